Context: an optimization exercise on an open-source flow, tuned for small area, a short achievable clock period and few clock cycles per item. The choices shown serve that exercise and are no tape-out recipe. Where RTL was checked, it was by simulation tests only, not by an equivalence proof against the original. Runs are listed by start time; runs that overlapped did not see each other's results, and the first one shown may already differ from the original design. Some runs may be left out. An edit can pass the tests and still lose a function that they never use. The RTL of runs 5 to 8 and 12 was laid out without a check of its function. Power is estimated from default activity; no workload was simulated.

`design/flow/run.sh`:
```
#!/bin/bash
# synth_recipe.tcl (not shown) runs the flow's synth.tcl, then flattens the netlist and writes it again
# the make line also repeats each setting of config.mk as NAME=value (left out here)
make -C /OpenROAD-flow-scripts/flow DESIGN_CONFIG=/design/flow/config.mk WORK_HOME=/design/flow/orfs CLKGATE_MAP_FILE= SYNTH_SCRIPT=/design/flow/synth_recipe.tcl finish
```
`design/flow/design.v`:
```
module pf_engine (
    input  wire        clk,
    input  wire        rst,
    input  wire        cmd_valid,
    output wire        cmd_ready,
    input  wire [1:0]  cmd_op,
    input  wire [7:0]  cmd_klen,
    input  wire [7:0]  cmd_tlen,
    input  wire        in_valid,
    output wire        in_ready,
    input  wire [7:0]  in_data,
    output wire        out_valid,
    input  wire        out_ready,
    output wire [7:0]  out_data,
    output wire        done,
    output wire [2:0]  err_code,
    output wire [15:0] err_info
);
    localparam OP_ENC = 2'd0, OP_DEC = 2'd1, OP_MAT = 2'd2;
    localparam ERR_NONE = 3'd0, ERR_INVCHAR = 3'd1, ERR_EMPTYKEY = 3'd3,
               ERR_ODDLEN = 3'd4, ERR_BADCMD = 3'd5;
    localparam S_IDLE = 4'd0, S_KEY = 4'd1, S_FILL = 4'd2, S_TXT = 4'd3,
               S_CALC = 4'd4, S_OUT0 = 4'd5, S_OUT1 = 4'd6, S_MOUT = 4'd7,
               S_DONE = 4'd8;
    localparam [5:0] SYM_X = 6'd23;
    function [7:0] to_upper(input [7:0] b);
        to_upper = (b >= 8'h61 && b <= 8'h7a) ? b - 8'h20 : b;
    endfunction
    function is_an36(input [7:0] b);
        is_an36 = (b >= 8'h41 && b <= 8'h5a) || (b >= 8'h30 && b <= 8'h39);
    endfunction
    function [5:0] to_sym(input [7:0] b);
        to_sym = (b >= 8'h41) ? b[5:0] - 6'd1 : b[5:0] - 6'd22;
    endfunction
    function [7:0] to_ascii(input [5:0] s);
        to_ascii = (s < 6'd26) ? 8'h41 + {2'b00, s} : 8'h16 + {2'b00, s};
    endfunction
    function [2:0] inc6(input [2:0] v);
        inc6 = (v == 3'd5) ? 3'd0 : v + 3'd1;
    endfunction
    function [2:0] dec6(input [2:0] v);
        dec6 = (v == 3'd0) ? 3'd5 : v - 3'd1;
    endfunction
    reg [3:0]  state;
    reg [1:0]  op;
    reg [7:0]  klen, tlen;
    reg [7:0]  kcnt;         
    reg [7:0]  tcnt;         
    reg [7:0]  pidx;         
    reg [5:0]  mcnt;         
    reg [2:0]  mrow, mcol;   
    reg [5:0]  fsym;         
    reg        have_a;
    reg [5:0]  a_sym, b_sym;
    reg [7:0]  o0, o1;       
    reg [2:0]  err_r;
    reg [15:0] info_r;
    reg [5:0]  mat   [0:35];
    reg [2:0]  pos_r [0:35];
    reg [2:0]  pos_c [0:35];
    reg [35:0] used;
    wire       dec_dir = (op == OP_DEC);
    wire [2:0] ra = pos_r[a_sym], ca = pos_c[a_sym];
    wire [2:0] rb = pos_r[b_sym], cb = pos_c[b_sym];
    reg  [2:0] ora, oca, orb, ocb;
    always @(*) begin
        if (ra == rb) begin
            ora = ra;
            orb = rb;
            oca = dec_dir ? dec6(ca) : inc6(ca);
            ocb = dec_dir ? dec6(cb) : inc6(cb);
        end else if (ca == cb) begin
            ora = dec_dir ? dec6(ra) : inc6(ra);
            orb = dec_dir ? dec6(rb) : inc6(rb);
            oca = ca;
            ocb = cb;
        end else begin
            ora = ra;
            oca = cb;
            orb = rb;
            ocb = ca;
        end
    end
    wire [5:0] cell0 = ora * 6 + oca;
    wire [5:0] cell1 = orb * 6 + ocb;
    wire [7:0] key_u   = to_upper(in_data);
    wire [7:0] txt_b   = (op == OP_ENC) ? to_upper(in_data) : in_data;
    wire       txt_sp  = (op == OP_ENC) && (txt_b == 8'h20);
    wire       txt_ok  = is_an36(txt_b);
    assign cmd_ready = (state == S_IDLE);
    assign in_ready  = (state == S_KEY && kcnt != klen) ||
                       (state == S_TXT && tcnt != tlen);
    assign out_valid = (state == S_OUT0) || (state == S_OUT1) || (state == S_MOUT);
    assign out_data  = (state == S_OUT0) ? o0 :
                       (state == S_OUT1) ? o1 : to_ascii(mat[mcnt]);
    assign done      = (state == S_DONE);
    assign err_code  = err_r;
    assign err_info  = info_r;
    wire in_fire  = in_valid && in_ready;
    wire out_fire = out_valid && out_ready;
    task append(input [5:0] s);
        begin
            mat[mcnt] <= s;
            pos_r[s]  <= mrow;
            pos_c[s]  <= mcol;
            used[s]   <= 1'b1;
            mcnt      <= mcnt + 6'd1;
            if (mcol == 3'd5) begin
                mcol <= 3'd0;
                mrow <= mrow + 3'd1;
            end else begin
                mcol <= mcol + 3'd1;
            end
        end
    endtask
    always @(posedge clk) begin
        if (rst) begin
            state  <= S_IDLE;
            err_r  <= ERR_NONE;
            info_r <= 16'd0;
        end else begin
            case (state)
            S_IDLE: begin
                if (cmd_valid) begin
                    op     <= cmd_op;
                    klen   <= cmd_klen;
                    tlen   <= cmd_tlen;
                    kcnt   <= 8'd0;
                    tcnt   <= 8'd0;
                    pidx   <= 8'd0;
                    mcnt   <= 6'd0;
                    mrow   <= 3'd0;
                    mcol   <= 3'd0;
                    fsym   <= 6'd0;
                    have_a <= 1'b0;
                    used   <= 36'd0;
                    err_r  <= ERR_NONE;
                    info_r <= 16'd0;
                    if (cmd_op == 2'd3) begin
                        err_r  <= ERR_BADCMD;
                        info_r <= 16'd3;
                        state  <= S_DONE;
                    end else begin
                        state  <= S_KEY;
                    end
                end
            end
            S_KEY: begin
                if (kcnt == klen) begin
                    state <= S_FILL;
                end else if (in_fire) begin
                    kcnt <= kcnt + 8'd1;
                    if (is_an36(key_u) && !used[to_sym(key_u)])
                        append(to_sym(key_u));
                end
            end
            S_FILL: begin
                if (!used[fsym])
                    append(fsym);
                fsym <= fsym + 6'd1;
                if (fsym == 6'd35) begin
                    if (op == OP_MAT) begin
                        mcnt  <= 6'd0;
                        state <= S_MOUT;
                    end else begin
                        state <= S_TXT;
                        if (klen == 8'd0) begin
                            err_r  <= ERR_EMPTYKEY;
                            info_r <= 16'd2;
                        end else if (op == OP_DEC && tlen[0]) begin
                            err_r  <= ERR_ODDLEN;
                            info_r <= {tlen, 8'd0};
                        end
                    end
                end
            end
            S_TXT: begin
                if (tcnt == tlen) begin
                    if (err_r == ERR_NONE && have_a) begin
                        b_sym  <= SYM_X;
                        have_a <= 1'b0;
                        state  <= S_CALC;
                    end else begin
                        state  <= S_DONE;
                    end
                end else if (in_fire) begin
                    tcnt <= tcnt + 8'd1;
                    if (err_r == ERR_NONE && !txt_sp) begin
                        pidx <= pidx + 8'd1;
                        if (!txt_ok) begin
                            err_r  <= ERR_INVCHAR;
                            info_r <= {pidx, txt_b};
                        end else if (!have_a) begin
                            a_sym  <= to_sym(txt_b);
                            have_a <= 1'b1;
                        end else begin
                            b_sym  <= to_sym(txt_b);
                            have_a <= 1'b0;
                            state  <= S_CALC;
                        end
                    end
                end
            end
            S_CALC: begin
                o0    <= to_ascii(mat[cell0]);
                o1    <= to_ascii(mat[cell1]);
                state <= S_OUT0;
            end
            S_OUT0: if (out_fire) state <= S_OUT1;
            S_OUT1: if (out_fire) state <= S_TXT;
            S_MOUT: begin
                if (out_fire) begin
                    mcnt <= mcnt + 6'd1;
                    if (mcnt == 6'd35)
                        state <= S_DONE;
                end
            end
            S_DONE: state <= S_IDLE;
            default: state <= S_IDLE;
            endcase
        end
    end
endmodule
```
`design/flow/constraint.sdc`:
```
create_clock -name core_clock -period 10.0 [get_ports {clk}]
set_input_delay 2.0000 -clock core_clock [delete_from_list [all_inputs] [get_ports {clk}]]
set_output_delay 2.0000 -clock core_clock [all_outputs]
set_load 0.01 [all_outputs]
```
`design/flow/config.mk`:
```
export PLATFORM = sky130hd
export DESIGN_NAME = pf_engine
export DESIGN_NICKNAME = pf_engine
export VERILOG_FILES = /design/flow/design.v
export SDC_FILE = /design/flow/constraint.sdc
export NUM_CORES = 4
export LEC_CHECK = 0
export CAP_MARGIN = 20
export CORE_MARGIN = 2
export CORE_UTILIZATION = 40
export SLEW_MARGIN = 20
```
==> run summary, run 1 <==
register area share after synthesis=50.43%; largest net degree at the start of global routing=62; Iter 0 DRT Violations=4165; Slew Limit Fails=0; Num CTS Buffers=68; Residual DRC=0; Fin Setup TNS=0 ns; Yosys reg bits=598; final core area utilization=45.21%; initial antenna violation count=3; row cnt=108; Syn Area/Cell=12.09 sq um; Leak=13.38 nW; gpl congestion=1.042; status=timing/DRC/antenna clean; Reg2Reg Capture Point=o0[5]$_DFFE_PP_; H-tree Lvls=3; Synth Flop Type=edfxtp_1; DIE AREA=89360 sq um; Initial Util=40.23%; critical path type=reg -> reg; first-pass GRT wire length=175900 um; Layout Nets=2998; cell depth of the worst flop-to-flop path=30; Area growth, synth to finish=12.37%; CTS tree=done; Ys Warns=1; DR WL/cell=28.86 um; Root Buffer=clkbuf_16; number of global-route vias before repair=26110; Worst-Skew Late Latency=0.63 ns; clock period minus worst slack=9.161 ns; share of the synthesized area in the top cell type=48.07%; via count=26760; PortBufs=61; Fmax=0.1092 GHz; Final ANT Viol Nets=0; max-cap violations=0; Synth async-reset ratio=0%; Worst Tran Pin Value=1.195 ns; Core ar.=86480 sq um; worst path required time=10.41 ns; unrepaired setup endpoints after global routing=no; Final period util=91.61%; Finish-stage setup viols=0; aggregate global-route resource usage=26.27%; Syn Inst Count=2878; CTS Buffer Depth=3; Hold WC Path Type=reg -> reg; Critical Path AT=9.57 ns; share of layout cells above drive strength 1=15.03%; 1st-pass router iterations=6; peak supply drop=0.3057 mV; Setup crit end kind=flip-flop; slowest library cell on the worst path=dfxtp_4; slowest cell delay on critical path=0.98 ns; die height=298.9 um; post_cts resized=0; # IOs=62; Worst path most repeated cell=nor2_1; Min-Delay Startpoint=a_sym[3]$_DFFE_PP_; largest cells by area after synthesis=edfxtp_1, mux4_2, mux2i_1, nor2_1, dfxtp_1; Worst Skew=0.02331 ns; Max FO, Critical Path=61; Synth cell types=108; most common cell after layout, fill and taps aside=edfxtp_1; worst hold path depth=2; postcts setup bufs=0; final wirelength=119200 um; area leader, netlist=edfxtp_1; Mapped Area=34790 sq um; CTS clk-pin slew, worst paths=0.06 ns; DIE WIDTH=298.9 um; most frequent cells in the layout=edfxtp_1, nor2_1, mux2i_1; Final HPWL DP=84160 um; Slew HR=19.94%; Final Hold Vio Count=0; vias per cell=6.479; Post-synth EDFFs=557; Sink Count=598; Overflow after GRT=0; Pwr Density=214.5 nW/um^2; Setup crit start kind=flip-flop; FF-to-FF setup slack=0.84 ns; CTS Hold Bufs=0
==> synthesized netlist by cell type (all sizes together), types with 42 or more instances <==
| library cell | count |
|---|---|
| nor2 | 307 |
| mux4 | 135 |
| nand2 | 215 |
| o22ai | 73 |
| clkbuf | 98 |
| nand3 | 74 |
| a21oi | 111 |
| a221oi | 52 |
| edfxtp | 557 |
| a22o | 42 |
| buf | 83 |
| inv | 52 |
| xor2 | 51 |
| ha | 45 |
| mux2i | 253 |
| nor3 | 52 |
| o21ai | 92 |
==> critical path: cells and delay by family (launching register included) <==
family	cells	cell delay, ns
AOI/OAI and AO/OA	8	2.04
xor gates and xnor gates	2	0.77
adders and majority gates	3	1.00
buffers and inverters	3	0.62
DFF	1	0.98
muxes	1	0.16
and+or+nand+nor	13	3.27
==> report_power, final <==
group	switching (W)	internal, W
Sequential	0.000339	0.00307
Clock	0.00108	0.00158
Combinational	0.00136	0.000952
Total	0.00278	0.00561
==> cell type report <==
type / instances / area [sq um]
sequential: 598 / 17570
timing repair buffer: 150 / 1279
inverter: 54 / 202.7
fill: 7860 / 47390
clock buffer: 89 / 1924
tap: 1155 / 1445
multi-input combinational: 2046 / 16230
antenna: 1 / 2.502
clock inverter: 37 / 441.7
==> metal layers <==
layer | wire [um] | track usage, % | part of all wire, %
met3 | 13460 | 6.965 | 11
met1 | 47090 | 35.37 | 40
met2 | 53850 | 40.59 | 45
met4 | 4747 | 10.15 | 4.0
met5 | 34 | 0 | 0.029
==> kinds of logic (layout without fill, tap and decap cells) <==
group	Yosys count	after routing	share of synthesized area (%)
flops	598	598	50.43
mux	417	417	16.97
other cells	1	3	0.01078
simple gates	857	857	11.71
xor+xnor	79	79	2.215
buf+inv	235	330	3.291
compound gates	642	642	13.53
fa+ha+maj	49	49	1.848
==> how the worst max path moves through the flow <==
stage               start               endpoint  cells after the start
2_1_floorplan  in_data[0]  mcol[0]$_SDFFCE_PP0P_                     17
3_3_place_gp    flip-flop        o0[5]$_DFFE_PP_                     29
3_5_place_dp    flip-flop        o0[3]$_DFFE_PP_                     31
4_1_cts         flip-flop        o0[3]$_DFFE_PP_                     31
5_1_grt         flip-flop        o0[3]$_DFFE_PP_                     31
6_report        flip-flop        o0[5]$_DFFE_PP_                     30
==> metrics by stage <==
stage | cells | hold slack (ns) | instance area [sq um] | power, W | setup WS [ns]
CTS | 4129 | 0.4372 | 39080 | 0.008388 | 1.106
global route | 4129 | 0.4565 | 39090 | 0.008713 | 0.2183
floorplan | 2879 | 0.4155 | 34800 | 0.004813 | 2.089
global placement | 4003 | 0.4242 | 36700 | 0.005687 | 1.230
finish | 4130 | 0.4444 | 39100 | 0.008387 | 0.8387
detailed placement | 4003 | 0.4364 | 36710 | 0.005731 | 1.157
==> sequential cells by signal, summed over array words and instances (netlist names), 8 cells and up, named ones only <==
register / flops
klen: 8
o1: 8
tlen: 8
o0: 8
tcnt: 8
pos_c: 108
info_r: 16
used: 36
kcnt: 8
mat: 216
pos_r: 108
pidx: 8
Testbench counts, summed over its fixed seeds: cycles 62,110, bytes 24,035.
==> run 2: changes to the inputs <==
==> design/flow/design.v (replaced) <==
module pf_engine (
    input  wire        clk,
    input  wire        rst,
    input  wire        cmd_valid,
    output wire        cmd_ready,
    input  wire [1:0]  cmd_op,
    input  wire [7:0]  cmd_klen,
    input  wire [7:0]  cmd_tlen,
    input  wire        in_valid,
    output wire        in_ready,
    input  wire [7:0]  in_data,
    output wire        out_valid,
    input  wire        out_ready,
    output wire [7:0]  out_data,
    output wire        done,
    output wire [2:0]  err_code,
    output wire [15:0] err_info
);
    localparam OP_ENC = 2'd0, OP_DEC = 2'd1, OP_MAT = 2'd2;
    localparam SC_NONE = 2'd0, SC_EMPTY = 2'd1, SC_ODD = 2'd2, SC_BAD = 2'd3;
    localparam IS_IDLE = 2'd0, IS_CAP = 2'd1, IS_STREAM = 2'd2;
    function [5:0] alpha(input integer i);
        alpha = (i < 26) ? (6'd33 + i) : (i - 10);
    endfunction
    reg [1:0] ist;
    reg       cmd_ready_r, in_ready_r;
    reg [1:0] op_in;
    reg [7:0] krem, trem;
    reg [1:0] sc_in;
    reg       started;
    reg       init_req;
    reg [7:0] mb, sb;
    reg       m_v, s_v;
    reg       m_first, m_last, m_text, m_null;
    reg       s_first, s_last, s_text, s_null;
    assign cmd_ready = cmd_ready_r;
    assign in_ready  = in_ready_r;
    wire cmd_fire = cmd_valid & cmd_ready_r;
    wire in_fire  = in_valid & in_ready_r;
    wire cap_op3  = (op_in == 2'd3);
    wire cap_kz   = (krem == 8'd0);
    wire cap_tz   = (trem == 8'd0);
    wire cap_has  = !cap_op3 & (!cap_kz | (!op_in[1] & !cap_tz));
    wire null_fire = (ist == IS_CAP) & !cap_has & !s_v;
    wire rem_last = (krem == 8'd1 & trem == 8'd0) | (krem == 8'd0 & trem == 8'd1);
    wire enq      = in_fire | null_fire;
    wire e_first  = null_fire | !started;
    wire e_last   = null_fire | rem_last;
    wire e_text   = !null_fire & (krem == 8'd0);
    wire e_null   = null_fire;
    reg  [5:0]  L [0:35];
    reg  [35:0] T;           
    wire [5:0] s = {mb[6], mb[4:0]};
    wire [35:0] m;
    genvar gi;
    generate for (gi = 0; gi < 36; gi = gi + 1) begin : g_cmp
        assign m[gi] = (L[gi] == s);
    end endgenerate
    wire [35:0] ge0 = m;
    wire [35:0] ge1 = ge0 | {1'b0,  ge0[35:1]};
    wire [35:0] ge2 = ge1 | {2'b0,  ge1[35:2]};
    wire [35:0] ge3 = ge2 | {4'b0,  ge2[35:4]};
    wire [35:0] ge4 = ge3 | {8'b0,  ge3[35:8]};
    wire [35:0] ge5 = ge4 | {16'b0, ge4[35:16]};
    wire [35:0] ge  = ge5 | {32'b0, ge5[35:32]};
    wire [35:0] firstcell = T & ~{T[34:0], 1'b0};
    wire [35:0] region    = T & ge;
    wire [5:0] row_s, col_s;
    generate for (gi = 0; gi < 6; gi = gi + 1) begin : g_rc
        assign row_s[gi] = |m[6*gi +: 6];
        assign col_s[gi] = m[gi] | m[gi+6] | m[gi+12] | m[gi+18] | m[gi+24] | m[gi+30];
    end endgenerate
    wire is_upper = (mb >= 8'h41 && mb <= 8'h5a);
    wire is_lower = (mb >= 8'h61 && mb <= 8'h7a);
    wire is_digit = (mb >= 8'h30 && mb <= 8'h39);
    wire is_space = (mb == 8'h20);
    wire ok_enc   = is_upper | is_lower | is_digit;
    wire ok_dec   = is_upper | is_digit;
    wire [7:0] mb_up = is_lower ? {mb[7:6], 1'b0, mb[4:0]} : mb;
    reg [1:0] op_a;
    reg [1:0] sc_a;
    reg       err_i;
    reg       have_a;
    reg [5:0] pa_r, pa_c;
    reg [2:0] err_r;
    reg [15:0] info_r;       
    reg [5:0] cur_r, cur_c, nxt_r, nxt_c;
    reg       busy_b, has_nxt, mat_mode, end_b;
    reg [7:0] f0, f1;
    reg       v0, v1;
    reg       done_r;
    wire room      = !v1;
    wire emit      = busy_b & room;
    wire cur_last  = cur_r[5] & cur_c[5];
    wire last_emit = mat_mode ? cur_last : !has_nxt;
    wire busy_after = busy_b & !(emit & last_emit);
    wire ev_key  = m_v & !m_text & !m_null;
    wire ev_text = m_v & m_text;
    wire op_enc  = (op_a == OP_ENC);
    wire proc_en = ev_text & !m_first & (sc_a == SC_NONE) & !err_i;
    wire t_space = op_enc & is_space;
    wire t_ok    = op_enc ? ok_enc : ok_dec;
    wire t_bad   = proc_en & !t_space & !t_ok;
    wire t_sym   = proc_en & !t_space & t_ok;
    wire t_pair  = t_sym & have_a;
    wire have_n  = t_sym ? !have_a : have_a;
    wire pad     = ev_text & m_last & op_enc & proc_en & !t_bad & have_n;
    wire [1:0] sc_now = m_first ? sc_in : sc_a;
    wire [1:0] op_now = m_first ? op_in : op_a;
    wire is_end  = m_v & m_last & !pad;
    wire mat_end = is_end & (op_now == OP_MAT);
    wire need_b  = (ev_text & t_pair) | mat_end | ev_key;
    wire need_c  = ev_text | is_end;
    wire stall   = (need_b & busy_after) | (need_c & (end_b | done_r));
    wire hold_f  = init_req & m_first;
    wire take    = m_v & !stall & !hold_f;
    wire do_init = init_req & (!m_v | m_first) & !busy_after;
    wire do_ins  = take & ev_key & ok_enc;
    wire dec_dir = (op_a == OP_DEC);
    function [5:0] step(input [5:0] x, input d);
        step = d ? {x[0], x[5:1]} : {x[4:0], x[5]};
    endfunction
    wire sr = |(pa_r & row_s);
    wire scl = |(pa_c & col_s);
    wire colrule = scl & !sr;
    wire [5:0] c0_r = colrule ? step(pa_r, dec_dir) : pa_r;
    wire [5:0] c0_c = sr ? step(pa_c, dec_dir) : (scl ? pa_c : col_s);
    wire [5:0] c1_r = colrule ? step(row_s, dec_dir) : row_s;
    wire [5:0] c1_c = sr ? step(col_s, dec_dir) : (scl ? col_s : pa_c);
    wire load_pair = take & ev_text & t_pair;
    wire load_mat  = take & mat_end;
    wire end_now   = take & is_end;
    wire [7:0] pidx_n = (take & ev_text & !err_i & !t_bad & !t_space) ? info_r[15:8] + 8'd1
                                                                   : info_r[15:8];
    wire       err_n  = (err_i & !m_first) | t_bad;
    wire [7:0] eb_n   = t_bad ? (op_enc ? mb_up : mb) : info_r[7:0];
    reg [5:0] rd;
    integer k;
    always @(*) begin
        rd = 6'd0;
        for (k = 0; k < 36; k = k + 1)
            rd = rd | (L[k] & {6{cur_r[k/6] & cur_c[k%6]}});
    end
    wire [7:0] rd_ascii = {1'b0, rd[5], ~rd[5], rd[4:0]};
    wire consume = take;
    wire pop     = v0 & out_ready;
    reg        m_v_n, s_v_n, mf_n, sf_n;
    always @(*) begin
        m_v_n = m_v;
        s_v_n = s_v;
        if (take & pad) begin
            m_v_n = 1'b1;
            if (enq) s_v_n = 1'b1;
        end else if (s_v) begin
            if (consume) begin m_v_n = 1'b1; s_v_n = 1'b0; end
        end else if (!m_v | consume) begin
            m_v_n = enq;
        end else if (enq) begin
            s_v_n = 1'b1;
        end
    end
    wire [1:0] ist_n = cmd_fire ? IS_CAP :
                       (ist == IS_CAP) ? (cap_has ? IS_STREAM : (null_fire ? IS_IDLE : IS_CAP)) :
                       (ist == IS_STREAM && in_fire && rem_last) ? IS_IDLE : ist;
    wire mfirst_n = (take & pad) ? 1'b0 :
                    (s_v & consume) ? s_first :
                    (!s_v & (!m_v | consume)) ? (enq & e_first) : (m_v & m_first);
    wire sfirst_n = (take & pad) ? (s_v ? s_first : (enq & e_first)) :
                    (s_v & consume) ? 1'b0 :
                    s_v ? s_first :
                    (!s_v & m_v & !consume) ? (enq & e_first) : 1'b0;
    always @(posedge clk) begin
        if (cmd_ready_r) begin
            op_in <= cmd_op;
            krem  <= cmd_klen;
            trem  <= cmd_tlen;
        end
        if (ist == IS_CAP) begin
            sc_in <= cap_op3 ? SC_BAD :
                     (!op_in[1] & cap_kz) ? SC_EMPTY :
                     (op_in == OP_DEC & trem[0]) ? SC_ODD : SC_NONE;
            if (op_in[1]) trem <= 8'd0;
            if (cap_op3)  krem <= 8'd0;
            started <= 1'b0;
        end else if (ist == IS_STREAM && in_fire) begin
            started <= 1'b1;
            if (krem != 8'd0) krem <= krem - 8'd1;
            else              trem <= trem - 8'd1;
        end
        if (take & pad) begin
            mb <= 8'h58;
            m_first <= 1'b0; m_last <= 1'b1; m_text <= 1'b1; m_null <= 1'b0;
            if (!s_v) begin
                sb <= in_data;
                s_first <= e_first; s_last <= e_last; s_text <= e_text; s_null <= e_null;
            end
        end else if (s_v) begin
            if (consume) begin
                mb <= sb;
                m_first <= s_first; m_last <= s_last; m_text <= s_text; m_null <= s_null;
            end
        end else begin
            if (!m_v | consume) begin
                mb <= in_data;
                m_first <= e_first; m_last <= e_last; m_text <= e_text; m_null <= e_null;
            end
            sb <= in_data;
            s_first <= e_first; s_last <= e_last; s_text <= e_text; s_null <= e_null;
        end
        if (do_init) begin : init_blk
            integer i;
            for (i = 0; i < 36; i = i + 1) L[i] <= alpha(i);
            T <= {36{1'b1}};
        end else if (do_ins) begin : ins_blk
            integer i;
            for (i = 0; i < 36; i = i + 1)
                if (region[i])
                    L[i] <= firstcell[i] ? s : L[(i + 35) % 36];
            T <= T & ~(firstcell & region);
        end
        if (take) begin
            if (m_first) begin
                op_a   <= op_in;
                sc_a   <= sc_in;
                have_a <= 1'b0;
                err_i  <= 1'b0;
            end
            if (ev_text) begin
                if (t_sym & !have_a) begin
                    pa_r <= row_s;
                    pa_c <= col_s;
                end
                have_a <= have_n;
                if (t_bad) err_i <= 1'b1;
                info_r <= {pidx_n, eb_n};
            end
            if (is_end) begin
                err_r  <= (sc_now == SC_BAD)   ? 3'd5 :
                          (sc_now == SC_EMPTY) ? 3'd3 :
                          (sc_now == SC_ODD)   ? 3'd4 :
                          err_n                ? 3'd1 : 3'd0;
                info_r <= (sc_now == SC_BAD)   ? 16'd3 :
                          (sc_now == SC_EMPTY) ? 16'd2 :
                          (sc_now == SC_ODD)   ? {pidx_n, 8'd0} :
                          err_n                ? {pidx_n, eb_n} : 16'd0;
            end
        end
        if (done_r) info_r <= 16'd0;
        if (load_pair) begin
            cur_r <= c0_r; cur_c <= c0_c;
            nxt_r <= c1_r; nxt_c <= c1_c;
        end else if (load_mat) begin
            cur_r <= 6'b000001; cur_c <= 6'b000001;
        end else if (emit) begin
            if (mat_mode) begin
                if (cur_c[5]) begin
                    cur_c <= 6'b000001;
                    cur_r <= {cur_r[4:0], cur_r[5]};
                end else begin
                    cur_c <= {cur_c[4:0], cur_c[5]};
                end
            end else begin
                cur_r <= nxt_r; cur_c <= nxt_c;
            end
        end
        if (!v0 | pop) f0 <= v1 ? f1 : rd_ascii;
        if (!v1)       f1 <= rd_ascii;
        if (rst) begin
            ist         <= IS_IDLE;
            cmd_ready_r <= 1'b1;
            in_ready_r  <= 1'b0;
            init_req    <= 1'b0;
            m_v         <= 1'b0;
            s_v         <= 1'b0;
            busy_b      <= 1'b0;
            has_nxt     <= 1'b0;
            mat_mode    <= 1'b0;
            end_b       <= 1'b0;
            v0          <= 1'b0;
            v1          <= 1'b0;
            done_r      <= 1'b0;
            info_r      <= 16'd0;
            err_i       <= 1'b0;
        end else begin
            ist         <= ist_n;
            cmd_ready_r <= (ist_n == IS_IDLE) & !mfirst_n & !sfirst_n;
            in_ready_r  <= (ist_n == IS_STREAM) & !s_v_n;
            m_v         <= m_v_n;
            s_v         <= s_v_n;
            if (ist == IS_CAP & ist_n != IS_CAP) init_req <= !cap_op3;
            else if (do_init)                     init_req <= 1'b0;
            if (load_pair) begin
                busy_b <= 1'b1; has_nxt <= 1'b1; mat_mode <= 1'b0;
            end else if (load_mat) begin
                busy_b <= 1'b1; has_nxt <= 1'b0; mat_mode <= 1'b1;
            end else if (emit) begin
                if (last_emit) begin busy_b <= 1'b0; mat_mode <= 1'b0; end
                if (!mat_mode) has_nxt <= 1'b0;
            end
            v0 <= v1 ? 1'b1 : (v0 ? (!pop | emit) : emit);
            v1 <= v1 ? !pop : (v0 & !pop & emit);
            done_r <= end_b & !busy_after & !(load_pair | load_mat) &
                      !(v1 ? 1'b1 : (v0 ? (!pop | emit) : emit)) &
                      !(v1 ? !pop : (v0 & !pop & emit));
            if (end_now)                  end_b <= 1'b1;
            else if (end_b & !busy_after &
                     !(v1 ? 1'b1 : (v0 ? (!pop | emit) : emit)) &
                     !(v1 ? !pop : (v0 & !pop & emit)))
                                          end_b <= 1'b0;
        end
    end
    assign out_valid = v0;
    assign out_data  = f0;
    assign done      = done_r;
    assign err_code  = err_r;
    assign err_info  = info_r;
endmodule
==> run summary, run 2 <==
Post-synth EDFFs=68 (-88%); first-pass GRT wire length=113300 um (-36%); most common cell after layout, fill and taps aside=dfxtp_1; Syn Inst Count=2481 (-14%); postcts setup bufs=0 (unchanged); max-cap violations=0 (unchanged); number of global-route vias before repair=18110 (-31%); Ys Warns=2 (+1); DIE WIDTH=239.7 um (-20%); Overflow after GRT=0 (unchanged); Synth Flop Type=dfxtp_1; CTS Hold Bufs=0 (unchanged); cell area after layout=24520 sq um (-37%); share of the synthesized area in the top cell type=28.83% (-19 points); Synth async-reset ratio=0% (unchanged); Fin Setup TNS=0 ns (unchanged); Critical Path AT=5.97 ns (-3.60 ns); Largest Register=L; post_cts resized=0 (unchanged); Post-Layout Cell Count=3184 (-23%); CP top delay family=simple AND/OR/NAND/NOR gates; CTS tree=done; most frequent cells in the layout=dfxtp_1, mux2i_1, nor2_1; status=timing/DRC/antenna clean; Pwr Density=215.5 nW/um^2 (+0.45%); Final ANT Viol Nets=0 (unchanged); Finish-stage setup viols=0 (unchanged); Final Hold Vio Count=0 (unchanged); Area after DPL=22960 sq um (-37%); worst path required time=10.40 ns (about the same); register area share after synthesis=38.02% (-12 points); aggregate global-route resource usage=25.42% (-0.86 points); Area growth, synth to finish=10.35%; DR WL/cell=23.40 um (-19%); vias per cell=6.020 (-7.1%); Worst-Skew Late Latency=0.61 ns (-0.02 ns); Placed Cells incl. Taps=3098 (-23%); DIE AREA=57450 sq um (-36%); slowest library cell on the worst path=inv_1; largest cells by area after synthesis=dfxtp_1, mux2i_1, edfxtp_1, xnor2_1, xor2_1; Iter 0 DRT Violations=2222 (-47%); Slew Limit Fails=0 (unchanged); unrepaired setup endpoints after global routing=no; slowest cell delay on critical path=0.96 ns (-0.02 ns); Syn Area/Cell=8.957 sq um (-26%); PortBufs=61 (unchanged); final wirelength=74510 um (-37%); largest net degree at the start of global routing=81 (+31%); Fmax=0.1793 GHz (+64%); share of layout cells above drive strength 1=7.518% (-7.5 points); CP bufs+invs=1 (-2); Max FO, Critical Path=29 (-52%); Worst Tran Pin Value=1.230 ns (+0.03456 ns); Design Power=0.005284 W (-37%); Core ar.=54990 sq um (-36%); Mapped Area=22220 sq um (-36%); Num CTS Buffers=45 (-34%); Synth cell types=80 (-26%); CTS clk-pin slew, worst paths=0.06 ns (about the same); Final period util=55.76% (-36 points); via count=19170 (-28%); Sink Count=388 (-35%); row cnt=86 (-20%); initial antenna violation count=1 (-2); Hold WC Path Type=reg -> reg; H-tree Lvls=2 (-1); Yosys reg bits=388 (-35%); peak supply drop=0.1195 mV (-61%); CTS Buffer Depth=3 (unchanged); Leak=9.461 nW (-29%); worst path cell trace=or4_1, nor2_1, nor4b_1, nor3_1, and2_1, ha_1, a221oi_1, o31a_1, nand3_1, inv_1, nand2_1, o21ai_0; clock period minus worst slack=5.576 ns (-3.585 ns); Largest register FFs=216 (unchanged); Final HPWL DP=52130 um (-38%); Setup crit end kind=flip-flop; Setup crit start kind=flip-flop; Layout Nets=2437 (-19%); # IOs=62 (unchanged); area leader, netlist=dfxtp_1; Residual DRC=0 (unchanged); 1st-pass router iterations=9 (+3); Worst Skew=0.03822 ns (+0.01491 ns); count leader, synth=dfxtp_1; Initial Util=40.41% (+0.18 points); Slew HR=17.38% (-2.6 points); Largest regs=L (216), T (36), info_r (16); die height=239.7 um (-20%); most common library cells after synthesis=dfxtp_1, mux2i_1, nor2_1; Root Buffer=clkbuf_16; gpl congestion=0.9585 (-8.0%); critical path type=reg -> reg
run 2: cell count changes after synthesis, moves of 27 or more:
cell	change
a211oi_1	+49
a221oi_1	-46
clkbuf_1	+33
dfxtp_1	+279
edfxtp_1	-489
ha_1	-36
mux4_2	-135
nor2_1	-92
o211ai_1	+58
o221ai_1	-27
o22ai_1	-57
xnor2_1	+106
xor2_1	+44
run 2: report_power, final:
part	switching (W)	internal [W]
logic	0.000727	0.000588
registers	0.000411	0.00183
clock network	0.000701	0.00103
run 2: per-stage QoR:
step	hold slack [ns]	utilization, %	worst slack [ns]
6_report	0.4575	44.60	4.424
5_1_grt	0.4770	44.59	4.086
4_1_cts	0.4544	44.59	4.493
3_5_place_dp	0.4444	41.76	4.549
3_3_place_gp	0.4357	41.76	4.609
2_1_floorplan	0.4175	-	5.868
run 2: layout make-up:
class                           instances  area [sq um]
Timing Repair Buffer                   87         805.8
Clock buffer                           66          1318
Fill cell                            5291         30460
Antenna cell                            2         5.005
Sequential cell                       388          8471
Clock inverter                         18         237.7
Inverter                               55         206.4
Tap cell                              748         935.9
Multi-Input combinational cell       1820         12540
run 2: final timing paths:
path,startpoint,end,slack (ns),cells after the start
setup / recovery,mb[1]$_SDFFE_PP0P_,cur_c[1]$_DFFE_PP_,4.42,12
hold / removal,f1[6]$_DFF_P_,f1[6]$_DFF_P_,0.46,2
setup reg to reg,mb[1]$_SDFFE_PP0P_,cur_c[1]$_DFFE_PP_,4.42,12
hold reg to reg,f1[6]$_DFF_P_,f1[6]$_DFF_P_,0.46,2
run 2: kinds of logic after synthesis:
kind of cell / count (synthesis) / share of synthesized area (%)
AND/OR/NAND/NOR: 719 / 15.20
AO/OA/AOI/OAI: 568 / 18.03
flip-flops: 388 / 38.02
multiplexers: 301 / 13.82
buffers and inverters: 273 / 5.636
XOR/XNOR: 223 / 8.789
adder cells (fa/ha/maj): 9 / 0.5068
run 2: layer usage:
| metal | vias up | track usage, % | wire length, um |
|---|---|---|---|
| met3 | 221 | 4.379 | 5669 |
| met4 | 0 | 12.97 | 4030 |
| met5 | - | 0 | 0 |
| li1 | 8849 | - | - |
| met1 | 9231 | 34.19 | 31920 |
| met2 | 866 | 39.07 | 32890 |
run 2: tightest hold or removal path, delay by kind of cell (launching register included):
kind                   cells  cell delay (ns)
AOI/OAI and AO/OA          1             0.07
DFF                        1             0.29
buffers and inverters      1             0.04
Testbench counts for the RTL of run 2, summed over its fixed seeds: cycles 24,755, bytes 24,035.
==> run 3: changes to the inputs <==
--- a/design/flow/design.v
+++ b/design/flow/design.v
@@ -33,6 +33,12 @@
     reg       m_v, s_v;
     reg       m_first, m_last, m_text, m_null;
     reg       s_first, s_last, s_text, s_null;
+    reg       m_okE, m_okD, m_sp, m_low;
+    reg       s_okE, s_okD, s_sp, s_low;
+    wire i_up  = (in_data >= 8'h41 && in_data <= 8'h5a);
+    wire i_low = (in_data >= 8'h61 && in_data <= 8'h7a);
+    wire i_dig = (in_data >= 8'h30 && in_data <= 8'h39);
+    wire i_sp  = (in_data == 8'h20);
     assign cmd_ready = cmd_ready_r;
     assign in_ready  = in_ready_r;
     wire cmd_fire = cmd_valid & cmd_ready_r;
@@ -70,16 +76,15 @@
         assign row_s[gi] = |m[6*gi +: 6];
         assign col_s[gi] = m[gi] | m[gi+6] | m[gi+12] | m[gi+18] | m[gi+24] | m[gi+30];
     end endgenerate
-    wire is_upper = (mb >= 8'h41 && mb <= 8'h5a);
-    wire is_lower = (mb >= 8'h61 && mb <= 8'h7a);
-    wire is_digit = (mb >= 8'h30 && mb <= 8'h39);
-    wire is_space = (mb == 8'h20);
-    wire ok_enc   = is_upper | is_lower | is_digit;
-    wire ok_dec   = is_upper | is_digit;
-    wire [7:0] mb_up = is_lower ? {mb[7:6], 1'b0, mb[4:0]} : mb;
+    wire is_space = m_sp;
+    wire ok_enc   = m_okE;
+    wire ok_dec   = m_okD;
+    wire [7:0] mb_up = m_low ? {mb[7:6], 1'b0, mb[4:0]} : mb;
     reg [1:0] op_a;
     reg [1:0] sc_a;
     reg       err_i;
+    reg       pok;           
+    reg       openc;         
     reg       have_a;
     reg [5:0] pa_r, pa_c;
     reg [2:0] err_r;
@@ -96,8 +101,8 @@
     wire busy_after = busy_b & !(emit & last_emit);
     wire ev_key  = m_v & !m_text & !m_null;
     wire ev_text = m_v & m_text;
-    wire op_enc  = (op_a == OP_ENC);
-    wire proc_en = ev_text & !m_first & (sc_a == SC_NONE) & !err_i;
+    wire op_enc  = openc;
+    wire proc_en = ev_text & !m_first & pok;
     wire t_space = op_enc & is_space;
     wire t_ok    = op_enc ? ok_enc : ok_dec;
     wire t_bad   = proc_en & !t_space & !t_ok;
@@ -115,7 +120,8 @@
     wire hold_f  = init_req & m_first;
     wire take    = m_v & !stall & !hold_f;
     wire do_init = init_req & (!m_v | m_first) & !busy_after;
-    wire do_ins  = take & ev_key & ok_enc;
+    wire do_ins  = m_v & !m_text & !m_null & ok_enc & !busy_after &
+                   !(m_last & (end_b | done_r)) & !(init_req & m_first);
     wire dec_dir = (op_a == OP_DEC);
     function [5:0] step(input [5:0] x, input d);
         step = d ? {x[0], x[5:1]} : {x[4:0], x[5]};
@@ -127,7 +133,8 @@
     wire [5:0] c0_c = sr ? step(pa_c, dec_dir) : (scl ? pa_c : col_s);
     wire [5:0] c1_r = colrule ? step(row_s, dec_dir) : row_s;
     wire [5:0] c1_c = sr ? step(col_s, dec_dir) : (scl ? col_s : pa_c);
-    wire load_pair = take & ev_text & t_pair;
+    wire load_pair = m_v & m_text & !m_first & pok & have_a & t_ok & !t_space &
+                     !busy_after & !end_b & !done_r;
     wire load_mat  = take & mat_end;
     wire end_now   = take & is_end;
     wire [7:0] pidx_n = (take & ev_text & !err_i & !t_bad & !t_space) ? info_r[15:8] + 8'd1
@@ -190,22 +197,27 @@
         if (take & pad) begin
             mb <= 8'h58;
             m_first <= 1'b0; m_last <= 1'b1; m_text <= 1'b1; m_null <= 1'b0;
+            m_okE <= 1'b1; m_okD <= 1'b1; m_sp <= 1'b0; m_low <= 1'b0;
             if (!s_v) begin
                 sb <= in_data;
                 s_first <= e_first; s_last <= e_last; s_text <= e_text; s_null <= e_null;
+                s_okE <= i_up | i_low | i_dig; s_okD <= i_up | i_dig; s_sp <= i_sp; s_low <= i_low;
             end
         end else if (s_v) begin
             if (consume) begin
                 mb <= sb;
                 m_first <= s_first; m_last <= s_last; m_text <= s_text; m_null <= s_null;
+                m_okE <= s_okE; m_okD <= s_okD; m_sp <= s_sp; m_low <= s_low;
             end
         end else begin
             if (!m_v | consume) begin
                 mb <= in_data;
                 m_first <= e_first; m_last <= e_last; m_text <= e_text; m_null <= e_null;
+                m_okE <= i_up | i_low | i_dig; m_okD <= i_up | i_dig; m_sp <= i_sp; m_low <= i_low;
             end
             sb <= in_data;
             s_first <= e_first; s_last <= e_last; s_text <= e_text; s_null <= e_null;
+            s_okE <= i_up | i_low | i_dig; s_okD <= i_up | i_dig; s_sp <= i_sp; s_low <= i_low;
         end
         if (do_init) begin : init_blk
             integer i;
@@ -220,6 +232,8 @@
         end
         if (take) begin
             if (m_first) begin
+                pok    <= (sc_in == SC_NONE);
+                openc  <= (op_in == OP_ENC);
                 op_a   <= op_in;
                 sc_a   <= sc_in;
                 have_a <= 1'b0;
@@ -231,7 +245,7 @@
                     pa_c <= col_s;
                 end
                 have_a <= have_n;
-                if (t_bad) err_i <= 1'b1;
+                if (t_bad) begin err_i <= 1'b1; pok <= 1'b0; end
                 info_r <= {pidx_n, eb_n};
             end
             if (is_end) begin
==> design/flow/flow/run.sh (new file) <==
#!/bin/bash
set -euo pipefail
bash standard.sh BUFFER_PORTS_ARGS="-buffer_cell sky130_fd_sc_hd__buf_4" finish > standard_flow.log 2>&1
==> design/flow/standard.sh (new file) <==
#!/bin/bash
# synth_recipe.tcl (not shown) runs the flow's synth.tcl, then flattens the netlist and writes it again
# the make line also repeats each setting of config.mk as NAME=value (left out here)
make -C /OpenROAD-flow-scripts/flow DESIGN_CONFIG=/design/flow/config.mk WORK_HOME=/design/flow/orfs CLKGATE_MAP_FILE= SYNTH_SCRIPT=/design/flow/synth_recipe.tcl "${@:-finish}"
removed: design/flow/run.sh
==> run summary, run 3 <==
PortBufs=61 (unchanged); CTS Buffer Depth=3 (unchanged); # diodes=0 (-2); Root Buffer=clkbuf_16; peak supply drop=0.1598 mV (+34%); met1 global-route usage=35.45% (+1.3 points); Overflow after GRT=0 (unchanged); CTS clk-pin slew, worst paths=0.06 ns (about the same); Iter 0 DRT Violations=2271 (+2.2%); count leader, synth=dfxtp_1; final core area utilization=44.07% (-0.52 points); cell area after layout=24800 sq um (+1.1%); largest cells by area after synthesis=dfxtp_1, mux2i_1, edfxtp_1, xor2_1, nand2_1; status=timing/DRC/antenna clean; Largest regs=L (216), T (36), info_r (16); slowest library cell on the worst path=nor4_1; Syn Area/Cell=9.008 sq um (+0.57%); Final Hold Vio Count=0 (unchanged); hold_ws=0.4493 ns (-0.008247 ns); Mapped Area=22720 sq um (+2.2%); postcts setup bufs=0 (unchanged); slowest cell delay on critical path=0.83 ns (-0.13 ns); Largest register FFs=216 (unchanged); Critical Path AT=5.22 ns (-0.75 ns); Initial Util=40.37% (-0.046 points); Sink Count=398 (+2.6%); share of layout cells above drive strength 1=9.835% (+2.3 points); most common cell after layout, fill and taps aside=dfxtp_1; register area share after synthesis=38.33% (+0.31 points); Post-synth EDFFs=74 (+8.8%); initial antenna violation count=1 (unchanged); aggregate global-route resource usage=24.93% (-0.48 points); Area after DPL=23330 sq um (+1.6%); grt peak-use layer=met2; Synth async-reset ratio=0% (unchanged); Hold WC Path Type=reg -> reg; Final HPWL DP=51740 um (-0.75%); Layout Nets=2483 (+1.9%); Final period util=48.92% (-6.8 points); Finish-stage setup viols=0 (unchanged); max-cap violations=0 (unchanged); Worst-Skew Late Latency=0.61 ns (about the same); Design Power=0.005391 W (+2.0%); Max FO, Critical Path=57 (+97%); first-pass GRT wire length=115600 um (+2.0%); Worst Tran Pin Value=1.115 ns (-0.1145 ns); Residual DRC=0 (unchanged); GR Layer Usage met3=4.487% (+0.11 points); Pwr Density=217.4 nW/um^2 (+0.87%); most frequent cells in the layout=dfxtp_1, mux2i_1, nand2_1; share of the synthesized area in the top cell type=28.55% (-0.28 points); Synth cell types=82 (+2.5%); via count=19690 (+2.7%); worst path required time=10.33 ns (-0.07 ns); gpl congestion=0.9501 (-0.88%); Num CTS Buffers=46 (+2.2%); Slew Limit Fails=0 (unchanged); Largest Register=L; H-tree Lvls=2 (unchanged); # IOs=62 (unchanged); CP top delay family=simple AND/OR/NAND/NOR gates; Synth Flop Type=dfxtp_1; Worst Skew=0.04114 ns (+0.002920 ns); area leader, netlist=dfxtp_1; clock period minus worst slack=4.892 ns (-0.6842 ns); 1st-pass router iterations=9 (unchanged); Worst path most repeated cell=nor4_1; Final ANT Viol Nets=0 (unchanged); M2 GR Usage=37.16% (-1.9 points); Area growth, synth to finish=9.175%; unrepaired setup endpoints after global routing=no; number of global-route vias before repair=18610 (+2.8%); row cnt=87 (+1.2%); CTS tree=done; die height=242.3 um (+1.1%); DIE AREA=58720 sq um (+2.2%); Setup crit start kind=flip-flop; Ys Warns=2 (unchanged); DR WL/cell=23.26 um (-0.60%); worst path cell trace=buf_4, xor2_1, nor4_1, and2_1, nor4_1, nand2_1, a221o_1, o21ai_1, mux2_2; Yosys reg bits=398 (+2.6%); post_cts resized=0 (unchanged); largest net degree at the start of global routing=78 (-3.7%); Setup crit end kind=flip-flop; Core ar.=56280 sq um (+2.4%); Leak=9.776 nW (+3.3%); most common library cells after synthesis=dfxtp_1, mux2i_1, nand2_1; CTS Hold Bufs=0 (unchanged); vias per cell=6.083 (+1.1%); Slew HR=24.96% (+7.6 points); DIE WIDTH=242.3 um (+1.1%); critical path type=reg -> reg; Fin Setup TNS=0 ns (unchanged); Syn Inst Count=2522 (+1.7%); Fmax=0.2044 GHz (+14%); CP bufs+invs=1 (unchanged); final wirelength=75300 um (+1.1%)
==> run 3: kinds of logic after synthesis <==
family / count (synthesis) / synth area share (%)
buffers and inverters: 263 / 5.452
AO/OA/AOI/OAI: 574 / 17.92
XOR/XNOR: 223 / 8.630
AND/OR/NAND/NOR: 754 / 15.61
multiplexers: 301 / 13.55
flip-flops: 398 / 38.33
adder cells (fa/ha/maj): 9 / 0.4957
==> run 3: final cells by class <==
cell class | instances | area, sq um
clock inverter | 22 | 215.2
sequential | 398 | 8731
clock buffer | 64 | 1259
tap | 756 | 945.9
inverter | 43 | 161.4
fill | 5515 | 31480
multi-input combinational | 1861 | 12790
timing repair buffer | 93 | 698.2
==> run 3: worst paths after layout <==
path	startpoint	end	slack (ns)	depth (start not counted)
hold / removal	f1[5]$_DFF_P_	f1[5]$_DFF_P_	0.45	1
hold reg to reg	f1[5]$_DFF_P_	f1[5]$_DFF_P_	0.45	1
setup / recovery	mb[4]$_SDFFE_PP1P_	nxt_r[4]$_DFFE_PP_	5.11	9
setup reg to reg	mb[4]$_SDFFE_PP1P_	nxt_r[4]$_DFFE_PP_	5.11	9
==> run 3: power by group <==
group	switching (W)	total [W]	internal [W]
combinational	0.000783	0.00140	0.000620
clock	0.000722	0.00166	0.000940
sequential	0.000437	0.00233	0.00189
total	0.00194	0.00539	0.00345
==> run 3: stage by stage <==
step | std cells | setup slack, ns
floorplan | 2522 | 6.455
global placement | 3151 | 5.295
detailed placement | 3151 | 5.269
CTS | 3237 | 5.205
global route | 3237 | 4.954
finish | 3237 | 5.108
==> run 3: worst reg2reg max path, cell delays in order, from the launching register on <==
cell and delay (ns):
dfxtp_4 0.51, buf_4 0.81, xor2_1 0.32, nor4_1 0.09, and2_1 0.18, nor4_1 0.83
nand2_1 0.25, a221o_1 0.43, o21ai_1 0.76, mux2_2 0.43
==> run 3: routing by layer <==
metal,wire length [um],up-vias
met5,9,-
met4,2937,2
met3,6716,180
met2,32200,930
met1,33430,9580
li1,-,9000
Testbench counts for the RTL of run 3, summed over its fixed seeds: cycles 24,755, bytes 24,035.
==> run 4: changes to the inputs <==
==> design/flow/flow/run.sh (replaced) <==
#!/bin/bash
set -euo pipefail
bash standard.sh BUFFER_PORTS_ARGS="-buffer_cell sky130_fd_sc_hd__buf_4" \
    SETUP_SLACK_MARGIN=6.8 TNS_END_PERCENT=100 finish > standard_flow.log 2>&1
==> run summary, run 4 <==
final core area utilization=47.57% (+3.5 points); M1 wire length=35450 um (+6.0%); clock period minus worst slack=3.292 ns (-1.599 ns); 1st-pass router iterations=7 (-2); # IOs=62 (unchanged); area leader, netlist=dfxtp_1; worst hold path depth=1 (unchanged); Num CTS Buffers=46 (unchanged); Initial Util=40.37% (unchanged); Post-synth EDFFs=74 (unchanged); # diodes=0 (unchanged); Area growth, synth to finish=17.84%; Largest register FFs=216 (unchanged); FF/Latch Area=8740 sq um (+0.10%); Final period util=32.92% (-16 points); most common library cells after synthesis=dfxtp_1, mux2i_1, nand2_1; WL met2=35720 um (+11%); Ys Warns=2 (unchanged); Synth cell types=82 (unchanged); Largest Register=L; largest net degree at the start of global routing=79 (+1.3%); unrepaired setup endpoints after global routing=yes; Sink Count=398 (unchanged); via count=20830 (+5.8%); Post-Layout Cell Count=3350 (+3.5%); cell depth of the worst flop-to-flop path=12 (+3); Worst Skew=0.03304 ns (-0.008101 ns); Final ANT Viol Nets=0 (unchanged); Yosys reg bits=398 (unchanged); Worst Tran Pin Value=1.137 ns (+0.02139 ns); Layout Nets=2596 (+4.6%); Mapped Area=22720 sq um (unchanged); Residual DRC=0 (unchanged); vias per cell=6.219 (+2.2%); Fmax=0.3037 GHz (+49%); Fillers=5293 (-4.0%); share of layout cells above drive strength 1=16.73% (+6.9 points); most frequent cells in the layout=dfxtp_1, mux2i_1, nand2_1; first-pass GRT wire length=124600 um (+7.8%); CTS clk-pin slew, worst paths=0.06 ns (about the same); status=timing/DRC/antenna clean; most common cell after layout, fill and taps aside=dfxtp_1; Core ar.=56280 sq um (unchanged); DIE WIDTH=242.3 um (unchanged); Syn Inst Count=2522 (unchanged); Final HPWL DP=52210 um (+0.91%); Hold WC Path Type=reg -> reg; Slew Limit Fails=0 (unchanged); Worst-Skew Late Latency=0.63 ns (+0.02 ns); CTS Hold Bufs=0 (unchanged); row cnt=87 (unchanged); Max FO, Critical Path=11 (-81%); Finish-stage setup viols=0 (unchanged); Leak=10.68 nW (+9.2%); largest cells by area after synthesis=dfxtp_1, mux2i_1, edfxtp_1, xor2_1, nand2_1; critical path type=reg -> reg; initial antenna violation count=1 (unchanged); final wirelength=84410 um (+12%); PortBufs=61 (unchanged); DIE AREA=58720 sq um (unchanged); gpl congestion=0.9374 (-1.3%); Critical Path AT=3.62 ns (-1.60 ns); multi-input logic area=13280 sq um (+3.8%); Root Buffer=clkbuf_16; Overflow after GRT=0 (unchanged); worst path required time=10.33 ns (about the same); Setup crit start kind=flip-flop; metal3 WL=9035 um (+35%); Synth async-reset ratio=0% (unchanged); Syn Area/Cell=9.008 sq um (unchanged); Iter 0 DRT Violations=2797 (+23%); DR top layer=met5; H-tree Lvls=2 (unchanged); Pwr Density=216.9 nW/um^2 (-0.21%); count leader, synth=dfxtp_1; aggregate global-route resource usage=27.28% (+2.3 points); peak supply drop=0.1358 mV (-15%); DR WL/cell=25.20 um (+8.3%); die height=242.3 um (unchanged); max-cap violations=0 (unchanged); Synth Flop Type=dfxtp_1; share of the synthesized area in the top cell type=28.55% (unchanged); Largest regs=L (216), T (36), info_r (16); number of global-route vias before repair=19440 (+4.5%); CTS Buffer Depth=3 (unchanged); CTS tree=done; Placed Cells incl. Taps=3146 (-0.16%); Setup crit end kind=flip-flop; register area share after synthesis=38.33% (unchanged); Fin Setup TNS=0 ns (unchanged); Final Hold Vio Count=0 (unchanged); Slew HR=24.13% (-0.83 points)
==> run 4: area by class of cell <==
cell class | instances | share of cell area [%]
Multi-Input combinational cell | 1866 | 49.60
Sequential cell | 398 | 32.64
Timing Repair Buffer | 200 | 7.655
Clock buffer | 64 | 4.851
Tap cell | 756 | 3.533
Clock inverter | 22 | 1.075
Inverter | 43 | 0.6169
Timing Repair inverter | 1 | 0.01869
==> run 4: worst paths after layout <==
kind | endpoint | slack, ns | start
worst min register to register | f1[7]$_DFF_P_ | 0.46 | f1[7]$_DFF_P_
worst max-delay path | cur_c[4]$_DFFE_PP_ | 6.71 | mb[4]$_SDFFE_PP1P_
worst min-delay path | f1[7]$_DFF_P_ | 0.46 | f1[7]$_DFF_P_
worst max register to register | cur_c[4]$_DFFE_PP_ | 6.71 | mb[4]$_SDFFE_PP1P_
==> run 4: metal layers <==
layer | up-vias | GRT usage [%]
li1 | 9237 | -
met4 | 2 | 12.55
met2 | 1252 | 40.43
met5 | - | 0
met1 | 10060 | 37.29
met3 | 288 | 6.724
==> run 4: logic make-up after synthesis <==
kind of cell | Yosys count | share of synthesized area (%)
simple gates | 754 | 15.61
flops | 398 | 38.33
compound gates | 574 | 17.92
fa+ha+maj | 9 | 0.4957
mux | 301 | 13.55
xor+xnor | 223 | 8.630
buf+inv | 263 | 5.452
==> run 4: repair_timing <==
action | 4_1_cts | 5_1_grt
pin swaps | 15 | 14
setup endpoints to repair | 361 | 223
cloned | 7 | 8
setup buffers | 62 | 41
gates resized for setup | 64 | 60
==> run 4: per-stage QoR <==
stage                     cell area, sq um  hold slack [ns]  power, W  worst slack (ns)
after floorplan                      22760           0.4225  0.003289             6.809
after global placement               23320           0.4372  0.003666             5.268
after detailed placement             23320           0.4479  0.003692             5.237
after CTS                            25990           0.4620  0.005641             6.755
after global routing                 26770           0.4958  0.006015             6.654
final                                26770           0.4605  0.005807             6.708
==> run 4: power breakdown <==
| group | leakage [nW] | switching, W | internal (W) |
|---|---|---|---|
| logic | 6.54 | 0.000930 | 0.000790 |
| clock network | 0.783 | 0.000744 | 0.00104 |
| registers | 3.36 | 0.000409 | 0.00189 |
| total | 10.7 | 0.00208 | 0.00372 |
==> run 4: worst max-delay path: stages, from the launching register on <==
cell and delay [ns]:
dfxtp_4 0.46, buf_4 0.19, buf_16 0.18, xor2_1 0.08
nor4_1 0.47, a22o_1 0.38, nand4bb_1 0.23, nand2b_4 0.18
nand2_1 0.11, and4_4 0.24, buf_4 0.15, nand2_1 0.17
o221ai_1 0.15
==> run 5: changes to the inputs <==
--- a/design/flow/design.v
+++ b/design/flow/design.v
@@ -55,7 +55,12 @@
     wire e_text   = !null_fire & (krem == 8'd0);
     wire e_null   = null_fire;
     reg  [5:0]  L [0:35];
-    reg  [35:0] T;           
+    reg  [5:0]  nkey;        
+    wire [35:0] T;           
+    genvar gt;
+    generate for (gt = 0; gt < 36; gt = gt + 1) begin : g_t
+        assign T[gt] = (nkey <= gt);
+    end endgenerate
     wire [5:0] s = {mb[6], mb[4:0]};
     wire [35:0] m;
     genvar gi;
@@ -222,13 +227,13 @@
         if (do_init) begin : init_blk
             integer i;
             for (i = 0; i < 36; i = i + 1) L[i] <= alpha(i);
-            T <= {36{1'b1}};
+            nkey <= 6'd0;
         end else if (do_ins) begin : ins_blk
             integer i;
             for (i = 0; i < 36; i = i + 1)
                 if (region[i])
                     L[i] <= firstcell[i] ? s : L[(i + 35) % 36];
-            T <= T & ~(firstcell & region);
+            if (|(firstcell & region)) nkey <= nkey + 6'd1;
         end
         if (take) begin
             if (m_first) begin
--- a/design/flow/config.mk
+++ b/design/flow/config.mk
@@ -8,4 +8,7 @@
 export CAP_MARGIN = 20
 export CORE_MARGIN = 2
 export CORE_UTILIZATION = 40
+export CTS_BUF_LIST = sky130_fd_sc_hd__clkbuf_8 sky130_fd_sc_hd__clkbuf_16
+export CTS_CLUSTER_DIAMETER = 100
+export CTS_CLUSTER_SIZE = 25
 export SLEW_MARGIN = 20
==> run summary, run 5 <==
max-cap violations=0 (unchanged); worst path required time=10.49 ns (+0.16 ns); Ys Warns=2 (unchanged); Slew HR=31.28% (+7.2 points); CTS tree=done; first-pass GRT wire length=144000 um (+16%); Final HPWL DP=66470 um (+27%); number of global-route vias before repair=21010 (+8.1%); Initial Util=40.46% (+0.091 points); Fillers=5335 (+0.79%); CTS Hold Bufs=0 (unchanged); PortBufs=61 (unchanged); Final Hold Vio Count=0 (unchanged); count leader, synth=nand2_1; Setup crit end kind=flip-flop; area leader, netlist=dfxtp_1; Final period util=35.18% (+2.3 points); Slew Limit Fails=0 (unchanged); Fmax=0.2843 GHz (-6.4%); unrepaired setup endpoints after global routing=yes; DIE WIDTH=240.1 um (-0.93%); # diodes=0 (unchanged); share of the synthesized area in the top cell type=26.40% (-2.1 points); DR WL/cell=28.22 um (+12%); aggregate global-route resource usage=33.58% (+6.3 points); 1st-pass router iterations=7 (unchanged); Core ar.=55090 sq um (-2.1%); hold_ws=0.4641 ns (+0.003583 ns); Worst path most repeated cell=nand2_1; multi-input logic area=14200 sq um (+7.0%); Num CTS Buffers=21 (-54%); largest net degree at the start of global routing=72 (-8.9%); CTS Buffer Depth=3 (unchanged); Final ANT Viol Nets=0 (unchanged); largest cells by area after synthesis=dfxtp_1, edfxtp_1, mux2i_1, nand2_1, nor2_1; most common library cells after synthesis=nand2_1, nor2_1, dfxtp_1; Residual DRC=0 (unchanged); register area share after synthesis=36.37% (-2.0 points); Synth cell types=87 (+6.1%); Syn Inst Count=2714 (+7.6%); row cnt=86 (-1.1%); Leak=10.66 nW (-0.17%); Yosys reg bits=368 (-7.5%); initial antenna violation count=3 (+2); Layout Nets=2848 (+9.7%); # IOs=62 (unchanged); H-tree Lvls=1 (-1); Pwr Density=188.9 nW/um^2 (-13%); die height=240.1 um (-0.93%); Setup crit start kind=flip-flop; Syn Area/Cell=8.213 sq um (-8.8%); Synth Flop Type=dfxtp_1; Worst Tran Pin Value=1.031 ns (-0.1060 ns); CTS clk-pin slew, worst paths=0.10 ns (+0.04 ns); worst path cell trace=nand2_1, inv_1, nand2_1, nand3_2, o221ai_1, nor4_4, and4_4, a21oi_4, a22o_1; Iter 0 DRT Violations=3550 (+27%); Finish-stage setup viols=0 (unchanged); via count=23160 (+11%); share of layout cells above drive strength 1=19.01% (+2.3 points); FF/Latch Area=8150 sq um (-6.7%); Mapped Area=22290 sq um (-1.9%); Fin Setup TNS=0 ns (unchanged); slowest cell delay on critical path=0.76 ns (+0.29 ns); DIE AREA=57630 sq um (-1.9%); Overflow after GRT=0 (unchanged); Critical Path AT=4.01 ns (+0.39 ns); gpl congestion=1.019 (+8.7%); Synth async-reset ratio=0% (unchanged); most frequent cells in the layout=nand2_1, nor2_1, dfxtp_1; Max FO, Critical Path=14 (+3); Root Buffer=clkbuf_16; Largest Register=L; Area growth, synth to finish=19.83%; Post-synth EDFFs=74 (unchanged); critical path type=reg -> reg; Sink Count=368 (-7.5%); status=timing/DRC/antenna clean; clock period minus worst slack=3.518 ns (+0.2256 ns); Largest regs=L (216), info_r (16); peak supply drop=0.1109 mV (-18%); Worst Skew=0.04916 ns (+0.01612 ns); vias per cell=6.492 (+4.4%); slowest library cell on the worst path=dfxtp_1; Worst-Skew Late Latency=0.60 ns (-0.03 ns); most common cell after layout, fill and taps aside=nand2_1; Hold WC Path Type=reg -> reg; Largest register FFs=216 (unchanged); final wirelength=100700 um (+19%)
## run 5: changes by cell type after synthesis, sizes merged, moves of 50 or more
| cell | before | now |
|---|---|---|
| xnor2 | 57 | 118 |
| mux2i | 248 | 143 |
| a21oi | 74 | 150 |
| nand3 | 77 | 159 |
| nand2 | 233 | 374 |
| buf | 91 | 41 |
| nor2 | 225 | 298 |
| xor2 | 166 | 106 |
## run 5: worst max-delay path, delay by kind of cell, from the launching register on
kind / cells / cell delay [ns]
AND/OR/NAND/NOR: 5 / 1.85
flip-flops: 1 / 0.76
AO/OA/AOI/OAI: 3 / 0.68
buffers and inverters: 1 / 0.14
## run 5: power by group
group	total, W	leakage (nW)	internal (W)	switching, W
clock	0.000984	0.347	0.000406	0.000578
sequential	0.00211	3.11	0.00172	0.000384
combinational	0.00195	7.20	0.000861	0.00109
## run 5: kinds of logic (layout without fill, tap and decap cells)
group | count (synthesis) | in the layout | synth area share, %
buffers and inverters | 242 | 339 | 5.024
XOR/XNOR | 224 | 224 | 8.802
AND/OR/NAND/NOR | 1067 | 1075 | 21.67
flip-flops | 368 | 368 | 36.37
adder cells (fa/ha/maj) | 12 | 12 | 0.6736
AO/OA/AOI/OAI | 613 | 613 | 18.77
multiplexers | 188 | 188 | 8.695
## run 5: metrics by stage
stage / cells / util [%] / instance area [sq um] / total power [W] / setup WS (ns)
3_5_place_dp: 3379 / 42.24 / 23270 / 0.003432 / 4.883
6_report: 3567 / 48.48 / 26710 / 0.005045 / 6.482
3_3_place_gp: 3379 / 42.22 / 23260 / 0.003408 / 4.736
2_1_floorplan: 2714 / - / 22390 / 0.002952 / 6.760
4_1_cts: 3514 / 46.84 / 25800 / 0.004777 / 6.573
5_1_grt: 3567 / 48.48 / 26710 / 0.005207 / 6.449
## run 5: area by class of cell
cell class | instances | share of cell area [%]
Sequential cell | 368 | 30.51
Inverter | 46 | 0.6746
Tap cell | 748 | 3.504
Clock inverter | 16 | 0.5293
Multi-Input combinational cell | 2112 | 53.18
Timing Repair Buffer | 256 | 9.631
Clock buffer | 21 | 1.967
## run 5: repair_timing
item	in CTS	in global routing
endpoints found under the setup margin	336	221
pin swaps	46	49
cloned	11	4
setup buffers	87	49
gates resized for setup	162	102
## run 5: final timing paths
kind / from / endpoint / slack [ns] / depth (start not counted)
worst max-delay path: nkey[4]$_SDFFE_PP0P_ / nkey[5]$_SDFFE_PP0P_ / 6.48 / 9
worst min-delay path: f1[1]$_DFF_P_ / f1[1]$_DFF_P_ / 0.46 / 2
worst max register to register: nkey[4]$_SDFFE_PP0P_ / nkey[5]$_SDFFE_PP0P_ / 6.48 / 9
worst min register to register: f1[1]$_DFF_P_ / f1[1]$_DFF_P_ / 0.46 / 2
## run 5: layer usage
metal / global-route usage [%] / share of wire, % / up-vias
met5: 1.126 / 0.13 / -
met4: 17.54 / 6.8 / 8
met3: 8.565 / 12 / 396
met2: 48.53 / 41 / 1565
met1: 45.77 / 41 / 11160
li1: - / - / 10030
==> run 6: changes to the inputs <==
--- a/design/flow/design.v
+++ b/design/flow/design.v
@@ -96,10 +96,10 @@
     reg [15:0] info_r;       
     reg [5:0] cur_r, cur_c, nxt_r, nxt_c;
     reg       busy_b, has_nxt, mat_mode, end_b;
-    reg [7:0] f0, f1;
-    reg       v0, v1;
+    reg [7:0] f0;
+    reg       v0;
     reg       done_r;
-    wire room      = !v1;
+    wire room      = !v0 | out_ready;
     wire emit      = busy_b & room;
     wire cur_last  = cur_r[5] & cur_c[5];
     wire last_emit = mat_mode ? cur_last : !has_nxt;
@@ -233,7 +233,7 @@
             for (i = 0; i < 36; i = i + 1)
                 if (region[i])
                     L[i] <= firstcell[i] ? s : L[(i + 35) % 36];
-            if (|(firstcell & region)) nkey <= nkey + 6'd1;
+            if (|(m & T)) nkey <= nkey + 6'd1;
         end
         if (take) begin
             if (m_first) begin
@@ -282,8 +282,7 @@
                 cur_r <= nxt_r; cur_c <= nxt_c;
             end
         end
-        if (!v0 | pop) f0 <= v1 ? f1 : rd_ascii;
-        if (!v1)       f1 <= rd_ascii;
+        if (emit) f0 <= rd_ascii;
         if (rst) begin
             ist         <= IS_IDLE;
             cmd_ready_r <= 1'b1;
@@ -296,7 +295,6 @@
             mat_mode    <= 1'b0;
             end_b       <= 1'b0;
             v0          <= 1'b0;
-            v1          <= 1'b0;
             done_r      <= 1'b0;
             info_r      <= 16'd0;
             err_i       <= 1'b0;
@@ -316,15 +314,12 @@
                 if (last_emit) begin busy_b <= 1'b0; mat_mode <= 1'b0; end
                 if (!mat_mode) has_nxt <= 1'b0;
             end
-            v0 <= v1 ? 1'b1 : (v0 ? (!pop | emit) : emit);
-            v1 <= v1 ? !pop : (v0 & !pop & emit);
+            v0 <= emit | (v0 & !out_ready);
             done_r <= end_b & !busy_after & !(load_pair | load_mat) &
-                      !(v1 ? 1'b1 : (v0 ? (!pop | emit) : emit)) &
-                      !(v1 ? !pop : (v0 & !pop & emit));
+                      !emit & !(v0 & !out_ready);
             if (end_now)                  end_b <= 1'b1;
             else if (end_b & !busy_after &
-                     !(v1 ? 1'b1 : (v0 ? (!pop | emit) : emit)) &
-                     !(v1 ? !pop : (v0 & !pop & emit)))
+                     !emit & !(v0 & !out_ready))
                                           end_b <= 1'b0;
         end
     end
--- a/design/flow/config.mk
+++ b/design/flow/config.mk
@@ -8,7 +8,4 @@
 export CAP_MARGIN = 20
 export CORE_MARGIN = 2
 export CORE_UTILIZATION = 40
-export CTS_BUF_LIST = sky130_fd_sc_hd__clkbuf_8 sky130_fd_sc_hd__clkbuf_16
-export CTS_CLUSTER_DIAMETER = 100
-export CTS_CLUSTER_SIZE = 25
 export SLEW_MARGIN = 20
==> run summary, run 6 <==
status=timing/DRC/antenna clean; worst path required time=10.55 ns (+0.06 ns); area leader, netlist=dfxtp_1; DIE AREA=56560 sq um (-1.9%); Pwr Density=191.2 nW/um^2 (+1.2%); Synth Flop Type=dfxtp_1; Final ANT Viol Nets=0 (unchanged); Final Hold Vio Count=0 (unchanged); Root Buffer=clkbuf_16; Syn Area/Cell=8.696 sq um (+5.9%); Min-Delay Startpoint=krem[7]$_DFF_P_; share of layout cells above drive strength 1=23.41% (+4.4 points); Syn Inst Count=2515 (-7.3%); final wirelength=97750 um (-2.9%); largest net degree at the start of global routing=71 (-1.4%); Largest register FFs=216 (unchanged); Area growth, synth to finish=25.98%; row cnt=85 (-1.2%); Final HPWL DP=61310 um (-7.8%); Overflow after GRT=0 (unchanged); aggregate global-route resource usage=32.82% (-0.76 points); worst path cell trace=buf_6, nand2b_4, nand2_8, o21a_4, or3_4, buf_6, a311oi_4, buf_4, clkbuf_16, nor3_4, a21oi_1; CTS Hold Bufs=0 (unchanged); DIE WIDTH=237.8 um (-0.93%); Yosys reg bits=358 (-2.7%); most common library cells after synthesis=dfxtp_1, nor2_1, mux2i_1; pre-CTS WS=5.062 ns (+0.1788 ns); Fmax=0.2999 GHz (+5.5%); slowest library cell on the worst path=or3_4; Largest Register=L; Post-synth EDFFs=73 (-1.4%); Num CTS Buffers=41 (+95%); slowest cell delay on critical path=0.41 ns (-0.35 ns); vias per cell=6.566 (+1.1%); cell depth of the worst flop-to-flop path=7 (-2); unrepaired setup endpoints after global routing=yes; Synth cell types=86 (-1.1%); Max FO, Critical Path=5 (-9); largest cells by area after synthesis=dfxtp_1, mux2i_1, edfxtp_1, xor2_1, nor2_1; Ys Warns=2 (unchanged); initial antenna violation count=5 (+2); PortBufs=60 (-1.6%); Worst Tran Pin Value=1.062 ns (+0.03123 ns); die height=237.8 um (-0.93%); Leak=11.42 nW (+7.1%); Reg2Reg Capture Point=f0[6]$_DFFE_PP_; Final WS setup=6.666 ns (+0.1838 ns); clock period minus worst slack=3.334 ns (-0.1838 ns); Hold WC Path Type=reg -> reg; Largest regs=L (216), info_r (16); Worst Hold End=krem[7]$_DFF_P_; Iter 0 DRT Violations=3480 (-2.0%); CTS tree=done; Mapped Area=21870 sq um (-1.9%); most common cell after layout, fill and taps aside=dfxtp_1; 1st-pass router iterations=9 (+2); RR Startpoint=cur_c[0]$_DFFE_PP_; Final period util=33.34% (-1.8 points); max-cap violations=0 (unchanged); number of global-route vias before repair=20410 (-2.9%); count leader, synth=dfxtp_1; Slew Limit Fails=0 (unchanged); FF-to-FF setup slack=6.68 ns (+0.20 ns); DR WL/cell=28.86 um (+2.3%); H-tree Lvls=2 (+1); CTS clk-pin slew, worst paths=0.06 ns (-0.04 ns); Setup crit end kind=flip-flop; via count=22240 (-4.0%); Slew HR=28.77% (-2.5 points); register area share after synthesis=36.11% (-0.26 points); Fin Setup TNS=0 ns (unchanged); Core ar.=53920 sq um (-2.1%); critical path type=in -> reg; share of the synthesized area in the top cell type=26.09% (-0.32 points); Critical Path AT=3.88 ns (-0.13 ns); Synth async-reset ratio=0% (unchanged); CTS Buffer Depth=3 (unchanged); first-pass GRT wire length=138800 um (-3.6%); Worst-Skew Late Latency=0.63 ns (+0.03 ns); worst hold path depth=2 (unchanged); Worst Skew=0.02697 ns (-0.02219 ns); Sink Count=358 (-2.7%); peak supply drop=0.1198 mV (+8.1%); most frequent cells in the layout=dfxtp_1, nor2_1, mux2i_1; gpl congestion=1.021 (+0.27%); # IOs=62 (unchanged); Worst path most repeated cell=buf_6; Layout Nets=2699 (-5.2%); Initial Util=40.56% (+0.10 points); Residual DRC=0 (unchanged); Setup crit start kind=input pin; Finish-stage setup viols=0 (unchanged)
==> run 6: through the flow <==
step	hold WS, ns	power [W]	instances	instance area (sq um)	util, %
2_1_floorplan	0.4350	0.002770	2515	22320	-
4_1_cts	0.4720	0.005026	3304	26140	48.48
6_report	0.4726	0.005268	3387	27550	51.10
3_5_place_dp	0.4525	0.003163	3114	22850	42.39
3_3_place_gp	0.4526	0.003141	3112	22830	42.33
5_1_grt	0.4944	0.005435	3384	27540	51.08
==> run 6: where the power goes <==
part	switching (W)	total (W)	internal (W)
Clock	0.000677	0.00162	0.000945
Sequential	0.000360	0.00203	0.00167
Combinational	0.000880	0.00162	0.000735
==> run 6: layout make-up <==
type                    instances  area (sq um)
clock inverters                16         227.7
fillers                      4870         26370
well taps                     696         870.8
flip-flops and latches        358          7939
multi-input cells            1924         14150
repair buffers                281          2965
clock buffers                  58          1194
inverters                      50         197.7
diodes                          4         10.01
==> run 6: worst max-delay path by stage <==
stage                                end  depth (start not counted)  slack, ns            startpoint
finish              L[1][5]$_SDFFE_PP1P_                         11       6.67             out_ready
floorplan           L[1][4]$_SDFFE_PP0P_                          9       6.39             out_ready
global route        nkey[4]$_SDFFE_PP0P_                         11       6.65  nkey[0]$_SDFFE_PP0P_
detailed placement  L[9][0]$_SDFFE_PP0P_                          9       5.06    mb[4]$_SDFFE_PP1P_
CTS                 L[1][2]$_SDFFE_PP0P_                         10       6.73             out_ready
global placement    L[9][4]$_SDFFE_PP0P_                          9       5.16    mb[6]$_SDFFE_PP1P_
==> run 6: worst max-delay path: cells and delay by family <==
family	cells	cell delay, ns
and+or+nand+nor	4	0.65
AOI/OAI and AO/OA	3	0.65
buffers and inverters	4	0.56
==> run 6: per-layer routing <==
layer	wire length (um)	global-route usage [%]	part of all wire, %
met1	37620	42.14	38
met5	27	0	0.028
met3	11070	8.422	11
met4	7513	20.37	7.7
met2	41520	49.27	42
==> run 6: cell families after synthesis <==
| logic type | after synthesis | synth area share, % |
|---|---|---|
| simple gates | 821 | 17.46 |
| flops | 358 | 36.11 |
| mux | 291 | 13.61 |
| other cells | 1 | 0.01715 |
| fa+ha+maj | 12 | 0.6865 |
| xor+xnor | 224 | 8.971 |
| buf+inv | 240 | 5.063 |
| compound gates | 568 | 18.08 |
==> run 6: timing repair <==
| item | CTS | global route |
|---|---|---|
| cloned | 11 | 9 |
| resized for setup | 133 | 139 |
| pin swaps | 39 | 51 |
| endpoints found under the setup margin | 334 | 236 |
| setup buffers | 105 | 70 |
| endpoints found under the hold margin | 0 | 0 |
==> run 7: changes to the inputs <==
==> design/flow/flow/run.sh (replaced) <==
#!/bin/bash
set -euo pipefail
bash standard.sh BUFFER_PORTS_ARGS="-buffer_cell sky130_fd_sc_hd__buf_4" \
    SETUP_SLACK_MARGIN=7.2 TNS_END_PERCENT=100 finish > standard_flow.log 2>&1
==> run summary, run 7 <==
Root Buffer=clkbuf_16; Worst path most repeated cell=buf_4; Overflow after GRT=0 (unchanged); 1st-pass router iterations=13 (+4); CTS clk-pin slew, worst paths=0.06 ns (about the same); Final HPWL DP=61740 um (+0.69%); Final ANT Viol Nets=0 (unchanged); Fillers=4289 (-12%); # IOs=62 (unchanged); Synth async-reset ratio=0% (unchanged); worst hold path depth=2 (unchanged); area leader, netlist=dfxtp_1; Iter 0 DRT Violations=4141 (+19%); number of global-route vias before repair=22970 (+13%); Int Pwr=0.003579 W (+6.8%); Ys Warns=2 (unchanged); Slew Limit Fails=0 (unchanged); Syn Inst Count=2515 (unchanged); Num CTS Buffers=42 (+2.4%); share of layout cells above drive strength 1=38.91% (+16 points); Gate power share=35.1% (+4.4 points); PortBufs=60 (unchanged); cell depth of the worst flop-to-flop path=15 (+8); final wirelength=113700 um (+16%); most common library cells after synthesis=dfxtp_1, nor2_1, mux2i_1; Worst-Skew Late Latency=0.64 ns (about the same); register area share after synthesis=36.11% (unchanged); largest cells by area after synthesis=dfxtp_1, mux2i_1, edfxtp_1, xor2_1, nor2_1; most frequent cells in the layout=dfxtp_1, mux2i_1, buf_4; FF-to-FF setup slack=6.63 ns (-0.05 ns); Final period util=33.72% (+0.38 points); status=timing/DRC/antenna clean; count leader, synth=dfxtp_1; Synth cell types=86 (unchanged); Residual DRC=0 (unchanged); Setup crit start kind=flip-flop; Post-synth EDFFs=73 (unchanged); Slew HR=21.44% (-7.3 points); CP top delay family=buffers and inverters; Final Hold Vio Count=0 (unchanged); slowest cell delay on critical path=0.53 ns (+0.12 ns); Sink Count=358 (unchanged); CTS tree=done; row cnt=85 (unchanged); largest net degree at the start of global routing=36 (-49%); H-tree Lvls=2 (unchanged); DIE WIDTH=237.8 um (unchanged); unrepaired setup endpoints after global routing=yes; Worst Tran Pin Value=1.166 ns (+0.1041 ns); Area growth, synth to finish=47.41%; Layout Nets=2908 (+7.7%); Largest regs=L (216), info_r (16); CTS Buffer Depth=3 (unchanged); Worst Hold End=info_r[7]$_SDFFE_PP0P_; via count=24680 (+11%); Critical Path AT=3.72 ns (-0.16 ns); Switching Share=37.88% (+1.5 points); Synth Flop Type=dfxtp_1; hold_ws=0.4851 ns (+0.01244 ns); Pwr Density=178.7 nW/um^2 (-6.5%); Max FO, Critical Path=7 (+2); die height=237.8 um (unchanged); clock network fraction of total power=29.1% (-1.7 points); worst path required time=10.34 ns (-0.21 ns); vias per cell=6.852 (+4.4%); critical path depth=15 (+4); Yosys reg bits=358 (unchanged); Reg2Reg Capture Point=cur_r[1]$_DFFE_PP_; final core area utilization=59.79% (+8.7 points); critical path type=reg -> reg; Mapped Area=21870 sq um (unchanged); clock period minus worst slack=3.372 ns (+0.03797 ns); Leak=13.21 nW (+16%); worst path cell trace=buf_16, buf_12, buf_4, buf_4, xnor2_1, nand4_1, nor3_2, nand4b_1, buf_4, a22o_4, nor3_4, buf_6, buf_4, o211ai_1, o311ai_4; FF/Latch Area=7996 sq um (+0.73%); first-pass GRT wire length=158800 um (+14%); Worst Skew=0.04466 ns (+0.01769 ns); CP bufs+invs=7 (+3); Largest Register=L; Psw=0.002182 W (+14%); most common cell after layout, fill and taps aside=dfxtp_1; max-cap violations=0 (unchanged); multi-input logic area=15930 sq um (+13%); Min-Delay Startpoint=mb[7]$_SDFFE_PP0P_; aggregate global-route resource usage=38.09% (+5.3 points); Hold WC Path Type=reg -> reg; Setup crit end kind=flip-flop; Initial Util=40.56% (unchanged); RR Startpoint=mb[2]$_SDFFE_PP0P_; DIE AREA=56560 sq um (unchanged); Final WS setup=6.628 ns (-0.03797 ns); Largest register FFs=216 (unchanged); pre-CTS WS=5.309 ns (+0.2478 ns); Syn Area/Cell=8.696 sq um (unchanged); initial antenna violation count=9 (+4); peak supply drop=0.1437 mV (+20%); sequential share of power=35.8% (-2.8 points); gpl congestion=1.076 (+5.3%); slowest library cell on the worst path=dfxtp_4; Fmax=0.2966 GHz (-1.1%); Fin Setup TNS=0 ns (unchanged); Core ar.=53920 sq um (unchanged); DR WL/cell=31.57 um (+9.4%); Finish-stage setup viols=0 (unchanged); share of the synthesized area in the top cell type=26.09% (unchanged)
run 7: cell counts after synthesis:
Identical to the previous run, type by type.
run 7: logic make-up after synthesis:
group	share of synthesized area, %
xor+xnor	8.971
fa+ha+maj	0.6865
simple gates	17.46
other cells	0.01715
mux	13.61
compound gates	18.08
flops	36.11
buf+inv	5.063
run 7: layer usage:
layer / GRT usage (%) / wire length (um) / vias up
li1: - / - / 9986
met1: 45.88 / 39820 / 11830
met2: 55.40 / 46510 / 2094
met3: 14.51 / 16110 / 766
met4: 27.67 / 11220 / 10
met5: 0 / 61 / -
run 7: what timing repair did:
item | in CTS | in global routing
resized for setup | 588 | 296
cloned | 63 | 1
pin swaps | 182 | 157
setup buffers | 255 | 85
hold buffers | 0 | 0
setup endpoints to repair | 381 | 372
run 7: tightest hold or removal path, cell delays in order (launching register included):
cell,delay (ns)
dfxtp_1,0.33
nand2_1,0.06
a21oi_1,0.05
run 7: per-stage QoR:
stage	total power [W]	instance area (sq um)	cells
final	0.005761	32240	3602
after global routing	0.005885	32220	3595
after CTS	0.005407	30290	3509
after detailed placement	0.003179	22940	3113
after global placement	0.003153	22920	3113
after floorplan	0.002781	22450	2515
run 7: worst max path at each step:
stage / startpoint / endpoint
final: mb[2]$_SDFFE_PP0P_ / cur_r[1]$_DFFE_PP_
after global routing: mb[2]$_SDFFE_PP0P_ / cur_r[1]$_DFFE_PP_
after CTS: out_ready / L[4][1]$_SDFFE_PP0P_
after detailed placement: out_ready / L[4][1]$_SDFFE_PP0P_
after global placement: mb[4]$_SDFFE_PP1P_ / L[9][4]$_SDFFE_PP0P_
after floorplan: out_ready / L[1][4]$_SDFFE_PP0P_
run 7: power groups by stage:
stage          Clock, W  Sequential, W  Combinational, W
2_1_floorplan         0        0.00186          0.000925
3_3_place_gp          0        0.00206           0.00109
3_5_place_dp          0        0.00206           0.00111
4_1_cts         0.00167        0.00201           0.00172
5_1_grt         0.00174        0.00206           0.00208
6_report        0.00168        0.00206           0.00202
run 7: final cells by class:
| type | count | share of cell area, % |
|---|---|---|
| multi-input cells | 1943 | 49.42 |
| flip-flops and latches | 358 | 24.80 |
| repair buffers | 469 | 17.69 |
| clock buffers | 52 | 3.582 |
| well taps | 696 | 2.701 |
| clock inverters | 26 | 1.040 |
| inverters | 50 | 0.6753 |
| diodes | 7 | 0.05434 |
| repair inverters | 1 | 0.03493 |
==> run 8: changes to the inputs <==
--- a/design/flow/design.v
+++ b/design/flow/design.v
@@ -55,12 +55,7 @@
     wire e_text   = !null_fire & (krem == 8'd0);
     wire e_null   = null_fire;
     reg  [5:0]  L [0:35];
-    reg  [5:0]  nkey;        
-    wire [35:0] T;           
-    genvar gt;
-    generate for (gt = 0; gt < 36; gt = gt + 1) begin : g_t
-        assign T[gt] = (nkey <= gt);
-    end endgenerate
+    reg  [35:0] T;           
     wire [5:0] s = {mb[6], mb[4:0]};
     wire [35:0] m;
     genvar gi;
@@ -94,14 +89,15 @@
     reg [5:0] pa_r, pa_c;
     reg [2:0] err_r;
     reg [15:0] info_r;       
-    reg [5:0] cur_r, cur_c, nxt_r, nxt_c;
+    reg [5:0] ba_r, ba_c, bb_r, bb_c;
+    reg       b_dec;
     reg       busy_b, has_nxt, mat_mode, end_b;
-    reg [7:0] f0;
-    reg       v0;
+    reg [7:0] f0, f1;
+    reg       v0, v1;
     reg       done_r;
-    wire room      = !v0 | out_ready;
+    wire room      = !v1;
     wire emit      = busy_b & room;
-    wire cur_last  = cur_r[5] & cur_c[5];
+    wire cur_last  = ba_r[5] & ba_c[5];
     wire last_emit = mat_mode ? cur_last : !has_nxt;
     wire busy_after = busy_b & !(emit & last_emit);
     wire ev_key  = m_v & !m_text & !m_null;
@@ -131,13 +127,16 @@
     function [5:0] step(input [5:0] x, input d);
         step = d ? {x[0], x[5:1]} : {x[4:0], x[5]};
     endfunction
-    wire sr = |(pa_r & row_s);
-    wire scl = |(pa_c & col_s);
+    wire sr  = |(ba_r & bb_r);
+    wire scl = |(ba_c & bb_c);
     wire colrule = scl & !sr;
-    wire [5:0] c0_r = colrule ? step(pa_r, dec_dir) : pa_r;
-    wire [5:0] c0_c = sr ? step(pa_c, dec_dir) : (scl ? pa_c : col_s);
-    wire [5:0] c1_r = colrule ? step(row_s, dec_dir) : row_s;
-    wire [5:0] c1_c = sr ? step(col_s, dec_dir) : (scl ? col_s : pa_c);
+    wire [5:0] x_r = has_nxt ? ba_r : bb_r;
+    wire [5:0] x_c = has_nxt ? ba_c : bb_c;
+    wire [5:0] y_c = has_nxt ? bb_c : ba_c;
+    wire [5:0] o_r = colrule ? step(x_r, b_dec) : x_r;
+    wire [5:0] o_c = sr ? step(x_c, b_dec) : (scl ? x_c : y_c);
+    wire [5:0] cur_r = mat_mode ? ba_r : o_r;
+    wire [5:0] cur_c = mat_mode ? ba_c : o_c;
     wire load_pair = m_v & m_text & !m_first & pok & have_a & t_ok & !t_space &
                      !busy_after & !end_b & !done_r;
     wire load_mat  = take & mat_end;
@@ -227,13 +226,13 @@
         if (do_init) begin : init_blk
             integer i;
             for (i = 0; i < 36; i = i + 1) L[i] <= alpha(i);
-            nkey <= 6'd0;
+            T <= {36{1'b1}};
         end else if (do_ins) begin : ins_blk
             integer i;
             for (i = 0; i < 36; i = i + 1)
                 if (region[i])
                     L[i] <= firstcell[i] ? s : L[(i + 35) % 36];
-            if (|(m & T)) nkey <= nkey + 6'd1;
+            T <= T & ~(firstcell & region);
         end
         if (take) begin
             if (m_first) begin
@@ -266,23 +265,21 @@
         end
         if (done_r) info_r <= 16'd0;
         if (load_pair) begin
-            cur_r <= c0_r; cur_c <= c0_c;
-            nxt_r <= c1_r; nxt_c <= c1_c;
+            ba_r <= pa_r; ba_c <= pa_c;
+            bb_r <= row_s; bb_c <= col_s;
+            b_dec <= dec_dir;
         end else if (load_mat) begin
-            cur_r <= 6'b000001; cur_c <= 6'b000001;
-        end else if (emit) begin
-            if (mat_mode) begin
-                if (cur_c[5]) begin
-                    cur_c <= 6'b000001;
-                    cur_r <= {cur_r[4:0], cur_r[5]};
-                end else begin
-                    cur_c <= {cur_c[4:0], cur_c[5]};
-                end
+            ba_r <= 6'b000001; ba_c <= 6'b000001;
+        end else if (emit & mat_mode) begin
+            if (ba_c[5]) begin
+                ba_c <= 6'b000001;
+                ba_r <= {ba_r[4:0], ba_r[5]};
             end else begin
-                cur_r <= nxt_r; cur_c <= nxt_c;
+                ba_c <= {ba_c[4:0], ba_c[5]};
             end
         end
-        if (emit) f0 <= rd_ascii;
+        if (!v0 | pop) f0 <= v1 ? f1 : rd_ascii;
+        if (!v1)       f1 <= rd_ascii;
         if (rst) begin
             ist         <= IS_IDLE;
             cmd_ready_r <= 1'b1;
@@ -295,6 +292,7 @@
             mat_mode    <= 1'b0;
             end_b       <= 1'b0;
             v0          <= 1'b0;
+            v1          <= 1'b0;
             done_r      <= 1'b0;
             info_r      <= 16'd0;
             err_i       <= 1'b0;
@@ -314,12 +312,15 @@
                 if (last_emit) begin busy_b <= 1'b0; mat_mode <= 1'b0; end
                 if (!mat_mode) has_nxt <= 1'b0;
             end
-            v0 <= emit | (v0 & !out_ready);
+            v0 <= v1 ? 1'b1 : (v0 ? (!pop | emit) : emit);
+            v1 <= v1 ? !pop : (v0 & !pop & emit);
             done_r <= end_b & !busy_after & !(load_pair | load_mat) &
-                      !emit & !(v0 & !out_ready);
+                      !(v1 ? 1'b1 : (v0 ? (!pop | emit) : emit)) &
+                      !(v1 ? !pop : (v0 & !pop & emit));
             if (end_now)                  end_b <= 1'b1;
             else if (end_b & !busy_after &
-                     !emit & !(v0 & !out_ready))
+                     !(v1 ? 1'b1 : (v0 ? (!pop | emit) : emit)) &
+                     !(v1 ? !pop : (v0 & !pop & emit)))
                                           end_b <= 1'b0;
         end
     end
==> design/flow/flow/run.sh (replaced) <==
#!/bin/bash
set -euo pipefail
bash standard.sh BUFFER_PORTS_ARGS="-buffer_cell sky130_fd_sc_hd__buf_4" \
    SETUP_SLACK_MARGIN=6.8 TNS_END_PERCENT=100 finish > standard_flow.log 2>&1
==> run summary, run 8 <==
via count=22370 (-9.4%); Worst Tran Pin Value=1.194 ns (+0.02821 ns); slowest library cell on the worst path=or4_1; CTS clk-pin slew, worst paths=0.06 ns (about the same); most frequent cells in the layout=dfxtp_1, nor2_1, nand2_1; count leader, synth=dfxtp_1; # IOs=62 (unchanged); unrepaired setup endpoints after global routing=yes; Worst-Skew Late Latency=0.62 ns (-0.02 ns); Largest register FFs=216 (unchanged); Core ar.=56390 sq um (+4.6%); DIE AREA=58970 sq um (+4.3%); post-synthesis mux area share=11.79% (-1.8 points); worst path cell trace=buf_4, buf_4, and2_1, a221o_1, a311oi_4, nor2_4, buf_12, a22oi_2, o32ai_1, or4_1, o41a_1; largest cells by area after synthesis=dfxtp_1, mux2i_1, edfxtp_1, xnor2_1, nor2_1; CTS tree=done; Final HPWL DP=59480 um (-3.7%); Slew HR=20.30% (-1.1 points); Mapped Area=22820 sq um (+4.3%); Hold WC Path Type=reg -> reg; Final period util=34.29% (+0.57 points); largest net degree at the start of global routing=85 (+140%); Yosys reg bits=399 (+11%); most common library cells after synthesis=dfxtp_1, nor2_1, nand2_1; Syn Area/Cell=8.762 sq um (+0.77%); max-cap violations=0 (unchanged); register area share after synthesis=38.30% (+2.2 points); Area growth, synth to finish=24.94%; die height=242.8 um (+2.1%); Root Buffer=clkbuf_16; Adder-Cell Fraction of Synth Area=0.4935% (-0.19 points); Num CTS Buffers=47 (+12%); Iter 0 DRT Violations=3209 (-23%); post-synthesis compound-gate area fraction=17.77% (-0.31 points); first-pass GRT wire length=136800 um (-14%); Critical Path AT=3.77 ns (+0.05 ns); Post-synth EDFFs=75 (+2.7%); Synth cell types=90 (+4.7%); Area after DPL=23640 sq um (+3.1%); Sink Count=399 (+11%); final wirelength=94310 um (-17%); clock period minus worst slack=3.429 ns (+0.05695 ns); Fillers=5301 (+24%); row cnt=87 (+2.4%); largest family of logic cells by synthesized area=simple AND/OR/NAND/NOR gates; # diodes=0 (-7); Max FO, Critical Path=8 (+1); Leak=10.97 nW (-17%); Setup crit end kind=flip-flop; Final Hold Vio Count=0 (unchanged); number of global-route vias before repair=20580 (-10%); Layout Nets=2788 (-4.1%); aggregate global-route resource usage=30.46% (-7.6 points); share of layout cells above drive strength 1=20.50% (-18 points); Initial Util=40.47% (-0.094 points); critical path type=reg -> reg; Largest Register=L; Final ANT Viol Nets=0 (unchanged); xor/xnor cell area share of the yosys netlist=8.560% (-0.41 points); share of the synthesized area in the top cell type=28.43% (+2.3 points); Largest regs=L (216), T (36), info_r (16); DIE WIDTH=242.8 um (+2.1%); Synth async-reset ratio=0% (unchanged); area leader, netlist=dfxtp_1; Overflow after GRT=0 (unchanged); initial antenna violation count=2 (-7); Fin Setup TNS=0 ns (unchanged); vias per cell=6.317 (-7.8%); cell area after layout=28510 sq um (-12%); Pwr Density=177.7 nW/um^2 (-0.57%); slowest cell delay on critical path=0.57 ns (+0.04 ns); PortBufs=61 (+1.7%); most common cell after layout, fill and taps aside=dfxtp_1; Setup crit start kind=flip-flop; Simple-Gate Fraction of Synth Area=18.22% (+0.77 points); worst path required time=10.35 ns (about the same); Fmax=0.2916 GHz (-1.7%); Ys Warns=2 (unchanged); Worst Skew=0.03763 ns (-0.007026 ns); 1st-pass router iterations=10 (-3); gpl congestion=1.024 (-4.8%); status=timing/DRC/antenna clean; H-tree Lvls=2 (unchanged); Residual DRC=0 (unchanged); Worst path most repeated cell=buf_4; Syn Inst Count=2604 (+3.5%); Synth Flop Type=dfxtp_1; peak supply drop=0.1226 mV (-15%); Finish-stage setup viols=0 (unchanged); Slew Limit Fails=0 (unchanged); DR WL/cell=26.63 um (-16%); CTS Buffer Depth=3 (unchanged)
-- run 8: cell types whose count changed after synthesis, moves of 15 or more --
cell,before,now
o211ai_1,73,39
xor2_1,158,80
nor2b_1,10,39
xnor2_1,66,143
a211oi_1,58,79
nand4_1,20,44
dfxtp_1,285,324
o21ai_0,87,102
a21oi_1,114,134
nand2b_1,20,36
mux2_2,51,16
-- run 8: layout make-up --
cell class	instances	area, sq um	share of cell area, %
Multi-Input combinational cell	1963	14030	49.23
Clock buffer	68	1358	4.762
Timing Repair inverter	1	7.507	0.02633
Timing Repair Buffer	287	2935	10.30
Inverter	49	202.7	0.7110
Tap cell	756	945.9	3.318
Clock inverter	18	242.7	0.8515
Sequential cell	399	8782	30.81
-- run 8: report_power, final --
part           internal, W  switching (W)  leakage, nW
sequential         0.00180       0.000315         3.36
combinational     0.000513       0.000652         6.83
clock              0.00103       0.000748        0.779
total              0.00335        0.00172         11.0
-- run 8: timing repair --
action | in CTS | in global routing
pin swaps | 57 | 56
endpoints found under the hold margin | 0 | 0
gates resized for setup | 185 | 108
gates cloned | 18 | 2
setup endpoints to repair | 377 | 262
setup buffers | 126 | 58
hold buffers | 0 | 0
-- run 8: cell families (layout without fill, tap and decap cells) --
group | Yosys count | count (layout)
adders and majority gates | 9 | 9
muxes | 253 | 253
xor gates and xnor gates | 223 | 223
and+or+nand+nor | 883 | 889
AOI/OAI and AO/OA | 589 | 589
buffers and inverters | 248 | 423
DFF | 399 | 399
-- run 8: worst paths after layout --
check | startpoint | endpoint | slack, ns | depth (start not counted)
setup / recovery | ba_c[2]$_DFFE_PP_ | f0[1]$_DFFE_PP_ | 6.57 | 11
hold reg to reg | trem[7]$_DFF_P_ | trem[7]$_DFF_P_ | 0.46 | 2
hold / removal | trem[7]$_DFF_P_ | trem[7]$_DFF_P_ | 0.46 | 2
setup reg to reg | ba_c[2]$_DFFE_PP_ | f0[1]$_DFFE_PP_ | 6.57 | 11
-- run 8: critical path: cells and delay by family (launching register included) --
family / cells / cell delay, ns
flip-flops: 1 / 0.44
buffers and inverters: 3 / 0.49
AND/OR/NAND/NOR: 3 / 0.80
AO/OA/AOI/OAI: 5 / 1.43
-- run 8: layer usage --
| layer | track usage, % | wire [um] | vias up |
|---|---|---|---|
| met5 | 0 | 27 | - |
| li1 | - | - | 9747 |
| met1 | 41.18 | 38250 | 10840 |
| met3 | 7.917 | 11400 | 349 |
| met4 | 16.20 | 5715 | 4 |
| met2 | 44.37 | 38920 | 1427 |
-- run 8: metrics by stage --
stage	worst slack [ns]	hold slack, ns	total power, W	utilization, %	instances
final	6.571	0.4589	0.005066	50.56	3541
after global placement	5.324	0.4365	0.002991	41.89	3250
after CTS	6.671	0.4533	0.004942	48.80	3481
after floorplan	6.778	0.4175	0.002680	-	2604
after detailed placement	5.604	0.4407	0.003011	41.93	3251
after global routing	6.498	0.4693	0.005214	50.56	3541
==> run 9: changes to the inputs <==
==> design/flow/design.v: back to that of run 3 <==
==> design/flow/config.mk (replaced) <==
export PLATFORM = sky130hd
export DESIGN_NAME = pf_engine
export DESIGN_NICKNAME = pf_engine
export VERILOG_FILES = /design/flow/design.v
export SDC_FILE = /design/flow/constraint.sdc
export NUM_CORES = 4
export LEC_CHECK = 0
export CAP_MARGIN = 25
export CORE_MARGIN = 2
export CORE_UTILIZATION = 52
export SLEW_MARGIN = 25
==> run summary, run 9 <==
Worst Tran Pin Value=1.018 ns (-0.1762 ns); final wirelength=85650 um (-9.2%); Slew Limit Fails=0 (unchanged); Iter 0 DRT Violations=2415 (-25%); most common cell after layout, fill and taps aside=dfxtp_1; register area share after synthesis=38.33% (about the same); Initial Util=52.74% (+12 points); Final period util=32.94% (-1.4 points); pre-CTS WS=5.296 ns (-0.3084 ns); Fmax=0.3036 GHz (+4.1%); Largest register FFs=216 (unchanged); CTS Buffer Depth=3 (unchanged); largest cells by area after synthesis=dfxtp_1, mux2i_1, edfxtp_1, xor2_1, nand2_1; Final ANT Viol Nets=0 (unchanged); most common library cells after synthesis=dfxtp_1, mux2i_1, nand2_1; peak supply drop=0.1369 mV (+12%); DIE AREA=45380 sq um (-23%); Residual DRC=0 (unchanged); critical path type=reg -> reg; Synth async-reset ratio=0% (unchanged); Largest Register=L; Worst-Skew Late Latency=0.61 ns (about the same); max-cap violations=0 (unchanged); most frequent cells in the layout=dfxtp_1, mux2i_1, nand2_1; worst path required time=10.54 ns (+0.19 ns); Finish-stage setup viols=0 (unchanged); Fin Setup TNS=0 ns (unchanged); Design Power=0.005812 W (+15%); Hold WC Path Type=reg -> reg; CTS Hold Bufs=0 (unchanged); Setup crit start kind=flip-flop; die height=213.0 um (-12%); unrepaired setup endpoints after global routing=yes; Num CTS Buffers=45 (-4.3%); DR WL/cell=26.80 um (+0.62%); hold_ws=0.4524 ns (-0.006523 ns); first-pass GRT wire length=125500 um (-8.2%); Leak=10.79 nW (-1.6%); Mapped Area=22720 sq um (-0.43%); H-tree Lvls=2 (unchanged); share of layout cells above drive strength 1=18.01% (-2.5 points); Fillers=3719 (-30%); CTS clk-pin slew, worst paths=0.06 ns (about the same); Final Hold Vio Count=0 (unchanged); Layout Nets=2615 (-6.2%); share of the synthesized area in the top cell type=28.55% (+0.12 points); Synth Flop Type=dfxtp_1; initial antenna violation count=0 (-2); slowest library cell on the worst path=or4_4; slowest cell delay on critical path=0.44 ns (-0.13 ns); worst path cell trace=mux2i_1, nor4b_4, ha_1, nor4_4, a21oi_4, a22oi_2, o221a_4, a21boi_4, nand4_1, or4_4, a21oi_2; number of global-route vias before repair=19340 (-6.0%); 1st-pass router iterations=10 (unchanged); Post-synth EDFFs=74 (-1.3%); Critical Path AT=3.83 ns (+0.06 ns); Pwr Density=216.1 nW/um^2 (+22%); DIE WIDTH=213.0 um (-12%); gpl congestion=0.9763 (-4.7%); Largest regs=L (216), T (36), info_r (16); row cnt=76 (-13%); clock period minus worst slack=3.294 ns (-0.1352 ns); Core ar.=43080 sq um (-24%); status=timing/DRC/antenna clean; Yosys reg bits=398 (-0.25%); CP bufs+invs=0 (-3); Max FO, Critical Path=6 (-2); Syn Area/Cell=9.008 sq um (+2.8%); Area growth, synth to finish=18.41%; area leader, netlist=dfxtp_1; Root Buffer=clkbuf_16; Syn Inst Count=2522 (-3.1%); # IOs=62 (unchanged); Ys Warns=2 (unchanged); vias per cell=6.499 (+2.9%); Slew HR=32.13% (+12 points); CP top delay family=simple AND/OR/NAND/NOR gates; Final WS setup=6.706 ns (+0.1352 ns); Final HPWL DP=53200 um (-11%); CTS tree=done; aggregate global-route resource usage=37.17% (+6.7 points); Overflow after GRT=0 (unchanged); via count=20770 (-7.1%); Setup crit end kind=flip-flop; Post-Layout Cell Count=3196 (-9.7%); PortBufs=61 (unchanged); largest net degree at the start of global routing=78 (-8.2%); count leader, synth=dfxtp_1; Placed Cells incl. Taps=2977 (-8.4%); Synth cell types=82 (-8.9%); Sink Count=398 (-0.25%); Worst Skew=0.02364 ns (-0.01399 ns)
run 9: worst register-to-register path, stage by stage (launching register included):
cell      delay (ns)
edfxtp_1        0.43
mux2i_1         0.20
nor4b_4         0.33
ha_1            0.32
nor4_4          0.31
a21oi_4         0.12
a22oi_2         0.24
o221a_4         0.29
a21boi_4        0.27
nand4_1         0.15
or4_4           0.44
a21oi_2         0.13
run 9: cell type report:
class | instances | area, sq um | area share (%)
multi-input combinational | 1864 | 13350 | 49.62
clock buffer | 72 | 1353 | 5.028
sequential | 398 | 8742 | 32.50
timing repair inverter | 1 | 5.005 | 0.01860
inverter | 43 | 165.2 | 0.6140
tap | 585 | 732.0 | 2.721
clock inverter | 10 | 155.1 | 0.5767
antenna | 1 | 2.502 | 0.009302
timing repair buffer | 222 | 2399 | 8.916
run 9: cells by family after synthesis:
| group | after synthesis | synth area share [%] |
|---|---|---|
| flops | 398 | 38.33 |
| simple gates | 754 | 15.61 |
| mux | 301 | 13.55 |
| xor+xnor | 223 | 8.630 |
| compound gates | 574 | 17.92 |
| buf+inv | 263 | 5.452 |
| fa+ha+maj | 9 | 0.4957 |
run 9: timing repair:
item                       in CTS  in global routing
gates resized for setup        90                 71
setup buffers                  60                 60
cloned                         12                  4
setup endpoints to repair     360                227
pin swaps                      14                 21
run 9: layer usage:
metal	global-route usage [%]	vias to the layer above	wire [um]
met5	0	-	0
met3	8.207	318	8391
met4	22.93	0	5816
li1	-	9272	-
met2	56.45	1200	37230
met1	48.13	9981	34210
run 9: path summary, 6_finish.rpt:
| path | from | cells past startpoint | to | slack (ns) |
|---|---|---|---|---|
| setup / recovery | openc$_DFFE_PP_ | 11 | info_r[14]$_SDFFE_PP0P_ | 6.71 |
| hold / removal | f1[5]$_DFF_P_ | 1 | f1[5]$_DFF_P_ | 0.45 |
| setup reg to reg | openc$_DFFE_PP_ | 11 | info_r[14]$_SDFFE_PP0P_ | 6.71 |
| hold reg to reg | f1[5]$_DFF_P_ | 1 | f1[5]$_DFF_P_ | 0.45 |
run 9: report_power, final:
part / switching [W] / total, W / leakage, nW / internal (W)
sequential: 0.000423 / 0.00231 / 3.36 / 0.00189
combinational: 0.000940 / 0.00179 / 6.69 / 0.000848
clock: 0.000705 / 0.00171 / 0.740 / 0.00101
total: 0.00207 / 0.00581 / 10.8 / 0.00374
run 9: metrics by stage:
| step | utilization, % | instance area [sq um] |
|---|---|---|
| final | 62.45 | 26900 |
| after global routing | 62.44 | 26900 |
| after global placement | 53.69 | 23130 |
| after floorplan | - | 22760 |
| after detailed placement | 53.69 | 23130 |
| after CTS | 60.25 | 25950 |
Testbench counts for the RTL of run 9, summed over its fixed seeds: cycles 24,755, bytes 24,035.
==> run 10: changes to the inputs <==
==> design/flow/flow/run.sh (replaced) <==
#!/bin/bash
set -euo pipefail
bash standard.sh BUFFER_PORTS_ARGS="-buffer_cell sky130_fd_sc_hd__buf_4" \
    SETUP_SLACK_MARGIN=6.4 TNS_END_PERCENT=100 finish > standard_flow.log 2>&1
==> design/flow/config.mk (replaced) <==
export PLATFORM = sky130hd
export DESIGN_NAME = pf_engine
export DESIGN_NICKNAME = pf_engine
export VERILOG_FILES = /design/flow/design.v
export SDC_FILE = /design/flow/constraint.sdc
export NUM_CORES = 4
export LEC_CHECK = 0
export CAP_MARGIN = 20
export CORE_MARGIN = 2
export CORE_UTILIZATION = 40
export SLEW_MARGIN = 20
==> run summary, run 10 <==
Root Buffer=clkbuf_16; Final HPWL DP=51740 um (-2.7%); Hold WC Path Type=reg -> reg; grt peak-use layer=met2; M2 GR Usage=38.04% (-18 points); Worst Skew=0.04016 ns (+0.01652 ns); PortBufs=61 (unchanged); Area after DPL=23330 sq um (+0.88%); clock period minus worst slack=3.484 ns (+0.1899 ns); Largest regs=L (216), T (36), info_r (16); worst path required time=10.32 ns (-0.22 ns); Num CTS Buffers=46 (+2.2%); DIE AREA=58720 sq um (+29%); via count=20250 (-2.5%); Largest Register=L; count leader, synth=dfxtp_1; Fin Setup TNS=0 ns (unchanged); largest net degree at the start of global routing=78 (unchanged); cell depth of the worst flop-to-flop path=11 (unchanged); hold_ws=0.4495 ns (-0.002855 ns); DIE WIDTH=242.3 um (+14%); Worst Tran Pin Value=1.077 ns (+0.05888 ns); Overflow after GRT=0 (unchanged); peak supply drop=0.1602 mV (+17%); worst hold path depth=1 (unchanged); CTS clk-pin slew, worst paths=0.06 ns (about the same); Iter 0 DRT Violations=2487 (+3.0%); CTS Buffer Depth=3 (unchanged); gpl congestion=0.9501 (-2.7%); H-tree Lvls=2 (unchanged); number of global-route vias before repair=19060 (-1.4%); Worst-Skew Late Latency=0.62 ns (about the same); Syn Area/Cell=9.008 sq um (unchanged); Mapped Area=22720 sq um (unchanged); vias per cell=6.135 (-5.6%); share of the synthesized area in the top cell type=28.55% (unchanged); final core area utilization=45.61% (-17 points); Leak=10.21 nW (-5.4%); Setup crit end kind=flip-flop; Slew Limit Fails=0 (unchanged); final wirelength=78820 um (-8.0%); met1 global-route usage=36.22% (-12 points); Fmax=0.2870 GHz (-5.5%); Residual DRC=0 (unchanged); first-pass GRT wire length=118700 um (-5.5%); Yosys reg bits=398 (unchanged); Synth async-reset ratio=0% (unchanged); share of layout cells above drive strength 1=12.94% (-5.1 points); unrepaired setup endpoints after global routing=no; Syn Inst Count=2522 (unchanged); Max FO, Critical Path=29 (+23); Final ANT Viol Nets=0 (unchanged); Core ar.=56280 sq um (+31%); cell area after layout=25670 sq um (-4.6%); Finish-stage setup viols=0 (unchanged); Critical Path AT=3.80 ns (-0.03 ns); Setup crit start kind=flip-flop; Ys Warns=2 (unchanged); Pwr Density=216.6 nW/um^2 (+0.24%); Layout Nets=2545 (-2.7%); Placed Cells incl. Taps=3151 (+5.8%); die height=242.3 um (+14%); Slew HR=28.12% (-4.0 points); Sink Count=398 (unchanged); Final Hold Vio Count=0 (unchanged); most common library cells after synthesis=dfxtp_1, mux2i_1, nand2_1; area leader, netlist=dfxtp_1; Post-Layout Cell Count=3300 (+3.3%); Area growth, synth to finish=12.98%; status=timing/DRC/antenna clean; 1st-pass router iterations=6 (-4); initial antenna violation count=1 (+1); Largest register FFs=216 (unchanged); largest cells by area after synthesis=dfxtp_1, mux2i_1, edfxtp_1, xor2_1, nand2_1; Synth Flop Type=dfxtp_1; Post-synth EDFFs=74 (unchanged); row cnt=87 (+14%); Final period util=34.84% (+1.9 points); aggregate global-route resource usage=25.75% (-11 points); Synth cell types=82 (unchanged); Initial Util=40.37% (-12 points); CTS tree=done; most common cell after layout, fill and taps aside=dfxtp_1; DR WL/cell=23.88 um (-11%); # IOs=62 (unchanged); critical path type=reg -> reg; most frequent cells in the layout=dfxtp_1, mux2i_1, nand2_1; max-cap violations=0 (unchanged); GR Layer Usage met3=4.963% (-3.2 points); register area share after synthesis=38.33% (unchanged)
## run 10: metrics by stage
stage / setup slack [ns] / total power, W
5_1_grt: 6.392 / 0.005790
3_3_place_gp: 5.295 / 0.003685
6_report: 6.516 / 0.005559
4_1_cts: 6.365 / 0.005483
3_5_place_dp: 5.269 / 0.003706
2_1_floorplan: 6.455 / 0.003288
## run 10: path summary, 6_finish.rpt
| check | from | endpoint | slack [ns] |
|---|---|---|---|
| hold reg to reg | f1[5]$_DFF_P_ | f1[5]$_DFF_P_ | 0.45 |
| setup / recovery | mb[6]$_SDFFE_PP1P_ | cur_c[3]$_DFFE_PP_ | 6.52 |
| setup reg to reg | mb[6]$_SDFFE_PP1P_ | cur_c[3]$_DFFE_PP_ | 6.52 |
| hold / removal | f1[5]$_DFF_P_ | f1[5]$_DFF_P_ | 0.45 |
## run 10: cell type report
| cell class | instances | area [sq um] |
|---|---|---|
| Clock inverter | 22 | 215.2 |
| Antenna cell | 1 | 2.502 |
| Fill cell | 5450 | 30610 |
| Timing Repair Buffer | 153 | 1395 |
| Inverter | 43 | 161.4 |
| Sequential cell | 398 | 8733 |
| Clock buffer | 64 | 1259 |
| Multi-Input combinational cell | 1863 | 12950 |
| Tap cell | 756 | 945.9 |
## run 10: per-layer routing
| layer | share of wire, % | vias to the layer above |
|---|---|---|
| li1 | - | 9148 |
| met1 | 43 | 9754 |
| met2 | 42 | 1101 |
| met3 | 10 | 242 |
| met4 | 4.7 | 0 |
| met5 | 0 | - |
## run 10: report_power, final
group	internal, W	switching, W
Sequential	0.00189	0.000413
Clock	0.000940	0.000727
Combinational	0.000725	0.000864
## run 10: critical path, stage by stage (launching register included)
cell and delay (ns):
dfxtp_4 0.41, buf_16 0.26, xor2_1 0.21, nor4_1 0.08
nand3_1 0.21, nand2_1 0.17, or4b_4 0.63, a221o_2 0.53
nor2_4 0.16, buf_4 0.16, mux2i_1 0.21, o221ai_1 0.15
## run 10: cells by family (layout without fill, tap and decap cells)
| family | count (synthesis) | count (layout) | share of synthesized area [%] |
|---|---|---|---|
| fa+ha+maj | 9 | 9 | 0.4957 |
| simple gates | 754 | 756 | 15.61 |
| mux | 301 | 301 | 13.55 |
| compound gates | 574 | 574 | 17.92 |
| xor+xnor | 223 | 223 | 8.630 |
| buf+inv | 263 | 282 | 5.452 |
| other cells | 0 | 1 | 0 |
| flops | 398 | 398 | 38.33 |
## run 10: timing repair
action | CTS | global route
setup buffers | 27 | 31
hold buffers | 0 | 0
resized for setup | 36 | 20
endpoints found under the hold margin | 0 | 0
cloned | 3 | 1
endpoints found under the setup margin | 236 | 127
pin swaps | 6 | 6
==> run 11: changes to the inputs <==
==> design/flow/flow/run.sh (replaced) <==
#!/bin/bash
set -euo pipefail
bash standard.sh BUFFER_PORTS_ARGS="-buffer_cell sky130_fd_sc_hd__buf_4" \
    SETUP_SLACK_MARGIN=6.8 TNS_END_PERCENT=100 finish > standard_flow.log 2>&1
--- a/design/flow/config.mk
+++ b/design/flow/config.mk
@@ -8,4 +8,6 @@
 export CAP_MARGIN = 20
 export CORE_MARGIN = 2
 export CORE_UTILIZATION = 40
+export CTS_CLUSTER_DIAMETER = 100
+export CTS_CLUSTER_SIZE = 25
 export SLEW_MARGIN = 20
==> run summary, run 11 <==
Critical Path AT=3.84 ns (+0.04 ns); worst path required time=10.49 ns (+0.17 ns); CTS tree=done; Residual DRC=0 (unchanged); Root Buffer=clkbuf_16; unrepaired setup endpoints after global routing=yes; Final ANT Viol Nets=0 (unchanged); Leak=10.26 nW (+0.43%); Num CTS Buffers=21 (-54%); worst hold path depth=2 (+1); most frequent cells in the layout=dfxtp_1, mux2i_1, nand2_1; DIE AREA=58720 sq um (unchanged); share of the synthesized area in the top cell type=28.55% (unchanged); Max FO, Critical Path=8 (-72%); vias per cell=6.247 (+1.8%); RR Startpoint=openc$_DFFE_PP_; final wirelength=84040 um (+6.6%); status=timing/DRC/antenna clean; Yosys reg bits=398 (unchanged); Hold WC Path Type=reg -> reg; Iter 0 DRT Violations=2965 (+19%); worst path cell trace=mux2i_4, nor4b_4, ha_4, nor4_4, a21oi_4, a22oi_2, o221a_4, a21boi_4, nand4_1, or4_1, a21oi_1; Reg2Reg Capture Point=info_r[14]$_SDFFE_PP0P_; Layout Nets=2590 (+1.8%); xor/xnor cell area share of the yosys netlist=8.630% (unchanged); Worst Tran Pin Value=0.9055 ns (-0.1714 ns); cell depth of the worst flop-to-flop path=11 (unchanged); Core ar.=56280 sq um (unchanged); Largest Register=L; H-tree Lvls=1 (-1); largest net degree at the start of global routing=79 (+1.3%); Final HPWL DP=52210 um (+0.91%); Slew HR=39.57% (+11 points); Mapped Area=22720 sq um (unchanged); Simple-Gate Fraction of Synth Area=15.61% (unchanged); CP bufs+invs=0 (-2); peak supply drop=0.1306 mV (-18%); post-synthesis compound-gate area fraction=17.92% (unchanged); initial antenna violation count=2 (+1); Area growth, synth to finish=15.10%; Final Hold Vio Count=0 (unchanged); area leader, netlist=dfxtp_1; DIE WIDTH=242.3 um (unchanged); Setup crit end kind=flip-flop; critical path depth=11 (unchanged); Sink Count=398 (unchanged); via count=20730 (+2.4%); PortBufs=61 (unchanged); number of global-route vias before repair=18910 (-0.79%); Slew Limit Fails=0 (unchanged); Ys Warns=2 (unchanged); Overflow after GRT=0 (unchanged); Post-synth EDFFs=74 (unchanged); Placed Cells incl. Taps=3146 (-0.16%); Initial Util=40.37% (unchanged); largest cells by area after synthesis=dfxtp_1, mux2i_1, edfxtp_1, xor2_1, nand2_1; CTS Buffer Depth=3 (unchanged); Min-Delay Startpoint=f1[6]$_DFF_P_; 1st-pass router iterations=8 (+2); largest family of logic cells by synthesized area=compound AO/OA/AOI/OAI gates; Post-Layout Cell Count=3318 (+0.55%); Fmax=0.2989 GHz (+4.1%); Syn Area/Cell=9.008 sq um (unchanged); Finish-stage setup viols=0 (unchanged); Adder-Cell Fraction of Synth Area=0.4957% (unchanged); share of layout cells above drive strength 1=16.82% (+3.9 points); max-cap violations=0 (unchanged); post-synthesis mux area share=13.55% (unchanged); Setup crit start kind=flip-flop; CP top delay family=simple AND/OR/NAND/NOR gates; clock period minus worst slack=3.345 ns (-0.1386 ns); register area share after synthesis=38.33% (unchanged); most common cell after layout, fill and taps aside=dfxtp_1; most common library cells after synthesis=dfxtp_1, mux2i_1, nand2_1; die height=242.3 um (unchanged); final core area utilization=46.46% (+0.85 points); Worst Skew=0.02725 ns (-0.01291 ns); CTS Hold Bufs=0 (unchanged); Syn Inst Count=2522 (unchanged); first-pass GRT wire length=122500 um (+3.2%); Synth Flop Type=dfxtp_1; Synth async-reset ratio=0% (unchanged); aggregate global-route resource usage=26.65% (+0.90 points); row cnt=87 (unchanged); Pwr Density=193.7 nW/um^2 (-11%); Largest register FFs=216 (unchanged); Fin Setup TNS=0 ns (unchanged); FF-to-FF setup slack=6.65 ns (+0.14 ns); Synth cell types=82 (unchanged); # IOs=62 (unchanged); Final period util=33.45% (-1.4 points); CTS clk-pin slew, worst paths=0.10 ns (+0.04 ns); Largest regs=L (216), T (36), info_r (16); gpl congestion=0.9374 (-1.3%); # diodes=0 (-1); slowest cell delay on critical path=0.52 ns (-0.11 ns); DR WL/cell=25.33 um (+6.0%); Worst Hold End=f1[6]$_DFF_P_; count leader, synth=dfxtp_1; slowest library cell on the worst path=edfxtp_1; Worst-Skew Late Latency=0.58 ns (-0.04 ns); critical path type=reg -> reg
[run 11: cell counts after synthesis]
Identical to the previous run, type by type.
[run 11: report_power, final]
part	switching, W	leakage (nW)	internal [W]
clock network	0.000587	0.307	0.000412
registers	0.000409	3.36	0.00189
logic	0.000950	6.59	0.000820
[run 11: cell type report]
| cell class | instances | area (sq um) |
|---|---|---|
| Fill cell | 5331 | 30130 |
| Multi-Input combinational cell | 1866 | 13490 |
| Sequential cell | 398 | 8738 |
| Timing Repair Buffer | 219 | 2178 |
| Tap cell | 756 | 945.9 |
| Clock buffer | 29 | 565.5 |
| Inverter | 43 | 165.2 |
| Clock inverter | 6 | 57.56 |
| Timing Repair inverter | 1 | 5.005 |
[run 11: kinds of logic (layout without fill, tap and decap cells)]
kind of cell | Yosys count | count (layout)
buffers and inverters | 263 | 298
muxes | 301 | 301
adders and majority gates | 9 | 9
AOI/OAI and AO/OA | 574 | 575
xor gates and xnor gates | 223 | 223
DFF | 398 | 398
and+or+nand+nor | 754 | 758
[run 11: how the worst max path moves through the flow]
stage | start | end | slack (ns)
floorplan | in_valid | trem[6]$_DFF_P_ | 6.81
global placement | mb[1]$_SDFFE_PP0P_ | nxt_r[0]$_DFFE_PP_ | 5.27
detailed placement | mb[4]$_SDFFE_PP1P_ | nxt_r[4]$_DFFE_PP_ | 5.24
CTS | openc$_DFFE_PP_ | info_r[14]$_SDFFE_PP0P_ | 6.75
global route | openc$_DFFE_PP_ | info_r[14]$_SDFFE_PP0P_ | 6.56
finish | openc$_DFFE_PP_ | info_r[14]$_SDFFE_PP0P_ | 6.65
[run 11: worst register-to-register path: stages, from the launching register on]
cell and delay (ns):
edfxtp_1 0.52, mux2i_4 0.27, nor4b_4 0.34, ha_4 0.27, nor4_4 0.36, a21oi_4 0.12
a22oi_2 0.18, o221a_4 0.28, a21boi_4 0.27, nand4_1 0.13, or4_1 0.41, a21oi_1 0.13
[run 11: stage by stage]
stage	setup slack, ns	cell area [sq um]	hold slack [ns]	total power, W
4_1_cts	6.752	24970	0.4630	0.004825
3_5_place_dp	5.237	23320	0.4479	0.003692
6_report	6.655	26150	0.4630	0.005065
5_1_grt	6.564	26150	0.4968	0.005249
3_3_place_gp	5.268	23320	0.4372	0.003666
2_1_floorplan	6.809	22760	0.4225	0.003289
[run 11: what timing repair did]
| item | 4_1_cts | 5_1_grt |
|---|---|---|
| setup buffers | 55 | 65 |
| cloned | 8 | 9 |
| setup endpoints to repair | 360 | 244 |
| gates resized for setup | 68 | 110 |
| pin swaps | 16 | 38 |
[run 11: layer usage]
metal  share of wire [%]  vias to the layer above  global-route usage, %
li1                    -                     9182                      -
met1                  42                    10010                  37.61
met2                  42                     1285                  38.93
met3                  11                      250                  5.561
met4                 5.1                        4                  12.02
met5               0.038                        -                      0
==> run 12: changes to the inputs <==
--- a/design/flow/design.v
+++ b/design/flow/design.v
@@ -55,7 +55,12 @@
     wire e_text   = !null_fire & (krem == 8'd0);
     wire e_null   = null_fire;
     reg  [5:0]  L [0:35];
-    reg  [35:0] T;           
+    reg  [5:0]  nkey;        
+    wire [35:0] T;           
+    genvar gt;
+    generate for (gt = 0; gt < 36; gt = gt + 1) begin : g_t
+        assign T[gt] = (nkey <= gt);
+    end endgenerate
     wire [5:0] s = {mb[6], mb[4:0]};
     wire [35:0] m;
     genvar gi;
@@ -222,13 +227,13 @@
         if (do_init) begin : init_blk
             integer i;
             for (i = 0; i < 36; i = i + 1) L[i] <= alpha(i);
-            T <= {36{1'b1}};
+            nkey <= 6'd0;
         end else if (do_ins) begin : ins_blk
             integer i;
             for (i = 0; i < 36; i = i + 1)
                 if (region[i])
                     L[i] <= firstcell[i] ? s : L[(i + 35) % 36];
-            T <= T & ~(firstcell & region);
+            if (|(m & T)) nkey <= nkey + 6'd1;
         end
         if (take) begin
             if (m_first) begin
==> run summary, run 12 <==
status=timing/DRC/antenna clean; Slew Limit Fails=0 (unchanged); Largest Register=L; DIE WIDTH=241.4 um (-0.39%); # IOs=62 (unchanged); share of the synthesized area in the top cell type=26.12% (-2.4 points); Area growth, synth to finish=25.26%; Leak=11.20 nW (+9.2%); Final period util=33.91% (+0.46 points); Sink Count=368 (-7.5%); die height=241.4 um (-0.39%); Critical Path AT=3.88 ns (+0.04 ns); largest cells by area after synthesis=dfxtp_1, edfxtp_1, mux2i_1, xor2_1, nand2_1; aggregate global-route resource usage=33.71% (+7.1 points); Worst Skew=0.01720 ns (-0.01005 ns); Finish-stage setup viols=0 (unchanged); vias per cell=6.479 (+3.7%); Num CTS Buffers=21 (unchanged); Initial Util=40.20% (-0.17 points); CTS Hold Bufs=0 (unchanged); Fin Setup TNS=0 ns (unchanged); row cnt=87 (unchanged); gpl congestion=1.018 (+8.6%); Largest regs=L (216), info_r (16); first-pass GRT wire length=144500 um (+18%); critical path type=reg -> reg; Root Buffer=clkbuf_16; CTS tree=done; Synth Flop Type=dfxtp_1; PortBufs=61 (unchanged); most frequent cells in the layout=dfxtp_1, nand2_1, buf_4; peak supply drop=0.1299 mV (-0.52%); Min-Delay Startpoint=f1[1]$_DFF_P_; Core ar.=56060 sq um (-0.39%); worst path required time=10.49 ns (about the same); 1st-pass router iterations=10 (+2); FF/Latch Area=8158 sq um (-6.6%); count leader, synth=dfxtp_1; Iter 0 DRT Violations=2940 (-0.84%); Post-synth EDFFs=74 (unchanged); Final ANT Viol Nets=0 (unchanged); share of layout cells above drive strength 1=25.70% (+8.9 points); DR WL/cell=29.46 um (+16%); M1 wire length=38330 um (+9.1%); Residual DRC=0 (unchanged); Max FO, Critical Path=11 (+3); most common cell after layout, fill and taps aside=dfxtp_1; Worst-Skew Late Latency=0.59 ns (about the same); Syn Inst Count=2564 (+1.7%); cell area after layout=28230 sq um (+8.0%); Hold WC Path Type=reg -> reg; final wirelength=102900 um (+22%); Placed Cells incl. Taps=3229 (+2.6%); Syn Area/Cell=8.790 sq um (-2.4%); via count=22630 (+9.2%); number of global-route vias before repair=21000 (+11%); Pwr Density=182.4 nW/um^2 (-5.8%); Worst Tran Pin Value=1.085 ns (+0.1798 ns); Post-Layout Cell Count=3492 (+5.2%); initial antenna violation count=2 (unchanged); Ys Warns=2 (unchanged); FF-to-FF setup slack=6.61 ns (-0.05 ns); Area after DPL=23360 sq um (+0.17%); Largest register FFs=216 (unchanged); Synth cell types=102 (+24%); Fillers=5210 (-2.3%); Setup crit end=L[5][0]$_SDFFE_PP0P_; unrepaired setup endpoints after global routing=yes; Overflow after GRT=0 (unchanged); largest net degree at the start of global routing=71 (-10%); Setup crit start kind=flip-flop; metal3 WL=12640 um (+34%); clock period minus worst slack=3.391 ns (+0.04609 ns); Final Hold Vio Count=0 (unchanged); multi-input logic area=14710 sq um (+9.0%); DIE AREA=58260 sq um (-0.78%); max-cap violations=0 (unchanged); Slew HR=27.65% (-12 points); Mapped Area=22540 sq um (-0.80%); Reg2Reg Capture Point=L[5][0]$_SDFFE_PP0P_; Layout Nets=2763 (+6.7%); Final HPWL DP=63880 um (+22%); register area share after synthesis=35.98% (-2.4 points); Synth async-reset ratio=0% (unchanged); DR top layer=met5; Fmax=0.2949 GHz (-1.4%); most common library cells after synthesis=dfxtp_1, nand2_1, nor2_1; cell depth of the worst flop-to-flop path=15 (+4); area leader, netlist=dfxtp_1; CTS clk-pin slew, worst paths=0.11 ns (about the same); CTS Buffer Depth=3 (unchanged); WL met2=43410 um (+23%); CP Launch Point=mb[3]$_SDFFE_PP1P_; RR Startpoint=mb[3]$_SDFFE_PP1P_; Yosys reg bits=368 (-7.5%); Setup crit end kind=flip-flop; H-tree Lvls=1 (unchanged)
## run 12: worst min-delay path by stage
stage,endpoint,slack [ns],depth (start not counted)
6_report,f1[1]$_DFF_P_,0.47,1
5_1_grt,f1[5]$_DFF_P_,0.49,1
4_1_cts,f1[1]$_DFF_P_,0.46,1
3_5_place_dp,f1[3]$_DFF_P_,0.44,1
3_3_place_gp,f1[5]$_DFF_P_,0.43,1
2_1_floorplan,f1[0]$_DFF_P_,0.42,2
## run 12: power by group
part	total [W]	leakage [nW]	switching, W	internal (W)
registers	0.00208	3.11	0.000369	0.00171
logic	0.00206	7.76	0.00110	0.000956
clock network	0.00101	0.323	0.000587	0.000420
## run 12: metal layers
metal / GRT usage (%) / vias up
li1: - / 9719
met5: 1.094 / -
met1: 42.46 / 10920
met3: 9.970 / 447
met4: 23.23 / 2
met2: 49.39 / 1535
## run 12: what timing repair did
action | CTS | global route
endpoints found under the setup margin | 335 | 244
setup buffers | 105 | 90
gates resized for setup | 157 | 207
cloned | 15 | 14
hold endpoints to repair | 0 | 0
pin swaps | 32 | 87
## run 12: cells by family after synthesis
logic type      share of synthesized area [%]
xor+xnor                                8.800
mux                                     12.22
fa+ha+maj                              0.6662
buf+inv                                 5.419
simple gates                            18.36
flops                                   35.98
compound gates                          18.56
## run 12: critical path: stages (launching register included)
cell and delay, ns:
dfxtp_4 0.40, buf_12 0.15, buf_12 0.13, buf_16 0.14
xnor2_1 0.12, nand4_1 0.14, nor3_4 0.09, or3_4 0.37
buf_4 0.15, nor4_4 0.19, or4b_4 0.64, buf_12 0.19
o2111ai_4 0.22, buf_12 0.16, nand3_1 0.07, o31ai_1 0.10
## run 12: stage by stage
step | setup WS [ns] | hold WS (ns) | power [W] | utilization, %
finish | 6.609 | 0.4658 | 0.005150 | 50.36
CTS | 6.723 | 0.4643 | 0.004681 | 46.76
floorplan | 6.804 | 0.4175 | 0.002941 | -
global placement | 5.448 | 0.4350 | 0.003361 | 41.68
global route | 6.548 | 0.4864 | 0.005301 | 50.35
detailed placement | 5.375 | 0.4364 | 0.003382 | 41.68
## run 12: final cells by class
cell class | count | share of cell area, %
Timing Repair Buffer | 322 | 12.51
Antenna cell | 1 | 0.008864
Inverter | 51 | 0.7092
Tap cell | 756 | 3.351
Timing Repair inverter | 1 | 0.01773
Multi-Input combinational cell | 1955 | 52.11
Sequential cell | 368 | 28.90
Clock buffer | 29 | 2.003
Clock inverter | 9 | 0.3856
==> run 13: changes to the inputs <==
--- a/design/flow/design.v
+++ b/design/flow/design.v
@@ -55,12 +55,7 @@
     wire e_text   = !null_fire & (krem == 8'd0);
     wire e_null   = null_fire;
     reg  [5:0]  L [0:35];
-    reg  [5:0]  nkey;        
-    wire [35:0] T;           
-    genvar gt;
-    generate for (gt = 0; gt < 36; gt = gt + 1) begin : g_t
-        assign T[gt] = (nkey <= gt);
-    end endgenerate
+    reg  [35:0] T;           
     wire [5:0] s = {mb[6], mb[4:0]};
     wire [35:0] m;
     genvar gi;
@@ -114,16 +109,16 @@
     wire t_sym   = proc_en & !t_space & t_ok;
     wire t_pair  = t_sym & have_a;
     wire have_n  = t_sym ? !have_a : have_a;
-    wire pad     = ev_text & m_last & op_enc & proc_en & !t_bad & have_n;
+    wire pad     = ev_text & m_last & op_enc & !m_first & pok &
+                   (ok_enc ? !have_a : (is_space & have_a));
     wire [1:0] sc_now = m_first ? sc_in : sc_a;
     wire [1:0] op_now = m_first ? op_in : op_a;
     wire is_end  = m_v & m_last & !pad;
-    wire mat_end = is_end & (op_now == OP_MAT);
-    wire need_b  = (ev_text & t_pair) | mat_end | ev_key;
-    wire need_c  = ev_text | is_end;
-    wire stall   = (need_b & busy_after) | (need_c & (end_b | done_r));
+    wire mat_end = m_v & m_last & !m_text & (op_now == OP_MAT);
+    wire stall_t = (t_pair & busy_after) | end_b | done_r;
+    wire stall_n = ((!m_null | mat_end) & busy_after) | (m_last & (end_b | done_r));
     wire hold_f  = init_req & m_first;
-    wire take    = m_v & !stall & !hold_f;
+    wire take    = m_v & !hold_f & !(m_text ? stall_t : stall_n);
     wire do_init = init_req & (!m_v | m_first) & !busy_after;
     wire do_ins  = m_v & !m_text & !m_null & ok_enc & !busy_after &
                    !(m_last & (end_b | done_r)) & !(init_req & m_first);
@@ -142,8 +137,8 @@
                      !busy_after & !end_b & !done_r;
     wire load_mat  = take & mat_end;
     wire end_now   = take & is_end;
-    wire [7:0] pidx_n = (take & ev_text & !err_i & !t_bad & !t_space) ? info_r[15:8] + 8'd1
-                                                                   : info_r[15:8];
+    wire [7:0] pidx_p = info_r[15:8] + 8'd1;
+    wire [7:0] pidx_n = (take & ev_text & !err_i & !t_bad & !t_space) ? pidx_p : info_r[15:8];
     wire       err_n  = (err_i & !m_first) | t_bad;
     wire [7:0] eb_n   = t_bad ? (op_enc ? mb_up : mb) : info_r[7:0];
     reg [5:0] rd;
@@ -227,13 +222,13 @@
         if (do_init) begin : init_blk
             integer i;
             for (i = 0; i < 36; i = i + 1) L[i] <= alpha(i);
-            nkey <= 6'd0;
+            T <= {36{1'b1}};
         end else if (do_ins) begin : ins_blk
             integer i;
             for (i = 0; i < 36; i = i + 1)
                 if (region[i])
                     L[i] <= firstcell[i] ? s : L[(i + 35) % 36];
-            if (|(m & T)) nkey <= nkey + 6'd1;
+            T <= T & ~(firstcell & region);
         end
         if (take) begin
             if (m_first) begin
==> run summary, run 13 <==
status=timing/DRC/antenna clean; die height=242.1 um (+0.30%); gpl congestion=1.020 (+0.23%); PortBufs=61 (unchanged); # diodes=0 (-1); cell depth of the worst flop-to-flop path=12 (-3); Initial Util=40.37% (+0.17 points); Root Buffer=clkbuf_16; Iter 0 DRT Violations=2644 (-10%); cell area after layout=25820 sq um (-8.5%); largest family of logic cells by synthesized area=compound AO/OA/AOI/OAI gates; CTS tree=done; first-pass GRT wire length=123000 um (-15%); Final HPWL DP=55650 um (-13%); FF-to-FF setup slack=6.77 ns (+0.17 ns); largest net degree at the start of global routing=95 (+34%); Yosys reg bits=398 (+8.2%); Synth async-reset ratio=0% (unchanged); Pwr Density=182.3 nW/um^2 (about the same); largest cells by area after synthesis=dfxtp_1, edfxtp_1, mux2i_1, xor2_1, nor2_1; Fmax=0.3100 GHz (+5.1%); Syn Inst Count=2617 (+2.1%); Min-Delay Startpoint=f1[6]$_DFF_P_; Worst Hold End=f1[6]$_DFF_P_; Area growth, synth to finish=13.87%; share of the synthesized area in the top cell type=28.60% (+2.5 points); DR WL/cell=25.13 um (-15%); most common cell after layout, fill and taps aside=dfxtp_1; peak supply drop=0.1246 mV (-4.1%); Slew HR=25.27% (-2.4 points); Simple-Gate Fraction of Synth Area=17.24% (-1.1 points); Area after DPL=23300 sq um (-0.27%); share of layout cells above drive strength 1=13.42% (-12 points); Slew Limit Fails=0 (unchanged); Critical Path AT=3.53 ns (-0.35 ns); DIE AREA=58610 sq um (+0.61%); 1st-pass router iterations=7 (-3); count leader, synth=dfxtp_1; Worst Skew=0.02122 ns (+0.004024 ns); Leak=10.18 nW (-9.1%); Final Hold Vio Count=0 (unchanged); row cnt=87 (unchanged); Largest Register=L; Adder-Cell Fraction of Synth Area=0.3862% (-0.28 points); Fin Setup TNS=0 ns (unchanged); CTS Hold Bufs=0 (unchanged); Overflow after GRT=0 (unchanged); Largest register FFs=216 (unchanged); Core ar.=56170 sq um (+0.19%); Syn Area/Cell=8.665 sq um (-1.4%); Mapped Area=22680 sq um (+0.62%); Synth cell types=91 (-11%); RR Startpoint=mb[2]$_SDFFE_PP0P_; Setup crit start kind=flip-flop; Worst-Skew Late Latency=0.58 ns (about the same); initial antenna violation count=3 (+1); H-tree Lvls=1 (unchanged); critical path type=reg -> reg; CTS Buffer Depth=3 (unchanged); Finish-stage setup viols=0 (unchanged); Largest regs=L (216), T (36), info_r (16); # IOs=62 (unchanged); vias per cell=6.184 (-4.6%); DIE WIDTH=242.1 um (+0.30%); most common library cells after synthesis=dfxtp_1, nor2_1, nand2_1; Num CTS Buffers=21 (unchanged); Max FO, Critical Path=8 (-3); Sink Count=398 (+8.2%); Setup crit end kind=flip-flop; Worst Tran Pin Value=1.114 ns (+0.02875 ns); aggregate global-route resource usage=27.02% (-6.7 points); Reg2Reg Capture Point=cur_r[2]$_DFFE_PP_; Residual DRC=0 (unchanged); worst path required time=10.31 ns (-0.18 ns); most frequent cells in the layout=dfxtp_1, nor2_1, nand2_1; Post-synth EDFFs=74 (unchanged); worst hold path depth=2 (+1); final wirelength=85110 um (-17%); post-synthesis compound-gate area fraction=21.24% (+2.7 points); Hold WC Path Type=reg -> reg; xor/xnor cell area share of the yosys netlist=8.680% (-0.12 points); Final period util=32.26% (-1.7 points); CTS clk-pin slew, worst paths=0.10 ns (about the same); max-cap violations=0 (unchanged); post-synthesis mux area share=8.503% (-3.7 points); area leader, netlist=dfxtp_1; Final ANT Viol Nets=0 (unchanged); unrepaired setup endpoints after global routing=yes; via count=20940 (-7.4%); register area share after synthesis=38.40% (+2.4 points); Ys Warns=2 (unchanged); Synth Flop Type=dfxtp_1; number of global-route vias before repair=19360 (-7.8%); Layout Nets=2658 (-3.8%); clock period minus worst slack=3.226 ns (-0.1651 ns)
==> run 13: cell types whose count changed after synthesis, moves of 40 or more <==
cell / change
mux2_2: -68
xor2_1: +66
xnor2_1: -64
nand3_1: -85
a21oi_1: +40
nor2_1: +78
a211oi_1: +61
==> run 13: cell families (layout without fill, tap and decap cells) <==
kind of cell,after synthesis,in the layout
DFF,398,398
muxes,192,192
adders and majority gates,7,7
and+or+nand+nor,846,847
AOI/OAI and AO/OA,688,690
buffers and inverters,263,274
xor gates and xnor gates,223,223
==> run 13: metrics by stage <==
stage | worst slack (ns) | utilization, % | power (W) | hold WS, ns | instances
2_1_floorplan | 6.820 | - | 0.003001 | 0.4175 | 2617
3_3_place_gp | 5.498 | 41.47 | 0.003346 | 0.4341 | 3255
3_5_place_dp | 5.440 | 41.48 | 0.003372 | 0.4408 | 3255
4_1_cts | 6.714 | 43.93 | 0.004496 | 0.4625 | 3323
5_1_grt | 6.685 | 45.97 | 0.004888 | 0.4834 | 3387
6_report | 6.774 | 45.97 | 0.004707 | 0.4624 | 3387
==> run 13: power breakdown <==
part / leakage, nW / internal (W) / switching, W
Sequential: 3.35 / 0.00183 / 0.000349
Clock: 0.295 / 0.000405 / 0.000586
Combinational: 6.53 / 0.000668 / 0.000865
Total: 10.2 / 0.00291 / 0.00180
==> run 13: worst max path at each step <==
stage / startpoint / end / cells past startpoint / slack [ns]
2_1_floorplan: in_valid / trem[6]$_DFF_P_ / 6 / 6.82
3_3_place_gp: mb[6]$_SDFFE_PP1P_ / cur_c[0]$_DFFE_PP_ / 10 / 5.50
3_5_place_dp: mb[0]$_SDFFE_PP0P_ / cur_c[0]$_DFFE_PP_ / 10 / 5.44
4_1_cts: mb[6]$_SDFFE_PP1P_ / cur_c[0]$_DFFE_PP_ / 12 / 6.71
5_1_grt: mb[2]$_SDFFE_PP0P_ / cur_r[2]$_DFFE_PP_ / 12 / 6.69
6_report: mb[2]$_SDFFE_PP0P_ / cur_r[2]$_DFFE_PP_ / 12 / 6.77
==> run 13: layer usage <==
layer	track usage [%]	up-vias	routed length, um	share of wire [%]
li1	-	9406	-	-
met1	35.95	10050	34860	41
met2	41.93	1200	36630	43
met3	5.927	288	9318	11
met4	12.16	4	4286	5.0
met5	0	-	20	0.023
==> run 13: final cells by class <==
type / instances / area, sq um
fillers: 5536 / 30350
repair buffers: 186 / 1932
well taps: 756 / 945.9
clock buffers: 29 / 555.5
multi-input cells: 1959 / 13380
inverters: 54 / 206.4
flip-flops and latches: 398 / 8742
clock inverters: 5 / 60.06
==> run 13: worst max-delay path: stages, from the launching register on <==
cell and delay [ns]:
dfxtp_4 0.49, buf_16 0.19, buf_4 0.13, xor2_1 0.19, nor4_2 0.10, o2bb2a_2 0.34
nand3_4 0.19, o21a_1 0.30, a2111oi_4 0.35, buf_6 0.21, nand3_4 0.14, mux2i_1 0.20
o22ai_1 0.11
==> run 13: timing repair <==
| item | 4_1_cts | 5_1_grt |
|---|---|---|
| endpoints found under the setup margin | 367 | 299 |
| setup buffers | 32 | 55 |
| pin swaps | 6 | 18 |
| cloned | 2 | 9 |
| gates resized for setup | 81 | 88 |
Testbench counts for the RTL of run 13, summed over its fixed seeds: cycles 24,755, bytes 24,035.
==> run 14: changes to the inputs <==
==> design/flow/config.mk (replaced) <==
export PLATFORM = sky130hd
export DESIGN_NAME = pf_engine
export DESIGN_NICKNAME = pf_engine
export VERILOG_FILES = /design/flow/design.v
export SDC_FILE = /design/flow/constraint.sdc
export NUM_CORES = 4
export LEC_CHECK = 0
export CAP_MARGIN = 25
export CORE_MARGIN = 2
export CORE_UTILIZATION = 50
export CTS_CLUSTER_DIAMETER = 100
export CTS_CLUSTER_SIZE = 25
export SLEW_MARGIN = 25
==> run summary, run 14 <==
cell depth of the worst flop-to-flop path=12 (unchanged); FF-to-FF setup slack=6.79 ns (about the same); Setup crit end kind=flip-flop; initial antenna violation count=2 (-1); Slew Limit Fails=0 (unchanged); register area share after synthesis=38.40% (unchanged); CTS Buffer Depth=3 (unchanged); Layout Nets=2670 (+0.45%); Setup crit start kind=flip-flop; final wirelength=85190 um (about the same); DIE AREA=47070 sq um (-20%); Ys Warns=2 (unchanged); Psw=0.001803 W (+0.11%); slowest cell delay on critical path=0.55 ns (+0.06 ns); peak supply drop=0.1335 mV (+7.1%); most frequent cells in the layout=dfxtp_1, nor2_1, nand2_1; Synth Flop Type=dfxtp_1; Root Buffer=clkbuf_16; Leak=10.23 nW (+0.53%); critical path depth=12 (unchanged); Core ar.=45090 sq um (-20%); Syn Area/Cell=8.665 sq um (unchanged); Mapped Area=22680 sq um (unchanged); CTS clk-pin slew, worst paths=0.11 ns (about the same); die height=217.0 um (-10%); Gate power share=32.8% (+0.2 points); Setup crit end=cur_r[4]$_DFFE_PP_; CP bufs+invs=3 (unchanged); most common cell after layout, fill and taps aside=dfxtp_1; worst hold path depth=1 (-1); CP Launch Point=mb[2]$_SDFFE_PP0P_; area leader, netlist=dfxtp_1; largest cells by area after synthesis=dfxtp_1, edfxtp_1, mux2i_1, xor2_1, nor2_1; worst path cell trace=buf_6, buf_4, xor2_2, nor4_2, a22oi_1, or4b_4, a22o_1, a2111oi_4, buf_4, nand3_4, mux2i_1, o22ai_1; via count=21250 (+1.4%); largest net degree at the start of global routing=85 (-11%); Residual DRC=0 (unchanged); Reg2Reg Capture Point=cur_r[4]$_DFFE_PP_; count leader, synth=dfxtp_1; Area growth, synth to finish=13.18%; CTS tree=done; max-cap violations=0 (unchanged); Final period util=32.14% (-0.12 points); Fmax=0.3111 GHz (+0.36%); status=timing/DRC/antenna clean; clock period minus worst slack=3.214 ns (-0.01164 ns); Synth async-reset ratio=0% (unchanged); Final ANT Viol Nets=0 (unchanged); Final HPWL DP=55790 um (+0.25%); sequential share of power=46.3% (about the same); 1st-pass router iterations=8 (+1); slowest library cell on the worst path=or4b_4; first-pass GRT wire length=124500 um (+1.2%); row cnt=78 (-10%); share of the synthesized area in the top cell type=28.60% (unchanged); Pwr Density=184.2 nW/um^2 (+1.1%); DR WL/cell=26.26 um (+4.5%); Largest register FFs=216 (unchanged); RR Startpoint=mb[2]$_SDFFE_PP0P_; number of global-route vias before repair=19250 (-0.53%); Worst path most repeated cell=buf_4; Yosys reg bits=398 (unchanged); worst path required time=10.30 ns (about the same); Max FO, Critical Path=8 (unchanged); Slew HR=34.09% (+8.8 points); Critical Path AT=3.52 ns (about the same); Int Pwr=0.002925 W (+0.65%); share of layout cells above drive strength 1=13.84% (+0.43 points); Design Power=0.004728 W (+0.45%); Switching Share=38.13% (-0.13 points); gpl congestion=1.002 (-1.8%); clock network fraction of total power=20.9% (-0.2 points); Num CTS Buffers=20 (-4.8%); PortBufs=61 (unchanged); Sink Count=398 (unchanged); DIE WIDTH=217.0 um (-10%); Final Hold Vio Count=0 (unchanged); # diodes=0 (unchanged); H-tree Lvls=1 (unchanged); CP top delay family=simple AND/OR/NAND/NOR gates; Fin Setup TNS=0 ns (unchanged); Overflow after GRT=0 (unchanged); vias per cell=6.549 (+5.9%); Fillers=4114 (-26%); most common library cells after synthesis=dfxtp_1, nor2_1, nand2_1; Largest regs=L (216), T (36), info_r (16); Synth cell types=91 (unchanged); Worst-Skew Late Latency=0.58 ns (about the same); Largest Register=L; Worst Tran Pin Value=0.9826 ns (-0.1314 ns); Hold WC Path Type=reg -> reg; Post-synth EDFFs=74 (unchanged); CTS Hold Bufs=0 (unchanged); Iter 0 DRT Violations=2777 (+5.0%); Initial Util=50.29% (+9.9 points); aggregate global-route resource usage=34.54% (+7.5 points); # IOs=62 (unchanged); critical path type=reg -> reg; unrepaired setup endpoints after global routing=yes; Syn Inst Count=2617 (unchanged); Finish-stage setup viols=0 (unchanged); Worst Skew=0.01959 ns (-0.001634 ns)
-- run 14: changes by cell type in the layout (fill, tap and decap cells not counted), moves of 5 or more --
cell | before | now
nor4_2 | 12 | 18
nor4_1 | 16 | 11
buf_16 | 6 | 12
buf_4 | 146 | 156
buf_12 | 16 | 11
-- run 14: cells by family after synthesis --
logic type / count (synthesis) / share of synthesized area [%]
AOI/OAI and AO/OA: 688 / 21.24
xor gates and xnor gates: 223 / 8.680
adders and majority gates: 7 / 0.3862
buffers and inverters: 263 / 5.545
DFF: 398 / 38.40
muxes: 192 / 8.503
and+or+nand+nor: 846 / 17.24
-- run 14: per-stage QoR --
step / instances / hold WS, ns / instance area, sq um / util (%) / setup WS [ns]
5_1_grt: 3244 / 0.4848 / 25660 / 56.92 / 6.688
3_5_place_dp: 3101 / 0.4440 / 23120 / 51.28 / 5.744
6_report: 3244 / 0.4652 / 25660 / 56.92 / 6.786
4_1_cts: 3184 / 0.4653 / 24710 / 54.81 / 6.762
3_3_place_gp: 3101 / 0.4361 / 23110 / 51.26 / 5.679
2_1_floorplan: 2617 / 0.4175 / 22680 / - / 6.820
-- run 14: how the worst min path moves through the flow --
| stage | start | to |
|---|---|---|
| finish | f1[5]$_DFF_P_ | f1[5]$_DFF_P_ |
| global placement | f1[5]$_DFF_P_ | f1[5]$_DFF_P_ |
| CTS | f1[6]$_DFF_P_ | f1[6]$_DFF_P_ |
| floorplan | f1[0]$_DFF_P_ | f1[0]$_DFF_P_ |
| detailed placement | f1[5]$_DFF_P_ | f1[5]$_DFF_P_ |
| global route | T[16]$_SDFFE_PP1P_ | T[16]$_SDFFE_PP1P_ |
-- run 14: area by class of cell --
class,instances,area (sq um),area share (%)
Multi-Input combinational cell,1960,13310,51.86
Sequential cell,398,8742,34.06
Timing Repair Buffer,198,2044,7.966
Tap cell,600,750.7,2.925
Clock buffer,31,583.1,2.272
Inverter,54,206.4,0.8044
Clock inverter,3,28.78,0.1121
-- run 14: power by group through the flow --
stage | registers (W) | clock network (W) | logic [W]
finish | 0.00219 | 0.000987 | 0.00155
global placement | 0.00221 | 0 | 0.00114
global route | 0.00220 | 0.00105 | 0.00165
floorplan | 0.00202 | 0 | 0.000978
CTS | 0.00216 | 0.000994 | 0.00136
detailed placement | 0.00222 | 0 | 0.00117
-- run 14: layer usage --
layer | part of all wire (%) | global-route usage, % | vias up
met5 | 0.055 | 0 | -
met4 | 5.3 | 14.84 | 6
met3 | 11 | 7.030 | 319
met2 | 42 | 51.83 | 1238
met1 | 41 | 48.20 | 10230
li1 | - | - | 9456
-- run 14: repair_timing --
item	4_1_cts	5_1_grt
gates cloned	9	5
pin swaps	11	24
setup endpoints to repair	350	207
endpoints found under the hold margin	0	0
gates resized for setup	74	85
setup buffers	40	54
-- run 14: worst reg2reg max path: stages, from the launching register on --
cell	delay, ns
dfxtp_4	0.44
buf_6	0.15
buf_4	0.16
xor2_2	0.18
nor4_2	0.09
a22oi_1	0.23
or4b_4	0.55
a22o_1	0.25
a2111oi_4	0.19
buf_4	0.23
nand3_4	0.18
mux2i_1	0.22
o22ai_1	0.08
==> run 15: changes to the inputs <==
==> design/flow/flow/run.sh (replaced) <==
#!/bin/bash
set -euo pipefail
bash standard.sh BUFFER_PORTS_ARGS="-buffer_cell sky130_fd_sc_hd__buf_4" \
    SETUP_SLACK_MARGIN=6.6 TNS_END_PERCENT=100 finish > standard_flow.log 2>&1
==> design/flow/config.mk (replaced) <==
export PLATFORM = sky130hd
export DESIGN_NAME = pf_engine
export DESIGN_NICKNAME = pf_engine
export VERILOG_FILES = /design/flow/design.v
export SDC_FILE = /design/flow/constraint.sdc
export NUM_CORES = 4
export LEC_CHECK = 0
export CAP_MARGIN = 20
export CORE_MARGIN = 2
export CORE_UTILIZATION = 40
export CTS_CLUSTER_DIAMETER = 100
export CTS_CLUSTER_SIZE = 25
export SLEW_MARGIN = 20
==> run summary, run 15 <==
Leak=9.752 nW (-4.7%); Final Hold Vio Count=0 (unchanged); final core area utilization=44.07% (-13 points); clock period minus worst slack=3.440 ns (+0.2257 ns); clock network fraction of total power=21.8% (+0.9 points); 1st-pass router iterations=6 (-2); Area growth, synth to finish=9.154%; initial antenna violation count=4 (+2); area leader, netlist=dfxtp_1; most frequent cells in the layout=dfxtp_1, nor2_1, nand2_1; gpl congestion=1.020 (+1.8%); H-tree Lvls=1 (unchanged); Psw=0.001720 W (-4.6%); Final HPWL DP=55650 um (-0.25%); Ys Warns=2 (unchanged); Placed Cells incl. Taps=3255 (+5.0%); Post-synth EDFFs=74 (unchanged); Worst-Skew Late Latency=0.58 ns (about the same); Synth async-reset ratio=0% (unchanged); number of global-route vias before repair=19170 (-0.43%); Final ANT Viol Nets=0 (unchanged); Yosys reg bits=398 (unchanged); die height=242.1 um (+12%); Residual DRC=0 (unchanged); sequential share of power=47.9% (+1.6 points); pre-CTS WS=5.440 ns (-0.3038 ns); Synth Flop Type=dfxtp_1; Synth cell types=91 (unchanged); Layout Nets=2602 (-2.5%); CTS tree=done; Reg2Reg Capture Point=cur_c[0]$_DFFE_PP_; Design Power=0.004536 W (-4.1%); row cnt=87 (+12%); share of the synthesized area in the top cell type=28.60% (unchanged); RR Startpoint=mb[6]$_SDFFE_PP1P_; Setup crit end kind=flip-flop; most common cell after layout, fill and taps aside=dfxtp_1; Largest Register=L; largest cells by area after synthesis=dfxtp_1, edfxtp_1, mux2i_1, xor2_1, nor2_1; DIE AREA=58610 sq um (+25%); Root Buffer=clkbuf_16; Mapped Area=22680 sq um (unchanged); Int Pwr=0.002816 W (-3.8%); aggregate global-route resource usage=26.70% (-7.8 points); Post-Layout Cell Count=3333 (+2.7%); largest net degree at the start of global routing=95 (+12%); Gate power share=30.3% (-2.5 points); Num CTS Buffers=21 (+5.0%); Max FO, Critical Path=38 (+30); Finish-stage setup viols=0 (unchanged); Worst Tran Pin Value=1.121 ns (+0.1384 ns); Min-Delay Startpoint=f1[5]$_DFF_P_; Fin Setup TNS=0 ns (unchanged); Largest register FFs=216 (unchanged); count leader, synth=dfxtp_1; critical path type=reg -> reg; peak supply drop=0.1241 mV (-7.0%); Initial Util=40.37% (-9.9 points); Pwr Density=183.3 nW/um^2 (-0.53%); Syn Area/Cell=8.665 sq um (unchanged); vias per cell=6.142 (-6.2%); Sink Count=398 (unchanged); Hold WC Path Type=reg -> reg; Fmax=0.2907 GHz (-6.6%); # IOs=62 (unchanged); max-cap violations=0 (unchanged); CTS Hold Bufs=0 (unchanged); Slew HR=24.81% (-9.3 points); first-pass GRT wire length=121900 um (-2.1%); Largest regs=L (216), T (36), info_r (16); Setup crit start kind=flip-flop; via count=20470 (-3.7%); PortBufs=61 (unchanged); CTS Buffer Depth=3 (unchanged); CTS clk-pin slew, worst paths=0.11 ns (about the same); Final period util=34.40% (+2.3 points); most common library cells after synthesis=dfxtp_1, nor2_1, nand2_1; Worst Hold End=f1[5]$_DFF_P_; DIE WIDTH=242.1 um (+12%); Worst Skew=0.02535 ns (+0.005764 ns); Overflow after GRT=0 (unchanged); unrepaired setup endpoints after global routing=yes; cell depth of the worst flop-to-flop path=12 (unchanged); final wirelength=81900 um (-3.9%); status=timing/DRC/antenna clean; Slew Limit Fails=0 (unchanged); Final WS setup=6.560 ns (-0.2257 ns); worst path required time=10.33 ns (+0.03 ns); share of layout cells above drive strength 1=9.709% (-4.1 points); worst hold path depth=1 (unchanged); Iter 0 DRT Violations=2454 (-12%); Syn Inst Count=2617 (unchanged); Critical Path AT=3.77 ns (+0.25 ns); DR WL/cell=24.57 um (-6.4%); FF-to-FF setup slack=6.56 ns (-0.23 ns); register area share after synthesis=38.40% (unchanged); Switching Share=37.92% (-0.21 points); Core ar.=56170 sq um (+25%)
## run 15: changes by cell type in the layout (fill, tap and decap cells not counted), moves of 4 or more
cell     change
nor4_1      +14
buf_16       -9
nand2_1      +4
nor4_2      -12
buf_12       -4
buf_4       -48
xor2_2      -12
xor2_1      +12
## run 15: final cells by class
cell class / count / area [sq um]
antenna: 2 / 5.005
clock buffer: 29 / 555.5
clock inverter: 5 / 60.06
fill: 5642 / 31420
inverter: 54 / 202.7
multi-input combinational: 1957 / 13000
sequential: 398 / 8736
tap: 756 / 945.9
timing repair buffer: 132 / 1245
## run 15: per-stage QoR
stage	hold slack [ns]	instance area (sq um)
detailed placement	0.4408	23300
finish	0.4616	24750
floorplan	0.4175	22680
global placement	0.4341	23290
CTS	0.4625	24380
global route	0.4834	24750
## run 15: routing by layer
metal  wire length (um)  global-route usage, %  share of wire, %  vias up
met4               3616                  11.67               4.4        2
met3               8100                  5.118               9.9      211
li1                   -                      -                 -     9312
met2              35530                  41.37                43     1041
met1              34640                  36.17                42     9904
met5                 13                      0             0.016        -
## run 15: worst max-delay path by stage
stage / cells after the start / endpoint / from
CTS: 11 / L[3][5]$_SDFFE_PP1P_ / mb[4]$_SDFFE_PP1P_
global route: 12 / cur_c[0]$_DFFE_PP_ / mb[4]$_SDFFE_PP1P_
global placement: 10 / cur_c[0]$_DFFE_PP_ / mb[6]$_SDFFE_PP1P_
detailed placement: 10 / cur_c[0]$_DFFE_PP_ / mb[0]$_SDFFE_PP0P_
floorplan: 6 / trem[6]$_DFF_P_ / in_valid
finish: 12 / cur_c[0]$_DFFE_PP_ / mb[6]$_SDFFE_PP1P_
## run 15: logic make-up after synthesis
logic type	synth area share (%)
xor gates and xnor gates	8.680
adders and majority gates	0.3862
and+or+nand+nor	17.24
buffers and inverters	5.545
DFF	38.40
muxes	8.503
AOI/OAI and AO/OA	21.24
## run 15: power groups by stage
stage | Sequential [W] | Clock, W | Combinational [W]
6_report | 0.00217 | 0.000987 | 0.00138
5_1_grt | 0.00219 | 0.00106 | 0.00148
4_1_cts | 0.00215 | 0.00101 | 0.00127
3_5_place_dp | 0.00222 | 0 | 0.00115
3_3_place_gp | 0.00222 | 0 | 0.00113
2_1_floorplan | 0.00202 | 0 | 0.000978
## run 15: critical path: stages, from the launching register on
cell	delay [ns]
dfxtp_4	0.37
buf_12	0.25
xor2_1	0.11
nor4_1	0.80
a22oi_1	0.21
and4_1	0.32
inv_1	0.12
a2bb2oi_2	0.08
o2111ai_4	0.16
buf_4	0.23
mux2i_1	0.19
nor2_1	0.06
o31a_1	0.27
## run 15: what timing repair did
item | in CTS | in global routing
endpoints found under the setup margin | 345 | 196
pin swaps | 4 | 4
resized for setup | 45 | 42
hold endpoints to repair | 0 | 0
gates cloned | 0 | 3
setup buffers | 25 | 14
==> run 16: changes to the inputs <==
==> design/flow/flow/run.sh (replaced) <==
#!/bin/bash
set -euo pipefail
bash standard.sh BUFFER_PORTS_ARGS="-buffer_cell sky130_fd_sc_hd__buf_4" \
    SETUP_SLACK_MARGIN=6.8 TNS_END_PERCENT=100 finish > standard_flow.log 2>&1
--- a/design/flow/config.mk
+++ b/design/flow/config.mk
@@ -9,5 +9,5 @@
 export CORE_MARGIN = 2
 export CORE_UTILIZATION = 40
 export CTS_CLUSTER_DIAMETER = 100
-export CTS_CLUSTER_SIZE = 25
+export CTS_CLUSTER_SIZE = 30
 export SLEW_MARGIN = 20
==> run summary, run 16 <==
H-tree Lvls=1 (unchanged); Int Pwr=0.002942 W (+4.5%); max-cap violations=0 (unchanged); status=timing/DRC/antenna clean; unrepaired setup endpoints after global routing=yes; Syn Inst Count=2617 (unchanged); Finish-stage setup viols=0 (unchanged); clock period minus worst slack=3.257 ns (-0.1833 ns); Ys Warns=2 (unchanged); most common library cells after synthesis=dfxtp_1, nor2_1, nand2_1; Psw=0.001834 W (+6.6%); Sink Count=398 (unchanged); Critical Path AT=3.54 ns (-0.23 ns); CTS Buffer Depth=3 (unchanged); Synth cell types=91 (unchanged); Leak=10.22 nW (+4.8%); register area share after synthesis=38.40% (unchanged); Final period util=32.57% (-1.8 points); Num CTS Buffers=19 (-9.5%); final wirelength=84750 um (+3.5%); Final WS setup=6.743 ns (+0.1833 ns); clock network fraction of total power=21.0% (-0.8 points); area leader, netlist=dfxtp_1; most frequent cells in the layout=dfxtp_1, nor2_1, nand2_1; largest cells by area after synthesis=dfxtp_1, edfxtp_1, mux2i_1, xor2_1, nor2_1; die height=242.1 um (unchanged); number of global-route vias before repair=19410 (+1.2%); Mapped Area=22680 sq um (unchanged); Final HPWL DP=55650 um (unchanged); Area growth, synth to finish=14.33%; Fin Setup TNS=0 ns (unchanged); Core ar.=56170 sq um (unchanged); Gate power share=33.4% (+3.1 points); aggregate global-route resource usage=27.12% (+0.42 points); Iter 0 DRT Violations=2835 (+16%); CP bufs+invs=1 (-2); 1st-pass router iterations=8 (+2); initial antenna violation count=2 (-2); Largest register FFs=216 (unchanged); slowest library cell on the worst path=nor3_1; DIE AREA=58610 sq um (unchanged); Syn Area/Cell=8.665 sq um (unchanged); Hold WC Path Type=reg -> reg; share of layout cells above drive strength 1=14.05% (+4.3 points); peak supply drop=0.1511 mV (+22%); CTS tree=done; vias per cell=6.176 (+0.56%); gpl congestion=1.020 (unchanged); hold_ws=0.4640 ns (+0.002351 ns); Layout Nets=2661 (+2.3%); Largest Register=L; Placed Cells incl. Taps=3255 (unchanged); DR WL/cell=24.97 um (+1.6%); CP top delay family=simple AND/OR/NAND/NOR gates; sequential share of power=45.7% (-2.2 points); Yosys reg bits=398 (unchanged); Slew HR=26.24% (+1.4 points); PortBufs=61 (unchanged); critical path type=reg -> reg; Synth Flop Type=dfxtp_1; Post-synth EDFFs=74 (unchanged); # IOs=62 (unchanged); first-pass GRT wire length=123500 um (+1.3%); Synth async-reset ratio=0% (unchanged); share of the synthesized area in the top cell type=28.60% (unchanged); Worst Skew=0.02689 ns (+0.001540 ns); worst path required time=10.28 ns (-0.05 ns); Post-Layout Cell Count=3394 (+1.8%); Area after DPL=23300 sq um (unchanged); Fmax=0.3070 GHz (+5.6%); Worst Tran Pin Value=1.100 ns (-0.02144 ns); Setup crit end kind=flip-flop; Slew Limit Fails=0 (unchanged); Overflow after GRT=0 (unchanged); Initial Util=40.37% (unchanged); worst path cell trace=buf_4, and2_1, a32oi_1, nand4_1, a211oi_1, o2111ai_1, nor3_1, a21oi_1; slowest cell delay on critical path=0.82 ns (+0.02 ns); Root Buffer=clkbuf_16; count leader, synth=dfxtp_1; Final Hold Vio Count=0 (unchanged); Pwr Density=184.2 nW/um^2 (+0.53%); Final ANT Viol Nets=0 (unchanged); Largest regs=L (216), T (36), info_r (16); Setup crit start kind=flip-flop; Switching Share=38.40% (+0.48 points); largest net degree at the start of global routing=95 (unchanged); DIE WIDTH=242.1 um (unchanged); most common cell after layout, fill and taps aside=dfxtp_1; via count=20960 (+2.4%); Max FO, Critical Path=29 (-24%); row cnt=87 (unchanged); Worst-Skew Late Latency=0.58 ns (about the same); pre-CTS WS=5.440 ns (unchanged); CTS clk-pin slew, worst paths=0.11 ns (about the same); cell area after layout=25920 sq um (+4.7%); Residual DRC=0 (unchanged)
## run 16: cell counts after synthesis
No cell type changed its count.
## run 16: path summary, 6_finish.rpt
kind                           start  slack [ns]  cells past startpoint              end
hold reg to reg        f1[5]$_DFF_P_        0.46                      1    f1[5]$_DFF_P_
setup / recovery  cur_c[1]$_DFFE_PP_        6.74                      8  f0[6]$_DFFE_PP_
hold / removal         f1[5]$_DFF_P_        0.46                      1    f1[5]$_DFF_P_
setup reg to reg  cur_c[1]$_DFFE_PP_        6.74                      8  f0[6]$_DFFE_PP_
## run 16: per-stage QoR
stage / power, W / utilization (%)
2_1_floorplan: 0.003001 / -
3_3_place_gp: 0.003346 / 41.47
3_5_place_dp: 0.003372 / 41.48
4_1_cts: 0.004520 / 44.06
5_1_grt: 0.004957 / 46.14
6_report: 0.004776 / 46.16
## run 16: routing by layer
metal,vias to the layer above,routed length [um],global-route usage (%)
met2,1175,36620,41.64
met4,0,4224,12.22
met1,10090,34980,36.55
li1,9415,-,-
met5,-,0,0
met3,282,8924,5.772
## run 16: power groups by stage
stage	sequential, W	clock, W	combinational, W
4_1_cts	0.00215	0.00102	0.00135
5_1_grt	0.00219	0.00107	0.00170
3_5_place_dp	0.00222	0	0.00115
3_3_place_gp	0.00222	0	0.00113
2_1_floorplan	0.00202	0	0.000978
6_report	0.00218	0.00100	0.00159
## run 16: final cells by class
class                           count  area, sq um
Multi-Input combinational cell   1960        13470
Antenna cell                        4        10.01
Inverter                           54        206.4
Timing Repair Buffer              190         1921
Tap cell                          756        945.9
Sequential cell                   398         8742
Clock inverter                      8        126.4
Clock buffer                       24        504.2
Fill cell                        5489        30240
## run 16: kinds of logic after synthesis
| group | Yosys count | synth area share [%] |
|---|---|---|
| compound gates | 688 | 21.24 |
| xor+xnor | 223 | 8.680 |
| fa+ha+maj | 7 | 0.3862 |
| buf+inv | 263 | 5.545 |
| flops | 398 | 38.40 |
| mux | 192 | 8.503 |
| simple gates | 846 | 17.24 |
## run 16: timing repair
action,CTS,global route
hold buffers,0,0
endpoints found under the hold margin,0,0
resized for setup,79,104
pin swaps,8,24
gates cloned,3,8
setup buffers,40,52
setup endpoints to repair,367,295
==> run 17: changes to the inputs <==
==> design/flow/flow/run.sh (replaced) <==
#!/bin/bash
set -euo pipefail
bash standard.sh BUFFER_PORTS_ARGS="-buffer_cell sky130_fd_sc_hd__buf_4" \
    SETUP_SLACK_MARGIN=6.7 TNS_END_PERCENT=100 finish > standard_flow.log 2>&1
==> design/flow/config.mk (replaced) <==
export PLATFORM = sky130hd
export DESIGN_NAME = pf_engine
export DESIGN_NICKNAME = pf_engine
export VERILOG_FILES = /design/flow/design.v
export SDC_FILE = /design/flow/constraint.sdc
export NUM_CORES = 4
export LEC_CHECK = 0
export CAP_MARGIN = 25
export CORE_MARGIN = 2
export CORE_UTILIZATION = 45
export CTS_CLUSTER_DIAMETER = 100
export CTS_CLUSTER_SIZE = 25
export SLEW_MARGIN = 25
==> run summary, run 17 <==
worst path required time=10.23 ns (-0.05 ns); DR top layer=met5; row cnt=82 (-5.7%); Final Hold Vio Count=0 (unchanged); Finish-stage setup viols=0 (unchanged); H-tree Lvls=1 (unchanged); Synth Flop Type=dfxtp_1; clock period minus worst slack=3.485 ns (+0.2278 ns); Slew HR=20.46% (-5.8 points); CTS clk-pin slew, worst paths=0.10 ns (about the same); Initial Util=45.38% (+5.0 points); CTS Buffer Depth=3 (unchanged); Slew Limit Fails=0 (unchanged); number of global-route vias before repair=19310 (-0.54%); Overflow after GRT=0 (unchanged); Yosys reg bits=398 (unchanged); Sink Count=398 (unchanged); Worst Tran Pin Value=1.163 ns (+0.06356 ns); status=timing/DRC/antenna clean; count leader, synth=dfxtp_1; Fmax=0.2870 GHz (-6.5%); largest cells by area after synthesis=dfxtp_1, edfxtp_1, mux2i_1, xor2_1, nor2_1; DR WL/cell=25.87 um (+3.6%); DIE WIDTH=228.5 um (-5.6%); Setup crit start kind=flip-flop; Largest regs=L (216), T (36), info_r (16); register area share after synthesis=38.40% (unchanged); Iter 0 DRT Violations=2407 (-15%); Setup crit end kind=flip-flop; first-pass GRT wire length=124700 um (+0.98%); Ys Warns=2 (unchanged); max-cap violations=0 (unchanged); initial antenna violation count=2 (unchanged); Area growth, synth to finish=10.25%; Fillers=4764 (-13%); multi-input logic area=13030 sq um (-3.3%); unrepaired setup endpoints after global routing=yes; worst path cell trace=buf_4, and2_1, a32oi_1, o211ai_1, a2111oi_0, a32oi_1; 1st-pass router iterations=7 (-1); most frequent cells in the layout=dfxtp_1, nor2_1, nand2_1; Core ar.=49970 sq um (-11%); Pwr Density=187.0 nW/um^2 (+1.5%); vias per cell=6.339 (+2.6%); final wirelength=84380 um (-0.44%); Leak=9.914 nW (-3.0%); Final ANT Viol Nets=0 (unchanged); WL met2=37000 um (+1.1%); via count=20680 (-1.4%); # IOs=62 (unchanged); share of layout cells above drive strength 1=10.70% (-3.3 points); most common library cells after synthesis=dfxtp_1, nor2_1, nand2_1; Final period util=34.85% (+2.3 points); critical path type=reg -> reg; largest net degree at the start of global routing=86 (-9.5%); Hold WC Path Type=reg -> reg; area leader, netlist=dfxtp_1; metal3 WL=8423 um (-5.6%); Worst-Skew Late Latency=0.60 ns (+0.02 ns); PortBufs=61 (unchanged); Synth cell types=91 (unchanged); Largest Register=L; final core area utilization=50.04% (+3.9 points); Fin Setup TNS=0 ns (unchanged); slowest library cell on the worst path=a2111oi_0; Syn Area/Cell=8.665 sq um (unchanged); Syn Inst Count=2617 (unchanged); Mapped Area=22680 sq um (unchanged); Root Buffer=clkbuf_16; Largest register FFs=216 (unchanged); Post-synth EDFFs=74 (unchanged); DIE AREA=52200 sq um (-11%); M1 wire length=33340 um (-4.7%); Residual DRC=0 (unchanged); CTS tree=done; Worst path most repeated cell=a32oi_1; Synth async-reset ratio=0% (unchanged); most common cell after layout, fill and taps aside=dfxtp_1; Worst Skew=0.02990 ns (+0.003006 ns); CTS Hold Bufs=0 (unchanged); Critical Path AT=3.71 ns (+0.17 ns); peak supply drop=0.1309 mV (-13%); aggregate global-route resource usage=30.89% (+3.8 points); Layout Nets=2613 (-1.8%); gpl congestion=1.033 (+1.3%); slowest cell delay on critical path=0.97 ns (+0.15 ns); Final HPWL DP=55790 um (+0.25%); Max FO, Critical Path=19 (-34%); Num CTS Buffers=23 (+4); die height=228.5 um (-5.6%); FF/Latch Area=8738 sq um (about the same); share of the synthesized area in the top cell type=28.60% (unchanged)
run 17: cell counts after synthesis:
Identical to the previous run, type by type.
run 17: cell type report:
class	count	share of cell area (%)
multi-input combinational	1957	52.10
inverter	54	0.8108
sequential	398	34.95
clock buffer	30	2.492
antenna	1	0.01001
tap	672	3.363
timing repair buffer	141	5.806
clock inverter	9	0.4604
run 17: per-layer routing:
layer	track usage, %	up-vias
met5	0	-
met4	16.87	2
met3	6.188	306
met2	47.76	1189
met1	40.51	9832
li1	-	9350
run 17: logic make-up after synthesis:
logic type	count (synthesis)	synth area share, %
xor+xnor	223	8.680
flops	398	38.40
mux	192	8.503
simple gates	846	17.24
buf+inv	263	5.545
compound gates	688	21.24
fa+ha+maj	7	0.3862
run 17: final timing paths:
path | startpoint | to | slack, ns | depth (start not counted)
setup / recovery | cur_r[1]$_DFFE_PP_ | f0[4]$_DFFE_PP_ | 6.52 | 6
hold / removal | f1[5]$_DFF_P_ | f1[5]$_DFF_P_ | 0.47 | 1
setup reg to reg | cur_r[1]$_DFFE_PP_ | f0[4]$_DFFE_PP_ | 6.52 | 6
hold reg to reg | f1[5]$_DFF_P_ | f1[5]$_DFF_P_ | 0.47 | 1
run 17: through the flow:
| stage | hold slack (ns) | worst slack [ns] | power [W] | std cells | area (sq um) |
|---|---|---|---|---|---|
| after floorplan | 0.4175 | 6.820 | 0.003001 | 2617 | 22680 |
| after global placement | 0.4343 | 5.672 | 0.003347 | 3171 | 23180 |
| after detailed placement | 0.4535 | 5.659 | 0.003371 | 3172 | 23190 |
| after CTS | 0.4683 | 6.700 | 0.004556 | 3238 | 24580 |
| after global routing | 0.4805 | 6.676 | 0.004852 | 3261 | 25000 |
| final | 0.4658 | 6.515 | 0.004676 | 3262 | 25000 |
run 17: timing repair:
action,4_1_cts,5_1_grt
hold endpoints to repair,0,0
setup buffers,22,17
cloned,5,5
resized for setup,60,39
pin swaps,7,9
setup endpoints to repair,300,190
run 17: report_power, final:
group          leakage (nW)  switching, W  internal (W)  total (W)
Sequential             3.35      0.000348       0.00183    0.00218
Clock                 0.354      0.000622      0.000465    0.00109
Combinational          6.21      0.000814      0.000594    0.00141
Total                  9.91       0.00178       0.00289    0.00468
run 17: critical path: cells and delay by family, from the launching register on:
| kind | cells | cell delay (ns) |
|---|---|---|
| buffers and inverters | 1 | 0.24 |
| AOI/OAI and AO/OA | 4 | 2.25 |
| and+or+nand+nor | 1 | 0.25 |
| DFF | 1 | 0.39 |

## separate check: timing with driven ports
No port has a modelled driver above. Below, the same layouts with a new extraction and two added sets of constraints.
Step 1: set_driving_cell puts a clkbuf_16 on clk and a buf_2 on each other input, an assumption about the parent block.
Step 2 also shifts input and output timing later by t, the mid clock arrival at the registers, as if the neighbouring blocks saw the same clock.
a / b / c = no drivers / after step 1 / after step 2; a / b = the first two.
run | shift t [ns] | setup WS [ns] | clock arrival spread, ns | slew at the worst register clock pin (ns) | worst slew at a driven data input, ns
run 1 | 0.684 | 0.839 / 0.839 / 0.839 | 0.024 / 0.024 | 0.07 / 0.07 | 0.06
run 2 | 0.653 | 4.424 / 4.424 / 4.424 | 0.038 / 0.039 | 0.07 / 0.07 | 0.08
run 3 | 0.657 | 5.108 / 5.108 / 5.108 | 0.041 / 0.041 | 0.07 / 0.07 | 0.04
run 4 | 0.673 | 6.708 / 6.708 / 6.320 | 0.033 / 0.033 | 0.07 / 0.07 | 0.05
run 5 | 0.633 | 6.482 / 6.482 / 6.316 | 0.049 / 0.049 | 0.11 / 0.11 | 0.04
run 6 | 0.671 | 6.666 / 6.681 / 6.010 | 0.027 / 0.027 | 0.07 / 0.07 | 0.04
run 7 | 0.675 | 6.628 / 6.628 / 6.038 | 0.045 / 0.045 | 0.07 / 0.07 | 0.04
run 8 | 0.673 | 6.571 / 6.570 / 6.280 | 0.038 / 0.038 | 0.07 / 0.07 | 0.03
run 9 | 0.658 | 6.706 / 6.706 / 6.398 | 0.024 / 0.024 | 0.07 / 0.07 | 0.03
run 10 | 0.656 | 6.516 / 6.516 / 6.140 | 0.040 / 0.040 | 0.07 / 0.07 | 0.04
run 11 | 0.627 | 6.655 / 6.655 / 6.475 | 0.028 / 0.027 | 0.11 / 0.11 | 0.04
run 12 | 0.648 | 6.609 / 6.609 / 6.349 | 0.018 / 0.018 | 0.11 / 0.11 | 0.04
run 13 | 0.632 | 6.774 / 6.774 / 6.425 | 0.021 / 0.022 | 0.11 / 0.11 | 0.05
run 14 | 0.633 | 6.786 / 6.755 / 6.462 | 0.020 / 0.019 | 0.11 / 0.11 | 0.04
run 15 | 0.627 | 6.560 / 6.560 / 6.396 | 0.026 / 0.025 | 0.11 / 0.11 | 0.05
run 16 | 0.625 | 6.743 / 6.743 / 6.446 | 0.027 / 0.027 | 0.12 / 0.12 | 0.05
run 17 | 0.640 | 6.515 / 6.515 / 6.432 | 0.030 / 0.030 | 0.11 / 0.11 | 0.04
After both steps every run listed still meets setup and hold. For run 6, which loses most, drivers alone change the setup slack by +0.015 ns; drivers and shift together by -0.656 ns.
